Source: an optimization exercise on an open RTL-to-GDS flow (aim: small area). Production flows keep margins and buffers that such runs may drop.
RTL that was checked went through simulation tests only; none was proved equivalent to the original.
The runs stand in the order in which they began. Some may have run side by side, so a run need not build on the results above it, and the first need not be the original design.
The series may have gaps, and a smaller design here may also do less where the tests do not look.
Only the layout flow was run in run 2; the RTL was not checked for function there.

### config.mk
export PLATFORM = sky130hd
export DESIGN_NAME = stack_core
export DESIGN_NICKNAME = stack_core
export VERILOG_FILES = /design/flow/design.v
export SDC_FILE = /design/flow/constraint.sdc
export NUM_CORES = 4
export LEC_CHECK = 0
export CAP_MARGIN = 20
export CORE_MARGIN = 2
export CORE_UTILIZATION = 40
export SLEW_MARGIN = 20
### constraint.sdc
create_clock -name core_clock -period 50.0 [get_ports {clk}]
set_input_delay 10.0000 -clock core_clock [delete_from_list [all_inputs] [get_ports {clk}]]
set_output_delay 10.0000 -clock core_clock [all_outputs]
set_load 0.01 [all_outputs]
### design.v
module stack_core (
    input  wire        clk,
    input  wire        rst,           
    output wire        mem_req,
    output wire        mem_we,
    output wire [15:0] mem_addr,
    output wire [15:0] mem_wdata,
    input  wire [15:0] mem_rdata,
    input  wire        mem_ready,
    output wire        out_valid,
    output wire [15:0] out_data,
    output wire        halted,
    output wire        faulted,
    output wire [2:0]  fault_kind,
    output wire [16:0] fault_pc,
    output reg  [16:0] pc,
    output reg  [16:0] sp,
    output reg  [15:0] fp,
    output reg  [31:0] reads,
    output reg  [31:0] writes
);
    reg [6:0] st;
    reg [15:0] T;
    reg [16:0] F;
    reg [3:0]  ir;
    reg [3:0]  cnt;
    reg        q, qs;
    wire [2:0] fa, fb, fmode, fd, fchk;
    wire [1:0] fmem, fadr, frc, fk;
    wire       fsx, fcntclr, fcntinc, fqld, fqsld, fqsx, foutv, firld;
    reg [6:0] nst;
    assign fa[0] = (st == 7'd0) | (st == 7'd9) | (st == 7'd27) | (st == 7'd30) | (st == 7'd34) | (st == 7'd40) | (st == 7'd41) | (st == 7'd43) | (st == 7'd48) | (st == 7'd51) | (st == 7'd55);
    assign fa[1] = (st == 7'd3) | (st == 7'd7) | (st == 7'd11) | (st == 7'd13) | (st == 7'd15) | (st == 7'd16) | (st == 7'd18) | (st == 7'd19) | (st == 7'd20) | (st == 7'd23) | (st == 7'd25) | (st == 7'd26) | (st == 7'd32) | (st == 7'd34) | (st == 7'd36) | (st == 7'd39) | (st == 7'd40) | (st == 7'd42) | (st == 7'd43) | (st == 7'd44) | (st == 7'd45) | (st == 7'd48) | (st == 7'd50) | (st == 7'd51) | (st == 7'd57);
    assign fa[2] = (st == 7'd4) | (st == 7'd9) | (st == 7'd15) | (st == 7'd16);
    assign fb[0] = (st == 7'd1) | (st == 7'd2) | (st == 7'd4) | (st == 7'd6) | (st == 7'd12) | (st == 7'd15) | (st == 7'd16) | (st == 7'd22) | (st == 7'd28) | (st == 7'd29) | (st == 7'd33) | (st == 7'd35) | (st == 7'd38) | (st == 7'd47) | (st == 7'd49) | (st == 7'd53) | (st == 7'd55) | (st == 7'd56);
    assign fb[1] = (st == 7'd17) | (st == 7'd31) | (st == 7'd34) | (st == 7'd40) | (st == 7'd46) | (st == 7'd51) | (st == 7'd54) | (st == 7'd55);
    assign fb[2] = (st == 7'd9) | (st == 7'd16);
    assign fmode[0] = (st == 7'd0) | (st == 7'd3) | (st == 7'd7) | (st == 7'd11) | (st == 7'd13) | (st == 7'd15) | (st == 7'd17) | (st == 7'd18) | (st == 7'd19) | (st == 7'd20) | (st == 7'd23) | (st == 7'd25) | (st == 7'd26) | (st == 7'd27) | (st == 7'd30) | (st == 7'd32) | (st == 7'd36) | (st == 7'd39) | (st == 7'd42) | (st == 7'd44) | (st == 7'd50) | (st == 7'd55) | (st == 7'd57);
    assign fmode[1] = (st == 7'd2) | (st == 7'd13) | (st == 7'd16) | (st == 7'd17) | (st == 7'd32) | (st == 7'd42) | (st == 7'd44) | (st == 7'd55);
    assign fmode[2] = (st == 7'd12) | (st == 7'd15) | (st == 7'd16) | (st == 7'd17);
    assign fd[0] = (st == 7'd0) | (st == 7'd6) | (st == 7'd12) | (st == 7'd27) | (st == 7'd28) | (st == 7'd29) | (st == 7'd30) | (st == 7'd34) | (st == 7'd40) | (st == 7'd45) | (st == 7'd46) | (st == 7'd49) | (st == 7'd51) | (st == 7'd53) | (st == 7'd55) | (st == 7'd56);
    assign fd[1] = (st == 7'd3) | (st == 7'd7) | (st == 7'd9) | (st == 7'd11) | (st == 7'd13) | (st == 7'd16) | (st == 7'd18) | (st == 7'd19) | (st == 7'd20) | (st == 7'd23) | (st == 7'd25) | (st == 7'd26) | (st == 7'd32) | (st == 7'd36) | (st == 7'd39) | (st == 7'd42) | (st == 7'd44) | (st == 7'd45) | (st == 7'd48) | (st == 7'd49) | (st == 7'd50) | (st == 7'd54) | (st == 7'd57);
    assign fd[2] = (st == 7'd1) | (st == 7'd2) | (st == 7'd4) | (st == 7'd6) | (st == 7'd8) | (st == 7'd9) | (st == 7'd12) | (st == 7'd14) | (st == 7'd16) | (st == 7'd17) | (st == 7'd22) | (st == 7'd29) | (st == 7'd31) | (st == 7'd33) | (st == 7'd34) | (st == 7'd35) | (st == 7'd38) | (st == 7'd40) | (st == 7'd41) | (st == 7'd43) | (st == 7'd47) | (st == 7'd51) | (st == 7'd55);
    assign fchk[0] = (st == 7'd0) | (st == 7'd21) | (st == 7'd28) | (st == 7'd29) | (st == 7'd32) | (st == 7'd41) | (st == 7'd42) | (st == 7'd44);
    assign fchk[1] = (st == 7'd1) | (st == 7'd2) | (st == 7'd4) | (st == 7'd6) | (st == 7'd9) | (st == 7'd10) | (st == 7'd12) | (st == 7'd20) | (st == 7'd22) | (st == 7'd24) | (st == 7'd32) | (st == 7'd35) | (st == 7'd38) | (st == 7'd42) | (st == 7'd44) | (st == 7'd47) | (st == 7'd53) | (st == 7'd56);
    assign fchk[2] = (st == 7'd21) | (st == 7'd33) | (st == 7'd37);
    assign fmem[0] = (st == 7'd0) | (st == 7'd1) | (st == 7'd2) | (st == 7'd4) | (st == 7'd6) | (st == 7'd9) | (st == 7'd10) | (st == 7'd12) | (st == 7'd15) | (st == 7'd16) | (st == 7'd20) | (st == 7'd22) | (st == 7'd24) | (st == 7'd28) | (st == 7'd29) | (st == 7'd33) | (st == 7'd35) | (st == 7'd38) | (st == 7'd47) | (st == 7'd49) | (st == 7'd53) | (st == 7'd56);
    assign fmem[1] = (st == 7'd5) | (st == 7'd37) | (st == 7'd43) | (st == 7'd45);
    assign fadr[0] = (st == 7'd1) | (st == 7'd2) | (st == 7'd4) | (st == 7'd5) | (st == 7'd6) | (st == 7'd9) | (st == 7'd10) | (st == 7'd12) | (st == 7'd15) | (st == 7'd16) | (st == 7'd20) | (st == 7'd22) | (st == 7'd24) | (st == 7'd35) | (st == 7'd38) | (st == 7'd43) | (st == 7'd45) | (st == 7'd47) | (st == 7'd49) | (st == 7'd53) | (st == 7'd56);
    assign fadr[1] = (st == 7'd33) | (st == 7'd37);
    assign frc[0] = (st == 7'd0) | (st == 7'd1) | (st == 7'd2) | (st == 7'd4) | (st == 7'd6) | (st == 7'd10) | (st == 7'd12) | (st == 7'd20) | (st == 7'd22) | (st == 7'd24) | (st == 7'd28) | (st == 7'd29) | (st == 7'd33) | (st == 7'd35) | (st == 7'd38) | (st == 7'd47) | (st == 7'd49) | (st == 7'd53) | (st == 7'd56);
    assign frc[1] = (st == 7'd9);
    assign fk[0] = (st == 7'd1) | (st == 7'd2) | (st == 7'd4) | (st == 7'd6) | (st == 7'd9) | (st == 7'd10) | (st == 7'd12) | (st == 7'd20) | (st == 7'd21) | (st == 7'd22) | (st == 7'd24) | (st == 7'd28) | (st == 7'd29);
    assign fk[1] = (st == 7'd32) | (st == 7'd33) | (st == 7'd35) | (st == 7'd37) | (st == 7'd38) | (st == 7'd41) | (st == 7'd42) | (st == 7'd44) | (st == 7'd47) | (st == 7'd53) | (st == 7'd56);
    assign fsx = (st == 7'd15) | (st == 7'd16) | (st == 7'd34) | (st == 7'd40) | (st == 7'd51);
    assign fcntclr = (st == 7'd8) | (st == 7'd14);
    assign fcntinc = (st == 7'd9) | (st == 7'd16);
    assign fqld = (st == 7'd15);
    assign fqsld = (st == 7'd10) | (st == 7'd12);
    assign fqsx = (st == 7'd12);
    assign foutv = (st == 7'd23);
    assign firld = (st == 7'd0);
    wire mzero = (mem_rdata == 16'd0);
    wire ms    = mem_rdata[15];
    wire cnt15 = (cnt == 4'd15);
    reg fault;
    reg [2:0] fkind;
    always @(*) begin
        case (fchk)
            3'd1: begin fault = pc[16];         fkind = 3'd1; end
            3'd2: begin fault = sp[16];         fkind = 3'd3; end
            3'd3: begin fault = (sp == 17'd0);  fkind = 3'd4; end
            3'd4: begin fault = F[16];          fkind = 3'd1; end
            3'd5: begin fault = 1'b1;           fkind = 3'd2; end
            default: begin fault = 1'b0;        fkind = 3'd0; end
        endcase
    end
    wire memop = (fmem != 2'd0);
    wire stall = memop & ~mem_ready & ~fault;
    wire go    = ~stall & ~fault;
    wire [2:0] ea = fault ? 3'd1 : fa;
    wire [2:0] eb = fault ? ((fk == 2'd2) ? 3'd3 : 3'd0) : fb;
    wire [2:0] em = fault ? ((fk == 2'd0) ? 3'd0 : 3'd3) : fmode;
    wire lsb = (ea == 3'd6) & F[15];
    wire [16:0] A = ({17{ea == 3'd1}} & pc) | ({17{ea == 3'd2}} & sp) | ({17{ea == 3'd3}} & {1'b0, fp})
                  | ({17{ea == 3'd4}} & {1'b0, T}) | ({17{ea == 3'd5 || ea == 3'd6}} & {T, lsb});
    wire gate = (eb == 3'd1) | ((eb == 3'd4) & F[15]) | ((eb == 3'd5) & q);
    wire [16:0] B0 = ({17{gate}} & {fsx & mem_rdata[15], mem_rdata})
                   | ({17{eb == 3'd2}} & {fsx & F[15], F[15:0]})
                   | {16'd0, eb == 3'd3};
    reg inv, cin;
    always @(*) begin
        case (em)
            3'd1: begin inv = 1'b0; cin = 1'b1; end
            3'd2: begin inv = 1'b1; cin = 1'b1; end
            3'd3: begin inv = 1'b1; cin = 1'b0; end
            3'd4: begin inv = ms;   cin = ms;   end
            3'd5: begin inv = ~ms;  cin = ~ms;  end
            3'd6: begin inv = ~ms & q; cin = ~ms & q; end
            3'd7: begin inv = qs;   cin = qs;   end
            default: begin inv = 1'b0; cin = 1'b0; end
        endcase
    end
    wire [16:0] B = B0 ^ {17{inv}};
    wire [16:0] Y = A + B + {16'd0, cin};
    wire pcLd = go & (fd == 3'd1);
    wire spLd = go & (fd == 3'd2);
    wire fpLd = go & (fd == 3'd3);
    wire tLd  = go & (fd == 3'd4 || fd == 3'd6);
    wire fLd  = fault | (go & (fd == 3'd5 || fd == 3'd6));
    wire fSh  = ~fault & (fd == 3'd6);
    wire rdI  = go & (frc == 2'd1 || (frc == 2'd2 && cnt == 4'd0));
    wire wrI  = go & (fmem == 2'd2);
    assign mem_req   = memop & ~fault;
    assign mem_we    = fmem[1];
    assign mem_addr  = (fadr == 2'd0) ? pc[15:0] : (fadr == 2'd1) ? sp[15:0] : F[15:0];
    assign mem_wdata = T;
    assign out_valid = foutv;
    assign out_data  = T;
    assign fault_pc  = F;
    assign fault_kind = st[2:0];
    assign halted  = (st == 7'd120);
    assign faulted = (st[6:3] == 4'd15) & (st[2:0] != 3'd0);
    reg [6:0] nx;
    always @(*) begin
        nx = st;
        case (st)
            7'd0: case (mem_rdata)
                16'd0: nx = 7'd120;
                16'd2: nx = 7'd1;
                16'd3: nx = 7'd2;
                16'd4: nx = 7'd6;
                16'd5: nx = 7'd10;
                16'd6: nx = 7'd29;
                16'd7: nx = 7'd29;
                16'd8: nx = 7'd28;
                16'd9: nx = 7'd24;
                16'd10: nx = 7'd22;
                16'd12: nx = 7'd29;
                16'd13: nx = 7'd29;
                16'd14: nx = 7'd29;
                16'd15: nx = 7'd29;
                16'd16: nx = 7'd29;
                default: nx = 7'd0;
            endcase
            7'd1: nx = 7'd3;
            7'd2: nx = 7'd3;
            7'd3: nx = 7'd4;
            7'd4: nx = 7'd5;
            7'd5: nx = 7'd0;
            7'd6: nx = 7'd7;
            7'd7: nx = 7'd8;
            7'd8: nx = 7'd9;
            7'd9: nx = (cnt15) ? 7'd5 : 7'd9;
            7'd10: nx = (mzero) ? 7'd19 : 7'd11;
            7'd11: nx = 7'd12;
            7'd12: nx = 7'd13;
            7'd13: nx = 7'd14;
            7'd14: nx = 7'd15;
            7'd15: nx = 7'd16;
            7'd16: nx = (cnt15) ? 7'd17 : 7'd15;
            7'd17: nx = 7'd18;
            7'd18: nx = 7'd5;
            7'd19: nx = 7'd20;
            7'd20: nx = 7'd21;
            7'd22: nx = 7'd23;
            7'd23: nx = 7'd0;
            7'd24: nx = (mzero) ? 7'd25 : 7'd26;
            7'd25: nx = 7'd28;
            7'd26: nx = 7'd27;
            7'd27: nx = 7'd0;
            7'd28: nx = 7'd0;
            7'd29: nx = 7'd30;
            7'd30: case (ir)
                4'd6: nx = 7'd41;
                4'd7: nx = 7'd47;
                4'd12: nx = 7'd31;
                4'd13: nx = 7'd33;
                4'd14: nx = 7'd34;
                4'd15: nx = 7'd35;
                4'd0: nx = 7'd38;
                default: nx = 7'd38;
            endcase
            7'd31: nx = 7'd32;
            7'd32: nx = 7'd5;
            7'd33: nx = 7'd32;
            7'd34: nx = 7'd33;
            7'd35: nx = 7'd36;
            7'd36: nx = 7'd37;
            7'd37: nx = 7'd0;
            7'd38: nx = 7'd39;
            7'd39: nx = 7'd40;
            7'd40: nx = 7'd37;
            7'd41: nx = 7'd42;
            7'd42: nx = 7'd43;
            7'd43: nx = 7'd44;
            7'd44: nx = 7'd45;
            7'd45: nx = 7'd46;
            7'd46: nx = 7'd0;
            7'd47: nx = 7'd48;
            7'd48: nx = 7'd49;
            7'd49: nx = 7'd50;
            7'd50: nx = 7'd51;
            7'd51: nx = 7'd52;
            7'd52: nx = (F[16]) ? 7'd55 : 7'd53;
            7'd53: nx = 7'd54;
            7'd54: nx = 7'd37;
            7'd55: nx = 7'd56;
            7'd56: nx = 7'd57;
            7'd57: nx = 7'd121;
            default: ;
        endcase
    end
    always @(*) nst = fault ? {4'd15, fkind} : stall ? st : nx;
    always @(posedge clk) begin
        if (rst) begin
            st     <= 7'd0;
            pc     <= 17'd0;
            sp     <= 17'h10000;
            fp     <= 16'd0;
            reads  <= 32'd0;
            writes <= 32'd0;
        end else begin
            st <= nst;
            if (pcLd) pc <= Y;
            if (spLd) sp <= Y;
            if (fpLd) fp <= Y[15:0];
            if (rdI) reads <= reads + 32'd1;
            if (wrI) writes <= writes + 32'd1;
        end
    end
    always @(posedge clk) begin
        if (tLd) T <= Y[15:0];
        if (fLd) F <= fSh ? {F[15:0], (fb == 3'd5) & q} : Y;
        if (firld & go) ir <= mem_rdata[3:0];
        if (fcntclr) cnt <= 4'd0;
        else if (fcntinc & go) cnt <= cnt + 4'd1;
        if (fqld & go) q <= ~Y[16];
        if (fqsld & go) qs <= fqsx ? (qs ^ ms) : ms;
    end
endmodule
### run.sh
#!/bin/bash
# synth_recipe.tcl (not shown) runs the flow's synth.tcl, then flattens the netlist and writes it again
# the make line also repeats each setting of config.mk as NAME=value (left out here)
make -C /OpenROAD-flow-scripts/flow DESIGN_CONFIG=/design/flow/config.mk WORK_HOME=/design/flow/orfs CLKGATE_MAP_FILE= SYNTH_SCRIPT=/design/flow/synth_recipe.tcl finish
==> results of run 1 <==
-- path summary, 6_finish.rpt --
kind | from | end
max | st[1] | mem_addr[1]
min | pc[9] | pc[9]
min reg2reg | pc[9] | pc[9]
max reg2reg | st[0] | F[16]
-- metrics by stage --
stage	util, %	hold WS [ps]	cells
after global placement	48.3	484	1905
after detailed placement	48.3	485	1905
after floorplan	-	505	1412
after global routing	50.4	507	1937
final	50.4	494	1937
after CTS	50.4	496	1937
-- worst reg2reg max path, delay by kind of cell (launching register included) --
kind                       cells  cell delay, ps
and+or+nand+nor                5            2130
adders and majority gates      2             650
xor gates and xnor gates       1             260
AOI/OAI and AO/OA             13            2840
DFF                            1             310
buffers and inverters          3             940
-- layout make-up --
type / instances / area, sq um / share of cell area [%]
timing repair buffer: 234 / 2270 / 16.2
multi-input combinational: 1101 / 6900 / 49.2
clock inverter: 14 / 151 / 1.08
clock buffer: 18 / 439 / 3.14
tap: 378 / 473 / 3.38
sequential: 164 / 3680 / 26.2
inverter: 28 / 105 / 0.750
-- flip-flops by register name (all words and copies together) (netlist names) --
| name | cells |
|---|---|
| writes | 32 |
| pc | 17 |
| reads | 32 |
| q | 1 |
| ir | 4 |
| cnt | 4 |
| F | 17 |
| qs | 1 |
| fp | 16 |
| st | 7 |
| T | 16 |
| sp | 17 |
-- kinds of logic after synthesis --
| logic type | share of synthesized area (%) |
|---|---|
| flops | 32.6 |
| fa+ha+maj | 2.55 |
| mux | 5.70 |
| simple gates | 25.7 |
| xor+xnor | 8.04 |
| compound gates | 18.9 |
| buf+inv | 6.44 |
-- layer usage --
metal | GRT usage [%] | wire (um) | vias up
li1 | - | - | 5344
met1 | 40.1 | 18800 | 5400
met2 | 42.8 | 18600 | 609
met3 | 7.11 | 4110 | 94
met4 | 11.2 | 1510 | 0
met5 | 0 | 0 | -
-- layout by cell type (no fill, tap or decap), drive strengths merged, types with 42 or more instances in the layout --
cell type        n
nor2           182
nor3            45
nand3           42
o21ai           71
xor2            66
dfxtp          125
a21oi           66
mux2i           57
nand2          178
clkdlybuf4s50  204
==> reports/results.ini, run 1 <==
[synth]
synth_common_cells = nor2_1 (182), nand2_1 (178), dfxtp_1 (125)
synth_cell_types = 90
post-synth-top-count-cell = nor2_1
ys_ff_latch = 164
synth_sequential_area_ratio_pct = 32.6
fraction_of_registers_with_async_set_reset_pct = 0
synthDominantCellAreaShare_pct = 22.2
syn_warnings = 1
average_instance_area_after_synthesis_sq_um = 7.98
netlist_instances = 1412
synth_top_area_cell = dfxtp_1
synth-edff-count = 39
dominantRegCellSynth = dfxtp_1
cell_area_after_synthesis_sq_um = 11300
synth.top_cells.by_area = dfxtp_1 (22%), edfxtp_1 (10%), nor2_1 (6.1%)

[worst_setup_path]
endpoint_kind = output pin
cell_count_of_the_worst_reg_to_reg_path = 24
cpLargestDelayFamily = simple AND/OR/NAND/NOR gates
r2r_slack_ps = 42610
cp_cell_sequence = buf_4 > nor2b_1 > a21o_1 > a221o_1 > nor4_4 > or3_1 > nand3_1 > nor2_1 > buf_4 > nand2_1 > nand2_1 > clkdlybuf4s50_1
critical_path_required_ps = 40000
cp_slowest_stage_delay_ps = 690
logic_depth_of_the_worst_setup_path_including_buffers = 12
critPathArrivalTime_ps = 5500
cp.buffers_inverters = 3
critical_path.max_fanout = 34
timing.critical_path.slowest_stage_cell = nand3_1
worstSetupPathType = register to output pin
timing.critical_path.from_type = register

[route]
routed_via_density = 5.91
via_count = 11447
wirelength_mm = 43.0
drt_iter0_drc = 1182
final_antenna_net_count = 0
drt_pre_antenna_iters = 6
route.detailed.wl_per_inst_um = 22.2
route.detailed.drc = 0

[floorplanning]
io_pins = 206
std_cell_rows = 61
initial_core_util_pct = 40.6
die_width_um = 172
core_area_sq_um = 27800
fp.dieArea_sq_um = 29500
floorplan.die.height_um = 172

[sta]
rsz0062_at_grt = no
finalWorstPathRequiredPeriod_ps = 15500
timing.final.ws_setup_ps = 34500
hold_viol_final = 0
fin_crit_sh_pct = 31.0
finClkSkew_ps = 19.7
setup_viol = 0
tightest_slew_ps = 995
worst_slew_margin_rel_pct = 33.6
setup_total_negative_slack_ps = 0
report.final.slew_viol_count = 0
fmax_ghz = 0.0645

[cts]
cts_max_level = 4
cts_made_buffers = 17
cts_root_buffer = clkbuf_16
cts_resized = 0
worstSkewPairLatency_ps = 440
tritoncts = done
cts_post_setup_buffers_inserted = 0
clock_sinks = 164
post_cts_clock_slew_at_the_launch_and_capture_registers_of_the_worst_setup_and_hold_paths_ps = 80
cts.hold.buffers_added = 0
max-clock-path-buffers = 2

[layout]
flow.area_growth_from_synthesis_pct = 24.3
antenna_cells = 0
finish.net_count = 1586
layout-drive-gt1-share_pct = 5.77
final_area_sq_um = 14000
layout.filler_cells = 2716

[hold_path]
worst_hold_path_type = register to register
min_path_cells = 2

[place]
portBuffers = 205
gp_congestion = 0.990
dpl_cell_area_sq_um = 13400
dp_slack_ps = 34900
detailedPlacementHpwl_mm = 29.9

[flow_run]
drv_cap = 0

[global_route]
grt_antenna_before_repair = 0
grt_util_all_layers_pct = 28.8
grt_first_pass_wirelength_mm = 64.7
number_of_global_route_vias_before_repair = 10660
grt_remaining_overflow = 0
maximum_number_of_pins_on_one_net_before_global_route_repair = 77

[run_status]
outcome = complete, no violations

Power of run 1 is not shown: the default activity estimate is doubtful for this run.
==> inputs of run 2 (changes only) <==
==> design.v (replaced) <==
module stack_core (
    input  wire        clk,
    input  wire        rst,           
    output wire        mem_req,
    output wire        mem_we,
    output wire [15:0] mem_addr,
    output wire [15:0] mem_wdata,
    input  wire [15:0] mem_rdata,
    input  wire        mem_ready,
    output wire        out_valid,
    output wire [15:0] out_data,
    output wire        halted,
    output wire        faulted,
    output wire [2:0]  fault_kind,
    output wire [16:0] fault_pc,
    output reg  [16:0] pc,
    output reg  [16:0] sp,
    output reg  [15:0] fp,
    output reg  [31:0] reads,
    output reg  [31:0] writes
);
    reg [3:0]  ir;       
    reg [3:0]  ph;       
    reg [15:0] T;
    reg [16:0] F;
    reg [3:0]  cnt;
    reg        q, qs;
    wire [7:0] iph = {ir, ph};
    wire       ph0 = (ph == 4'd0);
    wire [2:0] fa, fb, fmode, fd, fchk;
    wire [1:0] fmem, fadr, frc, fk;
    wire       fsx, fcntclr, fcntinc, fqld, fqsld, fqsx, foutv, firld;
    assign fa[0] = ph0 | (iph == 8'd68) | (iph == 8'd98) | (iph == 8'd99) | (iph == 8'd101) | (iph == 8'd114) | (iph == 8'd116) | (iph == 8'd119) | (iph == 8'd124) | (iph == 8'd149) | (iph == 8'd194) | (iph == 8'd210) | (iph == 8'd226) | (iph == 8'd227) | (iph == 8'd242) | (iph == 8'd2) | (iph == 8'd5);
    assign fa[1] = (iph == 8'd34) | (iph == 8'd50) | (iph == 8'd66) | (iph == 8'd82) | (iph == 8'd84) | (iph == 8'd86) | (iph == 8'd87) | (iph == 8'd89) | (iph == 8'd91) | (iph == 8'd92) | (iph == 8'd100) | (iph == 8'd101) | (iph == 8'd102) | (iph == 8'd103) | (iph == 8'd116) | (iph == 8'd118) | (iph == 8'd119) | (iph == 8'd126) | (iph == 8'd146) | (iph == 8'd148) | (iph == 8'd162) | (iph == 8'd196) | (iph == 8'd212) | (iph == 8'd227) | (iph == 8'd229) | (iph == 8'd244) | (iph == 8'd4) | (iph == 8'd5);
    assign fa[2] = (iph == 8'd35) | (iph == 8'd51) | (iph == 8'd68) | (iph == 8'd86) | (iph == 8'd87);
    assign fb[0] = (iph == 8'd33) | (iph == 8'd35) | (iph == 8'd49) | (iph == 8'd51) | (iph == 8'd65) | (iph == 8'd83) | (iph == 8'd86) | (iph == 8'd87) | (iph == 8'd97) | (iph == 8'd113) | (iph == 8'd115) | (iph == 8'd117) | (iph == 8'd121) | (iph == 8'd124) | (iph == 8'd125) | (iph == 8'd129) | (iph == 8'd147) | (iph == 8'd161) | (iph == 8'd193) | (iph == 8'd209) | (iph == 8'd211) | (iph == 8'd225) | (iph == 8'd228) | (iph == 8'd241) | (iph == 8'd243) | (iph == 8'd1) | (iph == 8'd3);
    assign fb[1] = (iph == 8'd88) | (iph == 8'd104) | (iph == 8'd119) | (iph == 8'd122) | (iph == 8'd124) | (iph == 8'd195) | (iph == 8'd227) | (iph == 8'd5);
    assign fb[2] = (iph == 8'd68) | (iph == 8'd87);
    assign fmode[0] = ph0 | (iph == 8'd34) | (iph == 8'd50) | (iph == 8'd66) | (iph == 8'd82) | (iph == 8'd84) | (iph == 8'd86) | (iph == 8'd88) | (iph == 8'd89) | (iph == 8'd91) | (iph == 8'd92) | (iph == 8'd98) | (iph == 8'd100) | (iph == 8'd102) | (iph == 8'd114) | (iph == 8'd118) | (iph == 8'd124) | (iph == 8'd126) | (iph == 8'd146) | (iph == 8'd148) | (iph == 8'd149) | (iph == 8'd162) | (iph == 8'd194) | (iph == 8'd196) | (iph == 8'd210) | (iph == 8'd212) | (iph == 8'd226) | (iph == 8'd229) | (iph == 8'd242) | (iph == 8'd244) | (iph == 8'd2) | (iph == 8'd4);
    assign fmode[1] = (iph == 8'd49) | (iph == 8'd84) | (iph == 8'd87) | (iph == 8'd88) | (iph == 8'd100) | (iph == 8'd102) | (iph == 8'd124) | (iph == 8'd196) | (iph == 8'd212) | (iph == 8'd229);
    assign fmode[2] = (iph == 8'd83) | (iph == 8'd86) | (iph == 8'd87) | (iph == 8'd88);
    assign fd[0] = ph0 | (iph == 8'd65) | (iph == 8'd83) | (iph == 8'd97) | (iph == 8'd98) | (iph == 8'd103) | (iph == 8'd104) | (iph == 8'd113) | (iph == 8'd114) | (iph == 8'd117) | (iph == 8'd119) | (iph == 8'd121) | (iph == 8'd124) | (iph == 8'd125) | (iph == 8'd129) | (iph == 8'd147) | (iph == 8'd149) | (iph == 8'd193) | (iph == 8'd194) | (iph == 8'd209) | (iph == 8'd210) | (iph == 8'd225) | (iph == 8'd226) | (iph == 8'd227) | (iph == 8'd241) | (iph == 8'd242) | (iph == 8'd1) | (iph == 8'd2) | (iph == 8'd5);
    assign fd[1] = (iph == 8'd34) | (iph == 8'd50) | (iph == 8'd66) | (iph == 8'd68) | (iph == 8'd82) | (iph == 8'd84) | (iph == 8'd87) | (iph == 8'd89) | (iph == 8'd91) | (iph == 8'd92) | (iph == 8'd100) | (iph == 8'd102) | (iph == 8'd103) | (iph == 8'd116) | (iph == 8'd117) | (iph == 8'd118) | (iph == 8'd122) | (iph == 8'd126) | (iph == 8'd146) | (iph == 8'd148) | (iph == 8'd162) | (iph == 8'd196) | (iph == 8'd212) | (iph == 8'd229) | (iph == 8'd244) | (iph == 8'd4);
    assign fd[2] = (iph == 8'd33) | (iph == 8'd35) | (iph == 8'd49) | (iph == 8'd51) | (iph == 8'd65) | (iph == 8'd67) | (iph == 8'd68) | (iph == 8'd83) | (iph == 8'd85) | (iph == 8'd87) | (iph == 8'd88) | (iph == 8'd97) | (iph == 8'd99) | (iph == 8'd101) | (iph == 8'd113) | (iph == 8'd115) | (iph == 8'd119) | (iph == 8'd124) | (iph == 8'd161) | (iph == 8'd193) | (iph == 8'd195) | (iph == 8'd209) | (iph == 8'd211) | (iph == 8'd225) | (iph == 8'd227) | (iph == 8'd228) | (iph == 8'd241) | (iph == 8'd243) | (iph == 8'd1) | (iph == 8'd3) | (iph == 8'd5);
    assign fchk[0] = ph0 | (iph == 8'd93) | (iph == 8'd97) | (iph == 8'd99) | (iph == 8'd100) | (iph == 8'd102) | (iph == 8'd113) | (iph == 8'd129) | (iph == 8'd147) | (iph == 8'd193) | (iph == 8'd196) | (iph == 8'd209) | (iph == 8'd212) | (iph == 8'd225) | (iph == 8'd229) | (iph == 8'd241) | (iph == 8'd1);
    assign fchk[1] = (iph == 8'd33) | (iph == 8'd35) | (iph == 8'd49) | (iph == 8'd51) | (iph == 8'd65) | (iph == 8'd68) | (iph == 8'd81) | (iph == 8'd83) | (iph == 8'd92) | (iph == 8'd100) | (iph == 8'd102) | (iph == 8'd115) | (iph == 8'd121) | (iph == 8'd125) | (iph == 8'd145) | (iph == 8'd161) | (iph == 8'd196) | (iph == 8'd212) | (iph == 8'd229) | (iph == 8'd243) | (iph == 8'd3);
    assign fchk[2] = (iph == 8'd93) | (iph == 8'd123) | (iph == 8'd211) | (iph == 8'd228) | (iph == 8'd245) | (iph == 8'd6);
    assign fmem[0] = ph0 | (iph == 8'd33) | (iph == 8'd35) | (iph == 8'd49) | (iph == 8'd51) | (iph == 8'd65) | (iph == 8'd68) | (iph == 8'd81) | (iph == 8'd83) | (iph == 8'd86) | (iph == 8'd87) | (iph == 8'd92) | (iph == 8'd97) | (iph == 8'd113) | (iph == 8'd115) | (iph == 8'd117) | (iph == 8'd121) | (iph == 8'd125) | (iph == 8'd129) | (iph == 8'd145) | (iph == 8'd147) | (iph == 8'd161) | (iph == 8'd193) | (iph == 8'd209) | (iph == 8'd211) | (iph == 8'd225) | (iph == 8'd228) | (iph == 8'd241) | (iph == 8'd243) | (iph == 8'd1) | (iph == 8'd3);
    assign fmem[1] = (iph == 8'd36) | (iph == 8'd52) | (iph == 8'd69) | (iph == 8'd90) | (iph == 8'd101) | (iph == 8'd103) | (iph == 8'd123) | (iph == 8'd197) | (iph == 8'd213) | (iph == 8'd230) | (iph == 8'd245) | (iph == 8'd6);
    assign fadr[0] = (iph == 8'd33) | (iph == 8'd35) | (iph == 8'd36) | (iph == 8'd49) | (iph == 8'd51) | (iph == 8'd52) | (iph == 8'd65) | (iph == 8'd68) | (iph == 8'd69) | (iph == 8'd81) | (iph == 8'd83) | (iph == 8'd86) | (iph == 8'd87) | (iph == 8'd90) | (iph == 8'd92) | (iph == 8'd101) | (iph == 8'd103) | (iph == 8'd115) | (iph == 8'd117) | (iph == 8'd121) | (iph == 8'd125) | (iph == 8'd145) | (iph == 8'd161) | (iph == 8'd197) | (iph == 8'd213) | (iph == 8'd230) | (iph == 8'd243) | (iph == 8'd3);
    assign fadr[1] = (iph == 8'd123) | (iph == 8'd211) | (iph == 8'd228) | (iph == 8'd245) | (iph == 8'd6);
    assign frc[0] = ph0 | (iph == 8'd33) | (iph == 8'd35) | (iph == 8'd49) | (iph == 8'd51) | (iph == 8'd65) | (iph == 8'd81) | (iph == 8'd83) | (iph == 8'd92) | (iph == 8'd97) | (iph == 8'd113) | (iph == 8'd115) | (iph == 8'd117) | (iph == 8'd121) | (iph == 8'd125) | (iph == 8'd129) | (iph == 8'd145) | (iph == 8'd147) | (iph == 8'd161) | (iph == 8'd193) | (iph == 8'd209) | (iph == 8'd211) | (iph == 8'd225) | (iph == 8'd228) | (iph == 8'd241) | (iph == 8'd243) | (iph == 8'd1) | (iph == 8'd3);
    assign frc[1] = (iph == 8'd68);
    assign fk[0] = (iph == 8'd33) | (iph == 8'd35) | (iph == 8'd49) | (iph == 8'd51) | (iph == 8'd65) | (iph == 8'd68) | (iph == 8'd81) | (iph == 8'd83) | (iph == 8'd92) | (iph == 8'd93) | (iph == 8'd97) | (iph == 8'd113) | (iph == 8'd129) | (iph == 8'd145) | (iph == 8'd147) | (iph == 8'd161) | (iph == 8'd193) | (iph == 8'd209) | (iph == 8'd225) | (iph == 8'd241) | (iph == 8'd1);
    assign fk[1] = (iph == 8'd99) | (iph == 8'd100) | (iph == 8'd102) | (iph == 8'd115) | (iph == 8'd121) | (iph == 8'd123) | (iph == 8'd125) | (iph == 8'd196) | (iph == 8'd211) | (iph == 8'd212) | (iph == 8'd228) | (iph == 8'd229) | (iph == 8'd243) | (iph == 8'd245) | (iph == 8'd3) | (iph == 8'd6);
    assign fsx = (iph == 8'd86) | (iph == 8'd87) | (iph == 8'd119) | (iph == 8'd227) | (iph == 8'd5);
    assign fcntclr = (iph == 8'd67) | (iph == 8'd85);
    assign fcntinc = (iph == 8'd68) | (iph == 8'd87);
    assign fqld = (iph == 8'd86);
    assign fqsld = (iph == 8'd81) | (iph == 8'd83);
    assign fqsx = (iph == 8'd83);
    assign foutv = (iph == 8'd162);
    assign firld = ph0;
    wire mzero = (mem_rdata == 16'd0);
    wire ms    = mem_rdata[15];
    wire cnt15 = (cnt == 4'd15);
    reg fault;
    reg [2:0] fkind;
    always @(*) begin
        case (fchk)
            3'd1: begin fault = pc[16];         fkind = 3'd1; end
            3'd2: begin fault = sp[16];         fkind = 3'd3; end
            3'd3: begin fault = (sp == 17'd0);  fkind = 3'd4; end
            3'd4: begin fault = F[16];          fkind = 3'd1; end
            3'd5: begin fault = 1'b1;           fkind = 3'd2; end
            default: begin fault = 1'b0;        fkind = 3'd0; end
        endcase
    end
    wire memop = (fmem != 2'd0);
    wire stall = memop & ~mem_ready & ~fault;
    wire go    = ~stall & ~fault;
    wire [2:0] ea = fault ? 3'd1 : fa;
    wire [2:0] eb = fault ? ((fk == 2'd2) ? 3'd3 : 3'd0) : fb;
    wire [2:0] em = fault ? ((fk == 2'd0) ? 3'd0 : 3'd3) : fmode;
    wire lsb = (ea == 3'd6) & F[15];
    wire [16:0] A = ({17{ea == 3'd1}} & pc) | ({17{ea == 3'd2}} & sp) | ({17{ea == 3'd3}} & {1'b0, fp})
                  | ({17{ea == 3'd4}} & {1'b0, T}) | ({17{ea == 3'd5 || ea == 3'd6}} & {T, lsb});
    wire gate = (eb == 3'd1) | ((eb == 3'd4) & F[15]) | ((eb == 3'd5) & q);
    wire [16:0] B0 = ({17{gate}} & {fsx & mem_rdata[15], mem_rdata})
                   | ({17{eb == 3'd2}} & {fsx & F[15], F[15:0]})
                   | {16'd0, eb == 3'd3};
    reg inv, cin;
    always @(*) begin
        case (em)
            3'd1: begin inv = 1'b0; cin = 1'b1; end
            3'd2: begin inv = 1'b1; cin = 1'b1; end
            3'd3: begin inv = 1'b1; cin = 1'b0; end
            3'd4: begin inv = ms;   cin = ms;   end
            3'd5: begin inv = ~ms;  cin = ~ms;  end
            3'd6: begin inv = ~ms & q; cin = ~ms & q; end
            3'd7: begin inv = qs;   cin = qs;   end
            default: begin inv = 1'b0; cin = 1'b0; end
        endcase
    end
    wire [16:0] B = B0 ^ {17{inv}};
    wire [16:0] Y;
    wire [17:0] cy;
    assign cy[0] = cin;
    genvar gi;
    generate
        for (gi = 0; gi < 17; gi = gi + 1) begin : add
            assign Y[gi]      = A[gi] ^ B[gi] ^ cy[gi];
            assign cy[gi + 1] = (A[gi] & B[gi]) | (cy[gi] & (A[gi] ^ B[gi]));
        end
    endgenerate
    wire pcLd = go & (fd == 3'd1);
    wire spLd = go & (fd == 3'd2);
    wire fpLd = go & (fd == 3'd3);
    wire tLd  = go & (fd == 3'd4 || fd == 3'd6);
    wire fLd  = fault | (go & (fd == 3'd5 || fd == 3'd6));
    wire fSh  = ~fault & (fd == 3'd6);
    wire rdI  = go & (frc == 2'd1 || (frc == 2'd2 && cnt == 4'd0));
    wire wrI  = go & (fmem == 2'd2);
    assign mem_req   = memop & ~fault;
    assign mem_we    = fmem[1];
    assign mem_addr  = (fadr == 2'd0) ? pc[15:0] : (fadr == 2'd1) ? sp[15:0] : F[15:0];
    assign mem_wdata = T;
    assign out_valid = foutv;
    assign out_data  = T;
    assign fault_pc  = F;
    reg [3:0] nph;
    always @(*) begin
        nph = ph + 4'd1;
        case (iph)
            8'd36: nph = 4'd0;
            8'd52: nph = 4'd0;
            8'd68: nph = (cnt15) ? 4'd5 : 4'd4;
            8'd69: nph = 4'd0;
            8'd81: nph = (mzero) ? 4'd11 : 4'd2;
            8'd87: nph = (cnt15) ? 4'd8 : 4'd6;
            8'd90: nph = 4'd0;
            8'd93: nph = 4'd13;
            8'd104: nph = 4'd0;
            8'd120: nph = (F[16]) ? 4'd12 : 4'd9;
            8'd123: nph = 4'd0;
            8'd129: nph = 4'd0;
            8'd145: nph = (mzero) ? 4'd2 : 4'd4;
            8'd147: nph = 4'd0;
            8'd149: nph = 4'd0;
            8'd162: nph = 4'd0;
            8'd197: nph = 4'd0;
            8'd213: nph = 4'd0;
            8'd230: nph = 4'd0;
            8'd245: nph = 4'd0;
            8'd6: nph = 4'd0;
            default: ;
        endcase
        if (ph0) begin
            case (mem_rdata)
                16'd2, 16'd3, 16'd4, 16'd5, 16'd6, 16'd7, 16'd8, 16'd9, 16'd10, 16'd12, 16'd13, 16'd14, 16'd15, 16'd16: nph = 4'd1;
                16'd0: nph = 4'd15;
                default: nph = 4'd0;
            endcase
        end
    end
    wire endT1 = (iph == 8'd126);    
    assign fault_kind = ir[2:0];
    assign halted  = (ph == 4'd15) & (ir[2:0] == 3'd0);
    assign faulted = (ph == 4'd15) & (ir[2:0] != 3'd0);
    wire [31:0] rdT, wrT;
    assign rdT[0] = rdI;
    assign wrT[0] = wrI;
    generate
        for (gi = 1; gi < 32; gi = gi + 1) begin : cnt_inc
            assign rdT[gi] = rdT[gi - 1] & reads[gi - 1];
            assign wrT[gi] = wrT[gi - 1] & writes[gi - 1];
        end
    endgenerate
    always @(posedge clk) begin
        if (rst) begin
            ph     <= 4'd0;
            pc     <= 17'd0;
            sp     <= 17'h10000;
            fp     <= 16'd0;
            reads  <= 32'd0;
            writes <= 32'd0;
        end else begin
            if (fault) begin
                ph <= 4'd15;
                ir <= {1'b0, fkind};
            end else if (!stall) begin
                ph <= endT1 ? 4'd15 : nph;
                if (endT1) ir <= 4'd1;
                else if (ph0) ir <= mem_rdata[3:0];
            end
            if (pcLd) pc <= Y;
            if (spLd) sp <= Y;
            if (fpLd) fp <= Y[15:0];
            reads  <= reads ^ rdT;
            writes <= writes ^ wrT;
        end
    end
    always @(posedge clk) begin
        if (tLd) T <= Y[15:0];
        if (fLd) F <= fSh ? {F[15:0], (fb == 3'd5) & q} : Y;
        if (fcntclr) cnt <= 4'd0;
        else if (fcntinc & go) cnt <= cnt + 4'd1;
        if (fqld & go) q <= ~Y[16];
        if (fqsld & go) qs <= fqsx ? (qs ^ ms) : ms;
    end
endmodule
==> flow/run.sh (new file) <==
#!/bin/bash
# The standard layout, with three area settings of ORFS for the later steps:
#  - remove the buffers ABC put into the synthesized netlist (REMOVE_ABC_BUFFERS);
#    repair_design re-buffers any net that needs it for slew or capacitance,
#  - buffer every input and output port with buf_1 rather than the resizer's pick,
#  - build the clock tree from small clock buffers without dummy loads.
# Synthesis is the standard synthesis, unchanged.
set -euo pipefail
bash standard.sh synth > synth.log 2>&1
bash standard.sh REMOVE_ABC_BUFFERS=1 \
  "BUFFER_PORTS_ARGS=-buffer_cell sky130_fd_sc_hd__buf_1" \
  "CTS_ARGS=-sink_clustering_enable -repair_clock_nets -dont_use_dummy_load -buf_list sky130_fd_sc_hd__clkbuf_4 sky130_fd_sc_hd__clkbuf_8" \
  finish > layout.log 2>&1
==> standard.sh (new file) <==
#!/bin/bash
# synth_recipe.tcl (not shown) runs the flow's synth.tcl, then flattens the netlist and writes it again
# the make line also repeats each setting of config.mk as NAME=value (left out here)
make -C /OpenROAD-flow-scripts/flow DESIGN_CONFIG=/design/flow/config.mk WORK_HOME=/design/flow/orfs CLKGATE_MAP_FILE= SYNTH_SCRIPT=/design/flow/synth_recipe.tcl "${@:-finish}"
removed: run.sh
==> reports/results.ini, run 2 <==
[synth]
synth_sequential_area_ratio_pct = 36.0
netlist_instances = 1076
synth-edff-count = 39
fraction_of_registers_with_async_set_reset_pct = 0
average_instance_area_after_synthesis_sq_um = 9.34
cell_area_after_synthesis_sq_um = 10000
ys_ff_latch = 161
dominantRegCellSynth = dfxtp_1
synth_top_area_cell = dfxtp_1
synthDominantCellAreaShare_pct = 24.3
syn_warnings = 1
synth_common_cells = nor2_1 (128), dfxtp_1 (122), ha_1 (68), nor2b_1 (68), a21oi_1 (66)
post-synth-top-count-cell = nor2_1
synth_cell_types = 92
synth.top_cells.by_area = dfxtp_1 (24%), edfxtp_1 (12%), ha_1 (8.5%)

[floorplanning]
floorplan.die.height_um = 162
initial_core_util_pct = 40.4
die_width_um = 162
io_pins = 206
std_cell_rows = 58

[place]
gp_congestion = 0.993
portBuffers = 205
detailedPlacementHpwl_mm = 21.1

[run_status]
outcome = aborted with a tool error
stop_stage = clock tree synthesis (4_1_cts)
error_line = [ERROR STA-0564] clock_tree_synthesis positional arguments not supported.

==> run 2: cell count changes after synthesis, moves of 38 or more <==
cell,delta
ha_1,+49
o21ai_0,-38
xor2_1,-60
nand2_1,-147
nor2b_1,+50
nor2_1,-54
==> run 2: worst min path at each step <==
stage / startpoint / end / slack, ps
floorplan: cnt[3] / cnt[3] / 510
global placement: reads[31] / reads[31] / 490
detailed placement: writes[31] / writes[31] / 510
==> run 2: metrics by stage <==
step / hold WS [ps] / util (%) / setup WS [ps] / std cells / area (sq um)
after global placement: 491 / 43.5 / 31840 / 1531 / 10800
after floorplan: 506 / - / 32560 / 977 / 9470
after detailed placement: 507 / 43.5 / 31770 / 1531 / 10800
==> run 2: kinds of logic after synthesis <==
family / count (synthesis) / synth area share, %
compound gates: 236 / 16.4
xor+xnor: 33 / 3.03
fa+ha+maj: 84 / 11.7
buf+inv: 129 / 6.86
flops: 161 / 36.0
mux: 48 / 4.87
simple gates: 385 / 21.2
==> inputs of run 3 (changes only) <==
==> design.v (replaced) <==
module stack_core (
    input  wire        clk,
    input  wire        rst,           
    output wire        mem_req,
    output wire        mem_we,
    output wire [15:0] mem_addr,
    output wire [15:0] mem_wdata,
    input  wire [15:0] mem_rdata,
    input  wire        mem_ready,
    output wire        out_valid,
    output wire [15:0] out_data,
    output wire        halted,
    output wire        faulted,
    output wire [2:0]  fault_kind,
    output wire [16:0] fault_pc,
    output reg  [16:0] pc,
    output reg  [16:0] sp,
    output reg  [15:0] fp,
    output reg  [31:0] reads,
    output reg  [31:0] writes
);
    reg [3:0]  ir;       
    reg [3:0]  ph;       
    reg [15:0] T;
    reg [16:0] F;
    reg [3:0]  cnt;
    reg        qs;
    wire [7:0] iph = {ir, ph};
    wire       ph0 = (ph == 4'd0);
    wire [2:0] fa, fb, fmode, fd, fchk;
    wire [1:0] fmem, fadr, frc, fk;
    wire       fsx, fcntclr, fcntinc, fqsld, fqsx, foutv, firld;
    assign fa[0] = ph0 | (iph == 8'd68) | (iph == 8'd98) | (iph == 8'd99) | (iph == 8'd101) | (iph == 8'd114) | (iph == 8'd116) | (iph == 8'd119) | (iph == 8'd124) | (iph == 8'd149) | (iph == 8'd194) | (iph == 8'd210) | (iph == 8'd226) | (iph == 8'd227) | (iph == 8'd242) | (iph == 8'd2) | (iph == 8'd5);
    assign fa[1] = (iph == 8'd34) | (iph == 8'd50) | (iph == 8'd66) | (iph == 8'd82) | (iph == 8'd84) | (iph == 8'd86) | (iph == 8'd88) | (iph == 8'd90) | (iph == 8'd91) | (iph == 8'd100) | (iph == 8'd101) | (iph == 8'd102) | (iph == 8'd103) | (iph == 8'd116) | (iph == 8'd118) | (iph == 8'd119) | (iph == 8'd126) | (iph == 8'd146) | (iph == 8'd148) | (iph == 8'd162) | (iph == 8'd196) | (iph == 8'd212) | (iph == 8'd227) | (iph == 8'd229) | (iph == 8'd244) | (iph == 8'd4) | (iph == 8'd5);
    assign fa[2] = (iph == 8'd35) | (iph == 8'd51) | (iph == 8'd68) | (iph == 8'd86);
    assign fb[0] = (iph == 8'd33) | (iph == 8'd35) | (iph == 8'd49) | (iph == 8'd51) | (iph == 8'd65) | (iph == 8'd83) | (iph == 8'd86) | (iph == 8'd97) | (iph == 8'd113) | (iph == 8'd115) | (iph == 8'd117) | (iph == 8'd121) | (iph == 8'd124) | (iph == 8'd125) | (iph == 8'd129) | (iph == 8'd147) | (iph == 8'd161) | (iph == 8'd193) | (iph == 8'd209) | (iph == 8'd211) | (iph == 8'd225) | (iph == 8'd228) | (iph == 8'd241) | (iph == 8'd243) | (iph == 8'd1) | (iph == 8'd3);
    assign fb[1] = (iph == 8'd87) | (iph == 8'd104) | (iph == 8'd119) | (iph == 8'd122) | (iph == 8'd124) | (iph == 8'd195) | (iph == 8'd227) | (iph == 8'd5);
    assign fb[2] = (iph == 8'd68);
    assign fmode[0] = ph0 | (iph == 8'd34) | (iph == 8'd50) | (iph == 8'd66) | (iph == 8'd82) | (iph == 8'd84) | (iph == 8'd86) | (iph == 8'd87) | (iph == 8'd88) | (iph == 8'd90) | (iph == 8'd91) | (iph == 8'd98) | (iph == 8'd100) | (iph == 8'd102) | (iph == 8'd114) | (iph == 8'd118) | (iph == 8'd124) | (iph == 8'd126) | (iph == 8'd146) | (iph == 8'd148) | (iph == 8'd149) | (iph == 8'd162) | (iph == 8'd194) | (iph == 8'd196) | (iph == 8'd210) | (iph == 8'd212) | (iph == 8'd226) | (iph == 8'd229) | (iph == 8'd242) | (iph == 8'd244) | (iph == 8'd2) | (iph == 8'd4);
    assign fmode[1] = (iph == 8'd49) | (iph == 8'd84) | (iph == 8'd87) | (iph == 8'd100) | (iph == 8'd102) | (iph == 8'd124) | (iph == 8'd196) | (iph == 8'd212) | (iph == 8'd229);
    assign fmode[2] = (iph == 8'd83) | (iph == 8'd86) | (iph == 8'd87);
    assign fd[0] = ph0 | (iph == 8'd65) | (iph == 8'd83) | (iph == 8'd97) | (iph == 8'd98) | (iph == 8'd103) | (iph == 8'd104) | (iph == 8'd113) | (iph == 8'd114) | (iph == 8'd117) | (iph == 8'd119) | (iph == 8'd121) | (iph == 8'd124) | (iph == 8'd125) | (iph == 8'd129) | (iph == 8'd147) | (iph == 8'd149) | (iph == 8'd193) | (iph == 8'd194) | (iph == 8'd209) | (iph == 8'd210) | (iph == 8'd225) | (iph == 8'd226) | (iph == 8'd227) | (iph == 8'd241) | (iph == 8'd242) | (iph == 8'd1) | (iph == 8'd2) | (iph == 8'd5);
    assign fd[1] = (iph == 8'd34) | (iph == 8'd50) | (iph == 8'd66) | (iph == 8'd68) | (iph == 8'd82) | (iph == 8'd84) | (iph == 8'd86) | (iph == 8'd88) | (iph == 8'd90) | (iph == 8'd91) | (iph == 8'd100) | (iph == 8'd102) | (iph == 8'd103) | (iph == 8'd116) | (iph == 8'd117) | (iph == 8'd118) | (iph == 8'd122) | (iph == 8'd126) | (iph == 8'd146) | (iph == 8'd148) | (iph == 8'd162) | (iph == 8'd196) | (iph == 8'd212) | (iph == 8'd229) | (iph == 8'd244) | (iph == 8'd4);
    assign fd[2] = (iph == 8'd33) | (iph == 8'd35) | (iph == 8'd49) | (iph == 8'd51) | (iph == 8'd65) | (iph == 8'd67) | (iph == 8'd68) | (iph == 8'd83) | (iph == 8'd85) | (iph == 8'd86) | (iph == 8'd87) | (iph == 8'd97) | (iph == 8'd99) | (iph == 8'd101) | (iph == 8'd113) | (iph == 8'd115) | (iph == 8'd119) | (iph == 8'd124) | (iph == 8'd161) | (iph == 8'd193) | (iph == 8'd195) | (iph == 8'd209) | (iph == 8'd211) | (iph == 8'd225) | (iph == 8'd227) | (iph == 8'd228) | (iph == 8'd241) | (iph == 8'd243) | (iph == 8'd1) | (iph == 8'd3) | (iph == 8'd5);
    assign fchk[0] = ph0 | (iph == 8'd92) | (iph == 8'd97) | (iph == 8'd99) | (iph == 8'd100) | (iph == 8'd102) | (iph == 8'd113) | (iph == 8'd129) | (iph == 8'd147) | (iph == 8'd193) | (iph == 8'd196) | (iph == 8'd209) | (iph == 8'd212) | (iph == 8'd225) | (iph == 8'd229) | (iph == 8'd241) | (iph == 8'd1);
    assign fchk[1] = (iph == 8'd33) | (iph == 8'd35) | (iph == 8'd49) | (iph == 8'd51) | (iph == 8'd65) | (iph == 8'd68) | (iph == 8'd81) | (iph == 8'd83) | (iph == 8'd91) | (iph == 8'd100) | (iph == 8'd102) | (iph == 8'd115) | (iph == 8'd121) | (iph == 8'd125) | (iph == 8'd145) | (iph == 8'd161) | (iph == 8'd196) | (iph == 8'd212) | (iph == 8'd229) | (iph == 8'd243) | (iph == 8'd3);
    assign fchk[2] = (iph == 8'd92) | (iph == 8'd123) | (iph == 8'd211) | (iph == 8'd228) | (iph == 8'd245) | (iph == 8'd6);
    assign fmem[0] = ph0 | (iph == 8'd33) | (iph == 8'd35) | (iph == 8'd49) | (iph == 8'd51) | (iph == 8'd65) | (iph == 8'd68) | (iph == 8'd81) | (iph == 8'd83) | (iph == 8'd86) | (iph == 8'd91) | (iph == 8'd97) | (iph == 8'd113) | (iph == 8'd115) | (iph == 8'd117) | (iph == 8'd121) | (iph == 8'd125) | (iph == 8'd129) | (iph == 8'd145) | (iph == 8'd147) | (iph == 8'd161) | (iph == 8'd193) | (iph == 8'd209) | (iph == 8'd211) | (iph == 8'd225) | (iph == 8'd228) | (iph == 8'd241) | (iph == 8'd243) | (iph == 8'd1) | (iph == 8'd3);
    assign fmem[1] = (iph == 8'd36) | (iph == 8'd52) | (iph == 8'd69) | (iph == 8'd89) | (iph == 8'd101) | (iph == 8'd103) | (iph == 8'd123) | (iph == 8'd197) | (iph == 8'd213) | (iph == 8'd230) | (iph == 8'd245) | (iph == 8'd6);
    assign fadr[0] = (iph == 8'd33) | (iph == 8'd35) | (iph == 8'd36) | (iph == 8'd49) | (iph == 8'd51) | (iph == 8'd52) | (iph == 8'd65) | (iph == 8'd68) | (iph == 8'd69) | (iph == 8'd81) | (iph == 8'd83) | (iph == 8'd86) | (iph == 8'd89) | (iph == 8'd91) | (iph == 8'd101) | (iph == 8'd103) | (iph == 8'd115) | (iph == 8'd117) | (iph == 8'd121) | (iph == 8'd125) | (iph == 8'd145) | (iph == 8'd161) | (iph == 8'd197) | (iph == 8'd213) | (iph == 8'd230) | (iph == 8'd243) | (iph == 8'd3);
    assign fadr[1] = (iph == 8'd123) | (iph == 8'd211) | (iph == 8'd228) | (iph == 8'd245) | (iph == 8'd6);
    assign frc[0] = ph0 | (iph == 8'd33) | (iph == 8'd35) | (iph == 8'd49) | (iph == 8'd51) | (iph == 8'd65) | (iph == 8'd81) | (iph == 8'd83) | (iph == 8'd91) | (iph == 8'd97) | (iph == 8'd113) | (iph == 8'd115) | (iph == 8'd117) | (iph == 8'd121) | (iph == 8'd125) | (iph == 8'd129) | (iph == 8'd145) | (iph == 8'd147) | (iph == 8'd161) | (iph == 8'd193) | (iph == 8'd209) | (iph == 8'd211) | (iph == 8'd225) | (iph == 8'd228) | (iph == 8'd241) | (iph == 8'd243) | (iph == 8'd1) | (iph == 8'd3);
    assign frc[1] = (iph == 8'd68);
    assign fk[0] = (iph == 8'd33) | (iph == 8'd35) | (iph == 8'd49) | (iph == 8'd51) | (iph == 8'd65) | (iph == 8'd68) | (iph == 8'd81) | (iph == 8'd83) | (iph == 8'd91) | (iph == 8'd92) | (iph == 8'd97) | (iph == 8'd113) | (iph == 8'd129) | (iph == 8'd145) | (iph == 8'd147) | (iph == 8'd161) | (iph == 8'd193) | (iph == 8'd209) | (iph == 8'd225) | (iph == 8'd241) | (iph == 8'd1);
    assign fk[1] = (iph == 8'd99) | (iph == 8'd100) | (iph == 8'd102) | (iph == 8'd115) | (iph == 8'd121) | (iph == 8'd123) | (iph == 8'd125) | (iph == 8'd196) | (iph == 8'd211) | (iph == 8'd212) | (iph == 8'd228) | (iph == 8'd229) | (iph == 8'd243) | (iph == 8'd245) | (iph == 8'd3) | (iph == 8'd6);
    assign fsx = (iph == 8'd86) | (iph == 8'd119) | (iph == 8'd227) | (iph == 8'd5);
    assign fcntclr = (iph == 8'd67) | (iph == 8'd85);
    assign fcntinc = (iph == 8'd68) | (iph == 8'd86);
    assign fqsld = (iph == 8'd81) | (iph == 8'd83);
    assign fqsx = (iph == 8'd83);
    assign foutv = (iph == 8'd162);
    assign firld = ph0;
    wire mzero = (mem_rdata == 16'd0);
    wire ms    = mem_rdata[15];
    wire cnt15 = (cnt == 4'd15);
    reg fault;
    reg [2:0] fkind;
    always @(*) begin
        case (fchk)
            3'd1: begin fault = pc[16];         fkind = 3'd1; end
            3'd2: begin fault = sp[16];         fkind = 3'd3; end
            3'd3: begin fault = (sp == 17'd0);  fkind = 3'd4; end
            3'd4: begin fault = F[16];          fkind = 3'd1; end
            3'd5: begin fault = 1'b1;           fkind = 3'd2; end
            default: begin fault = 1'b0;        fkind = 3'd0; end
        endcase
    end
    wire memop = (fmem != 2'd0);
    wire stall = memop & ~mem_ready & ~fault;
    wire go    = ~stall & ~fault;
    wire [2:0] ea = fault ? 3'd1 : fa;
    wire [2:0] eb = fault ? ((fk == 2'd2) ? 3'd3 : 3'd0) : fb;
    wire [2:0] em = fault ? ((fk == 2'd0) ? 3'd0 : 3'd3) : fmode;
    wire lsb = (ea == 3'd6) & F[15];
    wire [16:0] A = ({17{ea == 3'd1}} & pc) | ({17{ea == 3'd2}} & sp) | ({17{ea == 3'd3}} & {1'b0, fp})
                  | ({17{ea == 3'd4}} & {1'b0, T}) | ({17{ea == 3'd5 || ea == 3'd6}} & {T, lsb});
    wire gate = (eb == 3'd1) | ((eb == 3'd4) & F[15]);
    wire [16:0] B0 = ({17{gate}} & {fsx & mem_rdata[15], mem_rdata})
                   | ({17{eb == 3'd2}} & {fsx & F[15], F[15:0]})
                   | {16'd0, eb == 3'd3};
    reg inv, cin;
    always @(*) begin
        case (em)
            3'd1: begin inv = 1'b0; cin = 1'b1; end
            3'd2: begin inv = 1'b1; cin = 1'b1; end
            3'd3: begin inv = 1'b1; cin = 1'b0; end
            3'd4: begin inv = ms;   cin = ms;   end
            3'd5: begin inv = ~(ms ^ T[15]); cin = ~(ms ^ T[15]); end    
            3'd7: begin inv = qs;   cin = qs;   end
            default: begin inv = 1'b0; cin = 1'b0; end
        endcase
    end
    wire [16:0] B = B0 ^ {17{inv}};
    wire [16:0] Y;
    wire [17:0] cy;
    assign cy[0] = cin;
    genvar gi;
    generate
        for (gi = 0; gi < 17; gi = gi + 1) begin : add
            assign Y[gi]      = A[gi] ^ B[gi] ^ cy[gi];
            assign cy[gi + 1] = (A[gi] & B[gi]) | (cy[gi] & (A[gi] ^ B[gi]));
        end
    endgenerate
    wire pcLd = go & (fd == 3'd1);
    wire spLd = go & (fd == 3'd2);
    wire fpLd = go & (fd == 3'd3);
    wire tLd  = go & (fd == 3'd4 || fd == 3'd6);
    wire fLd  = fault | (go & (fd == 3'd5 || fd == 3'd6));
    wire fSh  = ~fault & (fd == 3'd6);
    wire rdI  = go & (frc == 2'd1 || (frc == 2'd2 && cnt == 4'd0));
    wire wrI  = go & (fmem == 2'd2);
    assign mem_req   = memop & ~fault;
    assign mem_we    = fmem[1];
    assign mem_addr  = (fadr == 2'd0) ? pc[15:0] : (fadr == 2'd1) ? sp[15:0] : F[15:0];
    assign mem_wdata = T;
    assign out_valid = foutv;
    assign out_data  = T;
    assign fault_pc  = F;
    reg [3:0] nph;
    always @(*) begin
        nph = ph + 4'd1;
        case (iph)
            8'd36: nph = 4'd0;
            8'd52: nph = 4'd0;
            8'd68: nph = (cnt15) ? 4'd5 : 4'd4;
            8'd69: nph = 4'd0;
            8'd81: nph = (mzero) ? 4'd10 : 4'd2;
            8'd86: nph = (cnt15) ? 4'd7 : 4'd6;
            8'd89: nph = 4'd0;
            8'd92: nph = 4'd12;
            8'd104: nph = 4'd0;
            8'd120: nph = (F[16]) ? 4'd12 : 4'd9;
            8'd123: nph = 4'd0;
            8'd129: nph = 4'd0;
            8'd145: nph = (mzero) ? 4'd2 : 4'd4;
            8'd147: nph = 4'd0;
            8'd149: nph = 4'd0;
            8'd162: nph = 4'd0;
            8'd197: nph = 4'd0;
            8'd213: nph = 4'd0;
            8'd230: nph = 4'd0;
            8'd245: nph = 4'd0;
            8'd6: nph = 4'd0;
            default: ;
        endcase
        if (ph == 4'd15) nph = 4'd15;    
        if (ph0) begin
            case (mem_rdata)
                16'd2, 16'd3, 16'd4, 16'd5, 16'd6, 16'd7, 16'd8, 16'd9, 16'd10, 16'd12, 16'd13, 16'd14, 16'd15, 16'd16: nph = 4'd1;
                16'd0: nph = 4'd15;
                default: nph = 4'd0;
            endcase
        end
    end
    wire endT1 = (iph == 8'd126);    
    wire [3:0] irn = mem_rdata[3:0];
    assign fault_kind = ir[2:0];
    assign halted  = (ph == 4'd15) & (ir[2:0] == 3'd0);
    assign faulted = (ph == 4'd15) & (ir[2:0] != 3'd0);
    wire [31:0] rdT, wrT;
    assign rdT[0] = rdI;
    assign wrT[0] = wrI;
    generate
        for (gi = 1; gi < 32; gi = gi + 1) begin : cnt_inc
            assign rdT[gi] = rdT[gi - 1] & reads[gi - 1];
            assign wrT[gi] = wrT[gi - 1] & writes[gi - 1];
        end
    endgenerate
    always @(posedge clk or posedge rst) begin
        if (rst) begin
            ph     <= 4'd0;
            pc     <= 17'd0;
            sp     <= 17'h10000;
            fp     <= 16'd0;
            reads  <= 32'd0;
            writes <= 32'd0;
        end else begin
            if (!fault && !stall) ph <= endT1 ? 4'd15 : nph;
            else if (fault) ph <= 4'd15;
            if (pcLd) pc <= Y;
            if (spLd) sp <= Y;
            if (fpLd) fp <= Y[15:0];
            reads  <= reads ^ rdT;
            writes <= writes ^ wrT;
        end
    end
    always @(posedge clk) begin
        if (fault) ir <= {1'b0, fkind};
        else if (!stall) begin
            if (endT1) ir <= 4'd1;
            else if (ph0) ir <= irn;
        end
    end
    always @(posedge clk) begin
        if (tLd) T <= Y[15:0];
        if (fLd) F <= fSh ? {F[15:0], (fmode == 3'd5) & ~Y[16]} : Y;
        if (fcntclr) cnt <= 4'd0;
        else if (fcntinc & go) cnt <= cnt + 4'd1;
        if (fqsld & go) qs <= fqsx ? (qs ^ ms) : ms;
    end
endmodule
--- a/flow/run.sh
+++ b/flow/run.sh
@@ -9,5 +9,5 @@
 bash standard.sh synth > synth.log 2>&1
 bash standard.sh REMOVE_ABC_BUFFERS=1 \
   "BUFFER_PORTS_ARGS=-buffer_cell sky130_fd_sc_hd__buf_1" \
-  "CTS_ARGS=-sink_clustering_enable -repair_clock_nets -dont_use_dummy_load -buf_list sky130_fd_sc_hd__clkbuf_4 sky130_fd_sc_hd__clkbuf_8" \
+  "CTS_ARGS=-sink_clustering_enable -repair_clock_nets -dont_use_dummy_load -buf_list {sky130_fd_sc_hd__clkbuf_4 sky130_fd_sc_hd__clkbuf_8}" \
   finish > layout.log 2>&1
==> reports/results.ini, run 3 <==
[place]
placedCellCount = 1436
detailedPlacementHpwl_mm = 20.9
gp_congestion = 0.977
portBuffers = 205

[synth]
syn_warnings = 1
post-synth-top-count-cell = dfrtp_1
netlist_instances = 980
fraction_of_registers_with_async_set_reset_pct = 73.8
synth_sequential_area_ratio_pct = 43.6
synth_common_cells = dfrtp_1 (117), nand2_1 (97), nor2_1 (96)
ys_ff_latch = 160
cell_area_after_synthesis_sq_um = 9550
synthDominantCellAreaShare_pct = 30.7
dominantRegCellSynth = dfrtp_1
synth_top_area_cell = dfrtp_1
synth_cell_types = 79
synth-edff-count = 37
average_instance_area_after_synthesis_sq_um = 9.74
synth.top_cells.by_area = dfrtp_1 (31%), edfxtp_1 (12%), ha_1 (8.9%)

[sta]
rsz0062_at_grt = no
worst_slew_margin_rel_pct = 28.6
finalWorstPathRequiredPeriod_ps = 18280
fin_hold_ws_ps = 473
fmax_ghz = 0.0547
finClkSkew_ps = 35.7
setup_total_negative_slack_ps = 0
setup_viol = 0
report.final.slew_viol_count = 0
fin_crit_sh_pct = 36.6
hold_viol_final = 0
tightest_slew_ps = 1070

[cts]
cts_made_buffers = 17
clock_sinks = 160
worstSkewPairLatency_ps = 450
post_cts_clock_slew_at_the_launch_and_capture_registers_of_the_worst_setup_and_hold_paths_ps = 100
max-clock-path-buffers = 2
cts_resized = 0
cts_post_setup_buffers_inserted = 0
cts.hold.buffers_added = 0
tritoncts = done
cts_root_buffer = clkbuf_8
cts_max_level = 4

[layout]
layout.filler_cells = 2284
top_regs = reads x32, writes x32
finish.net_count = 1239
final-instance-count-excl-fill = 1453
commonest_non_fill_non_tap_cell_in_the_layout = buf_1
antenna_cells = 0
finish.utilization_pct = 45.6
flow.area_growth_from_synthesis_pct = 12.0
layout-drive-gt1-share_pct = 5.47
layout.cells.most_common_list = buf_1 (205), dfrtp_1 (117), nand2_1 (97)

[hold_path]
hold_path.startpoint = writes[31]
min_path_cells = 1
min_delay_worst_endpoint = writes[31]
worst_hold_path_type = register to register

[worst_setup_path]
critical_path.max_fanout = 8
critical_path_required_ps = 50190
worstSetupPathType = input port to register
timing.critical_path.slowest_stage_cell = fa_1
critPathArrivalTime_ps = 18470
critical_path.most_common_cell = fa_1
cp_slowest_stage_delay_ps = 470
r2r_slack_ps = 38100
cell_count_of_the_worst_reg_to_reg_path = 30
endpoint_kind = register
r2r_start = ir[0]
timing.critical_path.from_type = input port
worstReg2RegEnd = F[16]

[global_route]
number_of_global_route_vias_before_repair = 7594
grt_remaining_overflow = 0
grt_first_pass_wirelength_mm = 44.1
grt_antenna_before_repair = 0
maximum_number_of_pins_on_one_net_before_global_route_repair = 80
grt_util_all_layers_pct = 23.2

[route]
drt_iter0_drc = 862
via_count = 8199
wirelength_mm = 28.6
routed_via_density = 5.64
final_antenna_net_count = 0
route.detailed.drc = 0
drt_pre_antenna_iters = 6
route.detailed.wl_per_inst_um = 19.7

[floorplanning]
fp.dieArea_sq_um = 25100
die_width_um = 158
io_pins = 206
core_area_sq_um = 23500
std_cell_rows = 56
floorplan.die.height_um = 158
initial_core_util_pct = 40.7

[flow_run]
drv_cap = 0

[run_status]
outcome = complete, no violations

[run 3: cell count changes after synthesis, sizes merged, moves of 25 or more]
cell,delta
o21ai,+25
a211oi,-38
dfxtp,-117
mux2i,-25
nor2,-34
dfrtp,+117
buf,-30
nand2,+67
nor2b,-57
[run 3: worst max-delay path, delay by kind of cell]
kind,cells,cell delay (ps)
AOI/OAI and AO/OA,2,480
xor gates and xnor gates,3,730
adders and majority gates,16,6390
buffers and inverters,2,410
muxes,1,290
and+or+nand+nor,2,170
[run 3: cell families after synthesis]
logic type                 count (synthesis)  synth area share [%]
adders and majority gates                 85                  12.4
AOI/OAI and AO/OA                        236                  15.9
DFF                                      160                  43.6
and+or+nand+nor                          332                  17.0
muxes                                     28                  3.05
buffers and inverters                    111                  5.32
xor gates and xnor gates                  28                  2.71
[run 3: per-stage QoR]
| stage | instance area, sq um | worst slack, ps |
|---|---|---|
| final | 10700 | 31720 |
| after global routing | 10700 | 31350 |
| after CTS | 10700 | 31750 |
| after detailed placement | 10500 | 31320 |
| after global placement | 10500 | 31350 |
| after floorplan | 9140 | 31290 |
[run 3: final cells by class]
| class | count | area (sq um) | share of cell area (%) |
|---|---|---|---|
| inverter | 26 | 100 | 0.936 |
| timing repair buffer | 222 | 901 | 8.42 |
| clock buffer | 17 | 234 | 2.19 |
| sequential | 160 | 4170 | 38.9 |
| tap | 319 | 399 | 3.73 |
| multi-input combinational | 709 | 4890 | 45.8 |
[run 3: how the worst max path moves through the flow]
stage          endpoint          start  slack (ps)  cells after the start
6_report          F[16]  mem_rdata[15]       31720                     26
2_1_floorplan     F[16]  mem_rdata[15]       31290                     25
4_1_cts           F[16]  mem_rdata[15]       31750                     26
5_1_grt           F[16]  mem_rdata[15]       31350                     26
3_5_place_dp      F[16]  mem_rdata[15]       31320                     26
3_3_place_gp      F[16]  mem_rdata[15]       31350                     26
[run 3: metal layers]
metal	wire (um)	up-vias	track usage, %
li1	-	3820	-
met5	0	-	0
met2	13200	362	37.0
met4	593	0	6.95
met3	2200	47	4.74
met1	12600	3970	31.9
Power of run 3 is not shown: the default activity estimate is doubtful for this run.
==> inputs of run 4 (changes only) <==
==> design.v (replaced) <==
module stack_core (
    input  wire        clk,
    input  wire        rst,           
    output wire        mem_req,
    output wire        mem_we,
    output wire [15:0] mem_addr,
    output wire [15:0] mem_wdata,
    input  wire [15:0] mem_rdata,
    input  wire        mem_ready,
    output wire        out_valid,
    output wire [15:0] out_data,
    output wire        halted,
    output wire        faulted,
    output wire [2:0]  fault_kind,
    output wire [16:0] fault_pc,
    output reg  [16:0] pc,
    output reg  [16:0] sp,
    output reg  [15:0] fp,
    output reg  [31:0] reads,
    output reg  [31:0] writes
);
    reg [3:0]  ir;       
    reg [3:0]  ph;       
    reg [15:0] T;
    reg [16:0] F;
    reg [3:0]  cnt;
    reg        qs;
    wire [7:0] iph = {ir, ph};
    wire       ph0 = (ph == 4'd0);
    wire [2:0] fa, fb, fmode, fd;
    wire [1:0] fmem, fadr;
    wire       frc, fk2, fdz, fsx, fcntclr, fcntinc, fqsld, fqsx, foutv, firld;
    wire [3:0] nt, nf;
    wire ccnt, cmz, cf16, endT1;
    assign fa[0] = (ph[1] & ~ph[2] & ~ir[0] & ir[1] & ir[2]) | (ph[0] & ~ph[1] & ph[2] & ~ir[0] & ~ir[3]) | (~ph[0] & ~ph[2] & ~ph[3] & ir[1] & ir[2]) | (~ph[0] & ~ph[1] & ir[0] & ir[1] & ~ir[3]) | (ph[0] & ph[1] & ph[2] & ir[0] & ir[1]) | (~ph[0] & ~ph[1] & ~ph[2] & ~ph[3]) | (~ph[0] & ph[1] & ir[2] & ir[3]) | (ph[0] & ph[2] & ~ir[2]) | (ph[2] & ~ir[0] & ~ir[1] & ir[2] & ~ir[3]) | (~ph[0] & ~ph[2] & ~ir[1] & ~ir[2] & ~ir[3]);
    assign fa[1] = (~ph[0] & ph[1] & ~ir[1] & ir[2] & ~ir[3]) | (~ph[0] & ph[1] & ir[1] & ~ir[2]) | (ph[0] & ph[1] & ~ir[0] & ir[1] & ir[3]) | (ph[1] & ph[2] & ir[1]) | (~ph[0] & ph[2] & ~ph[3] & ir[0]) | (ph[0] & ph[2] & ~ir[0]) | (ph[3] & ~ir[1]) | (~ph[0] & ph[2] & ~ir[2]) | (~ph[0] & ph[1] & ~ir[2] & ir[3]) | (ph[2] & ~ir[0] & ~ir[1] & ir[3]) | (ph[2] & ~ir[0] & ir[1] & ~ir[3]);
    assign fa[2] = (ph[0] & ph[1] & ir[1] & ~ir[2]) | (ph[2] & ~ir[0] & ~ir[1] & ir[2] & ~ir[3]) | (~ph[0] & ph[1] & ph[2] & ~ir[1]);
    assign fb[0] = (ph[0] & ~ph[2] & ~ph[3] & ir[0]) | (ph[0] & ~ph[1] & ~ph[2]) | (~ph[0] & ph[2] & ~ir[0] & ir[1] & ir[3]) | (ph[0] & ~ph[1] & ir[0] & ir[1]) | (~ph[0] & ph[1] & ph[2] & ~ir[1]) | (ph[0] & ~ph[2] & ~ir[2]) | (~ph[1] & ph[2] & ph[3]);
    assign fb[1] = (ph[0] & ph[1] & ~ir[0] & ir[3]) | (ph[0] & ph[1] & ph[2] & ir[0]) | (~ph[0] & ~ph[1] & ph[3] & ir[1]) | (ph[0] & ph[2] & ~ir[0] & ~ir[2]) | (~ph[0] & ~ph[2] & ph[3] & ir[1]);
    assign fb[2] = (ph[2] & ~ir[0] & ~ir[1] & ir[2] & ~ir[3]);
    assign fmode[0] = (~ph[0] & ~ir[2]) | (~ph[0] & ir[0] & ~ir[1]) | (ph[0] & ph[2] & ir[3]) | (~ph[0] & ~ph[2] & ~ph[3]) | (~ph[0] & ph[1] & ph[2]) | (~ph[0] & ph[2] & ph[3]) | (~ph[0] & ir[0] & ir[3]) | (ph[2] & ~ir[1] & ir[3]) | (~ph[2] & ph[3] & ~ir[1]) | (ph[1] & ph[2] & ~ph[3] & ~ir[1]) | (~ph[0] & ph[2] & ~ir[0] & ir[1] & ~ir[3]);
    assign fmode[1] = (~ph[0] & ph[2] & ~ir[0] & ir[1] & ~ir[3]) | (ph[2] & ~ir[1] & ir[2] & ir[3]) | (ph[0] & ph[2] & ir[2] & ir[3]) | (~ph[0] & ~ph[1] & ph[2] & ph[3]) | (ph[0] & ~ph[1] & ~ph[2] & ir[0] & ~ir[2]) | (ph[0] & ph[1] & ph[2] & ~ph[3] & ~ir[1]) | (~ph[0] & ~ph[1] & ph[2] & ir[0] & ~ir[1] & ir[2]);
    assign fmode[2] = (ph[1] & ph[2] & ~ph[3] & ~ir[1]) | (ph[0] & ~ph[2] & ~ph[3] & ir[0] & ~ir[1] & ~ir[3]);
    assign fd[0] = (~ph[0] & ~ph[1] & ~ph[2] & ~ph[3]) | (~ph[1] & ~ph[2] & ir[2] & ir[3]) | (ph[0] & ph[1] & ~ph[2] & ~ph[3] & ir[0] & ~ir[1] & ~ir[3]) | (~ph[0] & ~ph[2] & ~ph[3] & ir[1] & ir[2]) | (~ph[1] & ph[2] & ph[3] & ir[1]) | (~ph[1] & ~ph[2] & ~ir[0] & ir[2]) | (ph[0] & ~ph[1] & ~ir[0] & ~ir[1] & ~ir[2]) | (ph[0] & ~ph[1] & ir[0] & ir[1] & ir[2] & ~ir[3]) | (~ph[0] & ~ph[2] & ir[2] & ir[3]) | (ph[0] & ph[1] & ph[2] & ir[1] & ir[2]) | (ph[0] & ph[2] & ~ph[3] & ~ir[2]) | (ph[0] & ph[1] & ~ir[2] & ir[3]) | (~ph[0] & ~ph[2] & ~ir[1] & ~ir[2] & ~ir[3]) | (~ph[2] & ~ir[0] & ir[1] & ir[2] & ir[3]);
    assign fd[1] = (~ph[0] & ph[1] & ~ir[1] & ir[2] & ~ir[3]) | (~ph[0] & ph[1] & ir[1] & ~ir[2]) | (~ph[0] & ~ph[2] & ph[3] & ~ir[1]) | (ph[0] & ph[2] & ~ir[0] & ir[1] & ir[3]) | (~ph[0] & ph[1] & ph[3]) | (~ph[0] & ph[2] & ~ph[3] & ir[2] & ~ir[3]) | (~ph[0] & ~ph[1] & ph[2] & ~ph[3] & ~ir[1]) | (~ph[0] & ph[1] & ~ir[2] & ir[3]) | (ph[1] & ~ph[2] & ph[3] & ~ir[1]) | (~ph[0] & ph[2] & ir[0] & ir[3]) | (ph[0] & ph[1] & ph[2] & ~ph[3] & ~ir[0]) | (ph[0] & ~ph[1] & ph[2] & ~ph[3] & ir[0] & ir[1] & ~ir[3]);
    assign fd[2] = (~ph[0] & ph[2] & ~ir[0] & ~ir[1] & ir[2] & ~ir[3]) | (ph[0] & ~ph[2] & ir[2] & ir[3]) | (~ph[0] & ~ph[1] & ph[2] & ~ir[0] & ir[1] & ir[3]) | (ph[0] & ~ph[1] & ~ir[0] & ir[1] & ~ir[3]) | (ph[0] & ~ph[2] & ~ph[3] & ir[1]) | (~ph[0] & ~ph[1] & ph[2] & ph[3] & ir[1]) | (ph[0] & ~ph[2] & ~ir[0] & ~ir[3]) | (ph[0] & ph[1] & ~ph[3] & ir[0] & ir[2]) | (ph[0] & ~ph[3] & ~ir[2] & ~ir[3]) | (~ph[0] & ph[1] & ph[2] & ~ir[1] & ir[2]) | (ph[0] & ph[2] & ~ph[3] & ir[0] & ~ir[1] & ~ir[3]);
    assign fmem[0] = (~ph[1] & ~ph[2] & ~ph[3]) | (~ph[0] & ~ph[1] & ~ir[0] & ir[1] & ir[3]) | (ph[0] & ~ph[1] & ir[0] & ir[1] & ~ir[3]) | (ph[0] & ~ph[2] & ~ph[3] & ~ir[3]) | (ph[0] & ~ph[2] & ~ph[3] & ir[0]) | (~ph[0] & ph[1] & ph[2] & ~ir[1] & ir[2]) | (ph[0] & ph[1] & ~ph[2] & ~ir[1] & ~ir[3]) | (~ph[0] & ph[2] & ~ir[0] & ~ir[1] & ir[2] & ~ir[3]);
    assign fmem[1] = (ph[1] & ph[2] & ir[3]) | (ph[0] & ~ph[1] & ph[3] & ~ir[1]) | (ph[0] & ph[2] & ~ph[3] & ~ir[0] & ir[2] & ~ir[3]) | (ph[2] & ~ph[3] & ir[1] & ~ir[2]) | (ph[0] & ph[2] & ir[0] & ir[2] & ir[3]) | (~ph[0] & ph[1] & ph[2] & ~ir[2]) | (ph[0] & ph[2] & ~ir[0] & ~ir[1] & ir[3]) | (ph[0] & ph[1] & ph[3] & ir[1] & ir[2]);
    assign fadr[0] = (ph[0] & ~ir[1] & ir[2] & ~ir[3]) | (ph[0] & ~ph[1] & ir[0] & ~ir[2]) | (ph[0] & ir[1] & ~ir[2]) | (~ph[1] & ph[3]) | (~ph[1] & ph[2] & ~ir[3]) | (ph[2] & ~ir[1] & ir[2]) | (ph[1] & ph[2] & ir[1]) | (ph[1] & ~ph[3] & ir[0] & ir[1]) | (ph[1] & ~ph[2] & ~ir[2] & ~ir[3]);
    assign fadr[1] = (ph[1] & ~ir[1] & ir[2] & ir[3]) | (ph[1] & ph[3] & ir[1]) | (~ph[1] & ph[2] & ir[1] & ir[3]) | (~ph[0] & ph[1] & ~ir[2]);
    assign frc = (~ph[1] & ~ph[2] & ~ph[3]) | (~ph[0] & ~ph[1] & ~ir[0] & ir[1] & ir[3]) | (ph[0] & ~ph[2] & ~ph[3] & ir[0]) | (ph[0] & ~ph[1] & ir[0] & ir[1] & ~ir[3]) | (ph[0] & ph[1] & ~ph[2] & ~ir[1] & ~ir[3]) | (ph[0] & ~ph[2] & ~ir[2]);
    assign fk2 = (ph[2] & ir[3]) | (ph[1] & ir[1] & ir[2]) | (ph[1] & ir[2] & ir[3]) | (ph[3] & ir[1]) | (ph[1] & ~ir[0] & ~ir[1] & ~ir[2]) | (ph[2] & ~ir[0] & ir[1]);
    assign fdz = (~ph[0] & ph[2] & ph[3] & ~ir[1]);
    assign fsx = (ph[1] & ph[2] & ir[1]) | (~ph[0] & ~ir[1]) | (ph[2] & ~ir[2]) | (ph[1] & ~ir[0] & ir[1] & ir[3]);
    assign fcntclr = (ph[0] & ph[1] & ~ir[0]) | (ph[0] & ~ph[1] & ph[2] & ir[0]);
    assign fcntinc = (~ph[0] & ph[1] & ph[2]) | (~ph[0] & ph[2] & ~ir[0]);
    assign fqsld = (ph[0] & ~ph[2] & ~ph[3] & ir[0]);
    assign fqsx = (ph[0] & ph[1] & ~ph[2] & ~ph[3] & ir[0]);
    assign foutv = (ph[1] & ~ir[0] & ~ir[2] & ir[3]);
    assign firld = 1'b0;
    assign ccnt = (~ph[0] & ph[1] & ph[2] & ir[0] & ~ir[1]) | (~ph[0] & ph[2] & ~ir[0] & ~ir[1] & ir[2] & ~ir[3]);
    assign cmz = (~ph[1] & ~ph[2] & ~ph[3] & ir[0] & ~ir[1] & ~ir[3]) | (~ph[1] & ~ph[2] & ir[0] & ~ir[1] & ~ir[2]);
    assign cf16 = (~ph[0] & ~ph[1] & ~ph[2] & ir[0] & ir[1]);
    assign nt[0] = (ph[2]);
    assign nf[0] = (~ph[0] & ~ph[1] & ~ir[1] & ~ir[2]) | (~ph[0] & ~ph[2] & ir[0]) | (~ph[0] & ~ph[1] & ph[2] & ir[1] & ir[2]) | (~ph[0] & ph[1] & ir[1] & ~ir[3]) | (~ph[0] & ~ph[2] & ~ir[1]) | (~ph[0] & ~ir[1] & ir[3]) | (~ph[0] & ~ph[2] & ~ph[3] & ir[2]) | (~ph[0] & ~ph[1] & ~ph[3] & ir[0] & ~ir[1]);
    assign nt[1] = (~ph[3] & ir[0]);
    assign nf[1] = (~ph[0] & ph[1] & ir[0]) | (ph[0] & ~ph[1] & ~ph[2] & ir[1]) | (~ph[0] & ~ph[2] & ~ph[3] & ir[2]) | (~ph[1] & ~ph[2] & ~ph[3] & ir[2]) | (ph[0] & ~ph[1] & ir[1] & ~ir[3]) | (~ph[0] & ph[1] & ir[1] & ~ir[3]) | (ph[0] & ~ph[1] & ~ir[2] & ~ir[3]) | (~ph[0] & ~ph[2] & ~ph[3] & ~ir[1]) | (ph[0] & ~ph[1] & ~ir[0] & ir[1]) | (ph[0] & ~ph[1] & ph[2] & ir[0] & ~ir[3]);
    assign nt[2] = (~ph[0]);
    assign nf[2] = (~ph[0] & ~ph[1] & ph[2] & ir[2]) | (ph[0] & ph[1] & ~ph[2] & ~ph[3] & ir[2]) | (ph[0] & ph[1] & ~ir[2] & ~ir[3]) | (~ph[0] & ph[2] & ir[2] & ~ir[3]) | (~ph[1] & ph[2] & ir[1] & ir[2] & ~ir[3]) | (~ph[0] & ~ph[1] & ph[2] & ~ir[1]) | (ph[0] & ph[1] & ph[3] & ~ir[1]) | (ph[0] & ph[2] & ~ir[2] & ~ir[3]) | (~ph[1] & ph[2] & ir[0] & ir[2] & ~ir[3]) | (~ph[1] & ph[2] & ~ir[0] & ir[1] & ir[3]) | (~ph[1] & ~ph[2] & ir[0] & ~ir[1] & ~ir[2]);
    assign nt[3] = (~ph[2] & ir[2]);
    assign nf[3] = (ph[0] & ph[1] & ph[2]) | (ph[1] & ph[3] & ~ir[1]) | (~ph[0] & ph[3] & ir[0]) | (ph[0] & ~ph[1] & ph[3] & ir[1]);
    assign endT1 = (~ph[0] & ph[1] & ph[2] & ph[3]);
    wire mzero = (mem_rdata == 16'd0);
    wire ms    = mem_rdata[15];
    wire cnt15 = (cnt == 4'd15);
    wire memop = (fmem != 2'd0);
    wire rd    = (fmem == 2'd1);
    wire chkPC = rd & (fadr == 2'd0);
    wire chkSP = rd & (fadr == 2'd1);
    wire chkF  = memop & (fadr == 2'd2);
    wire chkZ  = (fd == 3'd2) & (fmode == 3'd3);
    wire fault = (chkPC & pc[16]) | (chkSP & sp[16]) | (chkF & F[16]) | (chkZ & (sp == 17'd0)) | fdz;
    wire [2:0] fkind = chkSP ? 3'd3 : chkZ ? 3'd4 : fdz ? 3'd2 : 3'd1;
    wire stall = memop & ~mem_ready & ~fault;
    wire go    = ~stall & ~fault;
    wire [2:0] ea = fault ? 3'd1 : fa;
    wire [2:0] eb = fault ? (fk2 ? 3'd3 : 3'd0) : fb;
    wire [2:0] em = fault ? (ph0 ? 3'd0 : 3'd3) : fmode;
    wire lsb = (ea == 3'd6) & F[15];
    wire [16:0] A = ({17{ea == 3'd1}} & pc) | ({17{ea == 3'd2}} & sp) | ({17{ea == 3'd3}} & {1'b0, fp})
                  | ({17{ea == 3'd4}} & {1'b0, T}) | ({17{ea == 3'd5 || ea == 3'd6}} & {T, lsb});
    wire gate = (eb == 3'd1) | ((eb == 3'd4) & F[15]);
    wire [16:0] B0 = ({17{gate}} & {fsx & mem_rdata[15], mem_rdata})
                   | ({17{eb == 3'd2}} & {fsx & F[15], F[15:0]})
                   | {16'd0, eb == 3'd3};
    reg inv, cin;
    always @(*) begin
        case (em)
            3'd1: begin inv = 1'b0; cin = 1'b1; end
            3'd2: begin inv = 1'b1; cin = 1'b1; end
            3'd3: begin inv = 1'b1; cin = 1'b0; end
            3'd4: begin inv = ms;   cin = ms;   end
            3'd5: begin inv = ~(ms ^ T[15]); cin = ~(ms ^ T[15]); end    
            3'd7: begin inv = qs;   cin = qs;   end
            default: begin inv = 1'b0; cin = 1'b0; end
        endcase
    end
    wire [16:0] B = B0 ^ {17{inv}};
    wire [16:0] Y;
    wire [17:0] cy;
    assign cy[0] = cin;
    genvar gi;
    generate
        for (gi = 0; gi < 17; gi = gi + 1) begin : add
            assign Y[gi]      = A[gi] ^ B[gi] ^ cy[gi];
            assign cy[gi + 1] = (A[gi] & B[gi]) | (cy[gi] & (A[gi] ^ B[gi]));
        end
    endgenerate
    wire pcLd = go & (fd == 3'd1);
    wire spLd = go & (fd == 3'd2);
    wire fpLd = go & (fd == 3'd3);
    wire tLd  = go & (fd == 3'd4 || fd == 3'd6);
    wire fLd  = fault | (go & (fd == 3'd5 || fd == 3'd6));
    wire fSh  = ~fault & (fd == 3'd6);
    wire rdI  = go & frc;
    wire wrI  = go & (fmem == 2'd2);
    assign mem_req   = memop & ~fault;
    assign mem_we    = fmem[1];
    assign mem_addr  = (fadr == 2'd0) ? pc[15:0] : (fadr == 2'd1) ? sp[15:0] : F[15:0];
    assign mem_wdata = T;
    assign out_valid = foutv;
    assign out_data  = T;
    assign fault_pc  = F;
    reg [3:0] nph;
    always @(*) begin
        nph = ((ccnt & cnt15) | (cmz & mzero) | (cf16 & F[16])) ? nt : nf;
        if (ph == 4'd15) nph = 4'd15;    
        if (ph0) begin
            case (mem_rdata)
                16'd2, 16'd3, 16'd4, 16'd5, 16'd6, 16'd7, 16'd8, 16'd9, 16'd10, 16'd12, 16'd13, 16'd14, 16'd15, 16'd16: nph = 4'd1;
                16'd0: nph = 4'd15;
                default: nph = 4'd0;
            endcase
        end
    end
    wire [3:0] irn = mem_rdata[3:0];
    assign fault_kind = ir[2:0];
    assign halted  = (ph == 4'd15) & (ir[2:0] == 3'd0);
    assign faulted = (ph == 4'd15) & (ir[2:0] != 3'd0);
    wire [31:0] rdT, wrT;
    assign rdT[0] = rdI;
    assign wrT[0] = wrI;
    generate
        for (gi = 1; gi < 32; gi = gi + 1) begin : cnt_inc
            assign rdT[gi] = rdT[gi - 1] & reads[gi - 1];
            assign wrT[gi] = wrT[gi - 1] & writes[gi - 1];
        end
    endgenerate
    always @(posedge clk or posedge rst) begin
        if (rst) begin
            ph     <= 4'd0;
            pc     <= 17'd0;
            sp     <= 17'h10000;
            fp     <= 16'd0;
            reads  <= 32'd0;
            writes <= 32'd0;
        end else begin
            if (!fault && !stall) ph <= endT1 ? 4'd15 : nph;
            else if (fault) ph <= 4'd15;
            if (pcLd) pc <= Y;
            if (spLd) sp <= Y;
            if (fpLd) fp <= Y[15:0];
            reads  <= reads ^ rdT;
            writes <= writes ^ wrT;
        end
    end
    always @(posedge clk) begin
        if (fault) ir <= {1'b0, fkind};
        else if (!stall) begin
            if (endT1) ir <= 4'd1;
            else if (ph0) ir <= irn;
        end
    end
    always @(posedge clk) begin
        if (tLd) T <= Y[15:0];
        if (fLd) F <= fSh ? {F[15:0], (fmode == 3'd5) & ~Y[16]} : Y;
        if (fcntclr) cnt <= 4'd0;
        else if (fcntinc & go) cnt <= cnt + 4'd1;
        if (fqsld & go) qs <= fqsx ? (qs ^ ms) : ms;
    end
endmodule
==> flow/run.sh (replaced) <==
#!/bin/bash
# The standard layout, with area settings of ORFS for the steps after synthesis:
#  - remove the buffers ABC put into the synthesized netlist (REMOVE_ABC_BUFFERS);
#    repair_design re-buffers any net that needs it for slew or capacitance,
#    aiming at the library limits themselves (no extra margin),
#  - buffer every input and output port with buf_1 rather than the resizer's pick,
#  - build the clock tree from clkbuf_8 without dummy loads.
# Synthesis is the standard synthesis, unchanged.
set -euo pipefail
bash standard.sh synth > synth.log 2>&1
bash standard.sh REMOVE_ABC_BUFFERS=1 CAP_MARGIN=0 SLEW_MARGIN=0 \
  "BUFFER_PORTS_ARGS=-buffer_cell sky130_fd_sc_hd__buf_1" \
  "CTS_ARGS=-sink_clustering_enable -repair_clock_nets -dont_use_dummy_load -buf_list sky130_fd_sc_hd__clkbuf_8" \
  finish > layout.log 2>&1
==> reports/results.ini, run 4 <==
[synth]
post_synth_mux_area_share_pct = 3.01
cell_area_after_synthesis_sq_um = 9630
syn_warnings = 1
ys_ff_latch = 160
fraction_of_registers_with_async_set_reset_pct = 73.8
synth_common_cells = dfrtp_1 (117), nor2_1 (109), a21oi_1 (105)
dominantRegCellSynth = dfrtp_1
synthDominantCellAreaShare_pct = 30.4
average_instance_area_after_synthesis_sq_um = 9.79
synth_top_area_cell = dfrtp_1
synth_cell_types = 85
netlist_instances = 984
post_synth_and_or_nand_nor_area_fraction_pct = 16.1
post-synth-top-count-cell = dfrtp_1
synth_sequential_area_ratio_pct = 43.2
xor_xnor_fraction_of_synth_area_pct = 2.60
synthAdderAreaFrac_pct = 11.5
synth.top_cells.by_area = dfrtp_1 (30%), edfxtp_1 (12%), ha_1 (8.2%)
synth-compound-area-share_pct = 17.1
dominant_combinational_cell_family_by_area_after_synthesis = compound AO/OA/AOI/OAI gates
synth-edff-count = 37

[worst_setup_path]
timing.critical_path.slowest_stage_cell = o221a_2
timing.critical_path.from_type = input port
critical_path_required_ps = 50200
critical_path.most_common_cell = fa_1
cp_cell_sequence = buf_1 > xor2_1 > o221a_2 > xnor2_1 > fa_1 > fa_1 > fa_1 > fa_1 > fa_1 > fa_1 > fa_1 > fa_1 > fa_1 > fa_1 > fa_1 > fa_1 > fa_1 > fa_1 > fa_1 > inv_1 > fa_1 > xnor3_1 > mux2_4
worstSetupPathType = input port to register
critical_path.max_fanout = 17
critPathArrivalTime_ps = 18370
endpoint_kind = register
cp_slowest_stage_delay_ps = 630

[flow_run]
drv_cap = 0

[layout]
final-instance-count-excl-fill = 1456
layout.cells.most_common_list = buf_1 (205), dfrtp_1 (117), nor2_1 (107)
finish.net_count = 1237
commonest_non_fill_non_tap_cell_in_the_layout = buf_1
flow.area_growth_from_synthesis_pct = 11.5
layout-drive-gt1-share_pct = 6.51
antenna_cells = 0
final_area_sq_um = 10700
top_regs = reads x32, writes x32

[sta]
hold_viol_final = 0
fin_hold_ws_ps = 460
setup_total_negative_slack_ps = 0
finClkSkew_ps = 46.2
report.final.slew_viol_count = 0
rsz0062_at_grt = no
fin_crit_sh_pct = 36.3
tightest_slew_ps = 1090
worst_slew_margin_rel_pct = 27.5
fmax_ghz = 0.0550
setup_viol = 0
finalWorstPathRequiredPeriod_ps = 18170

[place]
detailedPlacementHpwl_mm = 20.7
placedCellCount = 1439
portBuffers = 205
gp_congestion = 0.922
dpl_cell_area_sq_um = 10500

[global_route]
grt_antenna_before_repair = 0
number_of_global_route_vias_before_repair = 7979
grt_remaining_overflow = 0
maximum_number_of_pins_on_one_net_before_global_route_repair = 78
grt_first_pass_wirelength_mm = 46.3
grt_util_all_layers_pct = 23.2

[route]
final_antenna_net_count = 0
route.detailed.drc = 0
route.detailed.wl_per_inst_um = 20.3
drt_pre_antenna_iters = 5
wirelength_mm = 29.6
routed_via_density = 5.73
drt_iter0_drc = 992
via_count = 8338

[floorplanning]
floorplan.die.height_um = 159
core_area_sq_um = 23500
initial_core_util_pct = 40.9
fp.dieArea_sq_um = 25300
std_cell_rows = 56
io_pins = 206
die_width_um = 159

[hold_path]
worst_hold_path_type = register to register

[run_status]
outcome = complete, no violations

[cts]
max-clock-path-buffers = 2
worstSkewPairLatency_ps = 460
post_cts_clock_slew_at_the_launch_and_capture_registers_of_the_worst_setup_and_hold_paths_ps = 80
cts_post_setup_buffers_inserted = 0
cts_max_level = 4
cts.hold.buffers_added = 0
tritoncts = done
clock_sinks = 160
cts_made_buffers = 17
cts_resized = 0
cts_root_buffer = clkbuf_8

==> run 4: cell types whose count changed after synthesis, sizes merged, moves of 12 or more <==
cell	before	now
a21oi	81	106
buf	35	59
clkbuf	50	33
nand2	98	82
nor2	96	109
nor3	14	26
o21ai	58	45
==> run 4: cell families (layout without fill, tap and decap cells) <==
logic type               after synthesis  in the layout
buffers and inverters                121            274
adder cells (fa/ha/maj)               79             79
AO/OA/AOI/OAI                        253            253
AND/OR/NAND/NOR                      317            317
flip-flops                           160            160
multiplexers                          27             27
XOR/XNOR                              27             27
==> run 4: stage by stage <==
stage / utilization [%] / setup WS, ps
after CTS: 45.6 / 31930
after global placement: 44.6 / 31570
final: 45.6 / 31830
after detailed placement: 44.6 / 31450
after global routing: 45.6 / 31640
after floorplan: - / 32300
==> run 4: final timing paths <==
check | cells past startpoint | slack (ps) | startpoint | to
worst min register to register | 1 | 460 | reads[31] | reads[31]
max in group asynchronous | 3 | 38970 | rst | sp[1]
worst min-delay path | 1 | 460 | reads[31] | reads[31]
min in group asynchronous | 2 | 9570 | rst | writes[26]
worst max-delay path | 23 | 31830 | mem_rdata[15] | F[16]
worst max register to register | 29 | 38470 | ph[3] | F[16]
==> run 4: critical path, delay by kind of cell <==
kind | cells | cell delay [ps]
buffers and inverters | 2 | 410
xor gates and xnor gates | 3 | 880
muxes | 1 | 280
AOI/OAI and AO/OA | 1 | 630
adders and majority gates | 16 | 6150
==> run 4: layout make-up <==
| cell class | count | area (sq um) |
|---|---|---|
| Multi-Input combinational cell | 703 | 4890 |
| Fill cell | 2367 | 12800 |
| Sequential cell | 160 | 4170 |
| Tap cell | 319 | 399 |
| Clock buffer | 17 | 234 |
| Inverter | 29 | 111 |
| Timing Repair Buffer | 228 | 942 |
==> run 4: routing by layer <==
metal,up-vias,track usage [%],routed length (um)
li1,3836,-,-
met1,4051,31.2,12500
met2,402,37.5,14000
met3,49,4.79,2390
met4,0,7.40,701
met5,-,0,0
Power of run 4 is not shown: the default activity estimate is doubtful for this run.
==> inputs of run 5 (changes only) <==
==> design.v (replaced) <==
module stack_core (
    input  wire        clk,
    input  wire        rst,           
    output wire        mem_req,
    output wire        mem_we,
    output wire [15:0] mem_addr,
    output wire [15:0] mem_wdata,
    input  wire [15:0] mem_rdata,
    input  wire        mem_ready,
    output wire        out_valid,
    output wire [15:0] out_data,
    output wire        halted,
    output wire        faulted,
    output wire [2:0]  fault_kind,
    output wire [16:0] fault_pc,
    output reg  [16:0] pc,
    output reg  [16:0] sp,
    output reg  [15:0] fp,
    output reg  [31:0] reads,
    output reg  [31:0] writes
);
    reg [3:0]  ir;       
    reg [4:0]  ph;       
    reg [15:0] T;
    reg [16:0] F;
    reg        qs;
    wire [8:0] iph = {ir, ph};
    wire       ph0 = (ph == 5'd0);
    wire [2:0] fa, fb, fmode, fd;
    wire [1:0] fmem, fadr;
    wire       frc, fk2, fdz, fsx, fqsld, fqsx, foutv, firld;
    wire [4:0] nt, nf;
    wire cmz, cf16, endT1;
    assign fa[0] = (ph[4] & ~ir[0]) | (ph[1] & ~ph[2] & ~ir[0] & ir[1] & ir[2]) | (ph[0] & ~ph[1] & ph[2] & ~ir[0] & ~ir[3]) | (~ph[0] & ~ph[2] & ~ph[3] & ir[1] & ir[2]) | (~ph[0] & ~ph[1] & ir[0] & ir[1] & ~ir[3]) | (ph[0] & ph[1] & ph[2] & ir[0] & ir[1]) | (~ph[0] & ~ph[1] & ~ph[2] & ~ph[3] & ~ph[4]) | (~ph[0] & ~ph[2] & ir[2] & ir[3]) | (ph[0] & ph[2] & ~ir[2]) | (~ph[0] & ph[1] & ~ir[1] & ~ir[2] & ~ir[3]);
    assign fa[1] = (~ph[0] & ph[1] & ~ph[4] & ~ir[1] & ir[2] & ~ir[3]) | (ph[4] & ir[0]) | (~ph[0] & ph[1] & ir[1] & ~ir[2]) | (ph[0] & ph[1] & ~ir[0] & ir[1] & ir[3]) | (ph[1] & ph[2] & ir[1]) | (~ph[0] & ph[2] & ~ph[4] & ~ir[1]) | (ph[0] & ph[2] & ~ph[4] & ~ir[0]) | (ph[3] & ir[0] & ~ir[1]) | (~ph[0] & ph[2] & ~ph[3] & ir[0]) | (ph[2] & ~ir[0] & ir[1] & ~ir[3]) | (~ph[0] & ph[1] & ir[0] & ~ir[2]);
    assign fa[2] = (ph[4]) | (ph[0] & ph[1] & ir[1] & ~ir[2]);
    assign fb[0] = (ph[0] & ~ph[2] & ~ph[3] & ir[0]) | (ph[4] & ir[0]) | (~ph[0] & ph[2] & ~ir[0] & ir[1] & ir[3]) | (ph[0] & ~ph[1] & ir[0] & ir[1]) | (ph[0] & ~ph[1] & ~ph[2] & ~ph[4]) | (ph[0] & ~ph[2] & ~ir[2]) | (~ph[1] & ph[2] & ph[3] & ir[1]);
    assign fb[1] = (ph[0] & ph[1] & ~ir[0] & ir[3]) | (~ph[0] & ~ph[1] & ph[3] & ir[1]) | (ph[0] & ph[1] & ph[2] & ~ph[4] & ir[0]) | (ph[0] & ph[2] & ~ir[0] & ~ir[2]) | (ph[1] & ~ph[2] & ph[3] & ir[1]);
    assign fb[2] = (ph[4] & ~ir[0]);
    assign fmode[0] = (ph[4] & ir[0]) | (ph[0] & ph[2] & ir[3]) | (~ph[0] & ~ph[2] & ~ph[3] & ~ph[4]) | (~ph[0] & ~ph[4] & ~ir[1]) | (~ph[0] & ph[1] & ph[2] & ir[1]) | (~ph[0] & ir[0] & ir[3]) | (~ph[0] & ~ph[1] & ph[3] & ir[0]) | (~ph[2] & ph[3] & ir[0] & ~ir[1]) | (ph[1] & ph[2] & ~ph[3] & ~ph[4] & ~ir[1]) | (~ph[0] & ph[2] & ~ir[0] & ir[1] & ~ir[3]);
    assign fmode[1] = (~ph[0] & ph[2] & ~ph[4] & ~ir[1] & ir[2]) | (~ph[0] & ph[2] & ~ir[0] & ir[1] & ~ir[3]) | (ph[0] & ph[2] & ir[2] & ir[3]) | (ph[0] & ~ph[1] & ~ph[2] & ir[0] & ~ir[2]) | (~ph[0] & ~ph[1] & ph[3] & ir[0] & ir[1]) | (ph[1] & ph[2] & ~ph[3] & ~ph[4] & ~ir[1]);
    assign fmode[2] = (ph[4] & ir[0]) | (ph[0] & ph[1] & ~ph[3] & ir[0] & ~ir[1] & ~ir[3]);
    assign fd[0] = (~ph[0] & ~ph[1] & ~ph[2] & ~ph[3] & ~ph[4]) | (~ph[1] & ~ph[2] & ir[2] & ir[3]) | (ph[0] & ph[1] & ~ph[2] & ~ph[3] & ~ph[4] & ir[0] & ~ir[1] & ~ir[3]) | (~ph[0] & ~ph[2] & ~ph[3] & ir[1] & ir[2]) | (~ph[1] & ph[2] & ph[3] & ir[1]) | (ph[0] & ~ph[1] & ~ph[2] & ir[1] & ir[2]) | (~ph[1] & ~ph[2] & ~ph[4] & ~ir[0] & ~ir[1]) | (ph[0] & ph[2] & ~ph[3] & ~ir[2]) | (~ph[0] & ~ph[2] & ir[2] & ir[3]) | (ph[0] & ph[1] & ph[2] & ~ph[3] & ir[1]) | (~ph[0] & ph[3] & ~ir[0] & ir[1]) | (ph[0] & ph[1] & ~ir[2] & ir[3]) | (ph[0] & ph[1] & ~ir[0] & ir[1] & ir[3]) | (~ph[0] & ~ph[2] & ~ir[0] & ~ir[1] & ~ir[2]) | (ph[0] & ~ph[1] & ph[2] & ir[0] & ir[1] & ~ir[3]);
    assign fd[1] = (~ph[0] & ph[1] & ~ir[1] & ir[2] & ~ir[3]) | (ph[4]) | (~ph[0] & ~ph[2] & ph[3] & ~ir[1]) | (~ph[0] & ph[1] & ir[1] & ~ir[2]) | (ph[0] & ph[2] & ~ir[0] & ir[1] & ir[3]) | (~ph[0] & ph[1] & ph[3]) | (~ph[0] & ~ph[1] & ph[2] & ~ph[3] & ~ir[1]) | (~ph[0] & ph[2] & ~ph[3] & ir[2] & ~ir[3]) | (~ph[0] & ph[1] & ir[0] & ~ir[2]) | (~ph[0] & ph[2] & ir[0] & ir[3]) | (ph[1] & ~ph[2] & ph[3] & ~ir[1]) | (ph[0] & ph[1] & ph[2] & ~ph[3] & ~ir[0]) | (~ph[1] & ph[2] & ~ph[3] & ir[0] & ir[1] & ir[2] & ~ir[3]);
    assign fd[2] = (ph[4]) | (ph[0] & ~ph[2] & ir[2] & ir[3]) | (~ph[0] & ~ph[1] & ph[2] & ~ir[0] & ir[1] & ir[3]) | (ph[0] & ~ph[1] & ~ir[0] & ir[1] & ~ir[3]) | (ph[0] & ~ph[2] & ~ph[3] & ir[1]) | (~ph[0] & ~ph[1] & ph[2] & ph[3] & ir[1]) | (ph[0] & ~ph[2] & ~ir[0] & ~ir[3]) | (ph[0] & ph[1] & ~ph[3] & ir[0] & ir[2]) | (ph[0] & ~ph[3] & ~ir[2] & ~ir[3]) | (ph[0] & ph[2] & ~ph[3] & ir[0] & ~ir[1] & ~ir[3]);
    assign fmem[0] = (ph[4]) | (~ph[1] & ~ph[2] & ~ph[3]) | (~ph[0] & ~ph[1] & ~ir[0] & ir[1] & ir[3]) | (ph[0] & ~ph[1] & ir[0] & ir[1] & ~ir[3]) | (ph[0] & ~ph[2] & ~ph[3] & ~ir[3]) | (ph[0] & ph[1] & ir[0] & ir[3]) | (ph[0] & ph[1] & ~ph[2] & ~ir[1] & ~ir[3]);
    assign fmem[1] = (ph[0] & ~ph[1] & ph[3] & ~ph[4] & ~ir[1]) | (ph[1] & ph[2] & ir[3]) | (ph[0] & ph[2] & ~ph[3] & ~ph[4] & ~ir[0] & ir[2] & ~ir[3]) | (ph[2] & ~ph[3] & ir[1] & ~ir[2]) | (ph[0] & ph[2] & ~ir[1] & ir[2] & ir[3]) | (~ph[0] & ph[1] & ph[2] & ~ir[2]) | (ph[0] & ph[2] & ir[0] & ir[2] & ir[3]) | (ph[0] & ph[1] & ~ph[2] & ph[3] & ir[1]);
    assign fadr[0] = (ph[0] & ~ir[1] & ir[2] & ~ir[3]) | (ph[4]) | (ph[0] & ~ph[1] & ir[0] & ~ir[2]) | (ph[0] & ir[1] & ~ir[2]) | (~ph[1] & ph[3]) | (ph[2] & ir[1] & ~ir[3]) | (ph[2] & ~ir[1] & ir[3]) | (ph[1] & ir[1] & ir[3]) | (ph[1] & ~ph[2] & ~ir[2] & ~ir[3]) | (ph[1] & ~ph[3] & ir[0] & ir[1]);
    assign fadr[1] = (ph[1] & ~ir[1] & ir[2] & ir[3]) | (ph[1] & ph[3] & ir[1]) | (~ph[1] & ph[2] & ir[1] & ir[3]) | (~ph[0] & ph[1] & ~ir[2]);
    assign frc = (~ph[1] & ~ph[2] & ~ph[3] & ~ph[4]) | (~ph[0] & ~ph[1] & ~ir[0] & ir[1] & ir[3]) | (ph[0] & ~ph[1] & ir[0] & ir[1] & ~ir[3]) | (ph[0] & ~ph[2] & ~ph[3] & ~ph[4] & ir[0]) | (ph[0] & ph[1] & ~ph[2] & ~ph[4] & ~ir[1] & ~ir[3]) | (ph[0] & ~ph[2] & ~ir[2]);
    assign fk2 = (ph[1] & ir[1] & ir[2]) | (ph[2] & ir[3]) | (ph[1] & ir[2] & ir[3]) | (ph[3] & ir[1]) | (ph[2] & ~ph[4] & ~ir[0]) | (ph[1] & ~ir[1] & ~ir[2] & ~ir[3]);
    assign fdz = (~ph[0] & ph[2] & ph[3] & ~ph[4] & ~ir[1]);
    assign fsx = (ph[1] & ph[2] & ir[1]) | (ph[4]) | (ph[2] & ~ir[2]) | (ph[1] & ~ir[0] & ir[1] & ir[3]);
    assign fqsld = (ph[0] & ~ph[2] & ~ph[3] & ~ph[4] & ir[0]);
    assign fqsx = (ph[0] & ph[1] & ~ph[2] & ~ph[3] & ~ph[4] & ir[0]);
    assign foutv = (ph[1] & ~ir[0] & ~ir[2] & ir[3]);
    assign firld = 1'b0;
    assign cmz = (~ph[1] & ~ph[2] & ~ph[3] & ~ph[4] & ir[0] & ~ir[1] & ~ir[3]) | (~ph[1] & ~ph[2] & ir[0] & ~ir[1] & ~ir[2]);
    assign cf16 = (~ph[0] & ~ph[1] & ~ph[2] & ir[0] & ir[1]);
    assign nt[0] = 1'b0;
    assign nf[0] = (ph[1] & ph[2] & ph[3]) | (~ph[0] & ph[4]) | (~ph[0] & ~ph[2] & ir[0]) | (~ph[0] & ~ph[1] & ~ph[3] & ir[2]) | (~ph[0] & ph[1] & ir[2] & ~ir[3]) | (~ph[0] & ~ir[1] & ir[3]) | (~ph[0] & ~ph[2] & ~ph[3] & ~ir[3]) | (~ph[0] & ~ph[1] & ~ir[1] & ~ir[2]) | (~ph[0] & ~ph[2] & ~ph[3] & ir[2]) | (~ph[0] & ir[0] & ir[1] & ir[2]);
    assign nt[1] = (~ir[1]);
    assign nf[1] = (ph[0] & ~ph[1] & ph[4]) | (ph[0] & ~ph[1] & ir[1] & ~ir[3]) | (~ph[0] & ph[1] & ir[2] & ~ir[3]) | (ph[0] & ~ph[1] & ~ph[2] & ~ph[3] & ir[2]) | (~ph[0] & ph[1] & ir[0]) | (ph[0] & ~ph[1] & ~ir[0] & ir[1]) | (~ph[0] & ~ph[2] & ir[2] & ir[3]) | (~ph[0] & ph[1] & ~ph[2] & ~ir[3]) | (ph[0] & ~ph[1] & ~ir[2] & ~ir[3]) | (ph[1] & ph[2] & ph[3] & ir[0]);
    assign nt[2] = (ph[3]);
    assign nf[2] = (ph[0] & ph[1] & ~ph[2] & ph[4]) | (~ph[1] & ph[2] & ph[4]) | (~ph[0] & ph[2] & ir[2] & ~ir[3]) | (ph[0] & ph[1] & ~ph[2] & ~ph[3] & ir[1]) | (~ph[0] & ~ph[1] & ir[3]) | (ph[2] & ph[3]) | (ph[0] & ph[1] & ~ph[2] & ir[0] & ~ir[1] & ir[2]) | (ph[0] & ~ph[1] & ph[2] & ir[1] & ~ir[3]) | (~ph[1] & ph[2] & ~ir[1] & ~ir[2] & ~ir[3]) | (ph[0] & ph[1] & ~ir[0] & ir[3]) | (ph[0] & ph[1] & ~ir[0] & ~ir[2]) | (ph[0] & ph[2] & ~ir[0] & ir[1] & ir[3]) | (~ph[1] & ~ph[2] & ir[0] & ~ir[2] & ir[3]);
    assign nt[3] = (~ir[3]);
    assign nf[3] = (ph[0] & ph[1] & ph[2] & ~ph[3]) | (~ph[0] & ph[3] & ~ir[1]) | (~ph[1] & ph[2] & ph[3]) | (~ph[2] & ph[3] & ph[4]) | (~ph[0] & ph[3] & ir[0]) | (ph[1] & ph[3] & ~ph[4] & ~ir[1]) | (ph[0] & ~ph[1] & ph[3] & ir[1]);
    assign nt[4] = 1'b0;
    assign nf[4] = (ph[0] & ~ph[1] & ph[2] & ir[0] & ~ir[1] & ~ir[3]) | (~ph[3] & ph[4]) | (~ph[2] & ph[4]) | (~ph[0] & ph[4]) | (~ph[1] & ph[4]) | (ph[0] & ph[1] & ~ph[4] & ~ir[0] & ~ir[1] & ir[2] & ~ir[3]);
    assign endT1 = (~ph[0] & ph[1] & ph[2] & ph[3] & ~ph[4]);
    wire mzero = (mem_rdata == 16'd0);
    wire ms    = mem_rdata[15];
    wire memop = (fmem != 2'd0);
    wire rd    = (fmem == 2'd1);
    wire chkPC = rd & (fadr == 2'd0);
    wire chkSP = rd & (fadr == 2'd1);
    wire chkF  = memop & (fadr == 2'd2);
    wire chkZ  = (fd == 3'd2) & (fmode == 3'd3);
    wire fault = (chkPC & pc[16]) | (chkSP & sp[16]) | (chkF & F[16]) | (chkZ & (sp == 17'd0)) | fdz;
    wire [2:0] fkind = chkSP ? 3'd3 : chkZ ? 3'd4 : fdz ? 3'd2 : 3'd1;
    wire stall = memop & ~mem_ready & ~fault;
    wire go    = ~stall & ~fault;
    wire [2:0] ea = fault ? 3'd1 : fa;
    wire [2:0] eb = fault ? (fk2 ? 3'd3 : 3'd0) : fb;
    wire [2:0] em = fault ? (ph0 ? 3'd0 : 3'd3) : fmode;
    wire lsb = (ea == 3'd6) & F[15];
    wire [16:0] A = ({17{ea == 3'd1}} & pc) | ({17{ea == 3'd2}} & sp) | ({17{ea == 3'd3}} & {1'b0, fp})
                  | ({17{ea == 3'd4}} & {1'b0, T}) | ({17{ea == 3'd5 || ea == 3'd6}} & {T, lsb});
    wire gate = (eb == 3'd1) | ((eb == 3'd4) & F[15]);
    wire [16:0] B0 = ({17{gate}} & {fsx & mem_rdata[15], mem_rdata})
                   | ({17{eb == 3'd2}} & {fsx & F[15], F[15:0]})
                   | {16'd0, eb == 3'd3};
    reg inv, cin;
    always @(*) begin
        case (em)
            3'd1: begin inv = 1'b0; cin = 1'b1; end
            3'd2: begin inv = 1'b1; cin = 1'b1; end
            3'd3: begin inv = 1'b1; cin = 1'b0; end
            3'd4: begin inv = ms;   cin = ms;   end
            3'd5: begin inv = ~(ms ^ T[15]); cin = ~(ms ^ T[15]); end    
            3'd7: begin inv = qs;   cin = qs;   end
            default: begin inv = 1'b0; cin = 1'b0; end
        endcase
    end
    wire [16:0] B = B0 ^ {17{inv}};
    wire [16:0] Y;
    wire [17:0] cy;
    assign cy[0] = cin;
    genvar gi;
    generate
        for (gi = 0; gi < 17; gi = gi + 1) begin : add
            assign Y[gi]      = A[gi] ^ B[gi] ^ cy[gi];
            assign cy[gi + 1] = (A[gi] & B[gi]) | (cy[gi] & (A[gi] ^ B[gi]));
        end
    endgenerate
    wire pcLd = go & (fd == 3'd1);
    wire spLd = go & (fd == 3'd2);
    wire fpLd = go & (fd == 3'd3);
    wire tLd  = go & (fd == 3'd4 || fd == 3'd6);
    wire fLd  = fault | (go & (fd == 3'd5 || fd == 3'd6));
    wire fSh  = ~fault & (fd == 3'd6);
    wire rdI  = go & frc;
    wire wrI  = go & (fmem == 2'd2);
    assign mem_req   = memop & ~fault;
    assign mem_we    = fmem[1];
    assign mem_addr  = (fadr == 2'd0) ? pc[15:0] : (fadr == 2'd1) ? sp[15:0] : F[15:0];
    assign mem_wdata = T;
    assign out_valid = foutv;
    assign out_data  = T;
    assign fault_pc  = F;
    reg [4:0] nph;
    always @(*) begin
        nph = ((cmz & mzero) | (cf16 & F[16])) ? nt : nf;
        if (ph == 5'd15) nph = 5'd15;    
        if (ph0) begin
            case (mem_rdata)
                16'd2, 16'd3, 16'd4, 16'd5, 16'd6, 16'd7, 16'd8, 16'd9, 16'd10, 16'd12, 16'd13, 16'd14, 16'd15, 16'd16: nph = 5'd1;
                16'd0: nph = 5'd15;
                default: nph = 5'd0;
            endcase
        end
    end
    wire [3:0] irn = mem_rdata[3:0];
    assign fault_kind = ir[2:0];
    assign halted  = (ph == 5'd15) & (ir[2:0] == 3'd0);
    assign faulted = (ph == 5'd15) & (ir[2:0] != 3'd0);
    wire [31:0] rdT, wrT;
    assign rdT[0] = rdI;
    assign wrT[0] = wrI;
    generate
        for (gi = 1; gi < 32; gi = gi + 1) begin : cnt_inc
            assign rdT[gi] = rdT[gi - 1] & reads[gi - 1];
            assign wrT[gi] = wrT[gi - 1] & writes[gi - 1];
        end
    endgenerate
    always @(posedge clk or posedge rst) begin
        if (rst) begin
            ph     <= 5'd0;
            pc     <= 17'd0;
            sp     <= 17'h10000;
            fp     <= 16'd0;
            reads  <= 32'd0;
            writes <= 32'd0;
        end else begin
            if (!fault && !stall) ph <= endT1 ? 5'd15 : nph;
            else if (fault) ph <= 5'd15;
            if (pcLd) pc <= Y;
            if (spLd) sp <= Y;
            if (fpLd) fp <= Y[15:0];
            reads  <= reads ^ rdT;
            writes <= writes ^ wrT;
        end
    end
    always @(posedge clk) begin
        if (fault) ir <= {1'b0, fkind};
        else if (!stall) begin
            if (endT1) ir <= 4'd1;
            else if (ph0) ir <= irn;
        end
    end
    always @(posedge clk) begin
        if (tLd) T <= Y[15:0];
        if (fLd) F <= fSh ? {F[15:0], (fmode == 3'd5) & ~Y[16]} : Y;
        if (fqsld & go) qs <= fqsx ? (qs ^ ms) : ms;
    end
endmodule
==> reports/results.ini, run 5 <==
[layout]
commonest_non_fill_non_tap_cell_in_the_layout = buf_1
layout.filler_cells = 2309
top_regs = reads x32, writes x32
sequential_cell_area_in_the_final_layout_sq_um = 4110
multi_input_comb_area_sq_um = 4890
finish.net_count = 1202
layout-drive-gt1-share_pct = 7.71
layout.cells.most_common_list = buf_1 (205), dfrtp_1 (118), nand2_1 (89)
final-instance-count-excl-fill = 1423
flow.area_growth_from_synthesis_pct = 12.1

[cts]
cts_post_setup_buffers_inserted = 0
cts_resized = 0
tritoncts = done
worstSkewPairLatency_ps = 460
max-clock-path-buffers = 2
clock_sinks = 157
cts_made_buffers = 17
cts_root_buffer = clkbuf_8
cts_max_level = 4
post_cts_clock_slew_at_the_launch_and_capture_registers_of_the_worst_setup_and_hold_paths_ps = 70
cts.hold.buffers_added = 0

[synth]
average_instance_area_after_synthesis_sq_um = 10.1
synth_sequential_area_ratio_pct = 43.1
post-synth-top-count-cell = dfrtp_1
synth-edff-count = 37
netlist_instances = 942
synth_common_cells = dfrtp_1 (118), nand2_1 (89), o21ai_0 (79)
dominantRegCellSynth = dfrtp_1
fraction_of_registers_with_async_set_reset_pct = 75.8
synth_cell_types = 85
synthDominantCellAreaShare_pct = 30.9
cell_area_after_synthesis_sq_um = 9540
ys_ff_latch = 157
syn_warnings = 1
synth_top_area_cell = dfrtp_1
synth.top_cells.by_area = dfrtp_1 (31%), edfxtp_1 (12%), ha_1 (8.1%)

[worst_setup_path]
endpoint_kind = register
timing.critical_path.from_type = input port
worstSetupPathType = input port to register
critical_path_required_ps = 50180
critPathArrivalTime_ps = 18740
critical_path.max_fanout = 17

[route]
route.detailed.drc = 0
routed_via_density = 5.73
via_count = 8153
final_antenna_net_count = 0
route.detailed.wl_per_inst_um = 21.0
drt_pre_antenna_iters = 6
drt_iter0_drc = 676
wirelength_mm = 29.9

[sta]
report.final.slew_viol_count = 0
hold_viol_final = 0
setup_total_negative_slack_ps = 0
tightest_slew_ps = 1160
finalWorstPathRequiredPeriod_ps = 18560
finClkSkew_ps = 39.3
timing.final.ws_setup_ps = 31440
worst_slew_margin_rel_pct = 22.5
rsz0062_at_grt = no
fin_crit_sh_pct = 37.1
setup_viol = 0
fmax_ghz = 0.0539

[global_route]
grt_antenna_before_repair = 1
maximum_number_of_pins_on_one_net_before_global_route_repair = 69
grt_util_all_layers_pct = 24.3
number_of_global_route_vias_before_repair = 7721
grt_first_pass_wirelength_mm = 45.8
grt_remaining_overflow = 0

[floorplanning]
core_area_sq_um = 23500
io_pins = 206
floorplan.die.height_um = 158
die_width_um = 158
fp.dieArea_sq_um = 25100
initial_core_util_pct = 40.7
std_cell_rows = 56

[flow_run]
drv_cap = 0

[place]
gp_congestion = 0.886
detailedPlacementHpwl_mm = 21.1
placedCellCount = 1405
dp_slack_ps = 31040
portBuffers = 205

[run_status]
outcome = complete, no violations

[hold_path]
worst_hold_path_type = register to register

[run 5: routing by layer]
metal	part of all wire, %	wire [um]	track usage, %
met1	42	12600	33.4
met2	48	14200	39.3
met3	8.3	2490	4.71
met4	1.9	564	6.65
met5	0	0	0
[run 5: final cells by class]
type | count | share of cell area (%)
diodes | 1 | 0.0234
well taps | 319 | 3.73
multi-input cells | 672 | 45.7
clock buffers | 17 | 2.19
repair buffers | 229 | 8.88
flip-flops and latches | 157 | 38.4
inverters | 28 | 1.01
[run 5: cells by family (layout without fill, tap and decap cells)]
logic type               count (synthesis)  after routing  synth area share, %
AO/OA/AOI/OAI                          263            263                 18.2
XOR/XNOR                                24             24                 2.35
adder cells (fa/ha/maj)                 78             78                 11.5
buffers and inverters                  113            274                 6.11
flip-flops                             157            157                 43.1
multiplexers                            40             40                 4.60
other                                    0              1                    0
AND/OR/NAND/NOR                        267            267                 14.2
[run 5: worst max-delay path, stage by stage]
cell	delay (ps)
buf_1	240
nor4b_1	380
o31ai_1	140
mux2i_4	670
xor2_1	190
fa_1	440
fa_1	380
fa_1	390
fa_1	390
fa_1	400
fa_1	390
fa_1	390
fa_1	400
fa_1	390
fa_1	390
fa_1	400
fa_1	400
fa_1	440
fa_1	420
fa_1	390
inv_1	80
fa_1	160
xnor3_1	390
xor2_1	190
mux2_2	280
[run 5: through the flow]
step | utilization, % | area [sq um] | hold WS, ps
2_1_floorplan | - | 9070 | 502
3_3_place_gp | 44.6 | 10500 | 452
3_5_place_dp | 44.6 | 10500 | 458
4_1_cts | 45.6 | 10700 | 470
5_1_grt | 45.6 | 10700 | 496
6_report | 45.6 | 10700 | 475
[run 5: final timing paths]
path / startpoint / cells after the start / slack, ps / to
min in group asynchronous: rst / 2 / 9630 / reads[24]
setup reg to reg: ph[0] / 28 / 38500 / F[16]
hold reg to reg: writes[31] / 1 / 480 / writes[31]
hold / removal: writes[31] / 1 / 480 / writes[31]
max in group asynchronous: rst / 3 / 39000 / ph[2]
setup / recovery: mem_rdata[15] / 25 / 31440 / F[16]
Power of run 5 is not shown: the default activity estimate is doubtful for this run.
==> inputs of run 6 (changes only) <==
--- a/flow/run.sh
+++ b/flow/run.sh
@@ -8,7 +8,7 @@
 # Synthesis is the standard synthesis, unchanged.
 set -euo pipefail
 bash standard.sh synth > synth.log 2>&1
-bash standard.sh REMOVE_ABC_BUFFERS=1 CAP_MARGIN=0 SLEW_MARGIN=0 \
+bash standard.sh REMOVE_ABC_BUFFERS=1 CAP_MARGIN=0 SLEW_MARGIN=0 GPL_TIMING_DRIVEN=0 \
   "BUFFER_PORTS_ARGS=-buffer_cell sky130_fd_sc_hd__buf_1" \
   "CTS_ARGS=-sink_clustering_enable -repair_clock_nets -dont_use_dummy_load -buf_list sky130_fd_sc_hd__clkbuf_8" \
   finish > layout.log 2>&1
==> reports/results.ini, run 6 <==
[worst_setup_path]
critPathArrivalTime_ps = 19160
timing.critical_path.slowest_stage_cell = mux2i_4
critical_path_required_ps = 50190
crit_path_from = mem_rdata[15]
worstSetupPathType = input port to register
cp_slowest_stage_delay_ps = 710
cp.buffers_inverters = 2
critical_path.most_common_cell = fa_1
timing.critical_path.from_type = input port
cpLargestDelayFamily = adder cells
endpoint_kind = register
critical_path.max_fanout = 17
r2r_start = ir[1]

[layout]
sequential_cell_area_in_the_final_layout_sq_um = 4110
layout-drive-gt1-share_pct = 7.14
finish.net_count = 1191
commonest_non_fill_non_tap_cell_in_the_layout = buf_1
multi_input_comb_area_sq_um = 4910
layout.cells.most_common_list = buf_1 (205), dfrtp_1 (117), nand2_1 (89)
flow.area_growth_from_synthesis_pct = 12.7
layout.filler_cells = 2281
final-instance-count-excl-fill = 1412
top_regs = reads x32, writes x32

[synth]
synth.top_cells.by_area = dfrtp_1 (31%), edfxtp_1 (12%), ha_1 (8.1%)
synth_common_cells = dfrtp_1 (118), nand2_1 (89), o21ai_0 (79)
netlist_instances = 942
average_instance_area_after_synthesis_sq_um = 10.1
fraction_of_registers_with_async_set_reset_pct = 75.8
synth-edff-count = 37
cell_area_after_synthesis_sq_um = 9540
dominantRegCellSynth = dfrtp_1
synth_cell_types = 85
synth_top_area_cell = dfrtp_1
ys_ff_latch = 157
synth_sequential_area_ratio_pct = 43.1
syn_warnings = 1
post-synth-top-count-cell = dfrtp_1
synthDominantCellAreaShare_pct = 30.9

[route]
drt_pre_antenna_iters = 7
routed_via_density = 5.81
via_count = 8202
drt_iter0_drc = 731
route.detailed.wl_per_inst_um = 21.1
route.detailed.drc = 0
wirelength_mm = 29.9
final_antenna_net_count = 0

[flow_run]
drv_cap = 0

[global_route]
gr-usage-met1_pct = 32.7
grt_antenna_before_repair = 2
grt_util_all_layers_pct = 24.1
number_of_global_route_vias_before_repair = 7727
maximum_number_of_pins_on_one_net_before_global_route_repair = 69
grt_remaining_overflow = 0
global_route.peak_usage_layer = met2
global_route.usage.met2_pct = 38.7
grt_first_pass_wirelength_mm = 45.4
groute.layer.met3.usage_pct = 5.01

[run_status]
outcome = complete, no violations

[place]
portBuffers = 205
gp_congestion = 0.875
detailedPlacementHpwl_mm = 21.4
placedCellCount = 1394

[floorplanning]
core_area_sq_um = 23500
floorplan.die.height_um = 158
std_cell_rows = 56
fp.dieArea_sq_um = 25100
io_pins = 206
die_width_um = 158
initial_core_util_pct = 40.7

[cts]
cts_root_buffer = clkbuf_8
tritoncts = done
cts_max_level = 4
post_cts_clock_slew_at_the_launch_and_capture_registers_of_the_worst_setup_and_hold_paths_ps = 70
cts.hold.buffers_added = 0
clock_sinks = 157
cts_resized = 0
cts_post_setup_buffers_inserted = 0
worstSkewPairLatency_ps = 460
cts_made_buffers = 17
max-clock-path-buffers = 2

[sta]
finClkSkew_ps = 37.5
finalWorstPathRequiredPeriod_ps = 18970
fin_crit_sh_pct = 37.9
hold_viol_final = 0
rsz0062_at_grt = no
tightest_slew_ps = 1350
setup_viol = 0
worst_slew_margin_rel_pct = 9.59
setup_total_negative_slack_ps = 0
report.final.slew_viol_count = 0
fmax_ghz = 0.0527

[hold_path]
worst_hold_path_type = register to register
hold_path.startpoint = writes[31]

run 6: cell count changes in the layout (fill, tap and decap cells not counted), moves of 3 or more:
cell	previous run	this run
buf_16	0	3
buf_4	24	0
buf_6	0	5
buf_8	0	5
run 6: per-layer routing:
metal	routed length [um]	share of wire, %
met1	12200	41
met2	14200	48
met3	2760	9.3
met4	675	2.3
met5	23	0.077
run 6: cell families (layout without fill, tap and decap cells):
kind of cell,Yosys count,in the layout,share of synthesized area (%)
compound gates,263,263,18.2
xor+xnor,24,24,2.35
fa+ha+maj,78,78,11.5
buf+inv,113,263,6.11
flops,157,157,43.1
mux,40,40,4.60
other cells,0,1,0
simple gates,267,267,14.2
run 6: worst paths after layout:
path | end | slack [ps] | cells after the start
setup reg to reg | F[16] | 37000 | 30
setup / recovery | F[16] | 31030 | 26
hold / removal | writes[31] | 470 | 1
min in group asynchronous | writes[23] | 9590 | 2
max in group asynchronous | ph[1] | 39660 | 3
hold reg to reg | writes[31] | 470 | 1
run 6: final cells by class:
type                    instances  area share (%)
diodes                          1          0.0233
clock buffers                  17            2.18
multi-input cells             672            45.7
flip-flops and latches        157            38.2
inverters                      28            1.02
repair buffers                218            9.15
well taps                     319            3.71
run 6: through the flow:
| stage | area, sq um | hold WS (ps) | setup slack, ps | utilization (%) |
|---|---|---|---|---|
| after CTS | 10700 | 469 | 31060 | 45.8 |
| after global placement | 10200 | 452 | 30700 | 43.6 |
| after detailed placement | 10500 | 455 | 30670 | 44.8 |
| after floorplan | 9070 | 502 | 31900 | - |
| final | 10800 | 468 | 31030 | 45.8 |
| after global routing | 10700 | 475 | 30710 | 45.8 |
Power of run 6 is not shown: the default activity estimate is doubtful for this run.
==> inputs of run 7 (changes only) <==
--- a/flow/run.sh
+++ b/flow/run.sh
@@ -8,7 +8,7 @@
 # Synthesis is the standard synthesis, unchanged.
 set -euo pipefail
 bash standard.sh synth > synth.log 2>&1
-bash standard.sh REMOVE_ABC_BUFFERS=1 CAP_MARGIN=0 SLEW_MARGIN=0 GPL_TIMING_DRIVEN=0 \
+bash standard.sh REMOVE_ABC_BUFFERS=1 CAP_MARGIN=0 SLEW_MARGIN=0 \
   "BUFFER_PORTS_ARGS=-buffer_cell sky130_fd_sc_hd__buf_1" \
-  "CTS_ARGS=-sink_clustering_enable -repair_clock_nets -dont_use_dummy_load -buf_list sky130_fd_sc_hd__clkbuf_8" \
+  "CTS_ARGS=-repair_clock_nets -dont_use_dummy_load -buf_list sky130_fd_sc_hd__clkbuf_8" \
   finish > layout.log 2>&1
==> reports/results.ini, run 7 <==
[global_route]
grt_remaining_overflow = 0
grt_first_pass_wirelength_mm = 45.8
grt_util_all_layers_pct = 24.3
grt_antenna_before_repair = 1
number_of_global_route_vias_before_repair = 7721
maximum_number_of_pins_on_one_net_before_global_route_repair = 69

[place]
dp_slack_ps = 31040
detailedPlacementHpwl_mm = 21.1
portBuffers = 205
gp_congestion = 0.886
placedCellCount = 1405

[layout]
layout.cells.most_common_list = buf_1 (205), dfrtp_1 (118), nand2_1 (89)
finish.utilization_pct = 45.6
final-instance-count-excl-fill = 1423
layout-drive-gt1-share_pct = 7.71
flow.area_growth_from_synthesis_pct = 12.1
layout.filler_cells = 2309
top_regs = reads x32, writes x32
finish.net_count = 1202
commonest_non_fill_non_tap_cell_in_the_layout = buf_1

[sta]
tightest_slew_ps = 1160
finClkSkew_ps = 39.3
fmax_ghz = 0.0539
setup_viol = 0
rsz0062_at_grt = no
report.final.slew_viol_count = 0
worst_slew_margin_rel_pct = 22.5
fin_crit_sh_pct = 37.1
finalWorstPathRequiredPeriod_ps = 18560
timing.final.ws_setup_ps = 31440
setup_total_negative_slack_ps = 0
hold_viol_final = 0

[floorplanning]
fp.dieArea_sq_um = 25100
std_cell_rows = 56
core_area_sq_um = 23500
die_width_um = 158
io_pins = 206
initial_core_util_pct = 40.7
floorplan.die.height_um = 158

[route]
drt_iter0_drc = 676
routed_via_density = 5.73
route.detailed.drc = 0
drt_pre_antenna_iters = 6
final_antenna_net_count = 0
route.detailed.wl_per_inst_um = 21.0
via_count = 8153
wirelength_mm = 29.9

[synth]
synth-compound-area-share_pct = 18.2
synth_sequential_area_ratio_pct = 43.1
post_synth_mux_area_share_pct = 4.60
synth_top_area_cell = dfrtp_1
synth.top_cells.by_area = dfrtp_1 (31%), edfxtp_1 (12%), ha_1 (8.1%)
synthDominantCellAreaShare_pct = 30.9
ys_ff_latch = 157
post_synth_and_or_nand_nor_area_fraction_pct = 14.2
average_instance_area_after_synthesis_sq_um = 10.1
dominantRegCellSynth = dfrtp_1
synth-edff-count = 37
cell_area_after_synthesis_sq_um = 9540
synthAdderAreaFrac_pct = 11.5
dominant_combinational_cell_family_by_area_after_synthesis = compound AO/OA/AOI/OAI gates
netlist_instances = 942
xor_xnor_fraction_of_synth_area_pct = 2.35
synth_cell_types = 85
synth_common_cells = dfrtp_1 (118), nand2_1 (89), o21ai_0 (79)
post-synth-top-count-cell = dfrtp_1
syn_warnings = 1
fraction_of_registers_with_async_set_reset_pct = 75.8

[flow_run]
drv_cap = 0

[cts]
cts_resized = 0
max-clock-path-buffers = 2
cts_max_level = 4
tritoncts = done
cts_root_buffer = clkbuf_8
cts_post_setup_buffers_inserted = 0
cts.hold.buffers_added = 0
cts_made_buffers = 17
post_cts_clock_slew_at_the_launch_and_capture_registers_of_the_worst_setup_and_hold_paths_ps = 70
clock_sinks = 157
worstSkewPairLatency_ps = 460

[worst_setup_path]
r2r_slack_ps = 38500
critPathArrivalTime_ps = 18740
endpoint_kind = register
cell_count_of_the_worst_reg_to_reg_path = 28
r2r_start = ph[0]
critical_path_required_ps = 50180
critical_path.max_fanout = 17
worstReg2RegEnd = F[16]
worstSetupPathType = input port to register
timing.critical_path.from_type = input port
crit_path_from = mem_rdata[15]

[run_status]
outcome = complete, no violations

[hold_path]
min_path_cells = 1
hold_path.startpoint = writes[31]
min_delay_worst_endpoint = writes[31]
worst_hold_path_type = register to register

-- run 7: metal layers --
layer  global-route usage, %  vias to the layer above  share of wire [%]
met3                    4.71                       40                8.3
met1                    33.4                     3949                 42
met2                    39.3                      423                 48
met5                       0                        -                  0
met4                    6.65                        0                1.9
li1                        -                     3741                  -
-- run 7: worst max path at each step --
stage                 end  slack, ps
detailed placement  F[16]      31040
global route        F[16]      31190
global placement    F[16]      31170
CTS                 F[16]      31490
finish              F[16]      31440
floorplan           F[16]      31900
-- run 7: final cells by class --
type | count | area [sq um] | share of cell area, %
Antenna cell | 1 | 2.50 | 0.0234
Clock buffer | 17 | 234 | 2.19
Inverter | 28 | 108 | 1.01
Multi-Input combinational cell | 672 | 4890 | 45.7
Sequential cell | 157 | 4110 | 38.4
Tap cell | 319 | 399 | 3.73
Timing Repair Buffer | 229 | 950 | 8.88
-- run 7: metrics by stage --
step                      area (sq um)  hold slack [ps]
after global placement           10500              452
after floorplan                   9070              502
after detailed placement         10500              458
final                            10700              475
after global routing             10700              496
after CTS                        10700              470
-- run 7: critical path: stages --
cell and delay [ps]:
buf_1 240, nor4b_1 380, o31ai_1 140, mux2i_4 670
xor2_1 190, fa_1 440, fa_1 380, fa_1 390
fa_1 390, fa_1 400, fa_1 390, fa_1 390
fa_1 400, fa_1 390, fa_1 390, fa_1 400
fa_1 400, fa_1 440, fa_1 420, fa_1 390
inv_1 80, fa_1 160, xnor3_1 390, xor2_1 190
mux2_2 280
-- run 7: kinds of logic (layout without fill, tap and decap cells) --
family          count (synthesis)  after routing
compound gates                263            263
mux                            40             40
xor+xnor                       24             24
fa+ha+maj                      78             78
simple gates                  267            267
flops                         157            157
buf+inv                       113            274
other cells                     0              1
Power of run 7 is not shown: the default activity estimate is doubtful for this run.
==> inputs of run 8 (changes only) <==
==> flow/run.sh (replaced) <==
#!/bin/bash
# The standard layout, with area settings of ORFS for the steps after synthesis:
#  - remove the buffers ABC put into the synthesized netlist (REMOVE_ABC_BUFFERS);
#    repair_design re-buffers any net that needs it for slew or capacitance,
#    aiming at the library limits themselves (no extra margin),
#  - buffer every input and output port with buf_1 rather than the resizer's pick,
#  - after global routing, downsize gates off the critical paths (RECOVER_POWER),
#  - build the clock tree from clkbuf_8 without dummy loads.
# Synthesis is the standard synthesis, unchanged.
set -euo pipefail
bash standard.sh synth > synth.log 2>&1
bash standard.sh REMOVE_ABC_BUFFERS=1 CAP_MARGIN=0 SLEW_MARGIN=0 RECOVER_POWER=100 \
  "BUFFER_PORTS_ARGS=-buffer_cell sky130_fd_sc_hd__buf_1" \
  "CTS_ARGS=-sink_clustering_enable -repair_clock_nets -dont_use_dummy_load -buf_list sky130_fd_sc_hd__clkbuf_8" \
  finish > layout.log 2>&1
==> reports/results.ini, run 8 <==
[synth]
post-synth-top-count-cell = dfrtp_1
synth_cell_types = 85
syn_warnings = 1
average_instance_area_after_synthesis_sq_um = 10.1
synthDominantCellAreaShare_pct = 30.9
synth-edff-count = 37
dominantRegCellSynth = dfrtp_1
cell_area_after_synthesis_sq_um = 9540
ys_ff_latch = 157
fraction_of_registers_with_async_set_reset_pct = 75.8
synth.top_cells.by_area = dfrtp_1 (31%), edfxtp_1 (12%), ha_1 (8.1%)
synth_common_cells = dfrtp_1 (118), nand2_1 (89), o21ai_0 (79)
netlist_instances = 942
synth_sequential_area_ratio_pct = 43.1
synth_top_area_cell = dfrtp_1

[place]
portBuffers = 205
gp_congestion = 0.886
detailedPlacementHpwl_mm = 21.1
dp_slack_ps = 31040

[worst_setup_path]
critical_path.max_fanout = 17
cpLargestDelayFamily = adder cells
cp_slowest_stage_delay_ps = 1710
r2r_slack_ps = 35940
critical_path.most_common_cell = fa_1
endpoint_kind = register
worstSetupPathType = input port to register
timing.critical_path.slowest_stage_cell = mux2i_1
timing.critical_path.from_type = input port
cp.buffers_inverters = 2
critPathArrivalTime_ps = 19910
critical_path_required_ps = 50180

[sta]
setup_viol = 0
fin_hold_ws_ps = 476
hold_viol_final = 0
fin_crit_sh_pct = 39.5
report.final.slew_viol_count = 257
finalWorstPathRequiredPeriod_ps = 19730
timing.final.ws_setup_ps = 30270
worst_slew_margin_rel_pct = -147
fmax_ghz = 0.0507
setup_total_negative_slack_ps = 0
rsz0062_at_grt = no
finClkSkew_ps = 39.8
tightest_slew_ps = 3700

[floorplanning]
floorplan.die.height_um = 158
io_pins = 206
die_width_um = 158
initial_core_util_pct = 40.7
core_area_sq_um = 23500
std_cell_rows = 56
fp.dieArea_sq_um = 25100

[route]
via_count = 8200
final_antenna_net_count = 0
route.detailed.wl_per_inst_um = 21.1
drt_pre_antenna_iters = 8
route.detailed.drc = 0
routed_via_density = 5.76
drt_iter0_drc = 703
wirelength_mm = 30.0

[global_route]
maximum_number_of_pins_on_one_net_before_global_route_repair = 69
grt_antenna_before_repair = 1
grt_util_all_layers_pct = 24.3
number_of_global_route_vias_before_repair = 7721
grt_first_pass_wirelength_mm = 45.8
grt_remaining_overflow = 0

[layout]
commonest_non_fill_non_tap_cell_in_the_layout = buf_1
layout-drive-gt1-share_pct = 6.71
flow.area_growth_from_synthesis_pct = 11.3
layout.cells.most_common_list = buf_1 (204), dfrtp_1 (118), nand2_1 (89)
finish.net_count = 1202
layout.filler_cells = 2326
finish.utilization_pct = 45.3
top_regs = reads x32, writes x32

[hold_path]
worst_hold_path_type = register to register

[cts]
cts_root_buffer = clkbuf_8
cts_max_level = 4
cts_post_setup_buffers_inserted = 0
cts_resized = 0
post_cts_clock_slew_at_the_launch_and_capture_registers_of_the_worst_setup_and_hold_paths_ps = 70
worstSkewPairLatency_ps = 460
tritoncts = done
cts_made_buffers = 17
max-clock-path-buffers = 2
clock_sinks = 157
cts.hold.buffers_added = 0

[run_status]
outcome = complete, but fails checks
failed_checks = capacitance limit, slew limit

[flow_run]
drv_cap = 7

-- run 8: cell counts after synthesis --
No cell type changed its count.
-- run 8: metal layers --
metal  vias up  share of wire [%]  GRT usage, %
met5         -                  0             0
met4         0                1.8          6.65
met3        38                7.5          4.71
met2       416                 48          39.3
met1      4004                 43          33.4
li1       3742                  -             -
-- run 8: final cells by class --
type	instances	area (sq um)	share of cell area, %
flip-flops and latches	157	4110	38.7
inverters	28	106	1.00
clock buffers	17	234	2.20
repair buffers	229	927	8.72
diodes	1	2.50	0.0235
well taps	319	399	3.76
multi-input cells	672	4850	45.6
-- run 8: through the flow --
step | area [sq um] | std cells
2_1_floorplan | 9070 | 857
6_report | 10600 | 1423
5_1_grt | 10600 | 1423
3_5_place_dp | 10500 | 1405
4_1_cts | 10700 | 1422
3_3_place_gp | 10500 | 1405
-- run 8: worst paths after layout --
kind / depth (start not counted) / start / endpoint
min reg2reg: 1 / writes[31] / writes[31]
min in group asynchronous: 2 / rst / reads[24]
min: 1 / writes[31] / writes[31]
max in group asynchronous: 3 / rst / ph[2]
max reg2reg: 30 / ir[1] / F[16]
max: 25 / mem_rdata[15] / F[16]
-- run 8: worst reg2reg max path: cells and delay by family (launching register included) --
kind                       cells  cell delay (ps)
AOI/OAI and AO/OA              1              330
DFF                            1              320
and+or+nand+nor                5             1630
xor gates and xnor gates       3              830
adders and majority gates     16             6250
buffers and inverters          3             2440
muxes                          2             2010
-- run 8: kinds of logic (layout without fill, tap and decap cells) --
logic type	after synthesis	after routing	synth area share [%]
and+or+nand+nor	267	267	14.2
AOI/OAI and AO/OA	263	263	18.2
DFF	157	157	43.1
buffers and inverters	113	274	6.11
adders and majority gates	78	78	11.5
muxes	40	40	4.60
xor gates and xnor gates	24	24	2.35
other	0	1	0
Power of run 8 is not shown: the default activity estimate is doubtful for this run.
==> inputs of run 9 (changes only) <==
==> flow/run.sh (replaced) <==
#!/bin/bash
# The standard layout, with area settings of ORFS for the steps after synthesis:
#  - remove the buffers ABC put into the synthesized netlist (REMOVE_ABC_BUFFERS);
#    repair_design re-buffers any net that needs it for slew or capacitance,
#    aiming at the library limits themselves (no extra margin),
#  - buffer every input and output port with buf_1 rather than the resizer's pick,
#  - build the clock tree from clkbuf_8 without dummy loads.
# Synthesis is the standard synthesis, unchanged.
set -euo pipefail
bash standard.sh synth > synth.log 2>&1
bash standard.sh REMOVE_ABC_BUFFERS=1 CAP_MARGIN=0 SLEW_MARGIN=0 \
  "BUFFER_PORTS_ARGS=-buffer_cell sky130_fd_sc_hd__buf_1" \
  "CTS_ARGS=-sink_clustering_enable -repair_clock_nets -dont_use_dummy_load -buf_list sky130_fd_sc_hd__clkbuf_8" \
  finish > layout.log 2>&1
--- a/config.mk
+++ b/config.mk
@@ -7,5 +7,5 @@
 export LEC_CHECK = 0
 export CAP_MARGIN = 20
 export CORE_MARGIN = 2
-export CORE_UTILIZATION = 40
+export CORE_UTILIZATION = 65
 export SLEW_MARGIN = 20
==> reports/results.ini, run 9 <==
[run_status]
outcome = complete, no violations

[cts]
tritoncts = done
post_cts_clock_slew_at_the_launch_and_capture_registers_of_the_worst_setup_and_hold_paths_ps = 60
clock_sinks = 157
cts.hold.buffers_added = 0
cts_post_setup_buffers_inserted = 0
cts_made_buffers = 17
cts_max_level = 4
max-clock-path-buffers = 2
worstSkewPairLatency_ps = 480
cts_resized = 0
cts_root_buffer = clkbuf_8

[place]
dp_slack_ps = 31470
portBuffers = 205
detailedPlacementHpwl_mm = 18.6
gp_congestion = 0.940

[route]
drt_pre_antenna_iters = 5
wirelength_mm = 27.0
final_antenna_net_count = 0
via_count = 8367
routed_via_density = 6.49
route.detailed.drc = 0
route.detailed.wl_per_inst_um = 21.0
drt_iter0_drc = 986

[global_route]
grt_first_pass_wirelength_mm = 42.6
maximum_number_of_pins_on_one_net_before_global_route_repair = 82
global_route.peak_usage_layer = met2
grt_antenna_before_repair = 0
number_of_global_route_vias_before_repair = 7850
grt_remaining_overflow = 0
gr-usage-met1_pct = 46.7
global_route.usage.met2_pct = 54.7
groute.layer.met3.usage_pct = 8.13
grt_util_all_layers_pct = 34.7

[worst_setup_path]
logic_depth_of_the_worst_setup_path_including_buffers = 25
cp.buffers_inverters = 2
critPathCapture = F[16]
critPathArrivalTime_ps = 18410
worstReg2RegEnd = F[16]
critical_path_required_ps = 50190
cell_count_of_the_worst_reg_to_reg_path = 31
r2r_start = ph[2]
critical_path.max_fanout = 8
cpLargestDelayFamily = adder cells
timing.critical_path.from_type = input port
cp_slowest_stage_delay_ps = 430
r2r_slack_ps = 38720
crit_path_from = mem_rdata[15]
worstSetupPathType = input port to register
timing.critical_path.slowest_stage_cell = fa_1
critical_path.most_common_cell = fa_1
endpoint_kind = register

[floorplanning]
initial_core_util_pct = 66.2
fp.dieArea_sq_um = 15700
die_width_um = 125
floorplan.die.height_um = 125
core_area_sq_um = 14400
io_pins = 206
std_cell_rows = 44

[synth]
ys_ff_latch = 157
synth_top_area_cell = dfrtp_1
synthDominantCellAreaShare_pct = 30.9
netlist_instances = 942
average_instance_area_after_synthesis_sq_um = 10.1
fraction_of_registers_with_async_set_reset_pct = 75.8
synth-edff-count = 37
synth.top_cells.by_area = dfrtp_1 (31%), edfxtp_1 (12%), ha_1 (8.1%)
synth_sequential_area_ratio_pct = 43.1
synth_cell_types = 85
dominantRegCellSynth = dfrtp_1
synth_common_cells = dfrtp_1 (118), nand2_1 (89), o21ai_0 (79)
post-synth-top-count-cell = dfrtp_1
cell_area_after_synthesis_sq_um = 9540
syn_warnings = 1

[sta]
fin_crit_sh_pct = 36.4
setup_viol = 0
hold_viol_final = 0
finalWorstPathRequiredPeriod_ps = 18210
rsz0062_at_grt = no
setup_total_negative_slack_ps = 0
finClkSkew_ps = 40.1
tightest_slew_ps = 1130
timing.final.ws_setup_ps = 31790
worst_slew_margin_rel_pct = 24.4
fmax_ghz = 0.0549
report.final.slew_viol_count = 0

[layout]
antenna_cells = 0
layout.cells.most_common_list = buf_1 (205), dfrtp_1 (118), nand2_1 (89)
commonest_non_fill_non_tap_cell_in_the_layout = buf_1
top_regs = reads x32, writes x32
finish.net_count = 1204
layout.filler_cells = 1112
layout-drive-gt1-share_pct = 7.87
flow.area_growth_from_synthesis_pct = 10.4

[flow_run]
drv_cap = 0

[hold_path]
min_path_cells = 1
worst_hold_path_type = register to register

[run 9: cells by family (layout without fill, tap and decap cells)]
| kind of cell | Yosys count | in the layout | share of synthesized area [%] |
|---|---|---|---|
| buffers and inverters | 113 | 276 | 6.11 |
| multiplexers | 40 | 40 | 4.60 |
| AND/OR/NAND/NOR | 267 | 267 | 14.2 |
| XOR/XNOR | 24 | 24 | 2.35 |
| flip-flops | 157 | 157 | 43.1 |
| adder cells (fa/ha/maj) | 78 | 78 | 11.5 |
| AO/OA/AOI/OAI | 263 | 263 | 18.2 |
[run 9: worst min path at each step]
stage               startpoint          to  slack [ps]
floorplan            reads[31]   reads[31]         500
global placement     reads[31]   reads[31]         450
detailed placement  writes[31]  writes[31]         460
CTS                 writes[31]  writes[31]         470
global route        writes[31]  writes[31]         480
finish              writes[31]  writes[31]         470
[run 9: final cells by class]
cell class                 count  area, sq um  share of cell area (%)
inverter                      28          108                    1.02
sequential                   157         4110                    39.0
multi-input combinational    672         4890                    46.4
timing repair buffer         231          965                    9.15
tap                          184          230                    2.18
clock buffer                  17          234                    2.22
[run 9: stage by stage]
stage	cells	hold slack (ps)	area (sq um)	util [%]
after floorplan	857	502	9070	-
after global placement	1272	452	10300	71.5
after detailed placement	1272	461	10300	71.5
after CTS	1289	470	10500	73.1
after global routing	1289	481	10500	73.1
final	1289	467	10500	73.1
[run 9: worst register-to-register path, delay by kind of cell (launching register included)]
kind	cells	cell delay, ps
AO/OA/AOI/OAI	3	1230
XOR/XNOR	3	820
adder cells (fa/ha/maj)	16	6260
buffers and inverters	3	670
flip-flops	1	330
multiplexers	1	310
AND/OR/NAND/NOR	5	1390
[run 9: per-layer routing]
metal | vias to the layer above | routed length (um)
li1 | 3753 | -
met1 | 4042 | 10700
met2 | 492 | 12600
met3 | 80 | 2600
met4 | 0 | 1050
met5 | - | 0
Power of run 9 is not shown: the default activity estimate is doubtful for this run.
==> inputs of run 10 (changes only) <==
==> design.v (replaced) <==
module stack_core (
    input  wire        clk,
    input  wire        rst,           
    output wire        mem_req,
    output wire        mem_we,
    output wire [15:0] mem_addr,
    output wire [15:0] mem_wdata,
    input  wire [15:0] mem_rdata,
    input  wire        mem_ready,
    output wire        out_valid,
    output wire [15:0] out_data,
    output wire        halted,
    output wire        faulted,
    output wire [2:0]  fault_kind,
    output wire [16:0] fault_pc,
    output reg  [16:0] pc,
    output reg  [16:0] sp,
    output reg  [15:0] fp,
    output reg  [31:0] reads,
    output reg  [31:0] writes
);
    reg [3:0]  ir;       
    reg [4:0]  ph;       
    reg [15:0] T;
    reg [15:0] U;        
    reg [16:0] F;
    reg        qs;
    wire [8:0] iph = {ir, ph};
    wire       ph0 = (ph == 5'd0);
    wire [2:0] fa, fb, fmode, fd;
    wire [1:0] fmem, fadr;
    wire       frc, fk2, fdz, fsx, fqsld, fqsx, foutv, firld, fuld, fcpc;
    wire [4:0] nt, nf;
    wire cmz, cf16, endT1;
    assign fa[0] = (ph[4] & ~ir[0]) | (ph[1] & ~ph[2] & ~ir[0] & ir[1] & ir[2]) | (ph[0] & ~ph[1] & ph[2] & ~ir[0] & ~ir[3]) | (~ph[0] & ~ph[2] & ~ph[3] & ir[1] & ir[2]) | (~ph[0] & ~ph[1] & ir[0] & ir[1] & ~ir[3]) | (~ph[0] & ~ph[1] & ~ph[2] & ~ph[3] & ~ph[4]) | (~ph[0] & ~ph[2] & ir[2] & ir[3]) | (ph[0] & ph[2] & ~ir[2]) | (ph[0] & ph[1] & ph[2] & ir[0] & ir[1]) | (~ph[0] & ph[1] & ~ir[1] & ~ir[2] & ~ir[3]);
    assign fa[1] = (ph[4] & ir[0]) | (~ph[0] & ph[1] & ir[1] & ~ir[2]) | (ph[0] & ph[1] & ~ir[0] & ir[1] & ir[3]) | (ph[2] & ~ph[4] & ~ir[0] & ~ir[3]) | (ph[1] & ph[2] & ir[1]) | (~ph[0] & ph[2] & ir[0] & ir[3]) | (ph[3] & ir[0] & ~ir[1]) | (~ph[0] & ph[1] & ~ph[2] & ~ph[4] & ~ir[1] & ir[2] & ~ir[3]) | (ph[0] & ph[2] & ~ir[0] & ir[1]) | (ph[2] & ~ir[1] & ir[2] & ir[3]) | (~ph[0] & ph[1] & ir[0] & ~ir[2]) | (~ph[0] & ph[2] & ~ph[3] & ir[1] & ~ir[3]);
    assign fa[2] = (ph[4]) | (ph[0] & ph[1] & ir[1] & ~ir[2]);
    assign fb[0] = (ph[4] & ir[0]) | (~ph[0] & ph[2] & ~ir[0] & ir[1] & ir[3]) | (ph[0] & ~ph[1] & ~ph[2] & ~ph[3] & ~ph[4]) | (ph[0] & ~ph[2] & ~ph[3] & ir[0]) | (ph[0] & ~ph[1] & ir[0] & ir[1]) | (ph[0] & ~ph[2] & ~ir[2]) | (~ph[1] & ph[2] & ph[3] & ir[1]);
    assign fb[1] = (ph[0] & ph[1] & ~ir[0] & ir[3]) | (ph[1] & ph[2] & ~ph[4] & ~ir[1]) | (~ph[0] & ~ph[1] & ph[3] & ir[1]) | (ph[0] & ph[2] & ~ir[0] & ~ir[2]) | (ph[1] & ~ph[2] & ph[3] & ir[1]) | (ph[0] & ph[1] & ph[2] & ir[0] & ir[1]);
    assign fb[2] = (ph[4]);
    assign fmode[0] = (ph[4] & ir[0]) | (ph[0] & ph[2] & ir[3]) | (~ph[0] & ~ph[2] & ~ph[3] & ~ph[4]) | (~ph[0] & ph[1] & ph[2] & ~ph[4]) | (~ph[0] & ir[0] & ir[3]) | (~ph[0] & ~ph[1] & ph[3] & ir[0]) | (~ph[0] & ~ph[4] & ~ir[0] & ~ir[1]) | (~ph[2] & ph[3] & ir[0] & ~ir[1]) | (~ph[0] & ph[2] & ~ir[0] & ir[1] & ~ir[3]);
    assign fmode[1] = (ph[2] & ~ir[1] & ir[2] & ir[3]) | (~ph[0] & ph[2] & ~ir[0] & ir[1] & ~ir[3]) | (ph[0] & ph[2] & ir[1] & ir[3]) | (ph[1] & ph[2] & ~ph[3] & ~ph[4] & ~ir[1]) | (~ph[0] & ~ph[1] & ph[2] & ph[3] & ir[1]) | (ph[0] & ~ph[1] & ~ph[2] & ir[0] & ~ir[2]);
    assign fmode[2] = (ph[4] & ir[0]) | (ph[1] & ph[2] & ~ph[3] & ~ph[4] & ~ir[1]) | (ph[0] & ~ph[3] & ir[0] & ~ir[1] & ~ir[3]);
    assign fd[0] = (~ph[0] & ~ph[1] & ~ph[2] & ~ph[3] & ~ph[4]) | (~ph[1] & ~ph[2] & ir[2] & ir[3]) | (ph[0] & ph[1] & ~ph[2] & ~ph[4] & ir[0] & ~ir[1] & ~ir[3]) | (~ph[0] & ~ph[2] & ~ph[3] & ir[1] & ir[2]) | (ph[0] & ~ph[1] & ir[0] & ir[1] & ir[2] & ~ir[3]) | (~ph[1] & ~ph[2] & ~ph[4] & ~ir[0] & ~ir[1]) | (ph[0] & ph[2] & ~ph[3] & ~ir[2]) | (~ph[0] & ~ph[2] & ir[2] & ir[3]) | (~ph[1] & ~ph[2] & ~ir[0] & ir[1] & ir[2]) | (ph[0] & ph[1] & ph[2] & ~ph[3] & ir[1]) | (~ph[1] & ph[2] & ph[3] & ir[1]) | (ph[0] & ph[1] & ~ir[2] & ir[3]) | (ph[0] & ph[1] & ~ir[0] & ir[1] & ir[3]) | (~ph[0] & ~ph[2] & ~ir[0] & ~ir[1] & ~ir[2]);
    assign fd[1] = (ph[4]) | (~ph[1] & ph[3] & ~ir[1]) | (~ph[0] & ph[1] & ir[1] & ~ir[2]) | (ph[0] & ph[2] & ~ir[0] & ir[1] & ir[3]) | (~ph[0] & ph[1] & ph[3] & ir[1]) | (~ph[0] & ph[2] & ~ph[3] & ir[1] & ir[2] & ~ir[3]) | (~ph[0] & ph[2] & ir[0] & ir[3]) | (~ph[0] & ~ph[1] & ph[2] & ~ir[0] & ~ir[1]) | (~ph[0] & ph[1] & ~ph[2] & ~ph[3] & ~ir[1] & ir[2] & ~ir[3]) | (~ph[0] & ph[1] & ~ir[2] & ir[3]) | (ph[0] & ph[1] & ph[2] & ~ph[3] & ~ir[0]) | (ph[0] & ~ph[1] & ph[2] & ~ph[3] & ir[0] & ~ir[3]);
    assign fd[2] = (ph[4]) | (ph[0] & ~ph[2] & ir[2] & ir[3]) | (~ph[0] & ~ph[1] & ph[2] & ~ir[0] & ir[1] & ir[3]) | (ph[0] & ~ph[1] & ~ir[0] & ir[1] & ~ir[3]) | (ph[0] & ~ph[2] & ~ph[3] & ir[1]) | (~ph[0] & ~ph[1] & ph[2] & ph[3]) | (ph[0] & ~ph[2] & ~ir[0] & ~ir[3]) | (~ph[0] & ph[2] & ~ir[1] & ir[2] & ~ir[3]) | (ph[0] & ~ph[3] & ~ir[2] & ~ir[3]) | (ph[0] & ph[1] & ~ph[2] & ~ir[1] & ~ir[3]) | (ph[0] & ph[1] & ~ph[3] & ir[0] & ir[1]);
    assign fmem[0] = (~ph[1] & ~ph[2] & ~ph[3] & ~ph[4]) | (~ph[0] & ~ph[1] & ~ir[0] & ir[1] & ir[3]) | (ph[0] & ~ph[2] & ~ph[3] & ~ph[4] & ir[0]) | (ph[0] & ~ph[1] & ~ph[4] & ir[0] & ~ir[3]) | (ph[0] & ~ph[2] & ~ir[2]) | (ph[0] & ~ph[2] & ~ph[4] & ~ir[1] & ~ir[3]);
    assign fmem[1] = (ph[1] & ph[2] & ir[3]) | (ph[0] & ph[2] & ~ph[3] & ~ph[4] & ~ir[1] & ir[2]) | (ph[2] & ~ph[3] & ir[1] & ~ir[2]) | (ph[0] & ph[2] & ~ph[3] & ~ir[0] & ir[1] & ~ir[3]) | (~ph[0] & ph[1] & ph[2] & ~ir[2]) | (ph[0] & ph[2] & ir[0] & ir[1] & ir[3]) | (ph[0] & ph[1] & ~ph[2] & ph[3] & ir[1]);
    assign fadr[0] = (ph[0] & ~ir[1] & ir[2] & ~ir[3]) | (ph[0] & ~ph[1] & ir[0] & ~ir[2]) | (ph[0] & ir[1] & ~ir[2]) | (~ph[1] & ph[3]) | (ph[2] & ir[1] & ~ir[3]) | (ph[1] & ~ph[3] & ir[1]) | (ph[2] & ~ir[1] & ir[3]) | (ph[0] & ph[1] & ~ir[0]);
    assign fadr[1] = (ph[1] & ~ir[1] & ir[2] & ir[3]) | (ph[1] & ph[3]) | (~ph[1] & ph[2] & ir[1] & ir[3]) | (~ph[0] & ph[2] & ~ir[1]);
    assign frc = (~ph[1] & ~ph[2] & ~ph[3] & ~ph[4]) | (~ph[0] & ~ph[1] & ~ir[0] & ir[1] & ir[3]) | (ph[0] & ~ph[2] & ~ph[3] & ~ph[4] & ir[0]) | (ph[0] & ~ph[1] & ~ph[4] & ir[0] & ~ir[3]) | (ph[0] & ~ph[2] & ~ir[2]) | (ph[0] & ~ph[2] & ~ph[4] & ~ir[1] & ~ir[3]);
    assign fk2 = (ph[1] & ir[1] & ir[2]) | (ph[1] & ir[2] & ir[3]) | (ph[2] & ir[3]) | (ph[3] & ir[1]) | (~ph[0] & ph[2]) | (ph[1] & ~ir[1] & ~ir[2] & ~ir[3]);
    assign fdz = (ph[1] & ~ph[2] & ph[3] & ~ph[4] & ~ir[1]);
    assign fsx = (ph[4] & ir[0]) | (ph[2] & ~ir[2]) | (ph[1] & ph[2] & ir[1]) | (ph[1] & ~ir[0] & ir[1] & ir[3]);
    assign fqsld = (ph[0] & ~ph[2] & ~ph[3] & ~ph[4] & ir[0]);
    assign fqsx = (ph[0] & ph[1] & ~ph[2] & ~ph[4] & ir[0]);
    assign foutv = (ph[1] & ~ir[0] & ~ir[2] & ir[3]);
    assign firld = 1'b0;
    assign fuld = (ph[0] & ph[1] & ~ph[4] & ~ir[0]) | (ph[0] & ~ph[1] & ~ph[3] & ~ph[4] & ir[0]);
    assign fcpc = (ph[0] & ph[1] & ~ph[2] & ~ir[0] & ir[1] & ir[2] & ~ir[3]);
    assign cmz = (~ph[1] & ~ph[2] & ir[0] & ~ir[1] & ~ir[2]) | (ph[0] & ~ph[1] & ~ph[3] & ~ph[4] & ir[0] & ~ir[1] & ~ir[3]);
    assign cf16 = (~ph[0] & ~ph[1] & ~ph[2] & ir[0] & ir[1]);
    assign nt[0] = 1'b0;
    assign nf[0] = (ph[1] & ph[2] & ph[3] & ~ir[0]) | (~ph[0] & ph[4]) | (~ph[0] & ~ph[2] & ~ph[3] & ir[2]) | (~ph[0] & ir[0] & ir[1] & ir[2]) | (~ph[0] & ~ph[1] & ir[3]) | (~ph[0] & ph[1] & ir[1] & ~ir[3]) | (~ph[0] & ~ph[2] & ~ph[3] & ~ir[1]) | (~ph[0] & ~ph[1] & ph[3] & ir[0]) | (~ph[0] & ~ph[1] & ~ir[1] & ~ir[2]) | (~ph[0] & ph[1] & ph[2] & ir[0]) | (~ph[0] & ~ph[1] & ph[2] & ~ir[0] & ir[2]);
    assign nt[1] = (~ir[2]);
    assign nf[1] = (ph[0] & ~ph[1] & ph[4]) | (~ph[0] & ph[1] & ir[2] & ~ir[3]) | (ph[0] & ~ph[1] & ~ph[2] & ir[2]) | (ph[0] & ~ph[1] & ir[1] & ~ir[3]) | (~ph[0] & ph[1] & ir[0]) | (ph[0] & ~ph[1] & ~ir[0] & ir[1]) | (~ph[0] & ~ph[2] & ir[2] & ir[3]) | (~ph[0] & ph[1] & ~ph[2] & ~ir[3]) | (ph[0] & ~ph[1] & ~ir[2] & ~ir[3]) | (ph[1] & ph[2] & ph[3] & ir[0]);
    assign nt[2] = (ph[3]);
    assign nf[2] = (ph[0] & ph[1] & ~ph[2] & ph[4]) | (~ph[1] & ph[2] & ph[4]) | (~ph[0] & ph[1] & ph[2] & ir[2] & ~ir[3]) | (~ph[1] & ph[2] & ir[1] & ir[2] & ~ir[3]) | (ph[0] & ph[1] & ~ph[2] & ~ph[3] & ir[1]) | (~ph[0] & ~ph[1] & ir[3]) | (ph[2] & ph[3]) | (ph[0] & ph[1] & ir[2] & ir[3]) | (~ph[1] & ph[2] & ~ir[1] & ~ir[2] & ~ir[3]) | (ph[0] & ph[1] & ~ir[0] & ~ir[2]) | (ph[0] & ph[2] & ~ir[0] & ir[1] & ir[3]) | (~ph[1] & ~ph[2] & ir[0] & ~ir[2] & ir[3]) | (ph[0] & ph[1] & ~ph[2] & ir[0] & ~ir[1] & ~ir[3]);
    assign nt[3] = (~ir[3]);
    assign nf[3] = (ph[0] & ph[1] & ph[2] & ir[1]) | (ph[0] & ph[1] & ph[2] & ~ph[3] & ph[4]) | (~ph[2] & ph[3] & ~ir[1]) | (~ph[1] & ph[2] & ph[3]) | (~ph[0] & ph[1] & ph[3]) | (~ph[1] & ph[3] & ir[0]);
    assign nt[4] = 1'b0;
    assign nf[4] = (~ph[3] & ph[4]) | (~ph[2] & ph[4]) | (~ph[0] & ph[4]) | (~ph[1] & ph[4]) | (~ph[1] & ph[2] & ir[0] & ~ir[1] & ~ir[3]) | (ph[0] & ph[1] & ~ph[4] & ~ir[0] & ~ir[1] & ir[2] & ~ir[3]);
    assign endT1 = (~ph[0] & ph[1] & ph[2] & ph[3] & ~ph[4]);
    wire mzero = (mem_rdata == 16'd0);
    wire ms    = mem_rdata[15];
    wire memop = (fmem != 2'd0);
    wire rd    = (fmem == 2'd1);
    wire chkPC = (rd & (fadr == 2'd0)) | fcpc;
    wire chkSP = rd & (fadr == 2'd1);
    wire chkF  = memop & (fadr == 2'd2);
    wire chkZ  = (fd == 3'd2) & (fmode == 3'd3);
    wire fault = (chkPC & pc[16]) | (chkSP & sp[16]) | (chkF & F[16]) | (chkZ & (sp == 17'd0)) | fdz;
    wire [2:0] fkind = chkSP ? 3'd3 : chkZ ? 3'd4 : fdz ? 3'd2 : 3'd1;
    wire stall = memop & ~mem_ready & ~fault;
    wire go    = ~stall & ~fault;
    wire [2:0] ea = fault ? 3'd1 : fa;
    wire [2:0] eb = fault ? (fk2 ? 3'd3 : 3'd0) : fb;
    wire [2:0] em = fault ? (ph0 ? 3'd0 : 3'd3) : fmode;
    wire lsb = (ea == 3'd6) & F[15];
    wire [16:0] A = ({17{ea == 3'd1}} & pc) | ({17{ea == 3'd2}} & sp) | ({17{ea == 3'd3}} & {1'b0, fp})
                  | ({17{ea == 3'd4}} & {1'b0, T}) | ({17{ea == 3'd5 || ea == 3'd6}} & {T, lsb});
    wire gateU = (eb == 3'd5) | ((eb == 3'd4) & F[15]);
    wire [16:0] B0 = ({17{eb == 3'd1}} & {fsx & mem_rdata[15], mem_rdata})
                   | ({17{eb == 3'd2}} & {fsx & F[15], F[15:0]})
                   | ({17{gateU}} & {fsx & U[15], U})
                   | {16'd0, eb == 3'd3};
    reg inv, cin;
    always @(*) begin
        case (em)
            3'd1: begin inv = 1'b0; cin = 1'b1; end
            3'd2: begin inv = 1'b1; cin = 1'b1; end
            3'd3: begin inv = 1'b1; cin = 1'b0; end
            3'd4: begin inv = ms;   cin = ms;   end
            3'd5: begin inv = ~(U[15] ^ T[15]); cin = ~(U[15] ^ T[15]); end    
            3'd7: begin inv = qs;   cin = qs;   end
            default: begin inv = 1'b0; cin = 1'b0; end
        endcase
    end
    wire [16:0] B = B0 ^ {17{inv}};
    wire [16:0] Y;
    wire [17:0] cy;
    assign cy[0] = cin;
    genvar gi;
    generate
        for (gi = 0; gi < 17; gi = gi + 1) begin : add
            assign Y[gi]      = A[gi] ^ B[gi] ^ cy[gi];
            assign cy[gi + 1] = (A[gi] & B[gi]) | (cy[gi] & (A[gi] ^ B[gi]));
        end
    endgenerate
    wire pcLd = go & (fd == 3'd1);
    wire spLd = go & (fd == 3'd2);
    wire fpLd = go & (fd == 3'd3);
    wire tLd  = go & (fd == 3'd4 || fd == 3'd6);
    wire fLd  = fault | (go & (fd == 3'd5 || fd == 3'd6));
    wire fSh  = ~fault & (fd == 3'd6);
    wire rdI  = go & frc;
    wire wrI  = go & (fmem == 2'd2);
    assign mem_req   = memop & ~fault;
    assign mem_we    = fmem[1];
    assign mem_addr  = (fadr == 2'd0) ? pc[15:0] : (fadr == 2'd1) ? sp[15:0] : F[15:0];
    assign mem_wdata = T;
    assign out_valid = foutv;
    assign out_data  = T;
    assign fault_pc  = F;
    reg [4:0] nph;
    always @(*) begin
        nph = ((cmz & mzero) | (cf16 & F[16])) ? nt : nf;
        if (ph == 5'd15) nph = 5'd15;    
        if (ph0) begin
            case (mem_rdata)
                16'd2, 16'd3, 16'd4, 16'd5, 16'd6, 16'd7, 16'd8, 16'd9, 16'd10, 16'd12, 16'd13, 16'd14, 16'd15, 16'd16: nph = 5'd1;
                16'd0: nph = 5'd15;
                default: nph = 5'd0;
            endcase
        end
    end
    wire [3:0] irn = mem_rdata[3:0];
    assign fault_kind = ir[2:0];
    assign halted  = (ph == 5'd15) & (ir[2:0] == 3'd0);
    assign faulted = (ph == 5'd15) & (ir[2:0] != 3'd0);
    wire [31:0] rdT, wrT;
    assign rdT[0] = rdI;
    assign wrT[0] = wrI;
    generate
        for (gi = 1; gi < 32; gi = gi + 1) begin : cnt_inc
            assign rdT[gi] = rdT[gi - 1] & reads[gi - 1];
            assign wrT[gi] = wrT[gi - 1] & writes[gi - 1];
        end
    endgenerate
    always @(posedge clk or posedge rst) begin
        if (rst) begin
            ph     <= 5'd0;
            pc     <= 17'd0;
            sp     <= 17'h10000;
            fp     <= 16'd0;
            reads  <= 32'd0;
            writes <= 32'd0;
        end else begin
            if (!fault && !stall) ph <= endT1 ? 5'd15 : nph;
            else if (fault) ph <= 5'd15;
            if (pcLd) pc <= Y;
            if (spLd) sp <= Y;
            if (fpLd) fp <= Y[15:0];
            reads  <= reads ^ rdT;
            writes <= writes ^ wrT;
        end
    end
    always @(posedge clk) begin
        if (fault) ir <= {1'b0, fkind};
        else if (!stall) begin
            if (endT1) ir <= 4'd1;
            else if (ph0) ir <= irn;
        end
    end
    always @(posedge clk) begin
        if (tLd) T <= Y[15:0];
        if (fuld & go) U <= mem_rdata;
        if (fLd) F <= fSh ? {F[15:0], (fmode == 3'd5) & ~Y[16]} : Y;
        if (fqsld & go) qs <= fqsx ? (qs ^ ms) : ms;
    end
endmodule
--- a/config.mk
+++ b/config.mk
@@ -7,5 +7,5 @@
 export LEC_CHECK = 0
 export CAP_MARGIN = 20
 export CORE_MARGIN = 2
-export CORE_UTILIZATION = 65
+export CORE_UTILIZATION = 40
 export SLEW_MARGIN = 20
==> reports/results.ini, run 10 <==
[synth]
post-synth-top-count-cell = dfrtp_1
synth_sequential_area_ratio_pct = 45.2
dominantRegCellSynth = dfrtp_1
synthDominantCellAreaShare_pct = 29.1
average_instance_area_after_synthesis_sq_um = 10.2
synth_common_cells = dfrtp_1 (118), nand2_1 (96), ha_1 (62), nor2_1 (62), o21ai_0 (57)
fraction_of_registers_with_async_set_reset_pct = 68.8
cell_area_after_synthesis_sq_um = 10200
synth_cell_types = 83
netlist_instances = 994
synth_top_area_cell = dfrtp_1
ys_ff_latch = 173
synth.top_cells.by_area = dfrtp_1 (29%), edfxtp_1 (16%), ha_1 (7.6%)
syn_warnings = 1
synth-edff-count = 53

[sta]
setup_total_negative_slack_ps = 0
fmax_ghz = 0.0529
finClkSkew_ps = 44.4
hold_viol_final = 0
rsz0062_at_grt = no
tightest_slew_ps = 990
fin_crit_sh_pct = 37.8
report.final.slew_viol_count = 0
setup_viol = 0
worst_slew_margin_rel_pct = 33.9
finalWorstPathRequiredPeriod_ps = 18900

[layout]
layout-drive-gt1-share_pct = 7.22
flow.area_growth_from_synthesis_pct = 11.2
antenna_cells = 0
top_regs = reads x32, writes x32
commonest_non_fill_non_tap_cell_in_the_layout = buf_1
layout.cells.most_common_list = buf_1 (205), dfrtp_1 (118), nand2_1 (96)
finish.net_count = 1248
layout.filler_cells = 2472

[floorplanning]
core_area_sq_um = 25000
floorplan.die.height_um = 163
initial_core_util_pct = 40.6
fp.dieArea_sq_um = 26700
std_cell_rows = 58
io_pins = 206
die_width_um = 163

[global_route]
number_of_global_route_vias_before_repair = 7841
grt_first_pass_wirelength_mm = 45.7
maximum_number_of_pins_on_one_net_before_global_route_repair = 74
grt_remaining_overflow = 0
grt_antenna_before_repair = 0
grt_util_all_layers_pct = 22.4

[route]
drt_iter0_drc = 1088
via_count = 8548
wirelength_mm = 30.2
drt_pre_antenna_iters = 7
routed_via_density = 5.78
final_antenna_net_count = 0
route.detailed.wl_per_inst_um = 20.4
route.detailed.drc = 0

[hold_path]
worst_hold_path_type = register to register

[cts]
cts_root_buffer = clkbuf_8
cts_resized = 0
post_cts_clock_slew_at_the_launch_and_capture_registers_of_the_worst_setup_and_hold_paths_ps = 80
cts_made_buffers = 17
cts_max_level = 4
clock_sinks = 173
cts_post_setup_buffers_inserted = 0
max-clock-path-buffers = 2
tritoncts = done
cts.hold.buffers_added = 0
worstSkewPairLatency_ps = 460

[worst_setup_path]
timing.critical_path.from_type = input port
critPathArrivalTime_ps = 19070
critical_path.most_common_cell = fa_1
timing.critical_path.slowest_stage_cell = fa_1
critical_path.max_fanout = 16
cp_slowest_stage_delay_ps = 450
cpLargestDelayFamily = adder cells
cp.buffers_inverters = 4
worstSetupPathType = input port to register
endpoint_kind = register
critical_path_required_ps = 50170

[place]
detailedPlacementHpwl_mm = 21.3
gp_congestion = 0.946
portBuffers = 205

[run_status]
outcome = complete, no violations

[flow_run]
drv_cap = 0

run 10: worst paths after layout:
| path | cells past startpoint | slack (ps) | startpoint | to |
|---|---|---|---|---|
| max in group asynchronous | 3 | 38980 | rst | sp[15] |
| setup / recovery | 29 | 31100 | mem_rdata[15] | F[0] |
| hold / removal | 1 | 460 | reads[31] | reads[31] |
| min in group asynchronous | 2 | 9610 | rst | reads[28] |
| setup reg to reg | 31 | 38050 | ir[2] | F[0] |
| hold reg to reg | 1 | 460 | reads[31] | reads[31] |
run 10: per-stage QoR:
stage               utilization (%)  area, sq um  hold WS [ps]  instances  setup WS (ps)
CTS                            45.1        11300           471       1479          31210
detailed placement             44.2        11100           456       1462          30760
global placement               44.2        11100           450       1462          30940
finish                         45.1        11300           464       1479          31100
global route                   45.1        11300           503       1479          30750
floorplan                         -         9700           502        906          31420
run 10: layout make-up:
| type | instances | area, sq um | area share [%] |
|---|---|---|---|
| Multi-Input combinational cell | 690 | 4970 | 44.0 |
| Sequential cell | 173 | 4590 | 40.6 |
| Timing Repair Buffer | 226 | 927 | 8.21 |
| Tap cell | 330 | 413 | 3.65 |
| Clock buffer | 17 | 234 | 2.07 |
| Inverter | 43 | 164 | 1.45 |
run 10: cells by family after synthesis:
group / after synthesis / share of synthesized area, %
and+or+nand+nor: 297 / 14.7
AOI/OAI and AO/OA: 255 / 17.3
DFF: 173 / 45.2
buffers and inverters: 131 / 6.12
adders and majority gates: 78 / 10.8
muxes: 36 / 3.78
xor gates and xnor gates: 24 / 2.07
run 10: metal layers:
metal / part of all wire [%] / routed length, um / up-vias / track usage, %
met3: 7.9 / 2380 / 41 / 3.71
met4: 2.4 / 738 / 0 / 7.52
li1: - / - / 3970 / -
met1: 44 / 13200 / 4154 / 31.8
met2: 46 / 13900 / 383 / 34.7
met5: 0 / 0 / - / 0
Power of run 10 is not shown: the default activity estimate is doubtful for this run.
==> inputs of run 11 (changes only) <==
==> design.v: back to that of run 5 <==
==> run.sh (new file) <==
#!/bin/bash
# synth_recipe.tcl (not shown) runs the flow's synth.tcl, then flattens the netlist and writes it again
# the make line also repeats each setting of config.mk as NAME=value (left out here)
make -C /OpenROAD-flow-scripts/flow DESIGN_CONFIG=/design/flow/config.mk WORK_HOME=/design/flow/orfs CLKGATE_MAP_FILE= SYNTH_SCRIPT=/design/flow/synth_recipe.tcl finish
removed: flow/run.sh
removed: standard.sh
==> reports/results.ini, run 11 <==
[place]
portBuffers = 205
gp_congestion = 0.893
dpl_cell_area_sq_um = 11700
detailedPlacementHpwl_mm = 21.6

[cts]
cts_max_level = 4
clock_sinks = 157
cts_resized = 0
worstSkewPairLatency_ps = 430
cts_post_setup_buffers_inserted = 0
cts.hold.buffers_added = 0
max-clock-path-buffers = 2
tritoncts = done
cts_root_buffer = clkbuf_16
cts_made_buffers = 17
post_cts_clock_slew_at_the_launch_and_capture_registers_of_the_worst_setup_and_hold_paths_ps = 70

[sta]
fin_crit_sh_pct = 38.1
finClkSkew_ps = 12.9
finalWorstPathRequiredPeriod_ps = 19070
setup_viol = 0
report.final.slew_viol_count = 0
tightest_slew_ps = 1070
fmax_ghz = 0.0525
setup_total_negative_slack_ps = 0
worst_slew_margin_rel_pct = 28.4
hold_viol_final = 0
rsz0062_at_grt = no

[worst_setup_path]
critical_path_required_ps = 50170
crit_path_from = mem_rdata[15]
cp.buffers_inverters = 2
cp_slowest_stage_delay_ps = 670
r2r_slack_ps = 38230
timing.critical_path.from_type = input port
worstSetupPathType = input port to register
r2r_start = ph[1]
logic_depth_of_the_worst_setup_path_including_buffers = 25
timing.critical_path.slowest_stage_cell = mux2i_4
cpLargestDelayFamily = adder cells
worstReg2RegEnd = F[16]
critical_path.max_fanout = 17
endpoint_kind = register
critPathArrivalTime_ps = 19230
cell_count_of_the_worst_reg_to_reg_path = 28
critPathCapture = F[16]
critical_path.most_common_cell = fa_1

[route]
via_count = 8220
route.detailed.wl_per_inst_um = 21.3
wirelength_mm = 30.7
final_antenna_net_count = 0
route.detailed.drc = 0
routed_via_density = 5.72
drt_iter0_drc = 764
drt_pre_antenna_iters = 5

[synth]
post-synth-top-count-cell = dfrtp_1
ys_ff_latch = 157
cell_area_after_synthesis_sq_um = 9540
synthDominantCellAreaShare_pct = 30.9
synth_sequential_area_ratio_pct = 43.1
synth_top_area_cell = dfrtp_1
average_instance_area_after_synthesis_sq_um = 10.1
syn_warnings = 1
synth_common_cells = dfrtp_1 (118), nand2_1 (89), o21ai_0 (79)
dominantRegCellSynth = dfrtp_1
netlist_instances = 942
fraction_of_registers_with_async_set_reset_pct = 75.8
synth-edff-count = 37
synth.top_cells.by_area = dfrtp_1 (31%), edfxtp_1 (12%), ha_1 (8.1%)
synth_cell_types = 85

[layout]
multi_input_comb_area_sq_um = 4900
flow.area_growth_from_synthesis_pct = 29.6
layout.cells.most_common_list = clkdlybuf4s50_1 (205), dfrtp_1 (117), nand2_1 (89)
finish.net_count = 1203
top_regs = reads x32, writes x32
sequential_cell_area_in_the_final_layout_sq_um = 4110
final_area_sq_um = 12400
layout.filler_cells = 2147
antenna_cells = 0
layout-drive-gt1-share_pct = 9.12
commonest_non_fill_non_tap_cell_in_the_layout = clkdlybuf4s50_1

[floorplanning]
core_area_sq_um = 23500
floorplan.die.height_um = 158
std_cell_rows = 56
fp.dieArea_sq_um = 25100
die_width_um = 158
io_pins = 206
initial_core_util_pct = 40.7

[global_route]
grt_remaining_overflow = 0
grt_util_all_layers_pct = 24.9
maximum_number_of_pins_on_one_net_before_global_route_repair = 75
number_of_global_route_vias_before_repair = 7961
grt_first_pass_wirelength_mm = 47.0
grt_antenna_before_repair = 0

[run_status]
outcome = complete, no violations

[hold_path]
worst_hold_path_type = register to register

[flow_run]
drv_cap = 0

[run 11: per-layer routing]
layer  global-route usage [%]  routed length (um)  vias to the layer above
met5                        0                   0                        -
met4                     7.04                 612                        0
met3                     5.50                2500                       40
met2                     38.4               13900                      393
met1                     35.2               13700                     4001
li1                         -                   -                     3786
[run 11: how the worst min path moves through the flow]
stage | start | end | slack [ps] | cells past startpoint
3_5_place_dp | writes[31] | writes[31] | 460 | 1
4_1_cts | writes[31] | writes[31] | 470 | 1
3_3_place_gp | reads[31] | reads[31] | 460 | 1
2_1_floorplan | reads[31] | reads[31] | 500 | 1
5_1_grt | reads[31] | reads[31] | 480 | 1
6_report | reads[31] | reads[31] | 470 | 1
[run 11: area by class of cell]
type / instances / share of cell area (%)
clock inverters: 14 / 1.26
multi-input cells: 672 / 39.6
repair buffers: 230 / 18.3
inverters: 28 / 0.870
clock buffers: 18 / 3.47
well taps: 319 / 3.23
flip-flops and latches: 157 / 33.2
[run 11: worst register-to-register path, delay by kind of cell, from the launching register on]
kind	cells	cell delay, ps
adders and majority gates	16	6230
AOI/OAI and AO/OA	2	1310
muxes	2	1130
and+or+nand+nor	4	1050
DFF	1	930
xor gates and xnor gates	3	790
buffers and inverters	1	80
[run 11: logic make-up (layout without fill, tap and decap cells)]
kind of cell	count (synthesis)	in the layout	share of synthesized area (%)
fa+ha+maj	78	78	11.5
simple gates	267	267	14.2
compound gates	263	263	18.2
mux	40	40	4.60
xor+xnor	24	24	2.35
buf+inv	113	290	6.11
flops	157	157	43.1
[run 11: through the flow]
stage | setup WS [ps] | utilization (%) | cells | hold WS, ps
after detailed placement | 30620 | 50.0 | 1404 | 458
after CTS | 30990 | 52.5 | 1436 | 470
after floorplan | 31950 | - | 942 | 502
final | 30930 | 52.7 | 1438 | 467
after global placement | 30810 | 50.0 | 1404 | 456
after global routing | 30540 | 52.7 | 1438 | 477
Power of run 11 is not shown: the default activity estimate is doubtful for this run.
==> inputs of run 12 (changes only) <==
==> flow/run.sh (new file) <==
#!/bin/bash
# The standard layout, with area settings of ORFS for the steps after synthesis:
#  - remove the buffers ABC put into the synthesized netlist (REMOVE_ABC_BUFFERS);
#    repair_design re-buffers any net that needs it for slew or capacitance,
#    aiming at the library limits themselves (no extra margin),
#  - buffer every input and output port with buf_1 rather than the resizer's pick,
#  - build the clock tree from clkbuf_8 without dummy loads.
# Synthesis is the standard synthesis, unchanged.
set -euo pipefail
bash standard.sh synth > synth.log 2>&1
bash standard.sh REMOVE_ABC_BUFFERS=1 CAP_MARGIN=0 SLEW_MARGIN=0 \
  "BUFFER_PORTS_ARGS=-buffer_cell sky130_fd_sc_hd__buf_1" \
  "CTS_ARGS=-sink_clustering_enable -repair_clock_nets -dont_use_dummy_load -buf_list sky130_fd_sc_hd__clkbuf_8" \
  finish > layout.log 2>&1
==> standard.sh (new file) <==
#!/bin/bash
# synth_recipe.tcl (not shown) runs the flow's synth.tcl, then flattens the netlist and writes it again
# the make line also repeats each setting of config.mk as NAME=value (left out here)
make -C /OpenROAD-flow-scripts/flow DESIGN_CONFIG=/design/flow/config.mk WORK_HOME=/design/flow/orfs CLKGATE_MAP_FILE= SYNTH_SCRIPT=/design/flow/synth_recipe.tcl "${@:-finish}"
--- a/config.mk
+++ b/config.mk
@@ -8,4 +8,5 @@
 export CAP_MARGIN = 20
 export CORE_MARGIN = 2
 export CORE_UTILIZATION = 40
+export PLACE_DENSITY = 0.85
 export SLEW_MARGIN = 20
removed: run.sh
==> reports/results.ini, run 12 <==
[run_status]
outcome = complete, no violations

[sta]
hold_viol_final = 0
fin_crit_sh_pct = 37.3
worst_slew_margin_rel_pct = 21.0
finClkSkew_ps = 36.4
fmax_ghz = 0.0537
setup_viol = 0
report.final.slew_viol_count = 0
finalWorstPathRequiredPeriod_ps = 18640
timing.final.ws_setup_ps = 31360
tightest_slew_ps = 1180
setup_total_negative_slack_ps = 0
rsz0062_at_grt = no

[worst_setup_path]
critical_path.most_common_cell = fa_1
critical_path_required_ps = 50180
cp_slowest_stage_delay_ps = 660
cpLargestDelayFamily = adder cells
endpoint_kind = register
timing.critical_path.slowest_stage_cell = mux2i_4
worstSetupPathType = input port to register
critPathArrivalTime_ps = 18820
cp.buffers_inverters = 2
critical_path.max_fanout = 17
r2r_slack_ps = 38350
timing.critical_path.from_type = input port

[layout]
flow.area_growth_from_synthesis_pct = 12.0
commonest_non_fill_non_tap_cell_in_the_layout = buf_1
top_regs = reads x32, writes x32
layout.filler_cells = 2182
finish.net_count = 1201
antenna_cells = 0
layout-drive-gt1-share_pct = 7.62
layout.cells.most_common_list = buf_1 (205), dfrtp_1 (118), nand2_1 (89)

[cts]
cts.hold.buffers_added = 0
cts_max_level = 4
max-clock-path-buffers = 2
cts_resized = 0
clock_sinks = 157
cts_post_setup_buffers_inserted = 0
worstSkewPairLatency_ps = 450
cts_made_buffers = 17
cts_root_buffer = clkbuf_8
tritoncts = done
post_cts_clock_slew_at_the_launch_and_capture_registers_of_the_worst_setup_and_hold_paths_ps = 80

[route]
final_antenna_net_count = 0
route.detailed.wl_per_inst_um = 19.8
route.detailed.drc = 0
drt_pre_antenna_iters = 6
wirelength_mm = 28.1
drt_iter0_drc = 1063
routed_via_density = 5.90
via_count = 8381

[floorplanning]
die_width_um = 158
core_area_sq_um = 23500
io_pins = 206
fp.dieArea_sq_um = 25100
std_cell_rows = 56
initial_core_util_pct = 40.7
floorplan.die.height_um = 158

[synth]
average_instance_area_after_synthesis_sq_um = 10.1
post-synth-top-count-cell = dfrtp_1
synth-edff-count = 37
syn_warnings = 1
netlist_instances = 942
synth_sequential_area_ratio_pct = 43.1
dominantRegCellSynth = dfrtp_1
synth_common_cells = dfrtp_1 (118), nand2_1 (89), o21ai_0 (79)
fraction_of_registers_with_async_set_reset_pct = 75.8
synth_top_area_cell = dfrtp_1
synth_cell_types = 85
synthDominantCellAreaShare_pct = 30.9
ys_ff_latch = 157
cell_area_after_synthesis_sq_um = 9540
synth.top_cells.by_area = dfrtp_1 (31%), edfxtp_1 (12%), ha_1 (8.1%)

[global_route]
grt_util_all_layers_pct = 22.7
grt_first_pass_wirelength_mm = 43.8
grt_antenna_before_repair = 0
grt_remaining_overflow = 0
number_of_global_route_vias_before_repair = 7990
maximum_number_of_pins_on_one_net_before_global_route_repair = 62

[place]
gp_congestion = 0.951
portBuffers = 205
detailedPlacementHpwl_mm = 20.1
dp_slack_ps = 31020

[flow_run]
drv_cap = 0

[hold_path]
worst_hold_path_type = register to register

-- run 12: logic make-up after synthesis --
family,after synthesis,share of synthesized area (%)
buffers and inverters,113,6.11
muxes,40,4.60
adders and majority gates,78,11.5
DFF,157,43.1
xor gates and xnor gates,24,2.35
and+or+nand+nor,267,14.2
AOI/OAI and AO/OA,263,18.2
-- run 12: routing by layer --
| metal | GRT usage, % | wire length, um | vias to the layer above |
|---|---|---|---|
| met5 | 0 | 0 | - |
| met4 | 8.32 | 726 | 0 |
| met3 | 4.76 | 2880 | 86 |
| met2 | 38.7 | 13700 | 543 |
| met1 | 28.4 | 10800 | 4000 |
| li1 | - | - | 3752 |
-- run 12: layout make-up --
type	instances	area [sq um]	share of cell area (%)
Clock buffer	17	234	2.19
Sequential cell	157	4110	38.5
Timing Repair Buffer	228	942	8.82
Inverter	28	108	1.01
Multi-Input combinational cell	672	4890	45.8
Tap cell	319	399	3.73
-- run 12: final timing paths --
| path | startpoint | endpoint | cells past startpoint |
|---|---|---|---|
| setup / recovery | mem_rdata[15] | F[16] | 26 |
| min in group asynchronous | rst | reads[21] | 2 |
| hold reg to reg | reads[31] | reads[31] | 1 |
| hold / removal | reads[31] | reads[31] | 1 |
| max in group asynchronous | rst | sp[15] | 3 |
| setup reg to reg | ir[3] | F[16] | 30 |
-- run 12: per-stage QoR --
step / area (sq um) / utilization (%) / hold WS [ps] / cells
finish: 10700 / 45.5 / 473 / 1421
global route: 10700 / 45.5 / 503 / 1421
CTS: 10700 / 45.5 / 479 / 1421
detailed placement: 10500 / 44.5 / 467 / 1404
global placement: 10500 / 44.5 / 452 / 1404
floorplan: 9070 / - / 502 / 857
Power of run 12 is not shown: the default activity estimate is doubtful for this run.
==> inputs of run 13 (changes only) <==
--- a/config.mk
+++ b/config.mk
@@ -6,7 +6,8 @@
 export NUM_CORES = 4
 export LEC_CHECK = 0
 export CAP_MARGIN = 20
+export CELL_PAD_IN_SITES_DETAIL_PLACEMENT = 0
+export CELL_PAD_IN_SITES_GLOBAL_PLACEMENT = 0
 export CORE_MARGIN = 2
 export CORE_UTILIZATION = 40
-export PLACE_DENSITY = 0.85
 export SLEW_MARGIN = 20
==> reports/results.ini, run 13 <==
[sta]
fmax_ghz = 0.0539
setup_viol = 0
tightest_slew_ps = 1160
rsz0062_at_grt = no
report.final.slew_viol_count = 0
worst_slew_margin_rel_pct = 22.5
finClkSkew_ps = 39.3
hold_viol_final = 0
setup_total_negative_slack_ps = 0
fin_hold_ws_ps = 475
finalWorstPathRequiredPeriod_ps = 18560
fin_crit_sh_pct = 37.1

[route]
wirelength_mm = 29.9
drt_pre_antenna_iters = 6
via_count = 8153
routed_via_density = 5.73
route.detailed.drc = 0
final_antenna_net_count = 0
route.detailed.wl_per_inst_um = 21.0
drt_iter0_drc = 676

[layout]
layout-drive-gt1-share_pct = 7.71
final-instance-count-excl-fill = 1423
layout.cells.most_common_list = buf_1 (205), dfrtp_1 (118), nand2_1 (89)
top_regs = reads x32, writes x32
multi_input_comb_area_sq_um = 4890
final_area_sq_um = 10700
commonest_non_fill_non_tap_cell_in_the_layout = buf_1
finish.net_count = 1202
layout.filler_cells = 2309
flow.area_growth_from_synthesis_pct = 12.1
sequential_cell_area_in_the_final_layout_sq_um = 4110

[floorplanning]
die_width_um = 158
floorplan.die.height_um = 158
io_pins = 206
core_area_sq_um = 23500
initial_core_util_pct = 40.7
std_cell_rows = 56
fp.dieArea_sq_um = 25100

[synth]
synthAdderAreaFrac_pct = 11.5
synth-edff-count = 37
ys_ff_latch = 157
post-synth-top-count-cell = dfrtp_1
dominant_combinational_cell_family_by_area_after_synthesis = compound AO/OA/AOI/OAI gates
xor_xnor_fraction_of_synth_area_pct = 2.35
syn_warnings = 1
dominantRegCellSynth = dfrtp_1
synthDominantCellAreaShare_pct = 30.9
synth_top_area_cell = dfrtp_1
synth-compound-area-share_pct = 18.2
synth_common_cells = dfrtp_1 (118), nand2_1 (89), o21ai_0 (79)
synth_cell_types = 85
netlist_instances = 942
fraction_of_registers_with_async_set_reset_pct = 75.8
post_synth_mux_area_share_pct = 4.60
synth_sequential_area_ratio_pct = 43.1
synth.top_cells.by_area = dfrtp_1 (31%), edfxtp_1 (12%), ha_1 (8.1%)
cell_area_after_synthesis_sq_um = 9540
average_instance_area_after_synthesis_sq_um = 10.1
post_synth_and_or_nand_nor_area_fraction_pct = 14.2

[flow_run]
drv_cap = 0

[worst_setup_path]
timing.critical_path.from_type = input port
r2r_slack_ps = 38500
worstSetupPathType = input port to register
worstReg2RegEnd = F[16]
critPathCapture = F[16]
cell_count_of_the_worst_reg_to_reg_path = 28
r2r_start = ph[0]
critical_path.max_fanout = 17
endpoint_kind = register
crit_path_from = mem_rdata[15]
critPathArrivalTime_ps = 18740
critical_path_required_ps = 50180

[cts]
post_cts_clock_slew_at_the_launch_and_capture_registers_of_the_worst_setup_and_hold_paths_ps = 70
max-clock-path-buffers = 2
worstSkewPairLatency_ps = 460
cts.hold.buffers_added = 0
cts_made_buffers = 17
cts_resized = 0
tritoncts = done
clock_sinks = 157
cts_max_level = 4
cts_post_setup_buffers_inserted = 0
cts_root_buffer = clkbuf_8

[global_route]
grt_util_all_layers_pct = 24.3
maximum_number_of_pins_on_one_net_before_global_route_repair = 69
grt_remaining_overflow = 0
grt_first_pass_wirelength_mm = 45.8
grt_antenna_before_repair = 1
number_of_global_route_vias_before_repair = 7721

[hold_path]
worst_hold_path_type = register to register

[place]
placedCellCount = 1405
detailedPlacementHpwl_mm = 21.1
gp_congestion = 0.886
portBuffers = 205
dpl_cell_area_sq_um = 10500

[run_status]
outcome = complete, no violations

[run 13: final cells by class]
cell class | count | area share (%)
antenna | 1 | 0.0234
inverter | 28 | 1.01
timing repair buffer | 229 | 8.88
multi-input combinational | 672 | 45.7
clock buffer | 17 | 2.19
tap | 319 | 3.73
sequential | 157 | 38.4
[run 13: critical path: stages]
cell	delay, ps
buf_1	240
nor4b_1	380
o31ai_1	140
mux2i_4	670
xor2_1	190
fa_1	440
fa_1	380
fa_1	390
fa_1	390
fa_1	400
fa_1	390
fa_1	390
fa_1	400
fa_1	390
fa_1	390
fa_1	400
fa_1	400
fa_1	440
fa_1	420
fa_1	390
inv_1	80
fa_1	160
xnor3_1	390
xor2_1	190
mux2_2	280
[run 13: metal layers]
| layer | vias up | wire, um | GRT usage, % | part of all wire, % |
|---|---|---|---|---|
| li1 | 3741 | - | - | - |
| met5 | - | 0 | 0 | 0 |
| met2 | 423 | 14200 | 39.3 | 48 |
| met1 | 3949 | 12600 | 33.4 | 42 |
| met4 | 0 | 564 | 6.65 | 1.9 |
| met3 | 40 | 2490 | 4.71 | 8.3 |
[run 13: cell families (layout without fill, tap and decap cells)]
family	after synthesis	count (layout)
other	0	1
and+or+nand+nor	267	267
DFF	157	157
buffers and inverters	113	274
muxes	40	40
adders and majority gates	78	78
AOI/OAI and AO/OA	263	263
xor gates and xnor gates	24	24
[run 13: how the worst min path moves through the flow]
stage | depth (start not counted) | start | slack (ps) | to
final | 1 | writes[31] | 480 | writes[31]
after global routing | 1 | writes[31] | 500 | writes[31]
after CTS | 1 | writes[31] | 470 | writes[31]
after detailed placement | 1 | writes[31] | 460 | writes[31]
after global placement | 1 | writes[31] | 450 | writes[31]
after floorplan | 1 | reads[31] | 500 | reads[31]
[run 13: through the flow]
| stage | utilization, % | setup WS [ps] |
|---|---|---|
| final | 45.6 | 31440 |
| after detailed placement | 44.6 | 31040 |
| after global routing | 45.6 | 31190 |
| after global placement | 44.6 | 31170 |
| after floorplan | - | 31900 |
| after CTS | 45.6 | 31490 |
Power of run 13 is not shown: the default activity estimate is doubtful for this run.

-- afterwards: timing with drivers on the ports --
Ports are ideal in the flow. The routed layouts listed here were re-timed in OpenROAD. Step 1 sets driving cells, clkbuf_16 on the clock port and buf_2 on the other inputs (assumed; they add their load-dependent delay and slew). Step 2, shift: input delay + t, output delay - t, t = (earliest + latest rising clock arrival at the registers) / 2. This alone moves slack from input paths to output paths. Slacks: no drivers / after step 1 / after step 2; pairs: no drivers / after step 1.
run	shift t [ns]	setup slack, ns	latest minus earliest clock arrival (ns)	worst register clock-pin slew, ns	worst slew at a driven data input, ns
run 1	0.485	34.503 / 34.453 / 34.825	0.020 / 0.020	0.08 / 0.08	0.05
run 3	0.477	31.718 / 31.703 / 31.227	0.036 / 0.035	0.10 / 0.10	0.06
run 4	0.482	31.828 / 31.837 / 31.355	0.047 / 0.046	0.10 / 0.10	0.08
run 5	0.481	31.439 / 31.453 / 30.973	0.039 / 0.039	0.09 / 0.09	0.08
run 6	0.485	31.031 / 31.044 / 30.559	0.037 / 0.038	0.09 / 0.09	0.07
run 7	0.481	31.439 / 31.453 / 30.973	0.039 / 0.039	0.09 / 0.09	0.08
run 8	0.484	30.274 / 30.287 / 29.803	0.040 / 0.040	0.09 / 0.09	0.07
run 9	0.500	31.786 / 31.781 / 31.280	0.041 / 0.041	0.11 / 0.11	0.06
run 10	0.480	31.104 / 31.122 / 30.643	0.046 / 0.045	0.11 / 0.11	0.07
run 11	0.466	30.935 / 30.948 / 30.483	0.013 / 0.013	0.07 / 0.07	0.05
run 12	0.473	31.362 / 31.367 / 30.894	0.037 / 0.038	0.09 / 0.09	0.05
run 13	0.481	31.439 / 31.453 / 30.973	0.039 / 0.039	0.09 / 0.09	0.08
For run 9, which loses most, drivers alone change the setup slack by -0.005 ns; drivers and shift together by -0.506 ns.
